What follows belongs to an exercise in optimizing a design on an open flow for small area; a production flow would make more cautious choices. Function was checked by simulation only, so behaviour that the tests miss may differ from the original. Order is by start time. A run may have started before the one above it ended, and the first run may already hold edits. Some runs may be left out. An edit can pass the tests and still lose a function that they never use. Power is estimated from default activity; no workload was simulated.

--- config.mk ---
export PLATFORM = sky130hd
export DESIGN_NAME = cklink
export DESIGN_NICKNAME = cklink
export VERILOG_FILES = /design/flow/design.v
export SDC_FILE = /design/flow/constraint.sdc
export NUM_CORES = 4
export LEC_CHECK = 0
export CAP_MARGIN = 20
export CORE_MARGIN = 2
export CORE_UTILIZATION = 40
export SLEW_MARGIN = 20
--- constraint.sdc ---
create_clock -name core_clock -period 10.0 [get_ports {clk}]
set_input_delay 2.0000 -clock core_clock [delete_from_list [all_inputs] [get_ports {clk}]]
set_output_delay 2.0000 -clock core_clock [all_outputs]
set_load 0.01 [all_outputs]
--- design.v ---
module cklink (
    input             clk,
    input             rst,
    input             cmd_valid,
    input      [23:0] cmd_word,
    output            cmd_ready,
    output reg        rsp_valid,
    output reg [15:0] rsp_word,
    output            busy,
    output reg        mem_req,
    output reg        mem_we,
    output reg [15:0] mem_addr,
    output reg [7:0]  mem_wdata,
    input             mem_ack,
    input      [7:0]  mem_rdata,
    output reg        tx_valid,
    output reg [7:0]  tx_data,
    input             tx_ready,
    input             rx_valid,
    input      [7:0]  rx_data,
    output reg        rx_pop,
    input      [31:0] now_ms
);
    localparam [15:0] SEED       = 16'hAAAA;
    localparam [7:0]  MARKER     = 8'hFF;
    localparam [31:0] T_ACK      = 32'd100;
    localparam [31:0] T_BYTE     = 32'd5;
    localparam [31:0] T_BACKOFF  = 32'd100;
    localparam [31:0] T_SETTLE   = 32'd1100;
    localparam [3:0] OP_NOP = 4'h0, OP_CK_RESET = 4'h1, OP_CK_UPDATE = 4'h2,
                     OP_CK_FINALIZE = 4'h3, OP_CK_MATCHES = 4'h4, OP_WRREG = 4'h5,
                     OP_RDREG = 4'h6, OP_TRANSFER = 4'h7, OP_BEGIN = 4'h8;
    localparam [3:0] C_IDLE     = 4'd0,
                     C_SEND     = 4'd1,    
                     C_SEND_HDR = 4'd2,
                     C_SEND_PAY = 4'd3,
                     C_SEND_MEM = 4'd4,
                     C_SEND_BYTE= 4'd5,
                     C_SEND_TRL = 4'd6,
                     C_AWAIT    = 4'd7,
                     C_RX_HDR   = 4'd8,
                     C_RX_PAY   = 4'd9,
                     C_RX_WR    = 4'd10,
                     C_RX_TRL   = 4'd11,
                     C_RETRY    = 4'd12,
                     C_DRAIN    = 4'd13;
    localparam [3:0] H_IDLE     = 4'd0,
                     H_SETTLE   = 4'd1,
                     H_INTR     = 4'd2,
                     H_BLANK1   = 4'd3,
                     H_BLANK2   = 4'd4,
                     H_ACTIVATE = 4'd5,
                     H_DRAIN    = 4'd6,
                     H_RESET    = 4'd7,
                     H_CHECK    = 4'd8,
                     H_HALTED   = 4'd9;
    function [15:0] ck_update(input [15:0] a, input [7:0] b);
        ck_update = {a[7:0] ^ b, a[15:8]};
    endfunction
    reg [15:0] acc;
    reg [7:0]  index;
    reg        started;
    reg        match;
    reg [3:0]  ctl_state;
    reg [3:0]  hs_state;
    reg [15:0] seg_base [0:2];
    reg [15:0] seg_len  [0:2];
    reg [15:0] rx_base;
    reg [15:0] rx_cap;
    reg [15:0] result_len;
    reg [15:0] tx_len;
    reg [1:0]  hdr_i;       
    reg [1:0]  seg;         
    reg [15:0] seg_i;       
    reg [15:0] rx_len;
    reg [15:0] rx_cnt;
    reg [7:0]  cand_hi;
    reg        trl_i;
    reg [31:0] t0;
    reg [7:0]  hs_reply;
    reg        hs_sub;      
    reg [3:0]  str_i;       
    wire hs_mode = (hs_state == H_RESET);
    assign busy      = (ctl_state != C_IDLE) || (hs_state != H_IDLE);
    assign cmd_ready = !busy && !rsp_valid && !rst;
    wire cmd_fire = cmd_valid && cmd_ready;
    wire [3:0]  cmd_op  = cmd_word[23:20];
    wire [3:0]  cmd_r   = cmd_word[19:16];
    wire [15:0] cmd_arg = cmd_word[15:0];
    wire [31:0] elapsed = now_ms - t0;
    wire [15:0] act_len0 = hs_mode ? 16'd5 : seg_len[0];
    wire [15:0] act_len1 = hs_mode ? 16'd0 : seg_len[1];
    wire [15:0] act_len2 = hs_mode ? 16'd0 : seg_len[2];
    wire [15:0] act_cap  = hs_mode ? 16'd1 : rx_cap;
    reg  [15:0] cur_len;
    always @(*) begin
        case (seg)
            2'd0:    cur_len = act_len0;
            2'd1:    cur_len = act_len1;
            default: cur_len = act_len2;
        endcase
    end
    reg [7:0] rst_cmd_byte;
    always @(*) begin
        case (seg_i[2:0])
            3'd0:    rst_cmd_byte = 8'h58;
            3'd1:    rst_cmd_byte = 8'h58;
            3'd2:    rst_cmd_byte = 8'h31;
            3'd3:    rst_cmd_byte = 8'h30;
            default: rst_cmd_byte = 8'h30;
        endcase
    end
    reg [7:0] hs_str_byte;
    reg [3:0] hs_str_len;
    reg [31:0] hs_delay;
    always @(*) begin
        hs_str_byte = 8'h00;
        hs_str_len  = 4'd1;
        hs_delay    = 32'd250;
        case (hs_state)
            H_INTR:   begin hs_str_byte = 8'h03; hs_str_len = 4'd1; hs_delay = 32'd250; end
            H_BLANK1: begin hs_str_byte = 8'h0A; hs_str_len = 4'd1; hs_delay = 32'd500; end
            H_BLANK2: begin hs_str_byte = 8'h0A; hs_str_len = 4'd1; hs_delay = 32'd750; end
            H_ACTIVATE: begin
                hs_str_len = 4'd11;
                hs_delay   = 32'd500;
                case (str_i)
                    4'd0:  hs_str_byte = 8'h72;
                    4'd1:  hs_str_byte = 8'h75;
                    4'd2:  hs_str_byte = 8'h6E;
                    4'd3:  hs_str_byte = 8'h2D;
                    4'd4:  hs_str_byte = 8'h62;
                    4'd5:  hs_str_byte = 8'h72;
                    4'd6:  hs_str_byte = 8'h69;
                    4'd7:  hs_str_byte = 8'h64;
                    4'd8:  hs_str_byte = 8'h67;
                    4'd9:  hs_str_byte = 8'h65;
                    default: hs_str_byte = 8'h0A;
                endcase
            end
            default: ;
        endcase
    end
    reg [7:0] hdr_byte;
    always @(*) begin
        case (hdr_i)
            2'd0:    hdr_byte = MARKER;
            2'd1:    hdr_byte = index;
            2'd2:    hdr_byte = tx_len[15:8];
            default: hdr_byte = tx_len[7:0];
        endcase
    end
    reg [15:0] rd_val;
    always @(*) begin
        case (cmd_r)
            4'd0:  rd_val = seg_base[0];
            4'd1:  rd_val = seg_len[0];
            4'd2:  rd_val = seg_base[1];
            4'd3:  rd_val = seg_len[1];
            4'd4:  rd_val = seg_base[2];
            4'd5:  rd_val = seg_len[2];
            4'd6:  rd_val = rx_base;
            4'd7:  rd_val = rx_cap;
            4'd8:  rd_val = result_len;
            4'd9:  rd_val = {8'h00, index};
            4'd10: rd_val = acc;
            4'd11: rd_val = {14'd0, match, started};
            default: rd_val = 16'h0000;
        endcase
    end
    always @(posedge clk) begin
        if (rst) begin
            acc        <= SEED;
            index      <= 8'h00;
            started    <= 1'b0;
            match      <= 1'b0;
            ctl_state  <= C_IDLE;
            hs_state   <= H_IDLE;
            seg_base[0] <= 16'h0; seg_base[1] <= 16'h0; seg_base[2] <= 16'h0;
            seg_len[0]  <= 16'h0; seg_len[1]  <= 16'h0; seg_len[2]  <= 16'h0;
            rx_base    <= 16'h0;
            rx_cap     <= 16'h0;
            result_len <= 16'h0;
            tx_len     <= 16'h0;
            hdr_i      <= 2'd0;
            seg        <= 2'd0;
            seg_i      <= 16'h0;
            rx_len     <= 16'h0;
            rx_cnt     <= 16'h0;
            cand_hi    <= 8'h00;
            trl_i      <= 1'b0;
            t0         <= 32'h0;
            hs_reply   <= 8'h00;
            hs_sub     <= 1'b0;
            str_i      <= 4'd0;
            rsp_valid  <= 1'b0;
            rsp_word   <= 16'h0;
            mem_req    <= 1'b0;
            mem_we     <= 1'b0;
            mem_addr   <= 16'h0;
            mem_wdata  <= 8'h00;
            tx_valid   <= 1'b0;
            tx_data    <= 8'h00;
            rx_pop     <= 1'b0;
        end else begin
            rsp_valid <= 1'b0;
            rx_pop    <= 1'b0;
            if (cmd_fire) begin
                case (cmd_op)
                    OP_NOP: begin
                        rsp_valid <= 1'b1; rsp_word <= 16'h0000;
                    end
                    OP_CK_RESET: begin
                        acc <= SEED;
                        rsp_valid <= 1'b1; rsp_word <= 16'h0000;
                    end
                    OP_CK_UPDATE: begin
                        acc <= ck_update(acc, cmd_arg[7:0]);
                        rsp_valid <= 1'b1; rsp_word <= 16'h0000;
                    end
                    OP_CK_FINALIZE: begin
                        rsp_valid <= 1'b1; rsp_word <= acc;
                    end
                    OP_CK_MATCHES: begin
                        match <= (acc == cmd_arg);
                        rsp_valid <= 1'b1; rsp_word <= {15'd0, acc == cmd_arg};
                    end
                    OP_WRREG: begin
                        case (cmd_r)
                            4'd0: seg_base[0] <= cmd_arg;
                            4'd1: seg_len[0]  <= cmd_arg;
                            4'd2: seg_base[1] <= cmd_arg;
                            4'd3: seg_len[1]  <= cmd_arg;
                            4'd4: seg_base[2] <= cmd_arg;
                            4'd5: seg_len[2]  <= cmd_arg;
                            4'd6: rx_base     <= cmd_arg;
                            4'd7: rx_cap      <= cmd_arg;
                            default: ;
                        endcase
                        rsp_valid <= 1'b1; rsp_word <= 16'h0000;
                    end
                    OP_RDREG: begin
                        rsp_valid <= 1'b1; rsp_word <= rd_val;
                    end
                    OP_TRANSFER: begin
                        ctl_state <= C_SEND;
                    end
                    OP_BEGIN: begin
                        if (started) begin
                            rsp_valid <= 1'b1; rsp_word <= 16'h0000;
                        end else begin
                            started  <= 1'b1;
                            hs_state <= H_SETTLE;
                            hs_sub   <= 1'b0;
                        end
                    end
                    default: begin
                        rsp_valid <= 1'b1; rsp_word <= 16'h0000;
                    end
                endcase
            end
            case (hs_state)
                H_SETTLE: begin
                    if (!hs_sub) begin
                        if (rx_valid && !rx_pop) begin
                            rx_pop <= 1'b1;
                        end else if (!rx_pop) begin
                            t0     <= now_ms;
                            hs_sub <= 1'b1;
                        end
                    end else if (elapsed >= T_SETTLE) begin
                        hs_sub <= 1'b0;
                        str_i  <= 4'd0;
                        if (!rx_valid)
                            hs_state <= H_INTR;
                    end
                end
                H_INTR, H_BLANK1, H_BLANK2, H_ACTIVATE: begin
                    if (!hs_sub) begin
                        if (tx_valid) begin
                            if (tx_ready) begin
                                tx_valid <= 1'b0;
                                if (str_i == hs_str_len - 4'd1) begin
                                    hs_sub <= 1'b1;
                                    t0     <= now_ms;
                                end else begin
                                    str_i <= str_i + 4'd1;
                                end
                            end
                        end else begin
                            tx_valid <= 1'b1;
                            tx_data  <= hs_str_byte;
                        end
                    end else if (elapsed >= hs_delay) begin
                        hs_sub <= 1'b0;
                        str_i  <= 4'd0;
                        hs_state <= hs_state + 4'd1;    
                    end
                end
                H_DRAIN: begin
                    if (rx_valid && !rx_pop) begin
                        rx_pop <= 1'b1;
                    end else if (!rx_pop) begin
                        hs_state  <= H_RESET;
                        ctl_state <= C_SEND;
                    end
                end
                H_CHECK: begin
                    if (hs_reply != 8'h00) begin
                        hs_state <= H_HALTED;
                    end else begin
                        hs_state  <= H_IDLE;
                        rsp_valid <= 1'b1;
                        rsp_word  <= 16'h0000;
                    end
                end
                default: ;
            endcase
            case (ctl_state)
                C_SEND: begin
                    tx_len    <= act_len0 + act_len1 + act_len2;
                    acc       <= SEED;
                    hdr_i     <= 2'd0;
                    ctl_state <= C_SEND_HDR;
                end
                C_SEND_HDR: begin
                    if (tx_valid) begin
                        if (tx_ready) begin
                            tx_valid <= 1'b0;
                            acc      <= ck_update(acc, tx_data);
                            hdr_i    <= hdr_i + 2'd1;
                            if (hdr_i == 2'd3) begin
                                seg       <= 2'd0;
                                seg_i     <= 16'h0;
                                ctl_state <= C_SEND_PAY;
                            end
                        end
                    end else begin
                        tx_valid <= 1'b1;
                        tx_data  <= hdr_byte;
                    end
                end
                C_SEND_PAY: begin
                    if (seg == 2'd3) begin
                        trl_i     <= 1'b0;
                        ctl_state <= C_SEND_TRL;
                    end else if (seg_i == cur_len) begin
                        seg   <= seg + 2'd1;
                        seg_i <= 16'h0;
                    end else if (hs_mode) begin
                        tx_valid  <= 1'b1;
                        tx_data   <= rst_cmd_byte;
                        ctl_state <= C_SEND_BYTE;
                    end else begin
                        mem_req   <= 1'b1;
                        mem_we    <= 1'b0;
                        mem_addr  <= seg_base[seg] + seg_i;
                        ctl_state <= C_SEND_MEM;
                    end
                end
                C_SEND_MEM: begin
                    if (mem_ack) begin
                        mem_req   <= 1'b0;
                        tx_valid  <= 1'b1;
                        tx_data   <= mem_rdata;
                        ctl_state <= C_SEND_BYTE;
                    end
                end
                C_SEND_BYTE: begin
                    if (tx_ready) begin
                        tx_valid  <= 1'b0;
                        acc       <= ck_update(acc, tx_data);
                        seg_i     <= seg_i + 16'd1;
                        ctl_state <= C_SEND_PAY;
                    end
                end
                C_SEND_TRL: begin
                    if (tx_valid) begin
                        if (tx_ready) begin
                            tx_valid <= 1'b0;
                            trl_i    <= 1'b1;
                            if (trl_i) begin
                                t0        <= now_ms;
                                ctl_state <= C_AWAIT;
                            end
                        end
                    end else begin
                        tx_valid <= 1'b1;
                        tx_data  <= trl_i ? acc[7:0] : acc[15:8];
                    end
                end
                C_AWAIT: begin
                    if (rx_valid && !rx_pop) begin
                        rx_pop <= 1'b1;
                        t0     <= now_ms;
                        if (rx_data == MARKER) begin
                            acc       <= ck_update(SEED, MARKER);
                            hdr_i     <= 2'd0;
                            ctl_state <= C_RX_HDR;
                        end else begin
                            ctl_state <= C_RETRY;
                        end
                    end else if (!rx_pop && elapsed >= T_ACK) begin
                        t0        <= now_ms;
                        ctl_state <= C_RETRY;
                    end
                end
                C_RX_HDR: begin
                    if (rx_valid && !rx_pop) begin
                        rx_pop <= 1'b1;
                        t0     <= now_ms;
                        acc    <= ck_update(acc, rx_data);
                        hdr_i  <= hdr_i + 2'd1;
                        case (hdr_i)
                            2'd0: if (rx_data != index) ctl_state <= C_RETRY;
                            2'd1: rx_len[15:8] <= rx_data;
                            default: begin
                                rx_len[7:0] <= rx_data;
                                rx_cnt      <= 16'h0;
                                ctl_state   <= C_RX_PAY;
                            end
                        endcase
                    end else if (!rx_pop && elapsed >= T_BYTE) begin
                        t0        <= now_ms;
                        ctl_state <= C_RETRY;
                    end
                end
                C_RX_PAY: begin
                    if (rx_cnt == rx_len) begin
                        if (!rx_pop) begin
                            t0        <= now_ms;
                            trl_i     <= 1'b0;
                            ctl_state <= C_RX_TRL;
                        end
                    end else if (rx_valid && !rx_pop) begin
                        rx_pop <= 1'b1;
                        acc    <= ck_update(acc, rx_data);
                        if (rx_cnt < act_cap) begin
                            if (hs_mode) begin
                                hs_reply <= rx_data;
                                rx_cnt   <= rx_cnt + 16'd1;
                                t0       <= now_ms;
                            end else begin
                                mem_req   <= 1'b1;
                                mem_we    <= 1'b1;
                                mem_addr  <= rx_base + rx_cnt;
                                mem_wdata <= rx_data;
                                ctl_state <= C_RX_WR;
                            end
                        end else begin
                            rx_cnt <= rx_cnt + 16'd1;
                            t0     <= now_ms;
                        end
                    end else if (!rx_pop && elapsed >= T_BYTE) begin
                        t0        <= now_ms;
                        ctl_state <= C_RETRY;
                    end
                end
                C_RX_WR: begin
                    if (mem_ack) begin
                        mem_req   <= 1'b0;
                        mem_we    <= 1'b0;
                        rx_cnt    <= rx_cnt + 16'd1;
                        t0        <= now_ms;
                        ctl_state <= C_RX_PAY;
                    end
                end
                C_RX_TRL: begin
                    if (rx_valid && !rx_pop) begin
                        rx_pop <= 1'b1;
                        t0     <= now_ms;
                        if (!trl_i) begin
                            cand_hi <= rx_data;
                            trl_i   <= 1'b1;
                        end else if ({cand_hi, rx_data} == acc) begin
                            index     <= index + 8'd1;
                            ctl_state <= C_IDLE;
                            if (hs_mode) begin
                                hs_state <= H_CHECK;
                            end else begin
                                result_len <= (rx_len < rx_cap) ? rx_len : rx_cap;
                                rsp_valid  <= 1'b1;
                                rsp_word   <= (rx_len < rx_cap) ? rx_len : rx_cap;
                            end
                        end else begin
                            ctl_state <= C_RETRY;
                        end
                    end else if (!rx_pop && elapsed >= T_BYTE) begin
                        t0        <= now_ms;
                        ctl_state <= C_RETRY;
                    end
                end
                C_RETRY: begin
                    if (elapsed >= T_BACKOFF)
                        ctl_state <= C_DRAIN;
                end
                C_DRAIN: begin
                    if (rx_valid && !rx_pop) begin
                        rx_pop <= 1'b1;
                    end else if (!rx_pop) begin
                        ctl_state <= C_SEND;
                    end
                end
                default: ;
            endcase
        end
    end
endmodule
--- run.sh ---
#!/bin/bash
# synth_recipe.tcl (not shown) runs the flow's synth.tcl, then flattens the netlist and writes it again
# the make line also repeats each setting of config.mk as NAME=value (left out here)
make -C /OpenROAD-flow-scripts/flow DESIGN_CONFIG=/design/flow/config.mk WORK_HOME=/design/flow/orfs CLKGATE_MAP_FILE= SYNTH_SCRIPT=/design/flow/synth_recipe.tcl finish
==> notes.md, run 1 <==
outcome no timing/DRC/antenna violations; DRC viols 0; crit start category input pin; H-tree depth 2; switching power 1.786 mW; Internal Pwr Total 3.040 mW; top-area cell type share of the netlist area 26.77%; ys flop type dfxtp_1; first-pass GRT wire length 164.0 mm; unrepaired setup endpoints after global routing no; vias per inst 6.238; leading area contributor after synthesis dfxtp_1; fin util 45.41%; Hold WC Path Type reg2reg; Area contributors post-synth dfxtp_1 27%, nand2_1 8.2%, a21oi_1 7.3%; total of max-cap violations 0; Worst slew margin 18.77%; number of warnings issued by yosys 3; Filler cells 6,855; GRT Util Overall 30.31%; Slew Viols, Final 0; CTS tree done; final worst-path cycle share 66.84%; Max Buffers Root-to-Sink 3; Clock Latency Late Sink 0.63 ns; Post-Syn Nets 3,903; post-DP HPWL 77.86 mm; count of different cell masters after synthesis 79; largest net degree at the start of global routing 83; sw frac 37.01%; 1st-iter DRT viols 3,436; Clock Skew 0.04413 ns; Crit. End Element flip-flop; peak supply drop 0.1128 mV; wire length per cell 23.99 µm; Inserted Clock Buffers 45; ys async rst share 0%; Clock transition at path regs 0.06 ns; Critical Path RT 10.47 ns; number of synthesized flops with an enable pin 0; Power Density 158.8 mW/mm²; biggest regs seg_base: 48 flops, seg_len: 48 flops, t0: 32 flops; DRT antenna net count 0; row cnt 95; drt first pass iters 6; GP Congestion 0.9869; placed instance count 4,458; total number of vias 28,330; Flop pwr share 33.7%; hold_buf cts 0; Mapped Cells 3,676; Cell Area, Synth 0.02692 mm²; vias in the first global route 26,430; post-synthesis sequential area ratio 26.77%; layout cell share with drive strength beyond 1 4.798%; port bufs 132; antenna violations before repair 1; Worst-Margin Slew 1.203 ns; post-layout min period 6.684 ns; global route overflow 0; final std cells w/o fill 4,542; die width 263.4 µm; Root Buffer clkbuf_16; Fin Hold WS 0.4560 ns; clk sinks 360; Avg Cell Area, Syn 7.324 µm²; area grow syn2layout 12.86%; IO Pins 133; Crit Path Max Fanout 22; WL final 109.0 mm; Post-CTS Resized 0; Nets 3,859; static leakage power 11.41 nW; die span in y 263.4 µm; critical path arrival 7.15 ns; top-count cell post-synth nand2_1; CORE AREA 0.06692 mm²; count of final hold-check violations 0; Initial Util 40.23%; Gate power share 29.9%; FMAX 149.6 MHz; Seq cells post-synth 360; final setup vio count 0; Multi-input gate area 0.01824 mm²; total negative slack 0 ns; part of the power in the clock network 36.4%; die area 0.06940 mm²; Register Area 0.007207 mm²; Crit Path Category in2reg; Post-CTS Setup Inserts 0; Synth top cells by count 588 x nand2_1, 394 x a21oi_1, 360 x dfxtp_1, 320 x nor2_1, 242 x clkbuf_1
## logic make-up after synthesis
kind of cell	synth area share (%)
flops	26.77
mux	4.406
buf+inv	5.842
compound gates	29.07
fa+ha+maj	7.454
simple gates	20.77
xor+xnor	5.693
## power groups by stage
stage | Clock, mW | Sequential (mW) | Combinational, mW
global placement | 0 | 1.65 | 1.40
floorplan | 0 | 1.57 | 0.966
detailed placement | 0 | 1.65 | 1.39
CTS | 1.77 | 1.62 | 1.40
global route | 1.83 | 1.63 | 1.55
finish | 1.76 | 1.63 | 1.44
## cells in the final DEF, fill, tap and decap left out, types with 16 or more instances in the layout
| master | Yosys | final |
|---|---|---|
| a211oi_1 | 37 | 36 |
| a21o_1 | 52 | 52 |
| a21oi_1 | 394 | 390 |
| a221oi_1 | 78 | 78 |
| a22o_1 | 69 | 69 |
| a22oi_1 | 82 | 82 |
| a2bb2oi_1 | 18 | 18 |
| a31oi_1 | 22 | 21 |
| and2_1 | 27 | 27 |
| and3_1 | 27 | 27 |
| buf_4 | 0 | 55 |
| clkbuf_16 | 0 | 45 |
| clkdlybuf4s50_1 | 0 | 131 |
| dfxtp_1 | 360 | 360 |
| fa_1 | 19 | 19 |
| ha_1 | 130 | 130 |
| inv_1 | 137 | 137 |
| mux2i_1 | 114 | 114 |
| nand2_1 | 588 | 587 |
| nand2b_1 | 31 | 31 |
| nand3_1 | 52 | 52 |
| nand4_1 | 41 | 41 |
| nor2_1 | 320 | 319 |
| nor2b_1 | 26 | 26 |
| nor3_1 | 67 | 60 |
| nor4_1 | 17 | 16 |
| o211ai_1 | 26 | 26 |
| o21a_1 | 19 | 19 |
| o21ai_0 | 211 | 209 |
| o221ai_1 | 18 | 18 |
| o22ai_1 | 21 | 21 |
| o2bb2ai_1 | 19 | 19 |
| or3_1 | 19 | 19 |
| xnor2_1 | 101 | 101 |
| xor2_1 | 74 | 74 |
## area by class of cell
cell class,instances,area share [%]
timing repair buffer,187,5.724
clock buffer,65,4.381
multi-input combinational,2901,60.03
inverter,137,1.692
antenna,1,0.008236
tap,873,3.595
clock inverter,18,0.8483
sequential,360,23.72
## metrics by stage
stage	area (µm²)	worst slack (ns)	power, mW
6_report	30390	3.316	4.826
5_1_grt	30380	2.991	5.006
4_1_cts	30380	3.397	4.794
3_5_place_dp	28790	2.803	3.044
3_3_place_gp	28790	2.949	3.048
2_1_floorplan	26920	4.542	2.538
## worst max-delay path, stage by stage
cell	delay [ns]
clkdlybuf4s50_1	0.57
inv_1	0.12
ha_1	0.24
fa_1	0.42
nor2b_1	0.23
o2111ai_1	0.16
a21boi_0	0.20
o22ai_1	0.18
o21bai_1	0.41
and3_1	0.23
o31ai_1	0.10
nor4_4	0.82
a31oi_4	0.53
and2_1	0.54
o221ai_1	0.28
o211ai_1	0.11
## worst paths after layout
| path | from | to | slack [ns] | cells after the start |
|---|---|---|---|---|
| worst max-delay path | now_ms[0] | t0[20] | 3.32 | 16 |
| worst min-delay path | tx_len[3] | tx_len[3] | 0.46 | 2 |
| worst max register to register | hs_state[3] | rx_cnt[15] | 4.56 | 17 |
| worst min register to register | tx_len[3] | tx_len[3] | 0.46 | 2 |
## metal layers
metal	global-route usage (%)	share of wire [%]	wire length, µm	vias to the layer above
met2	47.28	44	47970	1392
met3	5.622	8.7	9439	348
met5	0	0.012	13	-
met4	17.20	6.3	6855	2
li1	-	-	-	13150
met1	39.25	41	44710	13440
==> run 2, diff against run 1 <==
==> design.v (replaced) <==
module cklink (
    input             clk,
    input             rst,
    input             cmd_valid,
    input      [23:0] cmd_word,
    output            cmd_ready,
    output reg        rsp_valid,
    output     [15:0] rsp_word,
    output            busy,
    output            mem_req,
    output            mem_we,
    output reg [15:0] mem_addr,
    output     [7:0]  mem_wdata,
    input             mem_ack,
    input      [7:0]  mem_rdata,
    output            tx_valid,
    output reg [7:0]  tx_data,
    input             tx_ready,
    input             rx_valid,
    input      [7:0]  rx_data,
    output            rx_pop,
    input      [31:0] now_ms
);
    localparam [4:0] S_IDLE   = 5'd0,
                     S_HALT   = 5'd1,
                     S_HSDRN  = 5'd2,    
                     S_HSWAIT = 5'd3,    
                     S_HSTR   = 5'd4,    
                     S_HWAIT  = 5'd5,    
                     S_HDRN   = 5'd6,    
                     S_TINIT  = 5'd7,    
                     S_TSUM   = 5'd8,    
                     S_THDR   = 5'd9,
                     S_TSEGB  = 5'd10,
                     S_TSEGL  = 5'd11,
                     S_TPAY   = 5'd12,
                     S_TTRL   = 5'd13,
                     S_RAWAIT = 5'd14,
                     S_RHDR   = 5'd15,
                     S_RPAY   = 5'd16,
                     S_RTRL   = 5'd17,
                     S_RETRY  = 5'd18,
                     S_DRAIN  = 5'd19;
    reg [15:0] r0, r1, r2, r3, r4, r5, r6, r7;    
    reg [15:0] result_len;
    reg [15:0] acc;
    reg [7:0]  index;
    reg        started;
    reg        match;
    reg [4:0]  st;
    reg [3:0]  sel;         
    reg [15:0] cnt;         
    reg [1:0]  k;           
    reg [3:0]  step;        
    reg [10:0] tmr;         
    reg        ms_prev;
    reg        hs;          
    reg        hs_nz;       
    reg        first;       
    reg        ck_ok;       
    wire [3:0]  cmd_op  = cmd_word[23:20];
    wire [3:0]  cmd_r   = cmd_word[19:16];
    wire [15:0] cmd_arg = cmd_word[15:0];
    assign busy      = (st != S_IDLE);
    assign cmd_ready = (st == S_IDLE) && !rsp_valid && !rst;
    wire   cmd_fire  = cmd_valid && cmd_ready;
    reg [15:0] rd;
    always @(*) begin
        case (sel)
            4'd0:  rd = r0;
            4'd1:  rd = r1;
            4'd2:  rd = r2;
            4'd3:  rd = r3;
            4'd4:  rd = r4;
            4'd5:  rd = r5;
            4'd6:  rd = r6;
            4'd7:  rd = r7;
            4'd8:  rd = result_len;
            4'd9:  rd = {8'h00, index};
            4'd10: rd = acc;
            4'd11: rd = {14'd0, match, started};
            4'd12: rd = {15'd0, match};
            4'd13: rd = 16'd5;
            default: rd = 16'h0000;
        endcase
    end
    assign rsp_word = rd;
    wire tick = now_ms[0] ^ ms_prev;
    wire t5    = (tmr == 11'd5);
    wire t100  = (tmr == 11'd100);
    wire t250  = (tmr == 11'd250);
    wire t500  = (tmr == 11'd500);
    wire t750  = (tmr == 11'd750);
    wire t1100 = (tmr == 11'd1100);
    reg [7:0] hs_byte;
    always @(*) begin
        case (step)
            4'd0:  hs_byte = 8'h03;
            4'd1:  hs_byte = 8'h0A;
            4'd2:  hs_byte = 8'h0A;
            4'd3:  hs_byte = 8'h72;
            4'd4:  hs_byte = 8'h75;
            4'd5:  hs_byte = 8'h6E;
            4'd6:  hs_byte = 8'h2D;
            4'd7:  hs_byte = 8'h62;
            4'd8:  hs_byte = 8'h72;
            4'd9:  hs_byte = 8'h69;
            4'd10: hs_byte = 8'h64;
            4'd11: hs_byte = 8'h67;
            4'd12: hs_byte = 8'h65;
            default: hs_byte = 8'h0A;
        endcase
    end
    wire step_wait = (step == 4'd0) || (step == 4'd1) || (step == 4'd2) || (step == 4'd13);
    reg  step_done;
    always @(*) begin
        case (step)
            4'd0:    step_done = t250;
            4'd1:    step_done = t500;
            4'd2:    step_done = t750;
            default: step_done = t500;
        endcase
    end
    reg [7:0] xx_byte;
    always @(*) begin
        case (cnt[2:0])
            3'd5:    xx_byte = 8'h58;
            3'd4:    xx_byte = 8'h58;
            3'd3:    xx_byte = 8'h31;
            default: xx_byte = 8'h30;
        endcase
    end
    wire cnt_zero = (cnt == 16'd0);
    wire cap_left = (result_len != rd);         
    wire wr_pay   = (st == S_RPAY) && !cnt_zero && !hs && cap_left;
    assign mem_req   = ((st == S_TPAY) && !cnt_zero && !hs) || (wr_pay && rx_valid);
    assign mem_we    = (st == S_RPAY);
    assign mem_wdata = rx_data;
    assign tx_valid = (st == S_HSTR) || (st == S_THDR) || (st == S_TTRL) ||
                      ((st == S_TPAY) && !cnt_zero && (hs || mem_ack));
    always @(*) begin
        case (st)
            S_HSTR: tx_data = hs_byte;
            S_THDR: begin
                case (k)
                    2'd0:    tx_data = 8'hFF;
                    2'd1:    tx_data = index;
                    2'd2:    tx_data = cnt[15:8];
                    default: tx_data = cnt[7:0];
                endcase
            end
            S_TPAY:  tx_data = hs ? xx_byte : mem_rdata;
            default: tx_data = acc[15:8];
        endcase
    end
    wire tx_fire = tx_valid && tx_ready;
    wire drain_st = (st == S_HSDRN) || (st == S_HDRN) || (st == S_DRAIN);
    wire rx_st    = (st == S_RAWAIT) || (st == S_RHDR) || (st == S_RTRL) ||
                    ((st == S_RPAY) && !cnt_zero);
    assign rx_pop = rx_valid && (drain_st || (rx_st && (!wr_pay || mem_ack)));
    wire        cnt_keep = (st == S_TSUM) && (sel != 4'd1) && !hs;
    wire [15:0] cnt_sum  = (cnt_keep ? cnt : 16'd0) + rd;
    function [15:0] ck_update(input [15:0] a, input [7:0] b);
        ck_update = {a[7:0] ^ b, a[15:8]};
    endfunction
    wire        wr_reg = cmd_fire && (cmd_op == 4'h5);
    wire [15:0] wr_dat = cmd_arg & {16{~rst}};
    always @(posedge clk) begin
        if (rst || (wr_reg && cmd_r[2:0] == 3'd0)) r0 <= wr_dat;
        if (rst || (wr_reg && cmd_r[2:0] == 3'd1)) r1 <= wr_dat;
        if (rst || (wr_reg && cmd_r[2:0] == 3'd2)) r2 <= wr_dat;
        if (rst || (wr_reg && cmd_r[2:0] == 3'd3)) r3 <= wr_dat;
        if (rst || (wr_reg && cmd_r[2:0] == 3'd4)) r4 <= wr_dat;
        if (rst || (wr_reg && cmd_r[2:0] == 3'd5)) r5 <= wr_dat;
        if (rst || (wr_reg && cmd_r[2:0] == 3'd6)) r6 <= wr_dat;
        if (rst || (wr_reg && cmd_r[2:0] == 3'd7)) r7 <= wr_dat;
    end
    always @(posedge clk) begin
        ms_prev <= now_ms[0];
        tmr     <= tmr + {10'd0, tick};
        rsp_valid <= 1'b0;
        if (rst) begin
            result_len <= 16'h0;
            acc        <= 16'hAAAA;
            index      <= 8'h00;
            started    <= 1'b0;
            match      <= 1'b0;
            st         <= S_IDLE;
        end else begin
            case (st)
                S_IDLE: if (cmd_fire) begin
                    sel       <= 4'd15;
                    rsp_valid <= 1'b1;
                    case (cmd_op)
                        4'h1: acc <= 16'hAAAA;
                        4'h2: acc <= ck_update(acc, cmd_arg[7:0]);
                        4'h3: sel <= 4'd10;
                        4'h4: begin
                            match <= (acc == cmd_arg);
                            sel   <= 4'd12;
                        end
                        4'h6: sel <= cmd_r;
                        4'h7: begin
                            rsp_valid <= 1'b0;
                            hs        <= 1'b0;
                            st        <= S_TINIT;
                        end
                        4'h8: if (!started) begin
                            rsp_valid <= 1'b0;
                            started   <= 1'b1;
                            st        <= S_HSDRN;
                        end
                        default: ;
                    endcase
                end
                S_HSDRN: if (!rx_valid) begin
                    tmr <= 11'd0;
                    st  <= S_HSWAIT;
                end
                S_HSWAIT: if (t1100) begin
                    step <= 4'd0;
                    st   <= rx_valid ? S_HSDRN : S_HSTR;
                end
                S_HSTR: if (tx_ready) begin
                    if (step_wait) begin
                        tmr <= 11'd0;
                        st  <= S_HWAIT;
                    end else begin
                        step <= step + 4'd1;
                    end
                end
                S_HWAIT: if (step_done) begin
                    step <= step + 4'd1;
                    st   <= (step == 4'd13) ? S_HDRN : S_HSTR;
                end
                S_HDRN: if (!rx_valid) begin
                    hs <= 1'b1;
                    st <= S_TINIT;
                end
                S_TINIT: begin
                    acc <= 16'hAAAA;
                    sel <= hs ? 4'd13 : 4'd1;
                    st  <= S_TSUM;
                end
                S_TSUM: begin
                    cnt <= cnt_sum;
                    k   <= 2'd0;
                    if (hs || sel == 4'd5) st <= S_THDR;
                    else sel <= sel + 4'd2;
                end
                S_THDR: if (tx_ready) begin
                    acc <= ck_update(acc, tx_data);
                    k   <= k + 2'd1;
                    if (k == 2'd3) begin
                        sel <= hs ? 4'd13 : 4'd0;
                        st  <= hs ? S_TSEGL : S_TSEGB;
                    end
                end
                S_TSEGB: begin
                    mem_addr <= rd;
                    sel      <= sel + 4'd1;
                    st       <= S_TSEGL;
                end
                S_TSEGL: begin
                    cnt <= cnt_sum;
                    st  <= S_TPAY;
                end
                S_TPAY: begin
                    if (cnt_zero) begin
                        k <= 2'd0;
                        if (hs || sel == 4'd5) st <= S_TTRL;
                        else begin
                            sel <= sel + 4'd1;
                            st  <= S_TSEGB;
                        end
                    end else if (tx_fire) begin
                        acc      <= ck_update(acc, tx_data);
                        cnt      <= cnt - 16'd1;
                        mem_addr <= mem_addr + 16'd1;
                    end
                end
                S_TTRL: if (tx_ready) begin
                    acc <= ck_update(acc, 8'h00);    
                    k   <= k + 2'd1;
                    if (k[0]) begin
                        tmr <= 11'd0;
                        sel <= 4'd6;
                        st  <= S_RAWAIT;
                    end
                end
                S_RAWAIT: begin
                    if (rx_valid) begin
                        tmr <= 11'd0;
                        acc <= 16'h55AA;             
                        k   <= 2'd0;
                        st  <= (rx_data == 8'hFF) ? S_RHDR : S_RETRY;
                    end else if (t100) begin
                        tmr <= 11'd0;
                        st  <= S_RETRY;
                    end
                end
                S_RHDR: begin
                    if (rx_valid) begin
                        tmr <= 11'd0;
                        acc <= ck_update(acc, rx_data);
                        k   <= k + 2'd1;
                        case (k)
                            2'd0: if (rx_data != index) st <= S_RETRY;
                            2'd1: cnt[15:8] <= rx_data;
                            default: begin
                                cnt[7:0] <= rx_data;
                                mem_addr <= rd;        
                                sel      <= 4'd7;      
                                first    <= 1'b1;
                                if (!hs) result_len <= 16'h0;
                                st       <= S_RPAY;
                            end
                        endcase
                    end else if (t5) begin
                        tmr <= 11'd0;
                        st  <= S_RETRY;
                    end
                end
                S_RPAY: begin
                    if (cnt_zero) begin
                        k  <= 2'd0;
                        st <= S_RTRL;
                    end else if (rx_pop) begin
                        tmr   <= 11'd0;
                        acc   <= ck_update(acc, rx_data);
                        cnt   <= cnt - 16'd1;
                        first <= 1'b0;
                        if (hs && first) hs_nz <= (rx_data != 8'h00);
                        if (wr_pay) begin
                            mem_addr   <= mem_addr + 16'd1;
                            result_len <= result_len + 16'd1;
                        end
                    end else if (!rx_valid && t5) begin
                        tmr <= 11'd0;
                        st  <= S_RETRY;
                    end
                end
                S_RTRL: begin
                    if (rx_valid) begin
                        tmr <= 11'd0;
                        acc <= ck_update(acc, 8'h00);    
                        k   <= k + 2'd1;
                        if (!k[0]) begin
                            ck_ok <= (rx_data == acc[15:8]);
                        end else if (ck_ok && rx_data == acc[15:8]) begin
                            index <= index + 8'd1;
                            if (hs) begin
                                sel <= 4'd15;
                                if (hs_nz) st <= S_HALT;
                                else begin
                                    st        <= S_IDLE;
                                    rsp_valid <= 1'b1;
                                end
                            end else begin
                                sel       <= 4'd8;
                                st        <= S_IDLE;
                                rsp_valid <= 1'b1;
                            end
                        end else begin
                            st <= S_RETRY;
                        end
                    end else if (t5) begin
                        tmr <= 11'd0;
                        st  <= S_RETRY;
                    end
                end
                S_RETRY: if (t100) st <= S_DRAIN;
                S_DRAIN: if (!rx_valid) st <= S_TINIT;
                default: ;    
            endcase
        end
    end
endmodule
==> notes.md, run 2 <==
1st-iter DRT viols 1,702 (was 3,436); row cnt 71 (was 95); Hold Path Origin result_len[7] (was tx_len[3]); Avg Cell Area, Syn 9.292 µm² (was 7.324 µm²); port bufs 101 (was 132); area grow syn2layout 14.76% (was 12.86%); Hold Crit Depth 2 (unchanged); IO Pins 133 (unchanged); top-area cell type share of the netlist area 34.58% (was 26.77%); Initial Util 40.40% (was 40.23%); number of warnings issued by yosys 1 (was 3); Slew Viols, Final 0 (unchanged); number of synthesized flops with an enable pin 174 (was 0); Post-CTS Resized 0 (unchanged); Post-Syn Nets 1,745 (was 3,903); crit start category input pin (unchanged); Hold WC Path Type reg2reg (unchanged); leading area contributor after synthesis edfxtp_1 (was dfxtp_1); Area contributors post-synth edfxtp_1 35%, dfxtp_1 8.9%, nand2_1 4.1% (was dfxtp_1 27%, nand2_1 8.2%, a21oi_1 7.3%); ys flop type edfxtp_1 (was dfxtp_1); outcome no timing/DRC/antenna violations (unchanged); H-tree depth 1 (was 2); Crit. End Element primary output (was flip-flop); count of final hold-check violations 0 (unchanged); Worst R2R End cnt[15] (was rx_cnt[15]); final worst-path cycle share 68.94% (was 66.84%); layout cell share with drive strength beyond 1 5.886% (was 4.798%); vias per inst 6.090 (was 6.238); WL final 50.48 mm (was 109.0 mm); Seq cells post-synth 241 (was 360); GP Congestion 0.9554 (was 0.9869); Crit Path Max Fanout 10 (was 22); Max Buffers Root-to-Sink 3 (unchanged); die width 198.4 µm (was 263.4 µm); FMAX 145.0 MHz (was 149.6 MHz); clk sinks 241 (was 360); vias in the first global route 12,510 (was 26,430); flop2flop setup slack 4.15 ns (was 4.56 ns); Power Density 230.2 mW/mm² (was 158.8 mW/mm²); wire length per cell 23.02 µm (was 23.99 µm); Crit Path Category in2out (was in2reg); Nets 1,780 (was 3,859); Inserted Clock Buffers 28 (was 45); Design Area, Final 0.01734 mm² (was 0.03039 mm²); critical path arrival 4.89 ns (was 7.15 ns); DRC viols 0 (unchanged); Worst slew margin 23.74% (was 18.77%); Clock Skew 0.02313 ns (was 0.04413 ns); Mapped Cells 1,626 (was 3,676); ys async rst share 0% (unchanged); Critical R2R Launch sel[1] (was hs_state[3]); total negative slack 0 ns (unchanged); Placed Area 0.01640 mm² (was 0.02879 mm²); die area 0.03934 mm² (was 0.06940 mm²); top-count cell post-synth edfxtp_1 (was nand2_1); final setup vio count 0 (unchanged); commonest cells after routing, fill and taps aside 174 x edfxtp_1, 166 x nand2_1, 146 x nor2_1 (was 587 x nand2_1, 390 x a21oi_1, 360 x dfxtp_1); peak supply drop 0.1164 mV (was 0.1128 mV); Clock Latency Late Sink 0.58 ns (was 0.63 ns); most common cell after layout, fill and taps aside edfxtp_1 (was nand2_1); Post-CTS Setup Inserts 0 (unchanged); total number of vias 13,360 (was 28,330); CORE AREA 0.03740 mm² (was 0.06692 mm²); hold_buf cts 0 (unchanged); post-DP HPWL 35.63 mm (was 77.86 mm); Worst R2R Path Depth 17 (unchanged); Root Buffer clkbuf_16 (unchanged); first-pass GRT wire length 75.97 mm (was 164.0 mm); total of max-cap violations 0 (unchanged); DRT antenna net count 0 (unchanged); Critical Path RT 8.00 ns (was 10.47 ns); Ant. Diodes 0 (was 1); unrepaired setup endpoints after global routing no (unchanged); count of different cell masters after synthesis 89 (was 79); antenna violations before repair 0 (was 1); GRT Util Overall 25.41% (was 30.31%); hold endpoint result_len[7] (was tx_len[3]); die span in y 198.4 µm (was 263.4 µm); fin util 46.36% (was 45.41%); Worst Setup SP rx_valid (was now_ms[0]); drt first pass iters 7 (was 6); Worst-Margin Slew 1.141 ns (was 1.203 ns); post-synthesis sequential area ratio 43.46% (was 26.77%); static leakage power 6.097 nW (was 11.41 nW); Clock transition at path regs 0.07 ns (was 0.06 ns); CTS tree done (unchanged); Cell Area, Synth 0.01511 mm² (was 0.02692 mm²); Synth top cells by count 174 x edfxtp_1, 167 x nand2_1, 146 x nor2_1, 88 x a21oi_1, 73 x clkbuf_1 (was 588 x nand2_1, 394 x a21oi_1, 360 x dfxtp_1, 320 x nor2_1, 242 x clkbuf_1); largest net degree at the start of global routing 56 (was 83); global route overflow 0 (unchanged); post-layout min period 6.894 ns (was 6.684 ns)
## run 2: cell types whose count changed after synthesis, sizes merged, moves of 141 or more
cell,before,now
clkbuf,242,73
nor2,320,147
dfxtp,360,67
o21ai,212,71
edfxtp,0,174
a21oi,395,88
nand2,588,167
## run 2: worst max path at each step
stage                   end  cells after the start
floorplan           cnt[10]                      7
global placement     rx_pop                      6
detailed placement   rx_pop                      6
CTS                  rx_pop                      6
global route         rx_pop                      6
finish               rx_pop                      6
## run 2: logic make-up (layout without fill, tap and decap cells)
logic type                 count (synthesis)  in the layout  share of synthesized area [%]
muxes                                     44             44                          3.105
adders and majority gates                 41             41                          3.445
DFF                                      241            241                          43.46
AOI/OAI and AO/OA                        414            414                          19.19
and+or+nand+nor                          613            613                          20.24
buffers and inverters                    177            233                          5.002
xor gates and xnor gates                  96             96                          5.565
## run 2: through the flow
stage               hold WS [ns]  cells  worst slack (ns)  power [mW]
floorplan                 0.4599   1626             4.797       2.372
global placement          0.4825   2142             3.234       2.917
detailed placement        0.4993   2142             3.178       2.936
CTS                       0.5108   2193             3.184       3.984
global route              0.5297   2193             3.082       4.189
finish                    0.5169   2193             3.106       3.991
## run 2: worst max-delay path, cell delays in order
cell	delay (ns)
clkdlybuf4s50_1	0.74
clkinv_1	0.48
a2111oi_2	0.48
nand4_1	0.27
nand2_1	0.31
clkdlybuf4s50_1	0.60
## run 2: layout make-up
class                   instances  area, µm²
flip-flops and latches        241       6566
multi-input cells            1208       7806
well taps                     511      639.4
inverters                      59      221.5
clock inverters                14      170.2
clock buffers                  37      764.5
repair buffers                123       1171
fillers                      3535      20060
## run 2: where the power goes
part           total [mW]  internal [mW]  switching (mW)
logic                1.61          0.598            1.01
clock network        1.05          0.615           0.432
registers            1.34           1.23           0.113
total                3.99           2.44            1.55
## run 2: routing by layer
layer  up-vias  part of all wire, %  global-route usage, %
li1       6151                    -                      -
met2       621                   45                  39.75
met5         -                    0                      0
met4         0                  3.6                  9.273
met1      6486                   43                  35.74
met3        98                  8.7                  3.611
==> run 3, diff against run 2 <==
--- a/design.v
+++ b/design.v
@@ -43,2 +43,5 @@
                      S_DRAIN  = 5'd19;
+    localparam [3:0] RD_RXBASE = 4'd6, RD_RESULT = 4'd8, RD_ACC = 4'd10,
+                     RD_MATCH = 4'd12, RD_FIVE = 4'd13, RD_ZERO = 4'd14,
+                     RD_ONES = 4'd15;
     reg [15:0] r0, r1, r2, r3, r4, r5, r6, r7;    
@@ -50,6 +53,5 @@
     reg [4:0]  st;
-    reg [3:0]  sel;         
+    reg [3:0]  rsel;        
     reg [15:0] cnt;         
     reg [1:0]  k;           
-    reg [3:0]  step;        
     reg [10:0] tmr;         
@@ -58,4 +60,2 @@
     reg        hs_nz;       
-    reg        first;       
-    reg        ck_ok;       
     wire [3:0]  cmd_op  = cmd_word[23:20];
@@ -66,2 +66,46 @@
     wire   cmd_fire  = cmd_valid && cmd_ready;
+    function [15:0] add16(input [15:0] a, input [15:0] b);
+        integer i;
+        reg c;
+        begin
+            c = 1'b0;
+            for (i = 0; i < 16; i = i + 1) begin
+                add16[i] = a[i] ^ b[i] ^ c;
+                c = (a[i] & b[i]) | (c & (a[i] ^ b[i]));
+            end
+        end
+    endfunction
+    function [15:0] inc16(input [15:0] a);
+        integer i;
+        reg c;
+        begin
+            c = 1'b1;
+            for (i = 0; i < 16; i = i + 1) begin
+                inc16[i] = a[i] ^ c;
+                c = c & a[i];
+            end
+        end
+    endfunction
+    function [10:0] inc11(input [10:0] a, input c0);
+        integer i;
+        reg c;
+        begin
+            c = c0;
+            for (i = 0; i < 11; i = i + 1) begin
+                inc11[i] = a[i] ^ c;
+                c = c & a[i];
+            end
+        end
+    endfunction
+    reg [3:0] sel;
+    always @(*) begin
+        case (st)
+            S_TSUM:  sel = hs ? RD_FIVE : {1'b0, k, 1'b1};
+            S_TSEGB: sel = {1'b0, k, 1'b0};
+            S_TSEGL: sel = hs ? RD_FIVE : {1'b0, k, 1'b1};
+            S_RHDR:  sel = RD_RXBASE;
+            S_HSWAIT, S_HSTR, S_HWAIT, S_TPAY, S_RPAY: sel = RD_ONES;
+            default: sel = rsel;
+        endcase
+    end
     reg [15:0] rd;
@@ -83,3 +127,4 @@
             4'd13: rd = 16'd5;
-            default: rd = 16'h0000;
+            4'd14: rd = 16'h0000;
+            default: rd = 16'hFFFF;
         endcase
@@ -94,42 +139,20 @@
     wire t1100 = (tmr == 11'd1100);
-    reg [7:0] hs_byte;
-    always @(*) begin
-        case (step)
-            4'd0:  hs_byte = 8'h03;
-            4'd1:  hs_byte = 8'h0A;
-            4'd2:  hs_byte = 8'h0A;
-            4'd3:  hs_byte = 8'h72;
-            4'd4:  hs_byte = 8'h75;
-            4'd5:  hs_byte = 8'h6E;
-            4'd6:  hs_byte = 8'h2D;
-            4'd7:  hs_byte = 8'h62;
-            4'd8:  hs_byte = 8'h72;
-            4'd9:  hs_byte = 8'h69;
-            4'd10: hs_byte = 8'h64;
-            4'd11: hs_byte = 8'h67;
-            4'd12: hs_byte = 8'h65;
-            default: hs_byte = 8'h0A;
-        endcase
-    end
-    wire step_wait = (step == 4'd0) || (step == 4'd1) || (step == 4'd2) || (step == 4'd13);
-    reg  step_done;
-    always @(*) begin
-        case (step)
-            4'd0:    step_done = t250;
-            4'd1:    step_done = t500;
-            4'd2:    step_done = t750;
-            default: step_done = t500;
-        endcase
-    end
-    reg [7:0] xx_byte;
-    always @(*) begin
-        case (cnt[2:0])
-            3'd5:    xx_byte = 8'h58;
-            3'd4:    xx_byte = 8'h58;
-            3'd3:    xx_byte = 8'h31;
-            default: xx_byte = 8'h30;
-        endcase
-    end
+    wire [3:0] step = cnt[3:0];
+    wire [7:0] hs_byte =
+        (step == 4'd15) ? 8'h03 :
+        (step == 4'd12) ? 8'h72 :
+        (step == 4'd11) ? 8'h75 :
+        (step == 4'd10) ? 8'h6E :
+        (step == 4'd9)  ? 8'h2D :
+        (step == 4'd8)  ? 8'h62 :
+        (step == 4'd7)  ? 8'h72 :
+        (step == 4'd6)  ? 8'h69 :
+        (step == 4'd5)  ? 8'h64 :
+        (step == 4'd4)  ? 8'h67 :
+        (step == 4'd3)  ? 8'h65 : 8'h0A;
+    wire step_wait = (step[3:2] == 2'b11 && step != 4'd12) || (step == 4'd2);
+    wire step_done = (step == 4'd15) ? t250 : (step == 4'd13) ? t750 : t500;
+    wire [7:0] xx_byte = cnt[2] ? 8'h58 : (cnt[1] & cnt[0]) ? 8'h31 : 8'h30;
     wire cnt_zero = (cnt == 16'd0);
-    wire cap_left = (result_len != rd);         
+    wire cap_left = (result_len != r7);
     wire wr_pay   = (st == S_RPAY) && !cnt_zero && !hs && cap_left;
@@ -160,7 +183,10 @@
     assign rx_pop = rx_valid && (drain_st || (rx_st && (!wr_pay || mem_ack)));
-    wire        cnt_keep = (st == S_TSUM) && (sel != 4'd1) && !hs;
-    wire [15:0] cnt_sum  = (cnt_keep ? cnt : 16'd0) + rd;
-    function [15:0] ck_update(input [15:0] a, input [7:0] b);
-        ck_update = {a[7:0] ^ b, a[15:8]};
-    endfunction
+    wire        cnt_load = (st == S_TSEGL) || (st == S_HSWAIT) ||
+                           ((st == S_TSUM) && (hs || k == 2'd0));
+    wire [15:0] cnt_sum  = add16(cnt_load ? 16'd0 : cnt, rd);
+    wire tx_ck = (st == S_THDR) || (st == S_TPAY);
+    wire rx_ck = (st == S_RAWAIT) || (st == S_RHDR) || (st == S_RPAY);
+    wire [7:0]  ck_b   = tx_ck ? tx_data : rx_ck ? rx_data :
+                         (st == S_IDLE) ? cmd_arg[7:0] : 8'h00;
+    wire [15:0] ck_upd = {acc[7:0] ^ ck_b, acc[15:8]};
     wire        wr_reg = cmd_fire && (cmd_op == 4'h5);
@@ -179,3 +205,3 @@
         ms_prev <= now_ms[0];
-        tmr     <= tmr + {10'd0, tick};
+        tmr     <= inc11(tmr, tick);
         rsp_valid <= 1'b0;
@@ -191,3 +217,3 @@
                 S_IDLE: if (cmd_fire) begin
-                    sel       <= 4'd15;
+                    rsel      <= RD_ZERO;
                     rsp_valid <= 1'b1;
@@ -195,9 +221,9 @@
                         4'h1: acc <= 16'hAAAA;
-                        4'h2: acc <= ck_update(acc, cmd_arg[7:0]);
-                        4'h3: sel <= 4'd10;
+                        4'h2: acc <= ck_upd;
+                        4'h3: rsel <= RD_ACC;
                         4'h4: begin
                             match <= (acc == cmd_arg);
-                            sel   <= 4'd12;
+                            rsel  <= RD_MATCH;
                         end
-                        4'h6: sel <= cmd_r;
+                        4'h6: rsel <= cmd_r;
                         4'h7: begin
@@ -220,4 +246,4 @@
                 S_HSWAIT: if (t1100) begin
-                    step <= 4'd0;
-                    st   <= rx_valid ? S_HSDRN : S_HSTR;
+                    cnt <= cnt_sum;              
+                    st  <= rx_valid ? S_HSDRN : S_HSTR;
                 end
@@ -228,3 +254,3 @@
                     end else begin
-                        step <= step + 4'd1;
+                        cnt <= cnt_sum;
                     end
@@ -232,4 +258,4 @@
                 S_HWAIT: if (step_done) begin
-                    step <= step + 4'd1;
-                    st   <= (step == 4'd13) ? S_HDRN : S_HSTR;
+                    cnt <= cnt_sum;
+                    st  <= (step == 4'd2) ? S_HDRN : S_HSTR;
                 end
@@ -241,3 +267,3 @@
                     acc <= 16'hAAAA;
-                    sel <= hs ? 4'd13 : 4'd1;
+                    k   <= 2'd0;
                     st  <= S_TSUM;
@@ -246,17 +272,15 @@
                     cnt <= cnt_sum;
-                    k   <= 2'd0;
-                    if (hs || sel == 4'd5) st <= S_THDR;
-                    else sel <= sel + 4'd2;
-                end
-                S_THDR: if (tx_ready) begin
-                    acc <= ck_update(acc, tx_data);
                     k   <= k + 2'd1;
-                    if (k == 2'd3) begin
-                        sel <= hs ? 4'd13 : 4'd0;
-                        st  <= hs ? S_TSEGL : S_TSEGB;
+                    if (hs || k == 2'd2) begin
+                        k  <= 2'd0;
+                        st <= S_THDR;
                     end
                 end
+                S_THDR: if (tx_ready) begin
+                    acc <= ck_upd;
+                    k   <= k + 2'd1;             
+                    if (k == 2'd3) st <= hs ? S_TSEGL : S_TSEGB;
+                end
                 S_TSEGB: begin
                     mem_addr <= rd;
-                    sel      <= sel + 4'd1;
                     st       <= S_TSEGL;
@@ -269,12 +293,13 @@
                     if (cnt_zero) begin
-                        k <= 2'd0;
-                        if (hs || sel == 4'd5) st <= S_TTRL;
-                        else begin
-                            sel <= sel + 4'd1;
-                            st  <= S_TSEGB;
+                        k <= k + 2'd1;
+                        if (hs || k == 2'd2) begin
+                            k  <= 2'd0;
+                            st <= S_TTRL;
+                        end else begin
+                            st <= S_TSEGB;
                         end
                     end else if (tx_fire) begin
-                        acc      <= ck_update(acc, tx_data);
-                        cnt      <= cnt - 16'd1;
-                        mem_addr <= mem_addr + 16'd1;
+                        acc      <= ck_upd;
+                        cnt      <= cnt_sum;
+                        mem_addr <= inc16(mem_addr);
                     end
@@ -282,7 +307,7 @@
                 S_TTRL: if (tx_ready) begin
-                    acc <= ck_update(acc, 8'h00);    
+                    acc <= ck_upd;              
                     k   <= k + 2'd1;
                     if (k[0]) begin
+                        acc <= 16'hAAAA;        
                         tmr <= 11'd0;
-                        sel <= 4'd6;
                         st  <= S_RAWAIT;
@@ -293,3 +318,3 @@
                         tmr <= 11'd0;
-                        acc <= 16'h55AA;             
+                        acc <= ck_upd;
                         k   <= 2'd0;
@@ -304,16 +329,12 @@
                         tmr <= 11'd0;
-                        acc <= ck_update(acc, rx_data);
-                        k   <= k + 2'd1;
-                        case (k)
-                            2'd0: if (rx_data != index) st <= S_RETRY;
-                            2'd1: cnt[15:8] <= rx_data;
-                            default: begin
-                                cnt[7:0] <= rx_data;
-                                mem_addr <= rd;        
-                                sel      <= 4'd7;      
-                                first    <= 1'b1;
-                                if (!hs) result_len <= 16'h0;
-                                st       <= S_RPAY;
-                            end
-                        endcase
+                        acc <= ck_upd;
+                        k   <= k + 2'd1;         
+                        cnt <= {cnt[7:0], rx_data};
+                        if (k == 2'd0) begin
+                            if (rx_data != index) st <= S_RETRY;
+                        end else if (k == 2'd2) begin
+                            mem_addr <= rd;      
+                            if (!hs) result_len <= 16'h0;
+                            st       <= S_RPAY;
+                        end
                     end else if (t5) begin
@@ -328,10 +349,10 @@
                     end else if (rx_pop) begin
-                        tmr   <= 11'd0;
-                        acc   <= ck_update(acc, rx_data);
-                        cnt   <= cnt - 16'd1;
-                        first <= 1'b0;
-                        if (hs && first) hs_nz <= (rx_data != 8'h00);
+                        tmr <= 11'd0;
+                        acc <= ck_upd;
+                        cnt <= cnt_sum;
+                        k   <= 2'd0;
+                        if (hs && k == 2'd3) hs_nz <= (rx_data != 8'h00);
                         if (wr_pay) begin
-                            mem_addr   <= mem_addr + 16'd1;
-                            result_len <= result_len + 16'd1;
+                            mem_addr   <= inc16(mem_addr);
+                            result_len <= inc16(result_len);
                         end
@@ -345,10 +366,9 @@
                         tmr <= 11'd0;
-                        acc <= ck_update(acc, 8'h00);    
-                        k   <= k + 2'd1;
-                        if (!k[0]) begin
-                            ck_ok <= (rx_data == acc[15:8]);
-                        end else if (ck_ok && rx_data == acc[15:8]) begin
-                            index <= index + 8'd1;
+                        acc <= ck_upd;              
+                        if (k == 2'd0) begin
+                            k <= (rx_data == acc[15:8]) ? 2'd1 : 2'd2;
+                        end else if (k == 2'd1 && rx_data == acc[15:8]) begin
+                            index <= inc16({8'h00, index}) & 8'hFF;
                             if (hs) begin
-                                sel <= 4'd15;
+                                rsel <= RD_ZERO;
                                 if (hs_nz) st <= S_HALT;
@@ -359,3 +379,3 @@
                             end else begin
-                                sel       <= 4'd8;
+                                rsel      <= RD_RESULT;
                                 st        <= S_IDLE;
--- a/config.mk
+++ b/config.mk
@@ -9,3 +9,4 @@
 export CORE_MARGIN = 2
-export CORE_UTILIZATION = 40
+export CORE_UTILIZATION = 70
+export CTS_BUF_LIST = sky130_fd_sc_hd__clkbuf_4
 export SLEW_MARGIN = 20
==> notes.md, run 3 <==
outcome no timing/DRC/antenna violations (unchanged); Post-Syn Nets 1,535 (was 1,745); FMAX 106.1 MHz (was 145.0 MHz); Mapped Cells 1,394 (was 1,626); post-DP HPWL 33.35 mm (was 35.63 mm); 1st-iter DRT viols 2,188 (was 1,702); hold_buf cts 0 (unchanged); vias in the first global route 12,400 (was 12,510); leading area contributor after synthesis edfxtp_1 (unchanged); largest net degree at the start of global routing 49 (was 56); Clock Latency Late Sink 0.72 ns (was 0.58 ns); Slew Viols, Final 0 (unchanged); GP Congestion 1.034 (was 0.9554); first-pass GRT wire length 71.03 mm (was 75.97 mm); total of max-cap violations 0 (unchanged); most common cell after layout, fill and taps aside edfxtp_1 (unchanged); Initial Util 71.04% (was 40.40%); die width 144.3 µm (was 198.4 µm); critical path arrival 9.89 ns (was 4.89 ns); top-area cell type share of the netlist area 36.61% (was 34.58%); count of different cell masters after synthesis 102 (was 89); IO Pins 133 (unchanged); area grow syn2layout 15.11% (was 14.76%); Clock transition at path regs 0.07 ns (about the same); top-count cell post-synth edfxtp_1 (unchanged); most used cell, CP fa_1 (was clkdlybuf4s50_1); row cnt 51 (was 71); static leakage power 5.959 nW (was 6.097 nW); ys async rst share 0% (unchanged); ys flop type edfxtp_1 (unchanged); Nets 1,643 (was 1,780); CORE AREA 0.01940 mm² (was 0.03740 mm²); Worst Setup SP st[1] (was rx_valid); Critical R2R Launch st[1] (was sel[1]); Cell Area, Synth 0.01378 mm² (was 0.01511 mm²); Synth top cells by count 168 x edfxtp_1, 148 x nand2_1, 106 x nor2_1, 86 x a21oi_1, 60 x dfxtp_1 (was 174 x edfxtp_1, 167 x nand2_1, 146 x nor2_1, 88 x a21oi_1, 73 x clkbuf_1); CTS tree done (unchanged); post-synthesis sequential area ratio 45.32% (was 43.46%); DRC viols 0 (unchanged); die area 0.02083 mm² (was 0.03934 mm²); Hold WC Path Type reg2reg (unchanged); Crit Path Max Fanout 24 (was 10); final worst-path cycle share 94.25% (was 68.94%); die span in y 144.3 µm (was 198.4 µm); port bufs 101 (unchanged); Crit Path Category reg2reg (was in2out); global route overflow 0 (unchanged); commonest cells after routing, fill and taps aside 168 x edfxtp_1, 148 x nand2_1, 104 x nor2_1 (was 174 x edfxtp_1, 166 x nand2_1, 146 x nor2_1); total number of vias 12,950 (was 13,360); number of synthesized flops with an enable pin 168 (was 174); Worst-Margin Slew 1.109 ns (was 1.141 ns); CP peak stage delay 0.89 ns (was 0.74 ns); fin util 81.77% (was 46.36%); Hold Path Origin acc[2] (was result_len[7]); Area contributors post-synth edfxtp_1 37%, dfxtp_1 8.7%, ha_1 4.4% (was edfxtp_1 35%, dfxtp_1 8.9%, nand2_1 4.1%); Post-CTS Resized 0 (unchanged); Crit. End Element flip-flop (was primary output); drt first pass iters 6 (was 7); post-layout min period 9.425 ns (was 6.894 ns); peak supply drop 0.2082 mV (was 0.1164 mV); Post-CTS Setup Inserts 0 (unchanged); Critical Path RT 10.47 ns (was 8.00 ns); Avg Cell Area, Syn 9.886 µm² (was 9.292 µm²); DRT antenna net count 0 (unchanged); Seq cells post-synth 228 (was 241); total negative slack 0 ns (unchanged); count of final hold-check violations 0 (unchanged); layout cell share with drive strength beyond 1 13.48% (was 5.886%); WL final 47.35 mm (was 50.48 mm); Inserted Clock Buffers 57 (was 28); crit start category flip-flop (was input pin); antenna violations before repair 1 (was 0); Root Buffer clkbuf_4 (was clkbuf_16); Worst slew margin 25.78% (was 23.74%); crit path max-delay cell type dfxtp_1 (was clkdlybuf4s50_1); GRT Util Overall 45.64% (was 25.41%); number of warnings issued by yosys 1 (unchanged); wire length per cell 26.18 µm (was 23.02 µm); H-tree depth 2 (was 1); Power Density 294.9 mW/mm² (was 230.2 mW/mm²); unrepaired setup endpoints after global routing no (unchanged); Max Buffers Root-to-Sink 3 (unchanged); Clock Skew 0.07261 ns (was 0.02313 ns); vias per inst 7.158 (was 6.090); final setup vio count 0 (unchanged); clk sinks 228 (was 241)
## run 3: final timing paths
| path | slack [ns] | cells past startpoint | endpoint |
|---|---|---|---|
| worst min-delay path | 0.56 | 2 | acc[2] |
| worst max-delay path | 0.57 | 30 | cnt[15] |
| worst max register to register | 0.57 | 30 | cnt[15] |
| worst min register to register | 0.56 | 2 | acc[2] |
## run 3: layout make-up
type | count | area, µm²
Clock buffer | 85 | 638.1
Timing Repair Buffer | 160 | 1461
Inverter | 36 | 135.1
Tap cell | 265 | 331.6
Sequential cell | 228 | 6246
Multi-Input combinational cell | 1019 | 6958
Fill cell | 1167 | 3536
Clock inverter | 15 | 90.09
Antenna cell | 1 | 2.502
## run 3: kinds of logic (layout without fill, tap and decap cells)
kind of cell	after synthesis	after routing	synth area share, %
AND/OR/NAND/NOR	513	513	18.76
XOR/XNOR	66	66	4.249
AO/OA/AOI/OAI	344	344	17.89
other	0	1	0
buffers and inverters	147	296	4.767
flip-flops	228	228	45.32
multiplexers	32	32	2.460
adder cells (fa/ha/maj)	64	64	6.555
## run 3: per-stage QoR
stage	hold slack (ns)	area (µm²)	power, mW	worst slack, ns	cells
2_1_floorplan	0.4593	13780	2.808	2.053	1394
3_3_place_gp	0.5172	15120	3.651	1.014	1707
3_5_place_dp	0.5327	15130	3.763	0.8163	1708
4_1_cts	0.5486	15860	4.580	0.7423	1808
5_1_grt	0.5972	15860	4.886	0.1499	1809
6_report	0.5632	15860	4.678	0.5749	1809
## run 3: where the power goes
part	leakage [nW]	switching [mW]	total, mW	internal (mW)
registers	2.09	0.149	1.37	1.22
logic	3.44	1.54	2.51	0.970
clock network	0.432	0.385	0.797	0.413
## run 3: layer usage
layer	GRT usage [%]	vias up	routed length (µm)
met5	0	-	0
met4	27.44	0	3536
met3	13.08	316	7013
li1	-	5452	-
met1	57.98	5934	16030
met2	69.62	1246	20770
## run 3: critical path, delay by kind of cell (launching register included)
family          cells  cell delay [ns]
xor+xnor            1             0.14
flops               1             0.89
buf+inv             5             0.62
compound gates      5             1.31
simple gates        4             0.92
fa+ha+maj          15             5.32
==> run 4, diff against run 3 <==
==> flow/run.sh (new file) <==
#!/bin/bash
# Standard ORFS layout (standard synthesis, floorplan, power grid and taps),
# with three changes:
#  - ports are buffered with the smallest buffer instead of clkdlybuf4s50_1,
#  - CTS uses clkbuf_4 and inserts no dummy loads,
#  - cells off the critical paths are downsized before detailed placement.
set -euo pipefail
here=$(pwd)
bash standard.sh \
  "BUFFER_PORTS_ARGS=-buffer_cell sky130_fd_sc_hd__buf_1" \
  "CTS_ARGS=-sink_clustering_enable -repair_clock_nets -dont_use_dummy_load -buf_list sky130_fd_sc_hd__clkbuf_4" \
  "PRE_DETAIL_PLACE_TCL=$here/flow/recover.tcl" \
  finish > "$here/run_standard.log" 2>&1
==> flow/recover.tcl (new file) <==
# Downsize cells on paths with timing slack before detailed placement.
estimate_parasitics -placement
repair_timing -recover_power 100
==> standard.sh (new file) <==
#!/bin/bash
# synth_recipe.tcl (not shown) runs the flow's synth.tcl, then flattens the netlist and writes it again
# the make line also repeats each setting of config.mk as NAME=value (left out here)
make -C /OpenROAD-flow-scripts/flow DESIGN_CONFIG=/design/flow/config.mk WORK_HOME=/design/flow/orfs CLKGATE_MAP_FILE= SYNTH_SCRIPT=/design/flow/synth_recipe.tcl "${@:-finish}"
--- a/config.mk
+++ b/config.mk
@@ -10,3 +10,2 @@
 export CORE_UTILIZATION = 70
-export CTS_BUF_LIST = sky130_fd_sc_hd__clkbuf_4
 export SLEW_MARGIN = 20
removed: run.sh
==> notes.md, run 4 <==
die area 0.02083 mm² (unchanged); Worst R2R Path Depth 29 (was 30); number of synthesized flops with an enable pin 168 (unchanged); top-count cell post-synth edfxtp_1 (unchanged); flop2flop setup slack 0.34 ns (was 0.57 ns); Slew Viols, Final 0 (unchanged); GP Congestion 1.049 (was 1.034); CORE AREA 0.01940 mm² (unchanged); row cnt 51 (unchanged); Worst R2R End cnt[15] (unchanged); post-layout min period 9.656 ns (was 9.425 ns); Post-Syn Nets 1,535 (unchanged); hold endpoint acc[2] (unchanged); most common cell after layout, fill and taps aside edfxtp_1 (unchanged); port bufs 101 (unchanged); Gate power share 53.5% (was 53.6%); 1st-iter DRT viols 1,882 (was 2,188); CP peak stage delay 0.62 ns (was 0.89 ns); area grow syn2layout 7.890% (was 15.11%); Seq cells post-synth 228 (unchanged); GRT Util Overall 42.67% (was 45.64%); Clock Skew 0.1058 ns (was 0.07261 ns); Hold Crit Depth 2 (unchanged); final worst-path cycle share 96.56% (was 94.25%); WL final 44.76 mm (was 47.35 mm); Flop pwr share 32.5% (was 29.3%); crit start category flip-flop (unchanged); die span in y 144.3 µm (unchanged); Crit. End Element flip-flop (unchanged); DRC viols 0 (unchanged); total number of vias 12,440 (was 12,950); count of different cell masters after synthesis 102 (unchanged); most used cell, CP fa_1 (unchanged); total of max-cap violations 0 (unchanged); IO Pins 133 (unchanged); Clock transition at path regs 0.07 ns (about the same); Buf/Inv on CP 4 (was 5); H-tree depth 2 (unchanged); post-DP HPWL 32.10 mm (was 33.35 mm); largest net degree at the start of global routing 49 (unchanged); Filler cells 1,388 (was 1,167); post-place setup slack 0.4010 ns (was 0.8163 ns); CTS tree done (unchanged); Crit Path Max Fanout 17 (was 24); FMAX 103.6 MHz (was 106.1 MHz); first-pass GRT wire length 65.66 mm (was 71.03 mm); ys async rst share 0% (unchanged); number of warnings issued by yosys 1 (unchanged); vias per inst 7.037 (was 7.158); Hold Path Origin acc[2] (unchanged); die width 144.3 µm (unchanged); Max Buffers Root-to-Sink 3 (unchanged); Multi-input gate area 0.006949 mm² (was 0.006958 mm²); global route overflow 0 (unchanged); final worst slack 0.3435 ns (was 0.5749 ns); Register Area 0.006247 mm² (was 0.006246 mm²); total negative slack 0 ns (unchanged); part of the power in the clock network 14.0% (was 17.0%); crit path max-delay cell type nor3_2 (was dfxtp_1); leading area contributor after synthesis edfxtp_1 (unchanged); antenna violations before repair 1 (unchanged); commonest cells after routing, fill and taps aside 168 x edfxtp_1, 149 x nand2_1, 105 x nor2_1 (was 168 x edfxtp_1, 148 x nand2_1, 104 x nor2_1); Hold WC Path Type reg2reg (unchanged); Clock Latency Late Sink 0.71 ns (was 0.72 ns); clk sinks 228 (unchanged); Mapped Cells 1,394 (unchanged); Worst-Margin Slew 1.128 ns (was 1.109 ns); Nets 1,642 (was 1,643); Inserted Clock Buffers 57 (unchanged); drt first pass iters 6 (unchanged); layout cell share with drive strength beyond 1 10.74% (was 13.48%); Cell Area, Synth 0.01378 mm² (unchanged); vias in the first global route 11,380 (was 12,400); outcome no timing/DRC/antenna violations (unchanged); sw frac 46.13% (was 44.30%); fin util 76.64% (was 81.77%); Internal Pwr Total 2.267 mW (was 2.605 mW); Crit Path Category reg2reg (unchanged); unrepaired setup endpoints after global routing no (unchanged); Synth top cells by count 168 x edfxtp_1, 148 x nand2_1, 106 x nor2_1, 86 x a21oi_1, 60 x dfxtp_1 (unchanged); Avg Cell Area, Syn 9.886 µm² (unchanged); post-synthesis sequential area ratio 45.32% (unchanged); static leakage power 5.467 nW (was 5.959 nW); peak supply drop 0.1660 mV (was 0.2082 mV); critical path arrival 10.08 ns (was 9.89 ns); Worst slew margin 24.54% (was 25.78%); DRT antenna net count 0 (unchanged); Initial Util 71.04% (unchanged); wire length per cell 25.32 µm (was 26.18 µm); top-area cell type share of the netlist area 36.61% (unchanged); ys flop type edfxtp_1 (unchanged); count of final hold-check violations 0 (unchanged); switching power 1.941 mW (was 2.072 mW); Area contributors post-synth edfxtp_1 37%, dfxtp_1 8.7%, ha_1 4.4% (unchanged); Root Buffer clkbuf_4 (unchanged); Critical Path RT 10.43 ns (was 10.47 ns); Power Density 283.1 mW/mm² (was 294.9 mW/mm²); final setup vio count 0 (unchanged); delay-heaviest family, CP adder cells (unchanged); Critical R2R Launch st[1] (unchanged)
-- run 4: cell counts after synthesis --
No cell type changed its count.
-- run 4: cell type report --
| class | instances | area share, % |
|---|---|---|
| clock buffers | 57 | 2.878 |
| well taps | 265 | 2.230 |
| diodes | 4 | 0.06732 |
| multi-input cells | 1019 | 46.74 |
| flip-flops and latches | 228 | 42.02 |
| inverters | 36 | 0.9089 |
| repair buffers | 159 | 5.159 |
-- run 4: through the flow --
stage          total power, mW  cells  hold slack, ns  instance area, µm²
2_1_floorplan            2.808   1394          0.4593               13780
3_3_place_gp             3.498   1702          0.5180               14470
3_5_place_dp             3.521   1702          0.5408               14310
4_1_cts                  4.095   1759          0.5482               14740
5_1_grt                  4.416   1766          0.5928               14860
6_report                 4.209   1768          0.5559               14870
-- run 4: power groups by stage --
stage          clock network [mW]  logic [mW]  registers [mW]
5_1_grt                     0.624        2.41            1.38
2_1_floorplan                   0        1.52            1.29
4_1_cts                     0.587        2.15            1.36
6_report                    0.589        2.25            1.37
3_5_place_dp                    0        2.14            1.38
3_3_place_gp                    0        2.12            1.37
-- run 4: timing repair --
item,in CTS,in global routing
resized for setup,0,1
endpoints found under the setup margin,0,1
hold buffers,0,0
setup buffers,0,0
-- run 4: how the worst max path moves through the flow --
stage               startpoint      end  slack (ns)  cells after the start
finish                   st[1]  cnt[15]        0.34                     29
global route             st[1]  cnt[15]        0.03                     29
CTS                      st[4]  cnt[15]        0.46                     31
detailed placement       st[4]  cnt[15]        0.40                     31
global placement         st[0]  cnt[15]        0.95                     29
floorplan                st[1]  cnt[15]        2.05                     30
-- run 4: worst min-delay path, stage by stage (launching register included) --
cell and delay [ns]:
dfxtp_1 0.35, nand2b_1 0.09, a21oi_1 0.06
-- run 4: cell families (layout without fill, tap and decap cells) --
| family | Yosys count | in the layout | share of synthesized area, % |
|---|---|---|---|
| xor+xnor | 66 | 66 | 4.249 |
| other cells | 0 | 4 | 0 |
| flops | 228 | 228 | 45.32 |
| mux | 32 | 32 | 2.460 |
| fa+ha+maj | 64 | 64 | 6.555 |
| buf+inv | 147 | 252 | 4.767 |
| compound gates | 344 | 344 | 17.89 |
| simple gates | 513 | 513 | 18.76 |
-- run 4: metal layers --
| metal | routed length [µm] | GRT usage, % | vias up |
|---|---|---|---|
| met1 | 16220 | 55.67 | 5798 |
| li1 | - | - | 5396 |
| met5 | 0 | 0 | - |
| met3 | 5818 | 10.56 | 197 |
| met4 | 2722 | 22.28 | 0 |
| met2 | 20000 | 66.33 | 1051 |
==> run 5, diff against run 4 <==
--- a/design.v
+++ b/design.v
@@ -43,5 +43,5 @@
                      S_DRAIN  = 5'd19;
-    localparam [3:0] RD_RXBASE = 4'd6, RD_RESULT = 4'd8, RD_ACC = 4'd10,
-                     RD_MATCH = 4'd12, RD_FIVE = 4'd13, RD_ZERO = 4'd14,
-                     RD_ONES = 4'd15;
+    localparam [3:0] RD_RXBASE = 4'd6, RD_RESULT = 4'd8, RD_INDEX = 4'd9,
+                     RD_ACC = 4'd10, RD_MATCH = 4'd12, RD_FIVE = 4'd13,
+                     RD_ZERO = 4'd14, RD_ONES = 4'd15;
     reg [15:0] r0, r1, r2, r3, r4, r5, r6, r7;    
@@ -63,4 +63,23 @@
     wire [15:0] cmd_arg = cmd_word[15:0];
-    assign busy      = (st != S_IDLE);
-    assign cmd_ready = (st == S_IDLE) && !rsp_valid && !rst;
+    wire s_idle   = (st == S_IDLE);
+    wire s_hsdrn  = (st == S_HSDRN);
+    wire s_hswait = (st == S_HSWAIT);
+    wire s_hstr   = (st == S_HSTR);
+    wire s_hwait  = (st == S_HWAIT);
+    wire s_hdrn   = (st == S_HDRN);
+    wire s_tinit  = (st == S_TINIT);
+    wire s_tsum   = (st == S_TSUM);
+    wire s_thdr   = (st == S_THDR);
+    wire s_tsegb  = (st == S_TSEGB);
+    wire s_tsegl  = (st == S_TSEGL);
+    wire s_tpay   = (st == S_TPAY);
+    wire s_ttrl   = (st == S_TTRL);
+    wire s_rawait = (st == S_RAWAIT);
+    wire s_rhdr   = (st == S_RHDR);
+    wire s_rpay   = (st == S_RPAY);
+    wire s_rtrl   = (st == S_RTRL);
+    wire s_retry  = (st == S_RETRY);
+    wire s_drain  = (st == S_DRAIN);
+    assign busy      = !s_idle;
+    assign cmd_ready = s_idle && !rsp_valid && !rst;
     wire   cmd_fire  = cmd_valid && cmd_ready;
@@ -106,2 +125,3 @@
             S_RHDR:  sel = RD_RXBASE;
+            S_THDR:  sel = k[0] ? RD_INDEX : RD_ONES;    
             S_HSWAIT, S_HSTR, S_HWAIT, S_TPAY, S_RPAY: sel = RD_ONES;
@@ -157,19 +177,12 @@
     wire cap_left = (result_len != r7);
-    wire wr_pay   = (st == S_RPAY) && !cnt_zero && !hs && cap_left;
-    assign mem_req   = ((st == S_TPAY) && !cnt_zero && !hs) || (wr_pay && rx_valid);
-    assign mem_we    = (st == S_RPAY);
-    assign mem_wdata = rx_data;
-    assign tx_valid = (st == S_HSTR) || (st == S_THDR) || (st == S_TTRL) ||
-                      ((st == S_TPAY) && !cnt_zero && (hs || mem_ack));
+    wire pay_rx   = s_rpay && !cnt_zero;
+    wire wr_pay   = pay_rx && !hs && cap_left;
+    wire pay_tx   = s_tpay && !cnt_zero;
+    assign mem_req   = (pay_tx && !hs) || (wr_pay && rx_valid);
+    assign mem_we    = s_rpay;
+    assign tx_valid = s_hstr || s_thdr || s_ttrl || (pay_tx && (hs || mem_ack));
     always @(*) begin
         case (st)
-            S_HSTR: tx_data = hs_byte;
-            S_THDR: begin
-                case (k)
-                    2'd0:    tx_data = 8'hFF;
-                    2'd1:    tx_data = index;
-                    2'd2:    tx_data = cnt[15:8];
-                    default: tx_data = cnt[7:0];
-                endcase
-            end
+            S_HSTR:  tx_data = hs_byte;
+            S_THDR:  tx_data = k[1] ? cnt[15:8] : rd[7:0];
             S_TPAY:  tx_data = hs ? xx_byte : mem_rdata;
@@ -179,14 +192,13 @@
     wire tx_fire = tx_valid && tx_ready;
-    wire drain_st = (st == S_HSDRN) || (st == S_HDRN) || (st == S_DRAIN);
-    wire rx_st    = (st == S_RAWAIT) || (st == S_RHDR) || (st == S_RTRL) ||
-                    ((st == S_RPAY) && !cnt_zero);
+    wire drain_st = s_hsdrn || s_hdrn || s_drain;
+    wire rx_st    = s_rawait || s_rhdr || s_rtrl || pay_rx;
     assign rx_pop = rx_valid && (drain_st || (rx_st && (!wr_pay || mem_ack)));
-    wire        cnt_load = (st == S_TSEGL) || (st == S_HSWAIT) ||
-                           ((st == S_TSUM) && (hs || k == 2'd0));
-    wire [15:0] cnt_sum  = add16(cnt_load ? 16'd0 : cnt, rd);
-    wire tx_ck = (st == S_THDR) || (st == S_TPAY);
-    wire rx_ck = (st == S_RAWAIT) || (st == S_RHDR) || (st == S_RPAY);
+    wire   rx_take = rx_valid && rx_st && (!wr_pay || mem_ack);    
+    wire rx_tmo = !rx_valid && ((s_rawait && t100) || ((s_rhdr || s_rtrl || pay_rx) && t5));
+    wire tx_ck = s_thdr || s_tpay;
+    wire rx_ck = s_rawait || s_rhdr || s_rpay;
     wire [7:0]  ck_b   = tx_ck ? tx_data : rx_ck ? rx_data :
-                         (st == S_IDLE) ? cmd_arg[7:0] : 8'h00;
+                         s_idle ? cmd_arg[7:0] : 8'h00;
     wire [15:0] ck_upd = {acc[7:0] ^ ck_b, acc[15:8]};
+    assign mem_wdata = ck_b;         
     wire        wr_reg = cmd_fire && (cmd_op == 4'h5);
@@ -203,9 +215,35 @@
     end
+    wire acc_seed = rst || s_tinit || (s_ttrl && tx_ready && k[0]) || (cmd_fire && cmd_op == 4'h1);
+    wire acc_upd  = (cmd_fire && cmd_op == 4'h2) || (tx_fire && (s_thdr || pay_tx || s_ttrl)) ||
+                    rx_take;
+    always @(posedge clk)
+        if (acc_seed || acc_upd) acc <= acc_seed ? 16'hAAAA : ck_upd;
+    wire        cnt_load  = s_tsegl || s_hswait || (s_tsum && (hs || k == 2'd0));
+    wire [15:0] cnt_sum   = add16(cnt_load ? 16'd0 : cnt, rd);
+    wire        cnt_shift = (s_rhdr && rx_valid) || (s_thdr && tx_ready && k == 2'd2);
+    wire        cnt_add   = s_tsum || s_tsegl || (s_hswait && t1100) ||
+                            (s_hstr && tx_ready && !step_wait) || (s_hwait && step_done) ||
+                            (pay_tx && tx_fire) || (pay_rx && rx_take);
+    always @(posedge clk)
+        if (cnt_shift || cnt_add) cnt <= cnt_shift ? {cnt[7:0], rx_data} : cnt_sum;
+    wire ma_load = s_tsegb || (s_rhdr && rx_valid && k == 2'd2);
+    wire ma_inc  = (pay_tx && tx_fire) || (wr_pay && mem_ack && rx_valid);
+    always @(posedge clk)
+        if (ma_load || ma_inc) mem_addr <= ma_load ? rd : inc16(mem_addr);
+    always @(posedge clk)
+        if (rst || (s_rhdr && rx_valid && k == 2'd2 && !hs))
+            result_len <= 16'h0;
+        else if (wr_pay && mem_ack && rx_valid)
+            result_len <= inc16(result_len);
+    wire tmr_clr = rx_pop || rx_tmo || (s_hsdrn && !rx_valid) || (s_hstr && tx_ready && step_wait) ||
+                   (s_ttrl && tx_ready && k[0]);
     always @(posedge clk) begin
         ms_prev <= now_ms[0];
-        tmr     <= inc11(tmr, tick);
+        tmr     <= tmr_clr ? 11'd0 : inc11(tmr, tick);
+    end
+    wire ck_match = (rx_data == acc[15:8]);
+    wire accept   = s_rtrl && rx_valid && k == 2'd1 && ck_match;
+    always @(posedge clk) begin
         rsp_valid <= 1'b0;
         if (rst) begin
-            result_len <= 16'h0;
-            acc        <= 16'hAAAA;
             index      <= 8'h00;
@@ -215,2 +253,3 @@
         end else begin
+            if (accept) index <= inc16({8'h00, index}) & 8'hFF;
             case (st)
@@ -220,4 +259,2 @@
                     case (cmd_op)
-                        4'h1: acc <= 16'hAAAA;
-                        4'h2: acc <= ck_upd;
                         4'h3: rsel <= RD_ACC;
@@ -241,22 +278,6 @@
                 end
-                S_HSDRN: if (!rx_valid) begin
-                    tmr <= 11'd0;
-                    st  <= S_HSWAIT;
-                end
-                S_HSWAIT: if (t1100) begin
-                    cnt <= cnt_sum;              
-                    st  <= rx_valid ? S_HSDRN : S_HSTR;
-                end
-                S_HSTR: if (tx_ready) begin
-                    if (step_wait) begin
-                        tmr <= 11'd0;
-                        st  <= S_HWAIT;
-                    end else begin
-                        cnt <= cnt_sum;
-                    end
-                end
-                S_HWAIT: if (step_done) begin
-                    cnt <= cnt_sum;
-                    st  <= (step == 4'd2) ? S_HDRN : S_HSTR;
-                end
+                S_HSDRN:  if (!rx_valid) st <= S_HSWAIT;
+                S_HSWAIT: if (t1100) st <= rx_valid ? S_HSDRN : S_HSTR;
+                S_HSTR:   if (tx_ready && step_wait) st <= S_HWAIT;
+                S_HWAIT:  if (step_done) st <= (step == 4'd2) ? S_HDRN : S_HSTR;
                 S_HDRN: if (!rx_valid) begin
@@ -266,9 +287,7 @@
                 S_TINIT: begin
-                    acc <= 16'hAAAA;
-                    k   <= 2'd0;
-                    st  <= S_TSUM;
+                    k  <= 2'd0;
+                    st <= S_TSUM;
                 end
                 S_TSUM: begin
-                    cnt <= cnt_sum;
-                    k   <= k + 2'd1;
+                    k <= k + 2'd1;
                     if (hs || k == 2'd2) begin
@@ -279,27 +298,14 @@
                 S_THDR: if (tx_ready) begin
-                    acc <= ck_upd;
-                    k   <= k + 2'd1;             
+                    k <= k + 2'd1;               
                     if (k == 2'd3) st <= hs ? S_TSEGL : S_TSEGB;
                 end
-                S_TSEGB: begin
-                    mem_addr <= rd;
-                    st       <= S_TSEGL;
-                end
-                S_TSEGL: begin
-                    cnt <= cnt_sum;
-                    st  <= S_TPAY;
-                end
-                S_TPAY: begin
-                    if (cnt_zero) begin
-                        k <= k + 2'd1;
-                        if (hs || k == 2'd2) begin
-                            k  <= 2'd0;
-                            st <= S_TTRL;
-                        end else begin
-                            st <= S_TSEGB;
-                        end
-                    end else if (tx_fire) begin
-                        acc      <= ck_upd;
-                        cnt      <= cnt_sum;
-                        mem_addr <= inc16(mem_addr);
+                S_TSEGB: st <= S_TSEGL;
+                S_TSEGL: st <= S_TPAY;
+                S_TPAY: if (cnt_zero) begin
+                    k <= k + 2'd1;
+                    if (hs || k == 2'd2) begin
+                        k  <= 2'd0;
+                        st <= S_TTRL;
+                    end else begin
+                        st <= S_TSEGB;
                     end
@@ -307,9 +313,4 @@
                 S_TTRL: if (tx_ready) begin
-                    acc <= ck_upd;              
-                    k   <= k + 2'd1;
-                    if (k[0]) begin
-                        acc <= 16'hAAAA;        
-                        tmr <= 11'd0;
-                        st  <= S_RAWAIT;
-                    end
+                    k <= k + 2'd1;
+                    if (k[0]) st <= S_RAWAIT;
                 end
@@ -317,9 +318,6 @@
                     if (rx_valid) begin
-                        tmr <= 11'd0;
-                        acc <= ck_upd;
-                        k   <= 2'd0;
-                        st  <= (rx_data == 8'hFF) ? S_RHDR : S_RETRY;
+                        k  <= 2'd0;
+                        st <= (rx_data == 8'hFF) ? S_RHDR : S_RETRY;
                     end else if (t100) begin
-                        tmr <= 11'd0;
-                        st  <= S_RETRY;
+                        st <= S_RETRY;
                     end
@@ -328,6 +326,3 @@
                     if (rx_valid) begin
-                        tmr <= 11'd0;
-                        acc <= ck_upd;
-                        k   <= k + 2'd1;         
-                        cnt <= {cnt[7:0], rx_data};
+                        k <= k + 2'd1;           
                         if (k == 2'd0) begin
@@ -335,9 +330,6 @@
                         end else if (k == 2'd2) begin
-                            mem_addr <= rd;      
-                            if (!hs) result_len <= 16'h0;
-                            st       <= S_RPAY;
+                            st <= S_RPAY;
                         end
                     end else if (t5) begin
-                        tmr <= 11'd0;
-                        st  <= S_RETRY;
+                        st <= S_RETRY;
                     end
@@ -348,15 +340,7 @@
                         st <= S_RTRL;
-                    end else if (rx_pop) begin
-                        tmr <= 11'd0;
-                        acc <= ck_upd;
-                        cnt <= cnt_sum;
-                        k   <= 2'd0;
+                    end else if (rx_take) begin
+                        k <= 2'd0;
                         if (hs && k == 2'd3) hs_nz <= (rx_data != 8'h00);
-                        if (wr_pay) begin
-                            mem_addr   <= inc16(mem_addr);
-                            result_len <= inc16(result_len);
-                        end
                     end else if (!rx_valid && t5) begin
-                        tmr <= 11'd0;
-                        st  <= S_RETRY;
+                        st <= S_RETRY;
                     end
@@ -365,8 +349,5 @@
                     if (rx_valid) begin
-                        tmr <= 11'd0;
-                        acc <= ck_upd;              
                         if (k == 2'd0) begin
-                            k <= (rx_data == acc[15:8]) ? 2'd1 : 2'd2;
-                        end else if (k == 2'd1 && rx_data == acc[15:8]) begin
-                            index <= inc16({8'h00, index}) & 8'hFF;
+                            k <= ck_match ? 2'd1 : 2'd2;
+                        end else if (accept) begin
                             if (hs) begin
@@ -387,4 +368,3 @@
                     end else if (t5) begin
-                        tmr <= 11'd0;
-                        st  <= S_RETRY;
+                        st <= S_RETRY;
                     end
==> run.sh (new file) <==
#!/bin/bash
# synth_recipe.tcl (not shown) runs the flow's synth.tcl, then flattens the netlist and writes it again
# the make line also repeats each setting of config.mk as NAME=value (left out here)
make -C /OpenROAD-flow-scripts/flow DESIGN_CONFIG=/design/flow/config.mk WORK_HOME=/design/flow/orfs CLKGATE_MAP_FILE= SYNTH_SCRIPT=/design/flow/synth_recipe.tcl finish
--- a/config.mk
+++ b/config.mk
@@ -7,2 +7,4 @@
 export LEC_CHECK = 0
+export ABC_AREA = 1
+export ABC_CLOCK_PERIOD_IN_PS = 10000
 export CAP_MARGIN = 20
@@ -10,2 +12,3 @@
 export CORE_UTILIZATION = 70
+export CTS_BUF_LIST = sky130_fd_sc_hd__clkbuf_4
 export SLEW_MARGIN = 20
removed: flow/run.sh
removed: flow/recover.tcl
removed: standard.sh
==> notes.md, run 5 <==
critical path arrival 9.49 ns (was 10.08 ns); Crit. End Element flip-flop (unchanged); H-tree depth 2 (unchanged); total number of vias 12,330 (was 12,440); total negative slack 0 ns (unchanged); Mapped Cells 1,480 (was 1,394); count of different cell masters after synthesis 52 (was 102); Max Buffers Root-to-Sink 3 (unchanged); number of synthesized flops with an enable pin 184 (was 168); WL final 43.34 mm (was 44.76 mm); final std cells w/o fill 1,896 (was 1,768); Clock transition at path regs 0.07 ns (about the same); Power Density 281.9 mW/mm² (was 283.1 mW/mm²); IO Pins 133 (unchanged); leading area contributor after synthesis edfxtp_1 (unchanged); 1st-iter DRT viols 1,910 (was 1,882); Clock Skew 0.03641 ns (was 0.1058 ns); area grow syn2layout 14.85% (was 7.890%); Area contributors post-synth edfxtp_1 42%, nand2_1 9.6%, dfxtp_1 6.7% (was edfxtp_1 37%, dfxtp_1 8.7%, ha_1 4.4%); vias per inst 6.503 (was 7.037); Clock Latency Late Sink 0.72 ns (was 0.71 ns); static leakage power 6.612 nW (was 5.467 nW); die area 0.01993 mm² (was 0.02083 mm²); number of warnings issued by yosys 1 (unchanged); ys flop type edfxtp_1 (unchanged); Design Power 4.264 mW (was 4.209 mW); Critical Path RT 10.44 ns (was 10.43 ns); commonest cells after routing, fill and taps aside 336 x nand2_1, 184 x edfxtp_1, 178 x nor2_1 (was 168 x edfxtp_1, 149 x nand2_1, 105 x nor2_1); DRC viols 0 (unchanged); CP peak stage delay 0.59 ns (was 0.62 ns); final worst slack 0.9517 ns (was 0.3435 ns); final setup vio count 0 (unchanged); Inserted Clock Buffers 57 (unchanged); count of final hold-check violations 0 (unchanged); peak supply drop 0.2332 mV (was 0.1660 mV); drt first pass iters 8 (was 6); FMAX 110.5 MHz (was 103.6 MHz); clk sinks 228 (unchanged); placed instance count 1,790 (was 1,702); Root Buffer clkbuf_4 (unchanged); Nets 1,756 (was 1,642); CORE AREA 0.01858 mm² (was 0.01940 mm²); Seq cells post-synth 228 (unchanged); post-place setup slack 1.052 ns (was 0.4010 ns); most used cell, CP fa_1 (unchanged); vias in the first global route 12,000 (was 11,380); Post-CTS Setup Inserts 0 (unchanged); Design Area, Final 0.01513 mm² (was 0.01487 mm²); final worst-path cycle share 90.48% (was 96.56%); post-DP HPWL 31.09 mm (was 32.10 mm); top-count cell post-synth nand2_1 (was edfxtp_1); antenna violations before repair 1 (unchanged); Placed Area 0.01437 mm² (was 0.01431 mm²); wire length per cell 22.86 µm (was 25.32 µm); outcome no timing/DRC/antenna violations (unchanged); Post-Syn Nets 1,621 (was 1,535); total of max-cap violations 0 (unchanged); largest net degree at the start of global routing 25 (was 49); CTS tree done (unchanged); Hold WC Path Type reg2reg (unchanged); Post-CTS Resized 0 (unchanged); Worst slew margin 35.32% (was 24.54%); port bufs 101 (unchanged); layout cell share with drive strength beyond 1 10.78% (was 10.74%); row cnt 50 (was 51); Crit Path Max Fanout 13 (was 17); Slew Viols, Final 0 (unchanged); die width 141.2 µm (was 144.3 µm); most common cell after layout, fill and taps aside nand2_1 (was edfxtp_1); post-synthesis sequential area ratio 48.64% (was 45.32%); DRT antenna net count 0 (unchanged); Initial Util 70.88% (was 71.04%); crit path max-delay cell type dfxtp_1 (was nor3_2); Synth top cells by count 336 x nand2_1, 184 x edfxtp_1, 178 x nor2_1, 165 x inv_1, 78 x nand3_1 (was 168 x edfxtp_1, 148 x nand2_1, 106 x nor2_1, 86 x a21oi_1, 60 x dfxtp_1); first-pass GRT wire length 65.12 mm (was 65.66 mm); GRT Util Overall 43.21% (was 42.67%); Crit Path Category reg2reg (unchanged); Avg Cell Area, Syn 8.899 µm² (was 9.886 µm²); hold_buf cts 0 (unchanged); die span in y 141.2 µm (was 144.3 µm); Worst-Margin Slew 0.9692 ns (was 1.128 ns); post-layout min period 9.048 ns (was 9.656 ns); global route overflow 0 (unchanged); top-area cell type share of the netlist area 41.95% (was 36.61%); ys async rst share 0% (unchanged); crit start category flip-flop (unchanged); GP Congestion 1.016 (was 1.049); Filler cells 1,118 (was 1,388); Cell Area, Synth 0.01317 mm² (was 0.01378 mm²); unrepaired setup endpoints after global routing no (unchanged)
-- run 5: cell types whose count changed in the layout (fill, tap and decap cells not counted), sizes merged, moves of 20 or more --
cell | previous run | this run
mux2i | 20 | 0
clkinv | 1 | 23
nand3 | 59 | 91
and2 | 21 | 0
inv | 35 | 178
nor2b | 27 | 0
clkdlybuf4s50 | 0 | 101
a21oi | 87 | 47
nand4 | 18 | 42
nor3 | 38 | 17
nand2 | 151 | 352
nor2 | 106 | 205
o21ai | 51 | 83
buf | 124 | 12
-- run 5: cells by family after synthesis --
| group | after synthesis | share of synthesized area [%] |
|---|---|---|
| AO/OA/AOI/OAI | 202 | 9.596 |
| flip-flops | 228 | 48.64 |
| adder cells (fa/ha/maj) | 63 | 6.783 |
| XOR/XNOR | 40 | 2.660 |
| AND/OR/NAND/NOR | 729 | 25.42 |
| buffers and inverters | 218 | 6.897 |
-- run 5: cell type report --
cell class | instances | area (µm²) | area share, %
multi-input cells | 1034 | 5886 | 38.91
clock buffers | 84 | 630.6 | 4.169
clock inverters | 21 | 120.1 | 0.7941
diodes | 1 | 2.502 | 0.01654
well taps | 234 | 292.8 | 1.936
repair buffers | 113 | 1101 | 7.279
inverters | 181 | 686.9 | 4.541
flip-flops and latches | 228 | 6406 | 42.35
-- run 5: worst paths after layout --
| kind | depth (start not counted) | end | from | slack (ns) |
|---|---|---|---|---|
| setup reg to reg | 40 | cnt[15] | st[2] | 0.95 |
| hold reg to reg | 2 | result_len[3] | result_len[3] | 0.51 |
| hold / removal | 2 | result_len[3] | result_len[3] | 0.51 |
| setup / recovery | 40 | cnt[15] | st[2] | 0.95 |
-- run 5: power by group --
part	internal, mW	switching, mW	leakage [nW]	total (mW)
combinational	0.737	1.36	4.00	2.10
sequential	1.23	0.120	2.17	1.35
clock	0.414	0.402	0.444	0.815
total	2.38	1.89	6.61	4.26
-- run 5: metrics by stage --
| stage | util (%) | hold slack, ns |
|---|---|---|
| final | 81.41 | 0.5071 |
| after floorplan | - | 0.4588 |
| after CTS | 81.39 | 0.5037 |
| after global routing | 81.41 | 0.5401 |
| after detailed placement | 77.35 | 0.4941 |
| after global placement | 77.35 | 0.4758 |
-- run 5: worst max-delay path, delay by kind of cell, from the launching register on --
kind / cells / cell delay (ns)
adders and majority gates: 15 / 4.72
DFF: 1 / 0.59
and+or+nand+nor: 13 / 2.11
AOI/OAI and AO/OA: 1 / 0.08
xor gates and xnor gates: 1 / 0.08
buffers and inverters: 10 / 1.16
-- run 5: metal layers --
layer,vias up,track usage [%],part of all wire [%]
met5,-,0,0
met4,0,27.00,7.2
met3,263,12.60,14
met2,1094,67.22,45
met1,5586,53.36,34
li1,5386,-,-
==> run 6, diff against run 5 <==
==> flow/run.sh (new file) <==
#!/bin/bash
# Standard ORFS layout (standard synthesis, floorplan, power grid and taps),
# with three changes:
#  - ports are buffered with the smallest buffer instead of clkdlybuf4s50_1,
#  - CTS uses clkbuf_4 and inserts no dummy loads,
#  - cells off the critical paths are downsized before detailed placement.
set -euo pipefail
here=$(pwd)
bash standard.sh \
  "BUFFER_PORTS_ARGS=-buffer_cell sky130_fd_sc_hd__buf_1" \
  "CTS_ARGS=-sink_clustering_enable -repair_clock_nets -dont_use_dummy_load -buf_list sky130_fd_sc_hd__clkbuf_4" \
  "PRE_DETAIL_PLACE_TCL=$here/flow/recover.tcl" \
  finish > "$here/run_standard.log" 2>&1
==> flow/recover.tcl (new file) <==
# Downsize cells on paths with timing slack before detailed placement.
estimate_parasitics -placement
repair_timing -recover_power 100
==> standard.sh (new file) <==
#!/bin/bash
# synth_recipe.tcl (not shown) runs the flow's synth.tcl, then flattens the netlist and writes it again
# the make line also repeats each setting of config.mk as NAME=value (left out here)
make -C /OpenROAD-flow-scripts/flow DESIGN_CONFIG=/design/flow/config.mk WORK_HOME=/design/flow/orfs CLKGATE_MAP_FILE= SYNTH_SCRIPT=/design/flow/synth_recipe.tcl "${@:-finish}"
--- a/config.mk
+++ b/config.mk
@@ -12,3 +12,2 @@
 export CORE_UTILIZATION = 70
-export CTS_BUF_LIST = sky130_fd_sc_hd__clkbuf_4
 export SLEW_MARGIN = 20
removed: run.sh
==> notes.md, run 6 <==
most used cell, CP fa_1 (unchanged); drt first pass iters 8 (unchanged); first-pass GRT wire length 63.29 mm (was 65.12 mm); layout cell share with drive strength beyond 1 7.926% (was 10.78%); Gate power share 49.4% (was 49.3%); top-area cell type share of the netlist area 41.95% (unchanged); Seq cells post-synth 228 (unchanged); wire length per cell 22.61 µm (was 22.86 µm); ys async rst share 0% (unchanged); Worst-Margin Slew 1.081 ns (was 0.9692 ns); Max Buffers Root-to-Sink 3 (unchanged); CORE AREA 0.01858 mm² (unchanged); Design Power 3.858 mW (was 4.264 mW); vias per inst 6.540 (was 6.503); Post-Syn Nets 1,621 (unchanged); die span in y 141.2 µm (unchanged); Filler cells 1,346 (was 1,118); antenna violations before repair 1 (unchanged); Flop pwr share 34.8% (was 31.6%); Worst Setup SP st[1] (was st[2]); Mapped Cells 1,480 (unchanged); CTS tree done (unchanged); Critical Path RT 10.41 ns (was 10.44 ns); Hold WC Path Type reg2reg (unchanged); part of the power in the clock network 15.7% (was 19.1%); post-DP HPWL 30.74 mm (was 31.09 mm); Initial Util 70.88% (unchanged); Nets 1,758 (was 1,756); die area 0.01993 mm² (unchanged); final setup vio count 0 (unchanged); Crit Path Category reg2reg (unchanged); commonest cells after routing, fill and taps aside 339 x nand2_1, 184 x edfxtp_1, 179 x nor2_1 (was 336 x nand2_1, 184 x edfxtp_1, 178 x nor2_1); count of different cell masters after synthesis 52 (unchanged); Clock Skew 0.07300 ns (was 0.03641 ns); area grow syn2layout 6.830% (was 14.85%); Post-CTS Setup Inserts 0 (unchanged); switching power 1.801 mW (was 1.885 mW); critical path arrival 9.84 ns (was 9.49 ns); die width 141.2 µm (unchanged); total number of vias 12,100 (was 12,330); Internal Pwr Total 2.057 mW (was 2.378 mW); Worst slew margin 27.96% (was 35.32%); number of warnings issued by yosys 1 (unchanged); Root Buffer clkbuf_4 (unchanged); top-count cell post-synth nand2_1 (unchanged); Clock Latency Late Sink 0.73 ns (was 0.72 ns); total negative slack 0 ns (unchanged); global route overflow 0 (unchanged); unrepaired setup endpoints after global routing no (unchanged); Hold Path Origin index[7] (was result_len[3]); final worst slack 0.5730 ns (was 0.9517 ns); leading area contributor after synthesis edfxtp_1 (unchanged); most common cell after layout, fill and taps aside nand2_1 (unchanged); GP Congestion 0.9960 (was 1.016); count of final hold-check violations 0 (unchanged); vias in the first global route 11,330 (was 12,000); DRC viols 0 (unchanged); Power Density 274.2 mW/mm² (was 281.9 mW/mm²); CP peak stage delay 0.43 ns (was 0.59 ns); H-tree depth 2 (unchanged); DRT antenna net count 0 (unchanged); Synth top cells by count 336 x nand2_1, 184 x edfxtp_1, 178 x nor2_1, 165 x inv_1, 78 x nand3_1 (unchanged); number of synthesized flops with an enable pin 184 (unchanged); static leakage power 6.092 nW (was 6.612 nW); post-place setup slack 0.3905 ns (was 1.052 ns); GRT Util Overall 42.27% (was 43.21%); 1st-iter DRT viols 1,725 (was 1,910); Clock transition at path regs 0.06 ns (was 0.07 ns); total of max-cap violations 0 (unchanged); crit start category flip-flop (unchanged); crit path max-delay cell type nand4_1 (was dfxtp_1); IO Pins 133 (unchanged); outcome no timing/DRC/antenna violations (unchanged); largest net degree at the start of global routing 25 (unchanged); WL final 41.83 mm (was 43.34 mm); Avg Cell Area, Syn 8.899 µm² (unchanged); Inserted Clock Buffers 58 (was 57); peak supply drop 0.1554 mV (was 0.2332 mV); ys flop type edfxtp_1 (unchanged); Cell Area, Synth 0.01317 mm² (unchanged); Critical R2R Launch st[1] (was st[2]); port bufs 101 (unchanged); Crit. End Element flip-flop (unchanged); FMAX 106.1 MHz (was 110.5 MHz); Crit Path Max Fanout 16 (was 13); Area contributors post-synth edfxtp_1 42%, nand2_1 9.6%, dfxtp_1 6.7% (unchanged); post-synthesis sequential area ratio 48.64% (unchanged); clk sinks 228 (unchanged); row cnt 50 (unchanged); Slew Viols, Final 0 (unchanged); final worst-path cycle share 94.27% (was 90.48%); post-layout min period 9.427 ns (was 9.048 ns); sw frac 46.69% (was 44.22%)
## run 6: cell counts after synthesis
Identical to the previous run, type by type.
## run 6: layout make-up
cell class              count  area, µm²  area share, %
clock buffers              58      435.4          3.095
diodes                      1      2.502        0.01779
inverters                 181      685.7          4.873
multi-input cells        1034       5808          41.28
well taps                 234      292.8          2.081
flip-flops and latches    228       6406          45.53
repair buffers            114      439.2          3.121
## run 6: path summary, 6_finish.rpt
check	cells after the start	end	slack (ns)
hold reg to reg	2	index[7]	0.50
setup reg to reg	39	cnt[15]	0.57
setup / recovery	39	cnt[15]	0.57
hold / removal	2	index[7]	0.50
## run 6: cells by family (layout without fill, tap and decap cells)
group | after synthesis | in the layout | share of synthesized area [%]
AND/OR/NAND/NOR | 729 | 729 | 25.42
buffers and inverters | 218 | 353 | 6.897
XOR/XNOR | 40 | 40 | 2.660
AO/OA/AOI/OAI | 202 | 202 | 9.596
flip-flops | 228 | 228 | 48.64
other | 0 | 1 | 0
adder cells (fa/ha/maj) | 63 | 63 | 6.783
## run 6: timing repair
action	4_1_cts	5_1_grt
gates resized for setup	0	3
setup endpoints to repair	0	2
hold buffers	0	0
## run 6: critical path: cells and delay by family (launching register included)
family          cells  cell delay, ns
fa+ha+maj          15            4.81
buf+inv             9            1.18
simple gates       12            2.47
compound gates      2            0.22
flops               1            0.37
xor+xnor            1            0.09
## run 6: power by group through the flow
stage               combinational, mW  clock (mW)  sequential (mW)
CTS                              1.84       0.606             1.34
global placement                 1.78           0             1.35
global route                     2.07       0.642             1.35
finish                           1.91       0.607             1.34
detailed placement               1.83           0             1.35
floorplan                        1.29           0             1.30
## run 6: through the flow
stage	hold WS, ns	area (µm²)	util (%)	cells
after floorplan	0.4588	13170	-	1480
after global placement	0.4730	13750	73.99	1791
after detailed placement	0.4883	13620	73.31	1791
after CTS	0.4966	14060	75.65	1849
after global routing	0.5305	14070	75.72	1850
final	0.4987	14070	75.72	1850
## run 6: per-layer routing
| layer | wire [µm] | track usage, % | up-vias |
|---|---|---|---|
| met4 | 2176 | 19.58 | 0 |
| met5 | 0 | 0 | - |
| met3 | 6171 | 10.97 | 189 |
| li1 | - | - | 5342 |
| met1 | 14670 | 56.26 | 5567 |
| met2 | 18810 | 65.59 | 1001 |
==> run 7, diff against run 6 <==
==> flow/run.sh (replaced) <==
#!/bin/bash
# ORFS layout with the standard synthesis script and standard floorplan,
# power grid and taps, and these changes:
#  - synthesis maps the logic with an area-oriented ABC script (abc_area.script:
#    amap, no buffering or upsizing); registers are mapped as in the standard flow,
#  - ports are buffered with the smallest buffer instead of clkdlybuf4s50_1,
#  - CTS uses clkbuf_4 and inserts no dummy loads,
#  - cells off the critical paths are downsized before detailed placement.
# Each make run's full output goes to a log file here; ORFS keeps each tool's
# log under orfs/logs.
set -euo pipefail
here=$(pwd)
rm -rf "$here/scripts_abc"
cp -r "$FLOW_HOME/scripts" "$here/scripts_abc"
cp "$here/flow/abc_area.script" "$here/scripts_abc/abc_area.script"
bash standard.sh "SCRIPTS_DIR=$here/scripts_abc" synth > "$here/run_synth.log" 2>&1
bash standard.sh \
  "BUFFER_PORTS_ARGS=-buffer_cell sky130_fd_sc_hd__buf_1" \
  "CTS_ARGS=-sink_clustering_enable -repair_clock_nets -dont_use_dummy_load -buf_list sky130_fd_sc_hd__clkbuf_4" \
  "PRE_DETAIL_PLACE_TCL=$here/flow/recover.tcl" \
  finish > "$here/run_layout.log" 2>&1
==> flow/abc_area.script (new file) <==
strash
dch -f
amap -F 10 -A 20
topo
stime -c
dnsize -c
--- a/config.mk
+++ b/config.mk
@@ -12,2 +12,3 @@
 export CORE_UTILIZATION = 70
+export SETUP_SLACK_MARGIN = 0.2
 export SLEW_MARGIN = 20
==> notes.md, run 7 <==
outcome no timing/DRC/antenna violations (unchanged); Seq cells post-synth 228 (unchanged); Worst R2R Path Depth 39 (unchanged); crit start category flip-flop (unchanged); post-synthesis sequential area ratio 54.34% (was 48.64%); Fin Hold WS 0.4973 ns (was 0.4987 ns); top-area cell type share of the netlist area 46.87% (was 41.95%); post-layout min period 9.430 ns (was 9.427 ns); die span in y 133.8 µm (was 141.2 µm); H-tree depth 2 (unchanged); count of different cell masters after synthesis 46 (was 52); Compound-Gate Fraction of Synth Area 20.29% (was 9.595%); Worst-Margin Slew 1.123 ns (was 1.081 ns); ys async rst share 0% (unchanged); global route overflow 0 (unchanged); static leakage power 4.723 nW (was 6.092 nW); final setup vio count 0 (unchanged); Hold WC Path Type reg2reg (unchanged); Design Power 3.617 mW (was 3.858 mW); Synth top cells by count 184 x edfxtp_1, 143 x clkinv_1, 124 x nor2_1, 62 x nand2_1, 57 x o21ai_0 (was 336 x nand2_1, 184 x edfxtp_1, 178 x nor2_1, 165 x inv_1, 78 x nand3_1); row cnt 47 (was 50); 1st-iter DRT viols 2,338 (was 1,725); total of max-cap violations 0 (unchanged); vias per inst 7.543 (was 6.540); delay-heaviest family, CP adder cells (unchanged); hold endpoint started (was index[7]); antenna violations before repair 2 (was 1); Post-CTS Setup Inserts 0 (unchanged); wire length per cell 27.33 µm (was 22.61 µm); Filler cells 978 (was 1,346); area grow syn2layout 11.62% (was 6.830%); CP peak stage delay 0.45 ns (was 0.43 ns); count of final hold-check violations 0 (unchanged); Clock Skew 0.04073 ns (was 0.07300 ns); Nets 1,434 (was 1,758); Crit. End Element flip-flop (unchanged); commonest cells after routing, fill and taps aside 184 x edfxtp_1, 140 x clkinv_1, 120 x nor2_1 (was 339 x nand2_1, 184 x edfxtp_1, 179 x nor2_1); top-count cell post-synth edfxtp_1 (was nand2_1); GP Congestion 1.053 (was 0.9960); GRT Util Overall 45.87% (was 42.27%); Initial Util 71.34% (was 70.88%); CORE AREA 0.01652 mm² (was 0.01858 mm²); DRC viols 0 (unchanged); final worst-path cycle share 94.30% (was 94.27%); Root Buffer clkbuf_4 (unchanged); Mapped Cells 1,093 (was 1,480); Avg Cell Area, Syn 10.79 µm² (was 8.899 µm²); total number of vias 11,420 (was 12,100); Worst slew margin 25.10% (was 27.96%); FMAX 106.0 MHz (was 106.1 MHz); die width 133.8 µm (was 141.2 µm); Levels on crit path 39 (unchanged); die area 0.01790 mm² (was 0.01993 mm²); most used cell, CP fa_1 (unchanged); Placed Area 0.01268 mm² (was 0.01362 mm²); fin util 79.63% (was 75.72%); Critical Path RT 10.37 ns (was 10.41 ns); Hold Path Origin started (was index[7]); Critical R2R Launch st[1] (unchanged); Adder-Cell Fraction of Synth Area 7.578% (was 6.783%); CTS tree done (unchanged); peak supply drop 0.2606 mV (was 0.1554 mV); critical path arrival 9.80 ns (was 9.84 ns); Cell Area, Synth 0.01179 mm² (was 0.01317 mm²); Crit Path Category reg2reg (unchanged); flop2flop setup slack 0.57 ns (about the same); first-pass GRT wire length 61.42 mm (was 63.29 mm); number of warnings issued by yosys 1 (unchanged); Inserted Clock Buffers 54 (was 58); vias in the first global route 11,090 (was 11,330); Post-Syn Nets 1,234 (was 1,621); final std cells w/o fill 1,514 (was 1,850); clk sinks 228 (unchanged); Slew Viols, Final 0 (unchanged); port bufs 101 (unchanged); Crit Path Max Fanout 8 (was 16); Max Buffers Root-to-Sink 3 (unchanged); most common cell after layout, fill and taps aside edfxtp_1 (was nand2_1); DRT antenna net count 0 (unchanged); Power Density 274.9 mW/mm² (was 274.2 mW/mm²); Design Area, Final 0.01316 mm² (was 0.01407 mm²); unrepaired setup endpoints after global routing no (unchanged); IO Pins 133 (unchanged); mux cell area share after synthesis 0% (unchanged); Area contributors post-synth edfxtp_1 47%, dfxtp_1 7.5%, ha_1 5.2% (was edfxtp_1 42%, nand2_1 9.6%, dfxtp_1 6.7%); crit path max-delay cell type fa_1 (was nand4_1); xor-xnor portion of the synthesized cell area 0.4458% (was 2.660%); post-DP HPWL 29.90 mm (was 30.74 mm); leading area contributor after synthesis edfxtp_1 (unchanged); Clock transition at path regs 0.07 ns (was 0.06 ns); WL final 41.38 mm (was 41.83 mm); ys flop type edfxtp_1 (unchanged); drt first pass iters 12 (was 8); Clock Latency Late Sink 0.67 ns (was 0.73 ns); final worst slack 0.5697 ns (was 0.5730 ns); largest net degree at the start of global routing 29 (was 25); post-place setup slack 0.2960 ns (was 0.3905 ns); Buf/Inv on CP 11 (was 9); Hold Crit Depth 2 (unchanged); placed instance count 1,456 (was 1,791); number of synthesized flops with an enable pin 184 (unchanged); largest family of logic cells by synthesized area compound AO/OA/AOI/OAI gates (was simple AND/OR/NAND/NOR gates); Worst R2R End cnt[14] (was cnt[15]); post-synthesis simple-gate area fraction 12.79% (was 25.42%); layout cell share with drive strength beyond 1 7.591% (was 7.926%); total negative slack 0 ns (unchanged)
## run 7: changes by cell type in the layout (fill, tap and decap cells not counted), sizes merged, moves of 27 or more
cell	delta
nand2	-290
a22oi	+34
clkinv	+136
o22ai	+41
nand3	-71
inv	-173
xor2	-27
nor2	-81
## run 7: routing by layer
metal  part of all wire, %  routed length [µm]  GRT usage (%)  vias to the layer above
li1                      -                   -              -                     4693
met1                    32               13160          58.03                     5160
met2                    44               18360          70.23                     1224
met3                    16                6577          13.49                      343
met4                   7.9                3279          28.19                        0
met5                     0                   0              0                        -
## run 7: logic make-up after synthesis
family | Yosys count
buf+inv | 143
flops | 228
simple gates | 320
compound gates | 333
xor+xnor | 6
fa+ha+maj | 63
## run 7: area by class of cell
cell class	count	area [µm²]	area share, %
Antenna cell	3	7.507	0.05705
Clock buffer	54	405.4	3.081
Inverter	143	536.8	4.079
Multi-Input combinational cell	722	4888	37.15
Sequential cell	228	6406	48.68
Tap cell	220	275.3	2.092
Timing Repair Buffer	144	639.4	4.859
## run 7: worst reg2reg max path: cells and delay by family, from the launching register on
kind | cells | cell delay [ns]
fa+ha+maj | 15 | 5.11
buf+inv | 11 | 1.41
simple gates | 8 | 1.22
compound gates | 5 | 1.01
flops | 1 | 0.40
## run 7: how the worst max path moves through the flow
stage	endpoint	startpoint
4_1_cts	cnt[14]	st[4]
5_1_grt	cnt[14]	st[3]
3_3_place_gp	cnt[14]	st[4]
3_5_place_dp	cnt[14]	st[4]
2_1_floorplan	cnt[14]	st[4]
6_report	cnt[14]	st[1]
## run 7: where the power goes
group | total [mW] | leakage [nW] | internal, mW | switching, mW
sequential | 1.32 | 2.19 | 1.22 | 0.104
combinational | 1.73 | 2.29 | 0.556 | 1.17
clock | 0.569 | 0.248 | 0.244 | 0.325
total | 3.62 | 4.72 | 2.02 | 1.60
## run 7: timing repair
item,4_1_cts,5_1_grt
hold endpoints to repair,0,0
hold buffers,0,0
endpoints found under the setup margin,0,3
resized for setup,0,18
==> run 8, diff against run 7 <==
--- a/flow/run.sh
+++ b/flow/run.sh
@@ -6,3 +6,3 @@
 #  - ports are buffered with the smallest buffer instead of clkdlybuf4s50_1,
-#  - CTS uses clkbuf_4 and inserts no dummy loads,
+#  - CTS uses clkbuf_8 with clusters of up to 12 sinks and inserts no dummy loads,
 #  - cells off the critical paths are downsized before detailed placement.
@@ -18,3 +18,3 @@
   "BUFFER_PORTS_ARGS=-buffer_cell sky130_fd_sc_hd__buf_1" \
-  "CTS_ARGS=-sink_clustering_enable -repair_clock_nets -dont_use_dummy_load -buf_list sky130_fd_sc_hd__clkbuf_4" \
+  "CTS_ARGS=-sink_clustering_enable -repair_clock_nets -dont_use_dummy_load -buf_list sky130_fd_sc_hd__clkbuf_8 -sink_clustering_size 12 -sink_clustering_max_diameter 50" \
   "PRE_DETAIL_PLACE_TCL=$here/flow/recover.tcl" \
==> notes.md, run 8 <==
outcome no timing/DRC/antenna violations (unchanged); Inserted Clock Buffers 24 (was 54); total negative slack 0 ns (unchanged); row cnt 47 (unchanged); Buf/Inv on CP 10 (was 11); die area 0.01790 mm² (unchanged); switching power 1.566 mW (was 1.601 mW); Initial Util 71.34% (unchanged); leading area contributor after synthesis edfxtp_1 (unchanged); Root Buffer clkbuf_8 (was clkbuf_4); die span in y 133.8 µm (unchanged); Area contributors post-synth edfxtp_1 47%, dfxtp_1 7.5%, ha_1 5.2% (unchanged); vias in the first global route 10,730 (was 11,090); global route overflow 0 (unchanged); Crit. End Element flip-flop (unchanged); Clock transition at path regs 0.08 ns (was 0.07 ns); layout cell share with drive strength beyond 1 5.317% (was 7.591%); IO Pins 133 (unchanged); Crit Path Category reg2reg (unchanged); Flop pwr share 37.2% (was 36.5%); Post-Syn Nets 1,234 (unchanged); Power Density 271.0 mW/mm² (was 274.9 mW/mm²); largest net degree at the start of global routing 29 (unchanged); Slew Viols, Final 0 (unchanged); Worst R2R End cnt[14] (unchanged); Gate power share 48.2% (was 47.8%); Critical Path RT 10.30 ns (was 10.37 ns); Hold Path Origin started (unchanged); clk sinks 228 (unchanged); CORE AREA 0.01652 mm² (unchanged); final worst-path cycle share 95.09% (was 94.30%); peak supply drop 0.2784 mV (was 0.2606 mV); total of max-cap violations 0 (unchanged); Design Area, Final 0.01307 mm² (was 0.01316 mm²); area grow syn2layout 10.88% (was 11.62%); sw frac 44.20% (was 44.26%); wire length per cell 27.59 µm (was 27.33 µm); hold endpoint started (unchanged); antenna violations before repair 1 (was 2); Max Buffers Root-to-Sink 3 (unchanged); count of final hold-check violations 0 (unchanged); unrepaired setup endpoints after global routing no (unchanged); most common cell after layout, fill and taps aside edfxtp_1 (unchanged); die width 133.8 µm (unchanged); hold_buf cts 0 (unchanged); Clock Latency Late Sink 0.57 ns (was 0.67 ns); Mapped Cells 1,093 (unchanged); number of synthesized flops with an enable pin 184 (unchanged); Internal Pwr Total 1.977 mW (was 2.016 mW); Seq cells post-synth 228 (unchanged); H-tree depth 1 (was 2); post-layout min period 9.509 ns (was 9.430 ns); Hold WC Path Type reg2reg (unchanged); Crit Path Max Fanout 7 (was 8); Placed Area 0.01268 mm² (unchanged); FMAX 105.2 MHz (was 106.0 MHz); first-pass GRT wire length 60.63 mm (was 61.42 mm); part of the power in the clock network 14.6% (was 15.7%); drt first pass iters 8 (was 12); port bufs 101 (unchanged); ys flop type edfxtp_1 (unchanged); Synth top cells by count 184 x edfxtp_1, 143 x clkinv_1, 124 x nor2_1, 62 x nand2_1, 57 x o21ai_0 (unchanged); delay-heaviest family, CP adder cells (unchanged); Clock Skew 0.05840 ns (was 0.04073 ns); DRT antenna net count 0 (unchanged); Hold Crit Depth 2 (unchanged); DRC viols 0 (unchanged); Avg Cell Area, Syn 10.79 µm² (unchanged); post-synthesis sequential area ratio 54.34% (unchanged); count of different cell masters after synthesis 46 (unchanged); vias per inst 7.587 (was 7.543); most used cell, CP fa_1 (unchanged); Nets 1,403 (was 1,434); GP Congestion 1.053 (unchanged); CP peak stage delay 0.49 ns (was 0.45 ns); Cell Area, Synth 0.01179 mm² (unchanged); critical path arrival 9.81 ns (was 9.80 ns); CTS tree done (unchanged); 1st-iter DRT viols 2,258 (was 2,338); Critical R2R Launch st[2] (was st[1]); crit path max-delay cell type dfxtp_1 (was fa_1); top-count cell post-synth edfxtp_1 (unchanged); Worst-Margin Slew 1.143 ns (was 1.123 ns); Worst slew margin 23.78% (was 25.10%); total number of vias 11,240 (was 11,420); GRT Util Overall 45.25% (was 45.87%); top-area cell type share of the netlist area 46.87% (unchanged); post-DP HPWL 29.90 mm (unchanged); Design Power 3.542 mW (was 3.617 mW); ys async rst share 0% (unchanged); crit start category flip-flop (unchanged); Filler cells 1,008 (was 978); Worst R2R Path Depth 38 (was 39); final setup vio count 0 (unchanged); WL final 40.86 mm (was 41.38 mm); commonest cells after routing, fill and taps aside 184 x edfxtp_1, 140 x clkinv_1, 121 x nor2_1 (was 184 x edfxtp_1, 140 x clkinv_1, 120 x nor2_1); static leakage power 4.641 nW (was 4.723 nW); number of warnings issued by yosys 1 (unchanged); flop2flop setup slack 0.49 ns (was 0.57 ns)
run 8: cell types whose count changed in the layout (fill, tap and decap cells not counted), sizes merged:
cell,previous run,this run
clkbuf,78,48
diode,3,1
buf,120,119
run 8: per-layer routing:
layer  global-route usage, %  vias up  share of wire (%)
li1                        -     4620                  -
met1                   58.79     5083                 33
met2                   69.72     1223                 44
met4                   25.89        0                7.8
met3                   11.68      310                 15
met5                       0        -                  0
run 8: per-stage QoR:
stage | worst slack, ns | hold WS (ns) | utilization (%) | std cells
4_1_cts | 0.2511 | 0.5000 | 78.73 | 1480
5_1_grt | 0.2514 | 0.5244 | 79.09 | 1480
6_report | 0.4907 | 0.4961 | 79.10 | 1481
2_1_floorplan | 1.062 | 0.4446 | - | 1093
3_5_place_dp | 0.2960 | 0.4860 | 76.73 | 1456
3_3_place_gp | 0.6109 | 0.4566 | 77.60 | 1456
run 8: timing repair:
item,4_1_cts,5_1_grt
resized for setup,0,16
endpoints found under the hold margin,0,0
setup endpoints to repair,0,3
setup buffers,0,0
run 8: layout make-up:
type,instances,area [µm²],area share (%)
repair buffers,143,628.1,4.805
clock buffers,24,330.3,2.527
diodes,1,2.502,0.01914
flip-flops and latches,228,6406,49.01
well taps,220,275.3,2.106
inverters,143,536.8,4.106
multi-input cells,722,4892,37.43
run 8: logic make-up after synthesis:
family	after synthesis	share of synthesized area, %
buf+inv	143	4.553
simple gates	320	12.79
flops	228	54.34
compound gates	333	20.29
xor+xnor	6	0.4458
fa+ha+maj	63	7.578
run 8: how the worst max path moves through the flow:
| stage | slack [ns] | depth (start not counted) | from | to |
|---|---|---|---|---|
| CTS | 0.25 | 38 | st[4] | cnt[14] |
| finish | 0.49 | 38 | st[2] | cnt[14] |
| floorplan | 1.06 | 37 | st[4] | cnt[14] |
| detailed placement | 0.30 | 38 | st[4] | cnt[14] |
| global route | 0.25 | 39 | st[1] | cnt[14] |
| global placement | 0.61 | 38 | st[4] | cnt[14] |
run 8: power groups by stage:
stage | Combinational (mW) | Clock, mW | Sequential (mW)
after CTS | 1.61 | 0.509 | 1.31
after global routing | 1.80 | 0.537 | 1.32
after floorplan | 0.994 | 0 | 1.30
final | 1.71 | 0.518 | 1.32
after global placement | 1.52 | 0 | 1.32
after detailed placement | 1.60 | 0 | 1.33
run 8: worst register-to-register path: cells and delay by family, from the launching register on:
| kind | cells | cell delay [ns] |
|---|---|---|
| AOI/OAI and AO/OA | 5 | 1.07 |
| DFF | 1 | 0.49 |
| and+or+nand+nor | 8 | 1.39 |
| adders and majority gates | 15 | 5.10 |
| buffers and inverters | 10 | 1.22 |
==> run 9, diff against run 8 <==
--- a/flow/run.sh
+++ b/flow/run.sh
@@ -6,3 +6,3 @@
 #  - ports are buffered with the smallest buffer instead of clkdlybuf4s50_1,
-#  - CTS uses clkbuf_8 with clusters of up to 12 sinks and inserts no dummy loads,
+#  - CTS uses clkbuf_8 with clusters of up to 16 sinks and inserts no dummy loads,
 #  - cells off the critical paths are downsized before detailed placement.
@@ -18,3 +18,3 @@
   "BUFFER_PORTS_ARGS=-buffer_cell sky130_fd_sc_hd__buf_1" \
-  "CTS_ARGS=-sink_clustering_enable -repair_clock_nets -dont_use_dummy_load -buf_list sky130_fd_sc_hd__clkbuf_8 -sink_clustering_size 12 -sink_clustering_max_diameter 50" \
+  "CTS_ARGS=-sink_clustering_enable -repair_clock_nets -dont_use_dummy_load -buf_list sky130_fd_sc_hd__clkbuf_8 -sink_clustering_size 16 -sink_clustering_max_diameter 60" \
   "PRE_DETAIL_PLACE_TCL=$here/flow/recover.tcl" \
==> flow/abc_area.script (replaced) <==
strash
dch -f
amap -F 10 -A 20
strash
dch -f
amap -F 10 -A 20
topo
stime -c
dnsize -c
==> notes.md, run 9 <==
Crit Path Category reg2reg (unchanged); most common cell after layout, fill and taps aside edfxtp_1 (unchanged); outcome no timing/DRC/antenna violations (unchanged); Worst slew margin 28.65% (was 23.78%); Post-Syn Nets 1,232 (was 1,234); post-DP HPWL 28.85 mm (was 29.90 mm); Clock Skew 0.08549 ns (was 0.05840 ns); final worst-path cycle share 93.40% (was 95.09%); Worst R2R Path Depth 44 (was 38); crit path max-delay cell type fa_1 (was dfxtp_1); Multi-input gate area 0.004842 mm² (was 0.004892 mm²); Root Buffer clkbuf_8 (unchanged); Seq cells post-synth 228 (unchanged); layout cell share with drive strength beyond 1 4.972% (was 5.317%); Worst-Margin Slew 1.068 ns (was 1.143 ns); wire length per cell 27.18 µm (was 27.59 µm); Nets 1,390 (was 1,403); port bufs 101 (unchanged); drt first pass iters 10 (was 8); Cell Area, Synth 0.01174 mm² (was 0.01179 mm²); Flop pwr share 38.1% (was 37.2%); commonest cells after routing, fill and taps aside 184 x edfxtp_1, 144 x clkinv_1, 123 x nor2_1 (was 184 x edfxtp_1, 140 x clkinv_1, 121 x nor2_1); die area 0.01782 mm² (was 0.01790 mm²); top-area cell type share of the netlist area 47.06% (was 46.87%); Gate power share 48.1% (was 48.2%); WL final 39.87 mm (was 40.86 mm); Filler cells 1,055 (was 1,008); DRC viols 0 (unchanged); area grow syn2layout 10.44% (was 10.88%); Hold WC Path Type reg2reg (unchanged); critical path arrival 9.62 ns (was 9.81 ns); Avg Cell Area, Syn 10.76 µm² (was 10.79 µm²); final setup vio count 0 (unchanged); ys flop type edfxtp_1 (unchanged); Clock Latency Late Sink 0.57 ns (about the same); Placed Area 0.01263 mm² (was 0.01268 mm²); flop2flop setup slack 0.66 ns (was 0.49 ns); H-tree depth 1 (unchanged); Max Buffers Root-to-Sink 3 (unchanged); first-pass GRT wire length 58.93 mm (was 60.63 mm); die span in y 133.5 µm (was 133.8 µm); Crit. End Element flip-flop (unchanged); Internal Pwr Total 1.943 mW (was 1.977 mW); Mapped Cells 1,091 (was 1,093); leading area contributor after synthesis edfxtp_1 (unchanged); CORE AREA 0.01647 mm² (was 0.01652 mm²); Area contributors post-synth edfxtp_1 47%, dfxtp_1 7.5%, ha_1 5.2% (unchanged); CTS tree done (unchanged); switching power 1.564 mW (was 1.566 mW); DRT antenna net count 0 (unchanged); sw frac 44.60% (was 44.20%); global route overflow 0 (unchanged); Inserted Clock Buffers 19 (was 24); vias in the first global route 10,270 (was 10,730); Slew Viols, Final 0 (unchanged); post-synthesis sequential area ratio 54.56% (was 54.34%); Critical Path RT 10.28 ns (was 10.30 ns); count of final hold-check violations 0 (unchanged); Crit Path Max Fanout 6 (was 7); unrepaired setup endpoints after global routing no (unchanged); Critical R2R Launch st[2] (unchanged); Synth top cells by count 184 x edfxtp_1, 145 x clkinv_1, 125 x nor2_1, 70 x nand2_1, 58 x o21ai_0 (was 184 x edfxtp_1, 143 x clkinv_1, 124 x nor2_1, 62 x nand2_1, 57 x o21ai_0); most used cell, CP fa_1 (unchanged); Levels on crit path 44 (was 38); number of synthesized flops with an enable pin 184 (unchanged); 1st-iter DRT viols 2,277 (was 2,258); Register Area 0.006407 mm² (was 0.006406 mm²); clk sinks 228 (unchanged); Design Area, Final 0.01297 mm² (was 0.01307 mm²); Hold Crit Depth 2 (unchanged); GP Congestion 1.014 (was 1.053); CP peak stage delay 0.45 ns (was 0.49 ns); die width 133.5 µm (was 133.8 µm); total negative slack 0 ns (unchanged); vias per inst 7.437 (was 7.587); Clock transition at path regs 0.10 ns (was 0.08 ns); Ant. Diodes 0 (was 1); hold_buf cts 0 (unchanged); Worst R2R End cnt[15] (was cnt[14]); peak supply drop 0.2089 mV (was 0.2784 mV); antenna violations before repair 2 (was 1); delay-heaviest family, CP adder cells (unchanged); number of warnings issued by yosys 1 (unchanged); FMAX 107.1 MHz (was 105.2 MHz); post-layout min period 9.340 ns (was 9.509 ns); Initial Util 71.31% (was 71.34%); hold endpoint result_len[4] (was started); ys async rst share 0% (unchanged); Hold Path Origin result_len[4] (was started); Buf/Inv on CP 10 (unchanged); top-count cell post-synth edfxtp_1 (unchanged); Power Density 270.5 mW/mm² (was 271.0 mW/mm²); total number of vias 10,910 (was 11,240); GRT Util Overall 44.40% (was 45.25%); count of different cell masters after synthesis 45 (was 46); part of the power in the clock network 13.8% (was 14.6%); crit start category flip-flop (unchanged); row cnt 47 (unchanged); total of max-cap violations 0 (unchanged); largest net degree at the start of global routing 32 (was 29); IO Pins 133 (unchanged); static leakage power 4.560 nW (was 4.641 nW)
==> run 9: cell count changes in the layout (fill, tap and decap cells not counted), moves of 5 or more <==
cell / delta
o41ai_1: -9
nand4_1: -5
o22ai_1: -7
clkbuf_2: -6
clkbuf_1: -7
clkbuf_8: -5
nand3_1: +7
a221oi_1: +13
nand2_1: +9
==> run 9: final cells by class <==
type | instances | area share, %
tap | 220 | 2.123
multi-input combinational | 718 | 37.34
timing repair buffer | 137 | 4.911
clock buffer | 19 | 2.017
inverter | 145 | 4.197
sequential | 228 | 49.41
==> run 9: worst reg2reg max path: cells and delay by family, from the launching register on <==
kind	cells	cell delay [ns]
adders and majority gates	15	4.84
and+or+nand+nor	11	1.99
buffers and inverters	10	1.06
AOI/OAI and AO/OA	8	0.86
DFF	1	0.38
==> run 9: metal layers <==
layer | vias up | share of wire, % | GRT usage (%)
li1 | 4573 | - | -
met3 | 231 | 17 | 14.88
met1 | 5035 | 33 | 58.43
met2 | 1067 | 44 | 68.38
met4 | 4 | 5.7 | 18.74
met5 | - | 0.075 | 0
==> run 9: power by group through the flow <==
stage | registers, mW | clock network, mW | logic (mW)
final | 1.34 | 0.485 | 1.69
after global routing | 1.34 | 0.494 | 1.83
after CTS | 1.32 | 0.470 | 1.61
after detailed placement | 1.35 | 0 | 1.59
after global placement | 1.34 | 0 | 1.55
after floorplan | 1.31 | 0 | 1.02
==> run 9: cells by family (layout without fill, tap and decap cells) <==
family,count (synthesis),count (layout),synth area share (%)
flops,228,228,54.56
simple gates,332,332,13.27
xor+xnor,2,2,0.1492
buf+inv,145,301,4.636
fa+ha+maj,63,63,7.609
compound gates,321,321,19.78
==> run 9: stage by stage <==
stage	utilization [%]	power (mW)	cells	hold WS, ns	setup WS, ns
floorplan	-	2.327	1091	0.4618	0.8239
global route	78.75	3.659	1467	0.5334	0.2011
finish	78.75	3.508	1467	0.5102	0.6596
global placement	76.98	2.894	1446	0.4814	0.6750
CTS	78.33	3.409	1465	0.5077	0.3507
detailed placement	76.73	2.940	1446	0.4934	0.2052
==> run 9: worst max-delay path by stage <==
stage	startpoint	to	slack, ns
after floorplan	st[0]	cnt[15]	0.82
after global placement	st[2]	cnt[15]	0.67
after detailed placement	st[2]	cnt[15]	0.21
after CTS	st[2]	cnt[15]	0.35
after global routing	st[4]	cnt[15]	0.20
final	st[2]	cnt[15]	0.66
==> run 9: what timing repair did <==
item | CTS | global route
endpoints found under the setup margin | 1 | 2
resized for setup | 1 | 14
endpoints found under the hold margin | 0 | 0
pin swaps | 0 | 1
setup buffers | 0 | 0
==> run 10, diff against run 9 <==
--- a/config.mk
+++ b/config.mk
@@ -11,3 +11,3 @@
 export CORE_MARGIN = 2
-export CORE_UTILIZATION = 70
+export CORE_UTILIZATION = 75
 export SETUP_SLACK_MARGIN = 0.2
==> notes.md, run 10 <==
Slew Viols, Final 0 (unchanged); antenna violations before repair 0 (was 2); Crit Path Max Fanout 12 (was 6); die span in y 129.1 µm (was 133.5 µm); Post-Syn Nets 1,232 (unchanged); outcome no timing/DRC/antenna violations (unchanged); H-tree depth 1 (unchanged); post-synthesis sequential area ratio 54.56% (unchanged); number of warnings issued by yosys 1 (unchanged); top-area cell type share of the netlist area 47.06% (unchanged); Hold WC Path Type reg2reg (unchanged); Initial Util 76.95% (was 71.31%); clk sinks 228 (unchanged); Seq cells post-synth 228 (unchanged); GP Congestion 1.092 (was 1.014); unrepaired setup endpoints after global routing no (unchanged); CORE AREA 0.01526 mm² (was 0.01647 mm²); CTS tree done (unchanged); IO Pins 133 (unchanged); FMAX 106.3 MHz (was 107.1 MHz); hold_buf cts 0 (unchanged); vias per inst 7.748 (was 7.437); critical path arrival 9.71 ns (was 9.62 ns); Filler cells 792 (was 1,055); DRC viols 0 (unchanged); GRT Util Overall 48.94% (was 44.40%); Synth top cells by count 184 x edfxtp_1, 145 x clkinv_1, 125 x nor2_1, 70 x nand2_1, 58 x o21ai_0 (unchanged); count of final hold-check violations 0 (unchanged); Root Buffer clkbuf_8 (unchanged); 1st-iter DRT viols 2,595 (was 2,277); crit start category flip-flop (unchanged); total of max-cap violations 0 (unchanged); total number of vias 11,320 (was 10,910); die area 0.01667 mm² (was 0.01782 mm²); Clock Latency Late Sink 0.56 ns (was 0.57 ns); global route overflow 0 (unchanged); WL final 40.97 mm (was 39.87 mm); Clock transition at path regs 0.11 ns (was 0.10 ns); crit path max-delay cell type a221o_1 (was fa_1); port bufs 101 (unchanged); Worst slew margin 27.61% (was 28.65%); layout cell share with drive strength beyond 1 4.880% (was 4.972%); count of different cell masters after synthesis 45 (unchanged); static leakage power 4.566 nW (was 4.560 nW); commonest cells after routing, fill and taps aside 184 x edfxtp_1, 143 x clkinv_1, 125 x nor2_1 (was 184 x edfxtp_1, 144 x clkinv_1, 123 x nor2_1); Worst-Margin Slew 1.083 ns (was 1.068 ns); Nets 1,393 (was 1,390); Crit Path Category reg2reg (unchanged); Crit. End Element flip-flop (unchanged); leading area contributor after synthesis edfxtp_1 (unchanged); row cnt 45 (was 47); first-pass GRT wire length 60.02 mm (was 58.93 mm); ys flop type edfxtp_1 (unchanged); top-count cell post-synth edfxtp_1 (unchanged); CP peak stage delay 0.49 ns (was 0.45 ns); Ant. Diodes 0 (unchanged); number of synthesized flops with an enable pin 184 (unchanged); Power Density 273.9 mW/mm² (was 270.5 mW/mm²); Max Buffers Root-to-Sink 3 (unchanged); Cell Area, Synth 0.01174 mm² (unchanged); final worst-path cycle share 94.11% (was 93.40%); Avg Cell Area, Syn 10.76 µm² (unchanged); Mapped Cells 1,091 (unchanged); post-DP HPWL 29.34 mm (was 28.85 mm); Critical Path RT 10.30 ns (was 10.28 ns); die width 129.1 µm (was 133.5 µm); peak supply drop 0.2089 mV (about the same); Inserted Clock Buffers 19 (unchanged); Hold Path Origin started (was result_len[4]); most common cell after layout, fill and taps aside edfxtp_1 (unchanged); vias in the first global route 10,470 (was 10,270); wire length per cell 28.04 µm (was 27.18 µm); Area contributors post-synth edfxtp_1 47%, dfxtp_1 7.5%, ha_1 5.2% (unchanged); ys async rst share 0% (unchanged); largest net degree at the start of global routing 32 (unchanged); area grow syn2layout 10.31% (was 10.44%); post-layout min period 9.411 ns (was 9.340 ns); total negative slack 0 ns (unchanged); most used cell, CP fa_1 (unchanged); Critical R2R Launch st[0] (was st[2]); drt first pass iters 12 (was 10); Clock Skew 0.05108 ns (was 0.08549 ns); final setup vio count 0 (unchanged); DRT antenna net count 0 (unchanged); fin util 84.88% (was 78.75%); Worst Setup SP st[0] (was st[2])
-- run 10: cell count changes in the layout (fill, tap and decap cells not counted), sizes merged --
cell and change:
clkbuf +2, buf +1, clkinv -1, clkinvlp +1
-- run 10: where the power goes --
group | switching (mW) | internal [mW]
registers | 0.118 | 1.22
logic | 1.17 | 0.569
clock network | 0.294 | 0.171
total | 1.58 | 1.96
-- run 10: layer usage --
metal	global-route usage, %	up-vias	wire, µm
li1	-	4568	-
met5	0	-	0
met1	61.07	5015	12530
met4	25.32	0	3504
met3	19.16	391	7665
met2	74.74	1346	17270
-- run 10: logic make-up (layout without fill, tap and decap cells) --
family / count (synthesis) / in the layout / share of synthesized area (%)
adders and majority gates: 63 / 63 / 7.609
and+or+nand+nor: 332 / 332 / 13.27
buffers and inverters: 145 / 304 / 4.636
DFF: 228 / 228 / 54.56
AOI/OAI and AO/OA: 321 / 321 / 19.78
xor gates and xnor gates: 2 / 2 / 0.1492
-- run 10: layout make-up --
class | instances | area [µm²] | area share (%)
clock buffer | 19 | 261.5 | 2.019
sequential | 228 | 6409 | 49.48
tap | 211 | 264.0 | 2.038
multi-input combinational | 718 | 4821 | 37.22
inverter | 145 | 548.0 | 4.231
timing repair buffer | 140 | 648.1 | 5.004
-- run 10: timing repair --
item / in CTS / in global routing
setup endpoints to repair: 0 / 2
setup buffers: 0 / 4
gates resized for setup: 0 / 17
-- run 10: worst max-delay path, delay by kind of cell, from the launching register on --
family          cells  cell delay, ns
fa+ha+maj          12            3.93
buf+inv            13            2.02
compound gates      7            1.52
simple gates        7            1.27
flops               1            0.46
-- run 10: worst paths after layout --
kind / to / slack (ns) / cells after the start
setup / recovery: cnt[15] / 0.59 / 39
hold / removal: started / 0.55 / 2
setup reg to reg: cnt[15] / 0.59 / 39
hold reg to reg: started / 0.55 / 2
-- run 10: stage by stage --
stage / area, µm² / instances / setup WS, ns / hold slack (ns) / power (mW)
after floorplan: 11740 / 1091 / 0.8239 / 0.4618 / 2.327
after global placement: 12650 / 1437 / 0.7509 / 0.4791 / 2.873
after detailed placement: 12600 / 1437 / 0.2262 / 0.5035 / 2.970
after CTS: 12870 / 1456 / 0.2020 / 0.5295 / 3.417
after global routing: 12950 / 1461 / 0.1874 / 0.5578 / 3.672
final: 12950 / 1461 / 0.5888 / 0.5454 / 3.547
==> run 11, diff against run 10 <==
--- a/design.v
+++ b/design.v
@@ -37,3 +37,2 @@
                      S_TTRL   = 5'd13,
-                     S_RAWAIT = 5'd14,
                      S_RHDR   = 5'd15,
@@ -53,3 +52,2 @@
     reg [4:0]  st;
-    reg [3:0]  rsel;        
     reg [15:0] cnt;         
@@ -76,3 +74,2 @@
     wire s_ttrl   = (st == S_TTRL);
-    wire s_rawait = (st == S_RAWAIT);
     wire s_rhdr   = (st == S_RHDR);
@@ -126,6 +123,10 @@
             S_THDR:  sel = k[0] ? RD_INDEX : RD_ONES;    
-            S_HSWAIT, S_HSTR, S_HWAIT, S_TPAY, S_RPAY: sel = RD_ONES;
-            default: sel = rsel;
+            S_RTRL:  sel = hs ? RD_ZERO : RD_RESULT;
+            S_IDLE:  sel = (cmd_op == 4'h6) ? cmd_r :
+                           (cmd_op == 4'h3) ? RD_ACC :
+                           (cmd_op == 4'h4) ? RD_MATCH : RD_ZERO;
+            default: sel = RD_ONES;
         endcase
     end
+    wire acc_eq = (acc == cmd_arg);
     reg [15:0] rd;
@@ -145,3 +146,3 @@
             4'd11: rd = {14'd0, match, started};
-            4'd12: rd = {15'd0, match};
+            4'd12: rd = {15'd0, acc_eq};
             4'd13: rd = 16'd5;
@@ -151,3 +152,3 @@
     end
-    assign rsp_word = rd;
+    assign rsp_word = mem_addr;
     wire tick = now_ms[0] ^ ms_prev;
@@ -193,8 +194,8 @@
     wire drain_st = s_hsdrn || s_hdrn || s_drain;
-    wire rx_st    = s_rawait || s_rhdr || s_rtrl || pay_rx;
+    wire rx_st    = s_rhdr || s_rtrl || pay_rx;
     assign rx_pop = rx_valid && (drain_st || (rx_st && (!wr_pay || mem_ack)));
     wire   rx_take = rx_valid && rx_st && (!wr_pay || mem_ack);    
-    wire rx_tmo = !rx_valid && ((s_rawait && t100) || ((s_rhdr || s_rtrl || pay_rx) && t5));
+    wire rx_tmo = !rx_valid && ((s_rhdr && k == 2'd2) ? t100 : ((s_rhdr || s_rtrl || pay_rx) && t5));
     wire tx_ck = s_thdr || s_tpay;
-    wire rx_ck = s_rawait || s_rhdr || s_rpay;
+    wire rx_ck = s_rhdr || s_rpay;
     wire [7:0]  ck_b   = tx_ck ? tx_data : rx_ck ? rx_data :
@@ -228,3 +229,5 @@
         if (cnt_shift || cnt_add) cnt <= cnt_shift ? {cnt[7:0], rx_data} : cnt_sum;
-    wire ma_load = s_tsegb || (s_rhdr && rx_valid && k == 2'd2);
+    wire ck_match = (rx_data == acc[15:8]);
+    wire accept   = s_rtrl && rx_valid && k == 2'd1 && ck_match;
+    wire ma_load = s_tsegb || (s_rhdr && rx_valid && k == 2'd1) || cmd_fire || accept;
     wire ma_inc  = (pay_tx && tx_fire) || (wr_pay && mem_ack && rx_valid);
@@ -233,3 +236,3 @@
     always @(posedge clk)
-        if (rst || (s_rhdr && rx_valid && k == 2'd2 && !hs))
+        if (rst || (s_rhdr && rx_valid && k == 2'd1 && !hs))
             result_len <= 16'h0;
@@ -243,4 +246,2 @@
     end
-    wire ck_match = (rx_data == acc[15:8]);
-    wire accept   = s_rtrl && rx_valid && k == 2'd1 && ck_match;
     always @(posedge clk) begin
@@ -256,11 +257,5 @@
                 S_IDLE: if (cmd_fire) begin
-                    rsel      <= RD_ZERO;
                     rsp_valid <= 1'b1;
                     case (cmd_op)
-                        4'h3: rsel <= RD_ACC;
-                        4'h4: begin
-                            match <= (acc == cmd_arg);
-                            rsel  <= RD_MATCH;
-                        end
-                        4'h6: rsel <= cmd_r;
+                        4'h4: match <= acc_eq;
                         4'h7: begin
@@ -314,11 +309,3 @@
                     k <= k + 2'd1;
-                    if (k[0]) st <= S_RAWAIT;
-                end
-                S_RAWAIT: begin
-                    if (rx_valid) begin
-                        k  <= 2'd0;
-                        st <= (rx_data == 8'hFF) ? S_RHDR : S_RETRY;
-                    end else if (t100) begin
-                        st <= S_RETRY;
-                    end
+                    if (k[0]) st <= S_RHDR;      
                 end
@@ -327,8 +314,10 @@
                         k <= k + 2'd1;           
-                        if (k == 2'd0) begin
+                        if (k == 2'd2) begin
+                            if (rx_data != 8'hFF) st <= S_RETRY;
+                        end else if (k == 2'd3) begin
                             if (rx_data != index) st <= S_RETRY;
-                        end else if (k == 2'd2) begin
+                        end else if (k == 2'd1) begin
                             st <= S_RPAY;
                         end
-                    end else if (t5) begin
+                    end else if (rx_tmo) begin
                         st <= S_RETRY;
@@ -342,3 +331,3 @@
                         k <= 2'd0;
-                        if (hs && k == 2'd3) hs_nz <= (rx_data != 8'h00);
+                        if (hs && k == 2'd2) hs_nz <= (rx_data != 8'h00);
                     end else if (!rx_valid && t5) begin
@@ -353,3 +342,2 @@
                             if (hs) begin
-                                rsel <= RD_ZERO;
                                 if (hs_nz) st <= S_HALT;
@@ -360,3 +348,2 @@
                             end else begin
-                                rsel      <= RD_RESULT;
                                 st        <= S_IDLE;
==> notes.md, run 11 <==
outcome no timing/DRC/antenna violations (unchanged); placed instance count 1,424 (was 1,437); wire length per cell 29.03 µm (was 28.04 µm); clk sinks 224 (was 228); Cell Area, Synth 0.01166 mm² (was 0.01174 mm²); Avg Cell Area, Syn 10.72 µm² (was 10.76 µm²); Inserted Clock Buffers 19 (unchanged); crit path max-delay cell type a222oi_1 (was a221o_1); first-pass GRT wire length 62.18 mm (was 60.02 mm); Fin Hold WS 0.4969 ns (was 0.5454 ns); Slew Viols, Final 0 (unchanged); H-tree depth 1 (unchanged); Post-Syn Nets 1,229 (was 1,232); DRC viols 0 (unchanged); Max Buffers Root-to-Sink 3 (unchanged); count of final hold-check violations 0 (unchanged); post-layout min period 9.806 ns (was 9.411 ns); Crit Path Category in2reg (was reg2reg); total negative slack 0 ns (unchanged); Crit Path Max Fanout 11 (was 12); most used cell, CP fa_2 (was fa_1); Multi-input gate area 0.004862 mm² (was 0.004821 mm²); post-DP HPWL 29.15 mm (was 29.34 mm); post-synthesis sequential area ratio 53.92% (was 54.56%); Clock Skew 0.05135 ns (was 0.05108 ns); ys async rst share 0% (unchanged); WL final 41.98 mm (was 40.97 mm); Clock Latency Late Sink 0.56 ns (about the same); Synth top cells by count 180 x edfxtp_1, 134 x clkinv_1, 126 x nor2_1, 71 x nand2_1, 55 x o22ai_1 (was 184 x edfxtp_1, 145 x clkinv_1, 125 x nor2_1, 70 x nand2_1, 58 x o21ai_0); vias per inst 7.837 (was 7.748); antenna violations before repair 0 (unchanged); CP peak stage delay 0.75 ns (was 0.49 ns); Mapped Cells 1,087 (was 1,091); most common cell after layout, fill and taps aside edfxtp_1 (unchanged); die width 128.7 µm (was 129.1 µm); total of max-cap violations 0 (unchanged); ys flop type edfxtp_1 (unchanged); CTS tree done (unchanged); Register Area 0.006286 mm² (was 0.006409 mm²); peak supply drop 0.2358 mV (was 0.2089 mV); row cnt 45 (unchanged); static leakage power 4.659 nW (was 4.566 nW); Filler cells 716 (was 792); vias in the first global route 10,890 (was 10,470); Worst slew margin 24.35% (was 27.61%); Area contributors post-synth edfxtp_1 46%, dfxtp_1 7.6%, ha_1 5.4% (was edfxtp_1 47%, dfxtp_1 7.5%, ha_1 5.2%); commonest cells after routing, fill and taps aside 180 x edfxtp_1, 131 x clkinv_1, 123 x nor2_1 (was 184 x edfxtp_1, 143 x clkinv_1, 125 x nor2_1); DRT antenna net count 0 (unchanged); Hold WC Path Type reg2reg (unchanged); Power Density 346.6 mW/mm² (was 273.9 mW/mm²); critical path arrival 10.12 ns (was 9.71 ns); Seq cells post-synth 224 (was 228); top-area cell type share of the netlist area 46.37% (was 47.06%); port bufs 101 (unchanged); crit start category input pin (was flip-flop); 1st-iter DRT viols 2,783 (was 2,595); top-count cell post-synth edfxtp_1 (unchanged); leading area contributor after synthesis edfxtp_1 (unchanged); unrepaired setup endpoints after global routing no (unchanged); IO Pins 133 (unchanged); Crit. End Element flip-flop (unchanged); Placed Area 0.01264 mm² (was 0.01260 mm²); count of different cell masters after synthesis 51 (was 45); final setup vio count 0 (unchanged); number of synthesized flops with an enable pin 180 (was 184); Ant. Diodes 0 (unchanged); Hold Crit Depth 2 (unchanged); Worst-Margin Slew 1.123 ns (was 1.083 ns); GRT Util Overall 50.71% (was 48.94%); FMAX 102.0 MHz (was 106.3 MHz); Critical Path RT 10.32 ns (was 10.30 ns); Clock transition at path regs 0.11 ns (about the same); number of warnings issued by yosys 1 (unchanged); area grow syn2layout 11.66% (was 10.31%); Design Power 4.512 mW (was 3.547 mW); flop2flop setup slack 0.44 ns (was 0.59 ns); die span in y 128.7 µm (was 129.1 µm); total number of vias 11,330 (was 11,320); Root Buffer clkbuf_8 (unchanged); CORE AREA 0.01520 mm² (was 0.01526 mm²); final worst-path cycle share 98.06% (was 94.11%); layout cell share with drive strength beyond 1 8.903% (was 4.880%); final std cells w/o fill 1,446 (was 1,461); Design Area, Final 0.01302 mm² (was 0.01295 mm²); largest net degree at the start of global routing 32 (unchanged); global route overflow 0 (unchanged); GP Congestion 1.064 (was 1.092); drt first pass iters 15 (was 12); Initial Util 76.68% (was 76.95%); Worst R2R Path Depth 31 (was 39); Nets 1,402 (was 1,393); die area 0.01656 mm² (was 0.01667 mm²)
==> run 11: cells by family (layout without fill, tap and decap cells) <==
kind of cell | Yosys count | after routing | share of synthesized area (%)
and+or+nand+nor | 329 | 329 | 13.24
DFF | 224 | 224 | 53.92
xor gates and xnor gates | 1 | 1 | 0.07515
AOI/OAI and AO/OA | 319 | 319 | 19.64
buffers and inverters | 150 | 321 | 5.345
adders and majority gates | 64 | 64 | 7.771
==> run 11: layer usage <==
metal / vias to the layer above / global-route usage [%] / wire length [µm]
met2: 1298 / 77.06 / 17790
met1: 5065 / 60.97 / 13000
met5: - / 0 / 0
met4: 0 / 34.53 / 4100
met3: 418 / 18.38 / 7084
li1: 4552 / - / -
==> run 11: worst paths after layout <==
kind | from | end
hold / removal | result_len[15] | result_len[15]
hold reg to reg | result_len[15] | result_len[15]
setup reg to reg | st[2] | cnt[15]
setup / recovery | cmd_word[23] | cnt[15]
==> run 11: area by class of cell <==
type                            instances  share of cell area (%)
Sequential cell                       224                   48.29
Inverter                              134                   3.874
Timing Repair Buffer                  168                   6.662
Clock buffer                           19                   2.009
Multi-Input combinational cell        713                   37.35
Tap cell                              188                   1.807
==> run 11: timing repair <==
action	CTS	global route
setup buffers	0	2
endpoints found under the setup margin	2	3
hold buffers	0	0
pin swaps	1	6
resized for setup	8	15
gates cloned	0	0
==> run 11: per-stage QoR <==
stage / setup slack, ns / utilization [%]
after floorplan: 0.2502 / -
after global placement: -0.1342 / 83.38
after detailed placement: -0.4467 / 83.17
after CTS: 0.2302 / 85.11
after global routing: 0.06414 / 85.62
final: 0.1941 / 85.62
==> run 11: report_power, final <==
group	internal, mW	switching (mW)	leakage [nW]
logic	0.927	1.73	2.38
clock network	0.171	0.303	0.137
registers	1.27	0.111	2.14
total	2.37	2.14	4.66
==> run 11: critical path: cells and delay by family <==
family,cells,cell delay [ns]
simple gates,5,0.73
compound gates,5,1.76
fa+ha+maj,13,4.70
buf+inv,8,0.93
==> run 12, diff against run 11 <==
--- a/config.mk
+++ b/config.mk
@@ -11,3 +11,3 @@
 export CORE_MARGIN = 2
-export CORE_UTILIZATION = 75
+export CORE_UTILIZATION = 70
 export SETUP_SLACK_MARGIN = 0.2
==> notes.md, run 12 <==
Filler cells 1,002 (was 716); most used cell, CP fa_2 (unchanged); Post-Syn Nets 1,229 (unchanged); Slew Viols, Final 0 (unchanged); final setup vio count 0 (unchanged); Worst R2R Path Depth 34 (was 31); Hold WC Path Type reg2reg (unchanged); first-pass GRT wire length 58.45 mm (was 62.18 mm); Ant. Diodes 0 (unchanged); Hold Crit Depth 2 (unchanged); clk sinks 224 (unchanged); die span in y 133.1 µm (was 128.7 µm); Crit Path Category in2reg (unchanged); fin util 79.26% (was 85.62%); count of final hold-check violations 0 (unchanged); Internal Pwr Total 2.377 mW (was 2.368 mW); Mapped Cells 1,087 (unchanged); crit start category input pin (unchanged); CP peak stage delay 0.46 ns (was 0.75 ns); ys async rst share 0% (unchanged); die width 133.1 µm (was 128.7 µm); peak supply drop 0.2473 mV (was 0.2358 mV); Nets 1,400 (was 1,402); post-layout min period 9.515 ns (was 9.806 ns); Clock Latency Late Sink 0.55 ns (was 0.56 ns); final worst-path cycle share 95.15% (was 98.06%); wire length per cell 25.88 µm (was 29.03 µm); largest net degree at the start of global routing 32 (unchanged); Avg Cell Area, Syn 10.72 µm² (unchanged); number of warnings issued by yosys 1 (unchanged); total negative slack 0 ns (unchanged); leading area contributor after synthesis edfxtp_1 (unchanged); Area contributors post-synth edfxtp_1 46%, dfxtp_1 7.6%, ha_1 5.4% (unchanged); Clock transition at path regs 0.11 ns (about the same); top-count cell post-synth edfxtp_1 (unchanged); row cnt 47 (was 45); outcome no timing/DRC/antenna violations (unchanged); switching power 2.036 mW (was 2.144 mW); Synth top cells by count 180 x edfxtp_1, 134 x clkinv_1, 126 x nor2_1, 71 x nand2_1, 55 x o22ai_1 (unchanged); most common cell after layout, fill and taps aside edfxtp_1 (unchanged); port bufs 101 (unchanged); total of max-cap violations 0 (unchanged); sw frac 46.14% (was 47.51%); critical path arrival 9.89 ns (was 10.12 ns); Worst-Margin Slew 1.059 ns (was 1.123 ns); ys flop type edfxtp_1 (unchanged); Fin Hold WS 0.5152 ns (was 0.4969 ns); Post-CTS Setup Inserts 0 (unchanged); final worst slack 0.4854 ns (was 0.1941 ns); total number of vias 10,770 (was 11,330); area grow syn2layout 11.56% (was 11.66%); die area 0.01770 mm² (was 0.01656 mm²); post-synthesis sequential area ratio 53.92% (unchanged); vias in the first global route 10,210 (was 10,890); Crit Path Max Fanout 4 (was 11); post-DP HPWL 27.67 mm (was 29.15 mm); IO Pins 133 (unchanged); number of synthesized flops with an enable pin 180 (unchanged); Inserted Clock Buffers 19 (unchanged); hold endpoint result_len[13] (was result_len[15]); GRT Util Overall 43.62% (was 50.71%); Design Power 4.413 mW (was 4.512 mW); layout cell share with drive strength beyond 1 8.121% (was 8.903%); CORE AREA 0.01641 mm² (was 0.01520 mm²); Gate power share 58.4% (was 58.9%); Crit. End Element flip-flop (unchanged); part of the power in the clock network 10.4% (was 10.5%); Flop pwr share 31.1% (was 30.6%); WL final 38.20 mm (was 41.98 mm); DRC viols 0 (unchanged); unrepaired setup endpoints after global routing no (unchanged); Worst R2R End cnt[14] (was cnt[15]); vias per inst 7.297 (was 7.837); CTS tree done (unchanged); Seq cells post-synth 224 (unchanged); drt first pass iters 9 (was 15); H-tree depth 1 (unchanged); Cell Area, Synth 0.01166 mm² (unchanged); flop2flop setup slack 0.85 ns (was 0.44 ns); count of different cell masters after synthesis 51 (unchanged); Max Buffers Root-to-Sink 3 (unchanged); static leakage power 4.630 nW (was 4.659 nW); Hold Path Origin result_len[13] (was result_len[15]); 1st-iter DRT viols 1,921 (was 2,783); FMAX 105.1 MHz (was 102.0 MHz); GP Congestion 1.069 (was 1.064); DRT antenna net count 0 (unchanged); Initial Util 71.05% (was 76.68%); Root Buffer clkbuf_8 (unchanged); antenna violations before repair 0 (unchanged); Clock Skew 0.04990 ns (was 0.05135 ns); Power Density 339.3 mW/mm² (was 346.6 mW/mm²); commonest cells after routing, fill and taps aside 180 x edfxtp_1, 131 x clkinv_1, 123 x nor2_1 (unchanged); Critical R2R Launch st[4] (was st[2]); post-place setup slack -0.3600 ns (was -0.4467 ns); crit path max-delay cell type fa_1 (was a222oi_1); Critical Path RT 10.37 ns (was 10.32 ns); Worst slew margin 28.78% (was 24.35%); global route overflow 0 (unchanged); top-area cell type share of the netlist area 46.37% (unchanged)
run 12: cell families (layout without fill, tap and decap cells):
logic type / Yosys count / count (layout) / share of synthesized area, %
XOR/XNOR: 1 / 1 / 0.07515
flip-flops: 224 / 224 / 53.92
AO/OA/AOI/OAI: 319 / 319 / 19.64
adder cells (fa/ha/maj): 64 / 64 / 7.771
buffers and inverters: 150 / 319 / 5.345
AND/OR/NAND/NOR: 329 / 329 / 13.24
run 12: worst max path at each step:
stage	cells after the start	slack [ns]	start	end
after global placement	31	-0.16	cmd_word[23]	cnt[15]
after CTS	32	0.20	cmd_word[23]	cnt[14]
after global routing	36	0.21	cmd_word[23]	cnt[15]
after floorplan	32	0.25	cmd_word[23]	cnt[14]
final	35	0.49	cmd_word[23]	cnt[14]
after detailed placement	36	-0.36	cmd_word[23]	cnt[15]
run 12: critical path: cells and delay by family:
family / cells / cell delay, ns
adder cells (fa/ha/maj): 15 / 5.56
AND/OR/NAND/NOR: 6 / 0.64
buffers and inverters: 9 / 0.90
AO/OA/AOI/OAI: 5 / 0.77
run 12: per-layer routing:
metal  track usage, %  share of wire, %  vias to the layer above
met4            22.88               6.4                        0
met3            10.00                14                      206
met1            56.77                34                     5002
li1                 -                 -                     4539
met5                0                 0                        -
met2            69.03                45                     1023
run 12: what timing repair did:
action,4_1_cts,5_1_grt
pin swaps,0,7
endpoints found under the setup margin,2,4
gates resized for setup,2,14
hold buffers,0,0
run 12: power by group through the flow:
stage	Clock, mW	Combinational (mW)	Sequential [mW]
floorplan	0	1.48	1.36
global placement	0	2.34	1.38
detailed placement	0	2.40	1.39
CTS	0.451	2.43	1.37
global route	0.477	2.80	1.38
finish	0.460	2.58	1.37
run 12: area by class of cell:
type	count	area, µm²	area share, %
Clock buffer	19	261.5	2.011
Inverter	134	503.0	3.868
Multi-Input combinational cell	713	4845	37.25
Sequential cell	224	6286	48.34
Tap cell	220	275.3	2.117
Timing Repair Buffer	166	834.6	6.417
run 12: metrics by stage:
| stage | cells | instance area (µm²) |
|---|---|---|
| finish | 1476 | 13010 |
| global route | 1476 | 13010 |
| CTS | 1476 | 12950 |
| detailed placement | 1457 | 12680 |
| global placement | 1457 | 12720 |
| floorplan | 1087 | 11680 |

afterwards: timing with drivers on the ports:
No port has a modelled driver above. Below, the same layouts with a new extraction and two added sets of constraints. Step 1, drivers: a clkbuf_16 drives clk and a buf_2 each remaining input, both assumed. Step 2 adds t to the input delays and takes it off the output delays; t is the mean of the earliest and latest rising clock arrival at the registers after step 1. Input paths then give back, and output paths get back, about the clock's delay inside the block. Three values: no drivers, after step 1, after step 2; two values: the first two.
| run | t (ns) | setup WS [ns] | worst slew at a driven data input, ns |
|---|---|---|---|
| run 1 | 0.670 | 3.316 / 3.336 / 2.666 | 0.08 |
| run 2 | 0.625 | 3.106 / 3.054 / 3.054 | 0.05 |
| run 3 | 0.728 | 0.575 / 0.575 / 0.575 | 0.04 |
| run 4 | 0.702 | 0.344 / 0.344 / 0.344 | 0.03 |
| run 5 | 0.742 | 0.952 / 0.952 / 0.952 | 0.05 |
| run 6 | 0.740 | 0.573 / 0.573 / 0.573 | 0.04 |
| run 7 | 0.686 | 0.570 / 0.570 / 0.570 | 0.05 |
| run 8 | 0.581 | 0.491 / 0.491 / 0.491 | 0.05 |
| run 9 | 0.573 | 0.660 / 0.660 / 0.660 | 0.04 |
| run 10 | 0.571 | 0.589 / 0.589 / 0.589 | 0.04 |
| run 11 | 0.581 | 0.194 / 0.218 / -0.363 | 0.07 |
| run 12 | 0.563 | 0.485 / 0.505 / -0.058 | 0.04 |
Met with ideal ports but missed after step 2: setup timing in run 11 and run 12. For run 1, which loses most, drivers alone change the setup slack by +0.020 ns; drivers and shift together by -0.650 ns.
